Background: an optimization exercise with open tools, aiming at small area. Do not read the settings as production practice.
Function was checked by simulation only, so behaviour that the tests miss may differ from the original.
The runs stand in the order in which they began. Some may have run side by side, so a run need not build on the results above it, and the first need not be the original design.
The series may have gaps, and a smaller design here may also do less where the tests do not look.
Power and IR drop assume default switching activity.

## config.mk

```make
export PLATFORM = sky130hd
export DESIGN_NAME = brew_core
export DESIGN_NICKNAME = brew_core
export VERILOG_FILES = /design/flow/design.v
export SDC_FILE = /design/flow/constraint.sdc
export NUM_CORES = 4
export LEC_CHECK = 0
export CAP_MARGIN = 40
export CELL_PAD_IN_SITES_DETAIL_PLACEMENT = 1
export CELL_PAD_IN_SITES_GLOBAL_PLACEMENT = 2
export CORE_MARGIN = 2
export CORE_UTILIZATION = 25
export PLACE_DENSITY = 0.35
export SLEW_MARGIN = 40
export SYNTH_MEMORY_MAX_BITS = 4096
```

## constraint.sdc

```tcl
create_clock -name core_clock -period 20.0 [get_ports {clk}]
set_input_delay 4.0000 -clock core_clock [delete_from_list [all_inputs] [get_ports {clk}]]
set_output_delay 4.0000 -clock core_clock [all_outputs]
set_load 0.01 [all_outputs]
```

## design.v

```verilog
module brew_rx (
    input  wire       clk,
    input  wire       rst,
    input  wire       step,         
    input  wire [7:0] b,            
    input  wire [1:0] kind,         
    output wire       match,        
    output wire       shift         
);
    localparam [1:0] SEEK = 2'd0, LEN = 2'd1, CMD = 2'd2, DATA = 2'd3;
    reg [1:0] st;
    reg [7:0] d;        
    reg [7:0] acc;      
    reg [1:0] cls;      
    wire is_last = st[1] && (d == 8'd3);
    assign match = step && is_last && ((acc ^ b) == 8'h00) && (cls == kind);
    assign shift = step && !is_last;
    always @(posedge clk) begin
        if (rst) begin
            st <= SEEK;
        end else if (step) begin
            acc <= (st == SEEK) ? b : (acc ^ b);
            case (st)
                SEEK: if (b == 8'hAA) st <= LEN;
                LEN: begin
                    d  <= b;
                    st <= (b[7:2] == 6'd0) ? SEEK : CMD;
                end
                CMD: begin
                    d   <= d - 8'd1;
                    cls <= (b == 8'h4D) ? 2'd0 :
                           (b == 8'h46 && d == 8'd6) ? 2'd1 :
                           (b == 8'h54) ? 2'd2 : 2'd3;
                    st  <= DATA;
                end
                default: begin
                    d <= d - 8'd1;
                    if (is_last) st <= SEEK;
                end
            endcase
        end
    end
endmodule
module brew_seq (
    input  wire [2:0] idx,
    input  wire       motor,
    input  wire       test,
    input  wire       open,         
    input  wire [3:0] mult,
    output reg  [7:0] data,
    output wire       last
);
    assign last = motor ? (idx == 3'd6) : (idx == 3'd3);
    always @(*) begin
        case (idx)
            3'd0: data = 8'hAA;
            3'd1: data = motor ? 8'h07 : 8'h04;
            3'd2: data = motor ? 8'h4D : test ? 8'h54 : 8'h46;
            3'd3: data = motor ? (open ? 8'h46 : 8'h42) : test ? 8'hFA : 8'hE8;
            3'd4: data = 8'hC8;
            3'd5: data = {4'd0, mult};
            default: data = (open ? 8'h6E : 8'h6A) ^ {4'd0, mult};
        endcase
    end
endmodule
module brew_core (
    input  wire        clk,
    input  wire        rst,
    output wire        rx_poll,
    input  wire        rx_valid,
    input  wire [7:0]  rx_data,
    input  wire        rx_err,
    output wire        tx_valid,
    output wire [7:0]  tx_data,
    output wire        tx_last,
    input  wire        tx_ready,
    input  wire        tx_err,
    input  wire [31:0] time_now,
    input  wire        h_sel,
    input  wire        h_we,
    input  wire [2:0]  h_idx,
    input  wire [15:0] h_wdata,
    output reg  [31:0] h_rdata,
    output wire        st_idle,
    output wire        st_running
);
    localparam [2:0] RS_IDLE = 3'd0, RS_RUN = 3'd1, RS_FOPEN = 3'd3, RS_FCLOSE = 3'd4, RS_TEST = 3'd5;
    localparam [2:0] PH_TOP = 3'd0, PH_FLOW = 3'd1, PH_DIV = 3'd2, PH_MOTOR = 3'd3, PH_SLEEP = 3'd4;
    localparam [1:0] S_FREE = 2'd0, S_WRITE = 2'd1, S_WAIT = 2'd2, S_DONE = 2'd3;
    localparam [1:0] R_OK = 2'b00, R_NORESP = 2'b10, R_TERR = 2'b11;    
    reg [2:0]  rs;
    reg [2:0]  ph;
    reg [1:0]  ss;               
    reg [1:0]  sres;             
    reg [5:0]  cnt;              
    reg [3:0]  pos;
    reg [15:0] target_flow;
    reg        stop_flag, flow_valid, link_ok, test_done, dir_open;
    reg [1:0]  last_res;
    reg [31:0] last_sample_time;
    reg [25:0] flow_out;
    reg [27:0] dq;               
    reg [27:0] rr;               
    reg [27:0] ee;               
    reg        e_nq;             
    reg        e_zero;
    wire host_wr = h_sel && h_we;
    wire wr_tgt  = host_wr && (h_idx == 3'd0);
    wire wr_cmd  = host_wr && (h_idx == 3'd1);
    wire [2:0] op = h_wdata[2:0];
    wire is_idle = (rs == RS_IDLE);
    wire is_run  = (rs == RS_RUN);
    wire is_test = (rs == RS_TEST);
    wire is_fo   = (rs == RS_FOPEN);
    wire is_os   = is_fo || (rs == RS_FCLOSE);
    wire [15:0] tgt_eff  = wr_tgt ? h_wdata : target_flow;
    wire        stop_req = wr_cmd && (op == 3'd2) && is_run;
    wire        stop_eff = stop_flag || stop_req;
    wire [15:0] status = {5'd0, 1'b0, last_res, 1'b0, flow_valid, test_done, link_ok, stop_flag, rs};
    reg [10:0] pos_steps;
    always @(*) begin
        case (pos)
            4'd0:    pos_steps = 11'd0;
            4'd1:    pos_steps = 11'd200;
            4'd2:    pos_steps = 11'd400;
            4'd3:    pos_steps = 11'd600;
            4'd4:    pos_steps = 11'd800;
            4'd5:    pos_steps = 11'd1000;
            4'd6:    pos_steps = 11'd1200;
            4'd7:    pos_steps = 11'd1400;
            4'd8:    pos_steps = 11'd1600;
            4'd9:    pos_steps = 11'd1800;
            default: pos_steps = 11'd2000;
        endcase
    end
    always @(*) begin
        case (h_idx)
            3'd0:    h_rdata = {16'd0, target_flow};
            3'd2:    h_rdata = {16'd0, status};
            3'd3:    h_rdata = {21'd0, pos_steps};
            3'd4:    h_rdata = flow_valid ? {6'd0, flow_out} : 32'd0;
            default: h_rdata = 32'd0;
        endcase
    end
    assign st_idle    = is_idle;
    assign st_running = is_run;
    wire seq_done = (ss == S_DONE);
    wire k_flow   = (ph == PH_FLOW);
    wire k_motor  = !is_test && !k_flow;
    wire [1:0] kind = is_test ? 2'd2 : k_flow ? 2'd1 : 2'd0;
    wire [3:0] mult  = is_run ? 4'd1 : is_fo ? (4'd10 - pos) : pos;
    wire       mopen = is_run ? dir_open : is_fo;
    brew_seq u_enc (
        .idx(cnt[2:0]), .motor(k_motor), .test(is_test), .open(mopen), .mult(mult),
        .data(tx_data), .last(tx_last)
    );
    assign tx_valid = (ss == S_WRITE);
    assign rx_poll = (ss == S_WAIT) && !cnt[5];
    wire rx_step = rx_poll && !rx_err && rx_valid;
    wire match, rx_shift;
    brew_rx u_rx (
        .clk(clk), .rst(rst), .step(rx_step), .b(rx_data), .kind(kind),
        .match(match), .shift(rx_shift)
    );
    wire [31:0] e_now  = time_now - last_sample_time;
    wire        e_hi0  = (e_now[31:2] == 30'd0);
    wire        e_is0  = e_hi0 && (e_now[1:0] == 2'd0);
    wire        e_is1  = e_hi0 && (e_now[1:0] == 2'd1);
    wire [15:0] pulses = dq[15:0];
    wire [22:0] m125   = {pulses, 7'd0} - ({6'd0, pulses, 1'b0} + {7'd0, pulses});
    wire        q27    = e_is1 && m125[22];
    wire        r1     = m125[22] && !e_is1;
    wire [1:0]  s2     = {r1, m125[21]};
    wire        q26    = e_hi0 && !e_is0 && (s2 >= e_now[1:0]);
    wire [1:0]  r2     = q26 ? (s2 - e_now[1:0]) : s2;
    wire [27:0] dv_sh  = {rr[26:0], dq[27]};
    wire [28:0] dv_sub = {1'b0, dv_sh} - {1'b0, ee};
    wire        dv_ge  = !dv_sub[28] && !e_nq;
    wire        rem_nz = (rr != 28'd0);
    wire [17:0] t3     = {2'd0, tgt_eff} + {1'b0, tgt_eff, 1'b0};
    wire [18:0] t5     = {3'd0, tgt_eff} + {1'b0, tgt_eff, 2'b0};
    wire        below  = (dq < {10'd0, t3});
    wire        above  = !e_zero && ({dq, rem_nz} > {9'd0, t5, 1'b0});
    wire        can_open  = (pos != 4'd10);
    wire        can_close = (pos != 4'd0);
    wire        mv     = below ? can_open : (above && can_close);
    wire        div_end   = (ph == PH_DIV) && (cnt == 6'd26);
    wire        need_move = is_fo ? can_open : can_close;
    wire beg = (is_idle && wr_cmd && op == 3'd5) ||
               (is_run && ph == PH_TOP && !stop_eff) ||
               (is_run && div_end && mv) ||
               (is_os && ph == PH_TOP && need_move);
    wire cnt_clr  = beg || (ss == S_WRITE && tx_ready && tx_last) || seq_done || (is_run && div_end);
    wire cnt_hold = (ss == S_WRITE) && !tx_ready;
    always @(posedge clk) begin
        if (cnt_clr)
            cnt <= 6'd0;
        else if (!cnt_hold)
            cnt <= cnt + 6'd1;
    end
    always @(posedge clk) begin
        if (rst) begin
            ss <= S_FREE;
        end else begin
            case (ss)
                S_FREE: if (beg) ss <= S_WRITE;
                S_WRITE: begin
                    if (tx_err) begin
                        sres <= R_TERR;
                        ss   <= S_DONE;
                    end else if (tx_ready && tx_last) begin
                        ss <= S_WAIT;
                    end
                end
                S_WAIT: begin
                    if (cnt[5]) begin
                        sres <= R_NORESP;
                        ss   <= S_DONE;
                    end else if (rx_err) begin
                        sres <= R_TERR;
                        ss   <= S_DONE;
                    end else if (match) begin
                        sres <= R_OK;
                        ss   <= S_DONE;
                    end
                end
                default: ss <= S_FREE;
            endcase
        end
    end
    wire c0 = is_run && (ph == PH_FLOW) && seq_done && (sres == R_OK);
    always @(posedge clk) begin
        if (c0) begin
            last_sample_time <= time_now;
            dq     <= {m125[20:0], 5'd0, q27, q26};
            rr     <= {26'd0, r2};
            ee     <= e_now[27:0];
            e_nq   <= e_is0 || (e_now[31:28] != 4'd0);
            e_zero <= e_is0;
        end else if (ph == PH_DIV && !cnt[5] && cnt != 6'd26) begin
            dq <= {dq[26:0], dv_ge};
            rr <= dv_ge ? dv_sub[27:0] : dv_sh;
        end else if (rx_shift) begin
            dq[15:0] <= {rx_data, dq[15:8]};
        end
        if (is_idle && wr_cmd && op == 3'd1)
            last_sample_time <= time_now;
        if (is_run && div_end) begin
            flow_out <= dq[27:2];
            dir_open <= below;
        end
    end
    always @(posedge clk) begin
        if (rst) begin
            pos         <= 4'd0;
            target_flow <= 16'd0;
            rs          <= RS_IDLE;
            ph          <= PH_TOP;
            stop_flag   <= 1'b0;
            flow_valid  <= 1'b0;
            link_ok     <= 1'b0;
            test_done   <= 1'b0;
            last_res    <= R_OK;
        end else begin
            if (wr_tgt)
                target_flow <= h_wdata;
            if (stop_req)
                stop_flag <= 1'b1;
            case (rs)
                RS_IDLE: begin
                    if (wr_cmd) begin
                        case (op)
                            3'd1: if (target_flow != 16'd0) rs <= RS_RUN;
                            3'd3: rs <= RS_FOPEN;
                            3'd4: rs <= RS_FCLOSE;
                            3'd5: begin
                                rs        <= RS_TEST;
                                test_done <= 1'b0;
                            end
                            default: ;
                        endcase
                    end
                end
                RS_RUN: begin
                    case (ph)
                        PH_TOP: begin
                            if (stop_eff) begin
                                stop_flag <= 1'b0;
                                rs        <= RS_IDLE;
                            end else begin
                                ph <= PH_FLOW;
                            end
                        end
                        PH_FLOW: begin
                            if (seq_done) begin
                                last_res <= sres;
                                ph       <= (sres == R_OK) ? PH_DIV : PH_SLEEP;
                            end
                        end
                        PH_DIV: begin
                            if (div_end) begin
                                flow_valid <= 1'b1;
                                ph         <= mv ? PH_MOTOR : PH_SLEEP;
                            end
                        end
                        PH_MOTOR: begin
                            if (seq_done) begin
                                last_res <= sres;
                                if (sres == R_OK)
                                    pos <= dir_open ? pos + 4'd1 : pos - 4'd1;
                                ph <= PH_SLEEP;
                            end
                        end
                        default: begin
                            if (cnt[3:0] == 4'd15)
                                ph <= PH_TOP;
                        end
                    endcase
                end
                RS_FOPEN, RS_FCLOSE: begin
                    if (ph == PH_TOP && need_move) begin
                        ph <= PH_MOTOR;
                    end else if (ph == PH_MOTOR) begin
                        if (seq_done) begin
                            last_res <= sres;
                            ph       <= PH_SLEEP;
                        end
                    end else begin
                        pos <= is_fo ? 4'd10 : 4'd0;
                        rs  <= RS_IDLE;
                        ph  <= PH_TOP;
                    end
                end
                RS_TEST: begin
                    if (seq_done) begin
                        link_ok   <= (sres == R_OK);
                        test_done <= 1'b1;
                        last_res  <= sres;
                        rs        <= RS_IDLE;
                    end
                end
                default: ;
            endcase
        end
    end
endmodule
```

## run.sh

```bash
#!/bin/bash
# synth_recipe.tcl (not shown) runs the flow's synth.tcl, then flattens the netlist and writes it again
# the make line also repeats each setting of config.mk as NAME=value (left out here)
make -C /OpenROAD-flow-scripts/flow DESIGN_CONFIG=/design/flow/config.mk WORK_HOME=/design/flow/orfs CLKGATE_MAP_FILE= SYNTH_SCRIPT=/design/flow/synth_recipe.tcl finish
```

==> impl_metrics.env, run 1 <==
export IMPL_run_status="complete, no violations"
export IMPL_switching_share_pct=37.8
export IMPL_setup_violations=0
export IMPL_ctsHtreeMaxLevel=2
export IMPL_ctsHoldBuffers=0
export IMPL_via_count_of_the_first_global_routing_pass=15200
export IMPL_worst_hold_path_type="reg2reg"
export IMPL_parity_gate_share_of_the_synthesized_area_counting_xor_and_xnor_cells_pct=6.38
export IMPL_tightest_slew_ns=0.766
export IMPL_timing_critical_path_required_ns=20.43
export IMPL_grt_start_max_net_pins=46
export IMPL_post_synth_and_or_nand_nor_area_fraction_pct=17.1
export IMPL_post_synth_arst_share_pct=0
export IMPL_static_leakage_power_uw=0.00811
export IMPL_standard_cell_core_area_um2=67000
export IMPL_timing_clock_skew_ns=0.0120
export IMPL_grt_first_pass_wirelength_mm=92.6
export IMPL_post_place_ws_ns=8.60
export IMPL_port_buffers=105
export IMPL_min_from="test_done$_SDFFE_PP0P_"
export IMPL_criticalPathCategory="in2reg"
export IMPL_cts_num_sinks=215
export IMPL_arrival_ns=11.18
export IMPL_worst_path_setup_slack_after_routing_ns=9.25
export IMPL_synth_cell_types=92
export IMPL_synth_sequential_area_ratio_pct=33.4
export IMPL_grt_setup_unrepaired="no"
export IMPL_internal_power_uw=1240
export IMPL_period_minus_slack_ns=10.75
export IMPL_area_sequential_um2=5650
export IMPL_initial_antenna_violation_count=1
export IMPL_floorplan_rows=95
export IMPL_critical_path_endpoint_type="flip-flop"
export IMPL_layout_nets=2226
export IMPL_post_synth_cell_area_avg_um2=9.03
export IMPL_cts_max_path_buffers=3
export IMPL_min_period_over_period_pct=53.7
export IMPL_via_count=13900
export IMPL_synth_comb_area_leader="compound AO/OA/AOI/OAI gates"
export IMPL_wl_mm=58.9
export IMPL_grt_overflow_total=0
export IMPL_dieArea_um2=69700
export IMPL_floorplan_initialDensity_pct=25.2
export IMPL_cts_repair_resized=0
export IMPL_power_frac_comb_pct=38.3
export IMPL_drtIter0Drc=505
export IMPL_clk_pin_slew_ns=0.06
export IMPL_most_common_layout_cells="ha_1, nand2_1, inv_1, edfxtp_1, nor2_1"
export IMPL_die_height_um=264
export IMPL_io_pins=112
export IMPL_gp_routability_congestion=0.785
export IMPL_multi_input_comb_area_um2=10500
export IMPL_crit_start="h_idx[2]"
export IMPL_grt_util_all_layers_pct=17.1
export IMPL_net_switching_power_uw=751
export IMPL_fillers=7762
export IMPL_synth_edff_count=134
export IMPL_synthAdderAreaFrac_pct=15.1
export IMPL_route_detailed_drc=0
export IMPL_timing_hold_violations_final=0
export IMPL_synth_mux_area_share_pct=3.63
export IMPL_detail_route_wl_per_cell_um=20.6
export IMPL_crit_reg2reg_launch="target_flow[2]$_SDFF_PP0_"
export IMPL_synth_flop_cell="edfxtp_1"
export IMPL_synth_cells=1871
export IMPL_layout_commonest_cell="ha_1"
export IMPL_syn2layout_area_growth_pct=19.0
export IMPL_p_seq_share_pct=30.2
export IMPL_number_of_antenna_cells_inserted=0
export IMPL_cts_tree="built"
export IMPL_max_slew_margin_pct=48.8
export IMPL_fin_setup_tns_ns=0
export IMPL_dieWidth_um=264
export IMPL_mappedNetlistArea_um2=16900
export IMPL_drv_max_cap_violation_count=0
export IMPL_synth_seq_cells=215
export IMPL_drt_antenna_violating_nets=0
export IMPL_type_of_origin_of_the_critical_path="input pin"
export IMPL_drv_slew=0
export IMPL_timing_fmax_mhz=93.0
export IMPL_power_per_cell_area_nw_per_um2=98.9
export IMPL_routed_via_density=4.86
export IMPL_clk_latency_ns=0.54
export IMPL_yosys_warnings=3
export IMPL_post_cts_setup_buffer_count=0
export IMPL_layout_cell_share_with_drive_strength_beyond_1_pct=6.33
export IMPL_clock_power_share_pct=31.5
export IMPL_synth_compound_gate_area_share_pct=19.4
export IMPL_cell_chosen_for_the_clock_root="clkbuf_16"
export IMPL_dpl_hpwl_mm=45.7
export IMPL_cts_made_buffers=34
export IMPL_detail_route_first_pass_iterations=4
export IMPL_path_max_fanout=25
export IMPL_ir_worst_vdd_uv=50.8
==> power by group through the flow <==
stage               Combinational [uW]  Clock, uW  Sequential [uW]
global placement                   765          0              613
floorplan                          529          0              568
global route                       862        672              611
CTS                                777        656              603
detailed placement                 772          0              612
finish                             761        626              601
==> cell families after synthesis <==
logic type               count (synthesis)
AND/OR/NAND/NOR                        570
flip-flops                             215
multiplexers                            60
adder cells (fa/ha/maj)                196
XOR/XNOR                               123
AO/OA/AOI/OAI                          493
buffers and inverters                  213
other                                    1
==> state kept, by name, indices dropped and copies added, names as in the netlist, 2 cells and up <==
name              count
cnt                   6
dq                   28
ee                   28
flow_out             26
last_res              2
last_sample_time     32
ph                    3
pos                   4
pos_steps             8
rr                   28
rs                    3
sres                  2
ss                    2
target_flow          16
u_rx.acc              8
u_rx.cls              2
u_rx.d                8
u_rx.st               2
==> layout make-up <==
class,count,area share [%]
sequential,215,28.1
tap,873,5.43
inverter,141,2.63
clock buffer,39,4.43
multi-input combinational,1448,52.1
timing repair buffer,126,6.01
clock inverter,21,1.27
==> critical path, stage by stage <==
cell and delay, ns:
clkdlybuf4s50_1 0.50, nor3_2 0.21, buf_4 0.33, and2_1 0.18, buf_4 0.30, mux2_2 0.42
ha_1 0.24, maj3_1 0.35, and3_1 0.18, o21a_1 0.19, o21ai_0 0.20, a21oi_1 0.12
a2111oi_0 0.40, nor2_1 0.16, a41oi_1 0.38, a21oi_1 0.15, o31ai_1 0.27, xnor2_1 0.16
ha_1 0.26, a21o_1 0.18, a2111oi_0 0.41, o21ai_0 0.22, a21oi_1 0.16, a2111oi_0 0.08
mux2i_1 0.42, nor2b_1 0.10, o31a_1 0.29, mux2_2 0.28
==> through the flow <==
step                      instance area (um^2)  util [%]  instances  hold WS, ns  power (uW)
after floorplan                          16900         -       1876        0.436        1100
after global placement                   18900      28.2       2802        0.473        1380
after detailed placement                 18900      28.3       2802        0.472        1380
after CTS                                20100      30.0       2862        0.481        2040
after global routing                     20100      30.0       2863        0.515        2150
final                                    20100      30.0       2863        0.476        1990
==> worst paths after layout <==
kind | endpoint | slack, ns | depth (start not counted)
min reg2reg | test_done$_SDFFE_PP0P_ | 0.48 | 2
max | ss[0]$_SDFFE_PP0P_ | 9.25 | 28
min | test_done$_SDFFE_PP0P_ | 0.48 | 2
max reg2reg | ss[0]$_SDFFE_PP0P_ | 13.59 | 25
==> per-layer routing <==
layer | up-vias | share of wire (%) | track usage, %
met5 | - | 0 | 0
met4 | 0 | 2.5 | 4.90
met3 | 65 | 2.2 | 2.05
met2 | 133 | 50 | 30.5
met1 | 6738 | 45 | 21.5
li1 | 6984 | - | -
==> cells in the mapped netlist, types with 9 or more instances <==
library cell  instances  area (um^2)
nand2_1             150          563
edfxtp_1            134         4020
dfxtp_1              81         1620
and3_1               13         81.3
o21a_1               29          218
xnor2_1              85          744
o21bai_1              9         67.6
nor3_1               40          200
a211oi_1             22          165
nand3_1              35          175
nor4_1               20          125
and2_1               27          169
fa_1                 14          280
ha_1                179         2240
o21ai_0             117          586
nand4_1              21          131
mux2_2               10          113
nor2b_1              34          213
nand2b_1             26          163
nor2_1              128          480
a21o_1               53          398
a22oi_1              17          128
mux2i_1              50          500
o31ai_1              11         82.6
inv_1               141          529
xor2_1               38          333
a22o_1               14          123
a31oi_1              18          113
a21oi_1             108          541
or3_1                23          144
clkbuf_1             57          214
==> inputs of run 2 (changes only) <==
--- a/design.v
+++ b/design.v
@@ -63,6 +63,39 @@
         endcase
     end
 endmodule
+module brew_add #(parameter integer W = 8) (
+    input  wire [W-1:0] a,
+    input  wire [W-1:0] b,
+    input  wire         cin,
+    output wire [W-1:0] s,
+    output wire         cout
+);
+    wire [W:0] c;
+    assign c[0] = cin;
+    genvar i;
+    generate
+        for (i = 0; i < W; i = i + 1) begin : g
+            assign s[i]   = a[i] ^ b[i] ^ c[i];
+            assign c[i+1] = (a[i] & b[i]) | (c[i] & (a[i] ^ b[i]));
+        end
+    endgenerate
+    assign cout = c[W];
+endmodule
+module brew_lt #(parameter integer W = 8) (
+    input  wire [W-1:0] a,
+    input  wire [W-1:0] b,
+    output wire         lt
+);
+    wire [W:0] c;      
+    assign c[0] = 1'b0;
+    genvar i;
+    generate
+        for (i = 0; i < W; i = i + 1) begin : g
+            assign c[i+1] = (~a[i] & b[i]) | (~(a[i] ^ b[i]) & c[i]);
+        end
+    endgenerate
+    assign lt = c[W];
+endmodule
 module brew_core (
     input  wire        clk,
     input  wire        rst,
@@ -162,25 +195,43 @@
         .clk(clk), .rst(rst), .step(rx_step), .b(rx_data), .kind(kind),
         .match(match), .shift(rx_shift)
     );
-    wire [31:0] e_now  = time_now - last_sample_time;
+    wire [31:0] e_now;
+    wire        e_c;
+    brew_add #(32) u_e (.a(time_now), .b(~last_sample_time), .cin(1'b1), .s(e_now), .cout(e_c));
     wire        e_hi0  = (e_now[31:2] == 30'd0);
     wire        e_is0  = e_hi0 && (e_now[1:0] == 2'd0);
     wire        e_is1  = e_hi0 && (e_now[1:0] == 2'd1);
     wire [15:0] pulses = dq[15:0];
-    wire [22:0] m125   = {pulses, 7'd0} - ({6'd0, pulses, 1'b0} + {7'd0, pulses});
+    wire [17:0] p3;
+    wire [22:0] m125;
+    wire        p3_c, m125_c;
+    brew_add #(17) u_p3 (.a({1'b0, pulses}), .b({pulses, 1'b0}), .cin(1'b0), .s(p3[16:0]), .cout(p3_c));
+    assign p3[17] = p3_c;
+    brew_add #(23) u_m125 (.a({pulses, 7'd0}), .b(~{5'd0, p3}), .cin(1'b1), .s(m125), .cout(m125_c));
     wire        q27    = e_is1 && m125[22];
     wire        r1     = m125[22] && !e_is1;
     wire [1:0]  s2     = {r1, m125[21]};
     wire        q26    = e_hi0 && !e_is0 && (s2 >= e_now[1:0]);
     wire [1:0]  r2     = q26 ? (s2 - e_now[1:0]) : s2;
     wire [27:0] dv_sh  = {rr[26:0], dq[27]};
-    wire [28:0] dv_sub = {1'b0, dv_sh} - {1'b0, ee};
-    wire        dv_ge  = !dv_sub[28] && !e_nq;
+    wire [27:0] dv_sub;
+    wire        dv_nb;
+    brew_add #(28) u_dv (.a(dv_sh), .b(~ee), .cin(1'b1), .s(dv_sub), .cout(dv_nb));
+    wire        dv_ge  = dv_nb && !e_nq;
     wire        rem_nz = (rr != 28'd0);
-    wire [17:0] t3     = {2'd0, tgt_eff} + {1'b0, tgt_eff, 1'b0};
-    wire [18:0] t5     = {3'd0, tgt_eff} + {1'b0, tgt_eff, 2'b0};
-    wire        below  = (dq < {10'd0, t3});
-    wire        above  = !e_zero && ({dq, rem_nz} > {9'd0, t5, 1'b0});
+    wire [17:0] t3;
+    wire [18:0] t5;
+    wire        t3_c, t5_c, lt3, gt5;
+    brew_add #(16) u_t3 (.a({1'b0, tgt_eff[15:1]}), .b(tgt_eff), .cin(1'b0), .s(t3[16:1]), .cout(t3_c));
+    assign t3[0]  = tgt_eff[0];
+    assign t3[17] = t3_c;
+    brew_add #(16) u_t5 (.a({2'b0, tgt_eff[15:2]}), .b(tgt_eff), .cin(1'b0), .s(t5[17:2]), .cout(t5_c));
+    assign t5[1:0] = tgt_eff[1:0];
+    assign t5[18]  = t5_c;
+    brew_lt #(18) u_lt3 (.a(dq[17:0]), .b(t3), .lt(lt3));
+    brew_lt #(20) u_gt5 (.a({t5, 1'b0}), .b({dq[18:0], rem_nz}), .lt(gt5));
+    wire        below  = (dq[27:18] == 10'd0) && lt3;
+    wire        above  = !e_zero && ((dq[27:19] != 9'd0) || gt5);
     wire        can_open  = (pos != 4'd10);
     wire        can_close = (pos != 4'd0);
     wire        mv     = below ? can_open : (above && can_close);
==> impl_metrics.env, run 2 <==
export IMPL_ir_worst_vdd_uv=49.4
export IMPL_cts_made_buffers=30
export IMPL_criticalPathCategory="in2reg"
export IMPL_detail_route_first_pass_iterations=5
export IMPL_drt_antenna_violating_nets=0
export IMPL_type_of_origin_of_the_critical_path="input pin"
export IMPL_period_minus_slack_ns=19.01
export IMPL_dieArea_um2=58200
export IMPL_ctsHtreeMaxLevel=1
export IMPL_timing_hold_violations_final=0
export IMPL_path_max_fanout=3
export IMPL_synth_top_cell_by_area="edfxtp_1"
export IMPL_crit_reg2reg_launch="last_sample_time[0]$_DFFE_PP_"
export IMPL_power_per_cell_area_nw_per_um2=76.7
export IMPL_route_detailed_drc=0
export IMPL_synth_cell_types=82
export IMPL_dpl_hpwl_mm=33.3
export IMPL_postLayoutCoreUtil_pct=30.8
export IMPL_post_synth_cell_area_avg_um2=10.4
export IMPL_grt_first_pass_wirelength_mm=66.9
export IMPL_via_count_of_the_first_global_routing_pass=10600
export IMPL_clk_latency_ns=0.58
export IMPL_grt_util_all_layers_pct=15.3
export IMPL_synth_cells_most_frequent="inv_1, nor2_1, edfxtp_1, fa_1, nand2_1"
export IMPL_routed_via_density=4.47
export IMPL_synth_top_area_share_pct=28.6
export IMPL_initial_antenna_violation_count=0
export IMPL_min_period_over_period_pct=95.1
export IMPL_topRoutingLayerUsed="met4"
export IMPL_clk_pin_slew_ns=0.06
export IMPL_mappedNetlistArea_um2=14100
export IMPL_fillers=6285
export IMPL_setup_violations=0
export IMPL_wl_met2_mm=21.3
export IMPL_drtIter0Drc=354
export IMPL_syn2layout_area_growth_pct=21.0
export IMPL_standard_cell_core_area_um2=55300
export IMPL_port_buffers=105
export IMPL_die_height_um=241
export IMPL_timing_fmax_mhz=52.6
export IMPL_post_synth_arst_share_pct=0
export IMPL_cell_chosen_for_the_clock_root="clkbuf_16"
export IMPL_largest_register_ffs=32
export IMPL_yosys_warnings=3
export IMPL_cts_tree="built"
export IMPL_tightest_slew_ns=0.749
export IMPL_grt_overflow_total=0
export IMPL_total_power_uw=1300
export IMPL_timing_critical_path_required_ns=20.31
export IMPL_grt_start_max_net_pins=78
export IMPL_critPathMostFrequentCell="fa_1"
export IMPL_drv_max_cap_violation_count=0
export IMPL_synth_flop_cell="edfxtp_1"
export IMPL_cts_max_path_buffers=3
export IMPL_wl_mm=43.6
export IMPL_critPathSlowestCell="clkdlybuf4s50_1"
export IMPL_synth_seq_cells=215
export IMPL_drv_slew=0
export IMPL_timing_clock_skew_ns=0.0146
export IMPL_cts_num_sinks=215
export IMPL_crit_start="time_now[0]"
export IMPL_registers_top_by_ff_count="last_sample_time"
export IMPL_cpPeakStageDelay_ns=0.47
export IMPL_critical_path_endpoint_type="flip-flop"
export IMPL_max_slew_margin_pct=48.7
export IMPL_floorplan_rows=86
export IMPL_detail_route_wl_per_cell_um=19.6
export IMPL_most_common_layout_cells="inv_1, nor2_1, edfxtp_1, fa_1, clkdlybuf4s50_1"
export IMPL_post_cts_setup_buffer_count=0
export IMPL_critical_path_n_buffers_inverters=4
export IMPL_ctsHoldBuffers=0
export IMPL_dieWidth_um=241
export IMPL_synthTopCellsByArea="edfxtp_1, fa_1, dfxtp_1"
export IMPL_synth_edff_count=134
export IMPL_timing_critical_path_max_delay_family="adder cells"
export IMPL_layout_commonest_cell="inv_1"
export IMPL_cts_repair_resized=0
export IMPL_synth_sequential_area_ratio_pct=40.1
export IMPL_synth_cells=1348
export IMPL_gp_routability_congestion=0.747
export IMPL_min_from="dq[19]$_DFFE_PP_"
export IMPL_grt_setup_unrepaired="no"
export IMPL_fin_setup_tns_ns=0
export IMPL_io_pins=112
export IMPL_route_met3_wl_mm=1.31
export IMPL_worst_hold_path_type="reg2reg"
export IMPL_arrival_ns=19.32
export IMPL_static_leakage_power_uw=0.00636
export IMPL_via_count=9923
export IMPL_number_of_antenna_cells_inserted=0
export IMPL_run_status="complete, no violations"
export IMPL_layout_nets=1712
export IMPL_yosys_cell_count_top_type="inv_1"
export IMPL_met1Wirelength_mm=20.2
export IMPL_layout_cell_share_with_drive_strength_beyond_1_pct=7.80
export IMPL_floorplan_initialDensity_pct=25.4
## run 2: where the power goes
part	leakage, uW	switching (uW)	internal, uW
logic	0.00399	133	116
registers	0.00188	30.9	490
clock network	0.000489	210	326
## run 2: cell type report
| class | instances | area [um^2] | share of cell area, % |
|---|---|---|---|
| Sequential cell | 215 | 5650 | 33.2 |
| Clock inverter | 9 | 72.6 | 0.427 |
| Multi-Input combinational cell | 904 | 7600 | 44.7 |
| Inverter | 178 | 668 | 3.93 |
| Timing Repair Buffer | 121 | 1170 | 6.88 |
| Tap cell | 748 | 936 | 5.50 |
| Clock buffer | 47 | 918 | 5.40 |
## run 2: layer usage
metal / vias to the layer above / GRT usage [%]
met3: 42 / 1.65
li1: 4841 / -
met2: 115 / 26.4
met4: 0 / 3.52
met1: 4925 / 20.5
met5: - / 0
## run 2: kinds of logic after synthesis
kind of cell    count (synthesis)  share of synthesized area [%]
simple gates                  386                           13.2
compound gates                251                           12.4
buf+inv                       234                           6.55
flops                         215                           40.1
fa+ha+maj                     195                           23.3
xor+xnor                       36                           2.24
mux                            30                           2.18
other cells                     1                         0.0267
## run 2: path summary, 6_finish.rpt
path / cells after the start / slack (ns) / endpoint
setup / recovery: 46 / 0.99 / rr[1]$_DFFE_PP_
hold / removal: 0 / 0.51 / flow_out[17]$_DFFE_PP_
setup reg to reg: 44 / 4.54 / rr[1]$_DFFE_PP_
hold reg to reg: 0 / 0.51 / flow_out[17]$_DFFE_PP_
## run 2: stage by stage
stage	hold WS (ns)	std cells	worst slack, ns	cell area [um^2]
after detailed placement	0.489	2166	0.184	16000
after global routing	0.524	2222	0.155	17000
final	0.507	2222	0.985	17000
after floorplan	0.449	1353	1.78	14100
after CTS	0.502	2222	0.806	17000
after global placement	0.490	2166	0.261	16000
==> inputs of run 3 (changes only) <==
==> flow/run.sh (new file) <==
#!/bin/bash
cp standard.sh standard_sh.txt
export BUFFER_PORTS_ARGS="-buffer_cell sky130_fd_sc_hd__buf_1"
export CTS_ARGS="-sink_clustering_enable -repair_clock_nets -dont_use_dummy_load"
bash standard.sh > standard.log 2>&1
==> standard.sh (new file) <==
#!/bin/bash
# synth_recipe.tcl (not shown) runs the flow's synth.tcl, then flattens the netlist and writes it again
# the make line also repeats each setting of config.mk as NAME=value (left out here)
make -C /OpenROAD-flow-scripts/flow DESIGN_CONFIG=/design/flow/config.mk WORK_HOME=/design/flow/orfs CLKGATE_MAP_FILE= SYNTH_SCRIPT=/design/flow/synth_recipe.tcl "${@:-finish}"
removed: run.sh
==> impl_metrics.env, run 3 <==
export IMPL_run_status="complete, no violations"
export IMPL_synth_mux_area_share_pct=2.18
export IMPL_grt_first_pass_wirelength_mm=66.6
export IMPL_critical_path_endpoint_type="flip-flop"
export IMPL_criticalPathCategory="in2reg"
export IMPL_min_period_over_period_pct=92.6
export IMPL_type_of_origin_of_the_critical_path="input pin"
export IMPL_period_minus_slack_ns=18.52
export IMPL_drtIter0Drc=397
export IMPL_timing_clock_skew_ns=0.0615
export IMPL_number_of_antenna_cells_inserted=0
export IMPL_cts_tree="built"
export IMPL_layout_commonest_cell="inv_1"
export IMPL_p_seq_share_pct=43.9
export IMPL_synth_edff_count=134
export IMPL_cts_num_sinks=215
export IMPL_max_slew_margin_pct=45.0
export IMPL_io_pins=112
export IMPL_post_cts_setup_buffer_count=0
export IMPL_detail_route_wl_per_cell_um=19.9
export IMPL_layout_nets=1711
export IMPL_post_place_ws_ns=0.640
export IMPL_wl_mm=43.7
export IMPL_internal_power_uw=833
export IMPL_grt_util_all_layers_pct=15.3
export IMPL_dpl_hpwl_mm=33.4
export IMPL_post_synth_arst_share_pct=0
export IMPL_synthAdderAreaFrac_pct=23.3
export IMPL_arrival_ns=18.84
export IMPL_clock_power_share_pct=37.3
export IMPL_port_buffers=105
export IMPL_cpPeakStageDelay_ns=0.47
export IMPL_ctsHoldBuffers=0
export IMPL_yosys_cell_count_top_type="inv_1"
export IMPL_dieArea_um2=58200
export IMPL_drv_max_cap_violation_count=0
export IMPL_synth_seq_cells=215
export IMPL_synth_cells_most_frequent="inv_1, nor2_1, edfxtp_1, fa_1, nand2_1"
export IMPL_cts_max_path_buffers=3
export IMPL_cts_made_buffers=29
export IMPL_most_common_layout_cells="inv_1, nor2_1, edfxtp_1, fa_1, buf_1"
export IMPL_dieWidth_um=241
export IMPL_largest_register_ffs=32
export IMPL_via_count=9800
export IMPL_cell_chosen_for_the_clock_root="clkbuf_16"
export IMPL_drt_antenna_violating_nets=0
export IMPL_grt_setup_unrepaired="no"
export IMPL_layout_cell_share_with_drive_strength_beyond_1_pct=6.84
export IMPL_registers_top_by_ff_count="last_sample_time"
export IMPL_worst_path_setup_slack_after_routing_ns=1.48
export IMPL_power_frac_comb_pct=18.8
export IMPL_setup_violations=0
export IMPL_fin_setup_tns_ns=0
export IMPL_drv_slew=0
export IMPL_grt_overflow_total=0
export IMPL_grt_start_max_net_pins=79
export IMPL_cts_repair_resized=0
export IMPL_path_max_fanout=3
export IMPL_routed_via_density=4.46
export IMPL_power_per_cell_area_nw_per_um2=73.6
export IMPL_timing_fmax_mhz=54.0
export IMPL_post_synth_and_or_nand_nor_area_fraction_pct=13.2
export IMPL_ir_worst_vdd_uv=66.9
export IMPL_floorplan_initialDensity_pct=25.4
export IMPL_syn2layout_area_growth_pct=14.5
export IMPL_mappedNetlistArea_um2=14100
export IMPL_switching_share_pct=29.8
export IMPL_synth_top_area_share_pct=28.6
export IMPL_synthTopCellsByArea="edfxtp_1, fa_1, dfxtp_1"
export IMPL_standard_cell_core_area_um2=55300
export IMPL_ctsHtreeMaxLevel=1
export IMPL_critPathMostFrequentCell="fa_1"
export IMPL_synth_cells=1348
export IMPL_timing_critical_path_required_ns=20.32
export IMPL_synth_flop_cell="edfxtp_1"
export IMPL_static_leakage_power_uw=0.00596
export IMPL_net_switching_power_uw=353
export IMPL_clk_latency_ns=0.59
export IMPL_critPathSlowestCell="fa_1"
export IMPL_gp_routability_congestion=0.737
export IMPL_route_detailed_drc=0
export IMPL_initial_antenna_violation_count=0
export IMPL_die_height_um=241
export IMPL_detail_route_first_pass_iterations=7
export IMPL_worst_hold_path_type="reg2reg"
export IMPL_synth_top_cell_by_area="edfxtp_1"
export IMPL_parity_gate_share_of_the_synthesized_area_counting_xor_and_xnor_cells_pct=2.24
export IMPL_clk_pin_slew_ns=0.05
export IMPL_synth_compound_gate_area_share_pct=12.3
export IMPL_floorplan_rows=86
export IMPL_tightest_slew_ns=0.824
export IMPL_timing_hold_violations_final=0
export IMPL_post_synth_cell_area_avg_um2=10.4
export IMPL_via_count_of_the_first_global_routing_pass=10400
export IMPL_synth_sequential_area_ratio_pct=40.1
export IMPL_synth_cell_types=82
export IMPL_timing_hold_ws_ns=0.492
export IMPL_synth_comb_area_leader="adder cells"
export IMPL_yosys_warnings=3
run 3: cell counts after synthesis:
Identical to the previous run, type by type.
run 3: final timing paths:
check                                start                     end  slack (ns)  cells after the start
min reg2reg               dq[19]$_DFFE_PP_  flow_out[17]$_DFFE_PP_        0.49                      0
min                       dq[19]$_DFFE_PP_  flow_out[17]$_DFFE_PP_        0.49                      0
max reg2reg  last_sample_time[0]$_DFFE_PP_         rr[1]$_DFFE_PP_        4.65                     44
max                            time_now[0]         rr[1]$_DFFE_PP_        1.48                     46
run 3: routing by layer:
metal / wire (um) / global-route usage, % / up-vias
met4: 730 / 2.81 / 0
met3: 1100 / 1.86 / 40
li1: - / - / 4810
met5: 0 / 0 / -
met2: 21300 / 26.5 / 104
met1: 20600 / 20.5 / 4846
run 3: power by group through the flow:
stage               logic (uW)  registers [uW]  clock network (uW)
finish                     223             521                 443
global route               260             524                 481
CTS                        232             522                 467
detailed placement         230             531                   0
global placement           228             531                   0
floorplan                  163             513                   0
run 3: cell families after synthesis:
kind of cell / count (synthesis)
and+or+nand+nor: 386
AOI/OAI and AO/OA: 251
buffers and inverters: 234
DFF: 215
adders and majority gates: 195
xor gates and xnor gates: 36
muxes: 30
other: 1
run 3: worst max-delay path, delay by kind of cell:
family / cells / cell delay, ns
AO/OA/AOI/OAI: 3 / 0.38
multiplexers: 1 / 0.19
AND/OR/NAND/NOR: 4 / 0.82
adder cells (fa/ha/maj): 32 / 12.90
buffers and inverters: 4 / 0.27
XOR/XNOR: 2 / 0.28
run 3: metrics by stage:
stage               instances  utilization, %  area [um^2]  power (uW)
floorplan                1353               -        14100         676
global placement         2166            27.7        15300         760
detailed placement       2166            27.8        15400         761
CTS                      2195            29.1        16100        1220
global route             2195            29.1        16100        1260
finish                   2195            29.1        16100        1190
run 3: cell type report:
class / instances / area (um^2)
Inverter: 178 / 668
Fill cell: 6298 / 39200
Multi-Input combinational cell: 904 / 7610
Tap cell: 748 / 936
Clock buffer: 29 / 726
Sequential cell: 215 / 5650
Timing Repair Buffer: 121 / 519
==> inputs of run 4 (changes only) <==
==> flow/run.sh (replaced) <==
#!/bin/bash
export BUFFER_PORTS_ARGS="-buffer_cell sky130_fd_sc_hd__buf_1"
export CTS_ARGS="-sink_clustering_enable -repair_clock_nets -dont_use_dummy_load -buf_list {sky130_fd_sc_hd__clkbuf_2 sky130_fd_sc_hd__clkbuf_4} -root_buf sky130_fd_sc_hd__clkbuf_4"
bash standard.sh > standard.log 2>&1
==> impl_metrics.env, run 4 <==
export IMPL_run_status="complete, no violations"
export IMPL_period_minus_slack_ns=18.38
export IMPL_clk_latency_ns=0.79
export IMPL_yosys_warnings=3
export IMPL_grt_util_all_layers_pct=15.6
export IMPL_post_synth_arst_share_pct=0
export IMPL_drt_antenna_violating_nets=0
export IMPL_type_of_origin_of_the_critical_path="input pin"
export IMPL_timing_critical_path_max_delay_family="adder cells"
export IMPL_critPathMostFrequentCell="fa_1"
export IMPL_yosys_cell_count_top_type="inv_1"
export IMPL_critical_path_endpoint_type="flip-flop"
export IMPL_setup_violations=0
export IMPL_grt_overflow_total=0
export IMPL_synth_cells_most_frequent="inv_1, nor2_1, edfxtp_1, fa_1, nand2_1"
export IMPL_synth_sequential_area_ratio_pct=40.1
export IMPL_grt_setup_unrepaired="no"
export IMPL_syn2layout_area_growth_pct=13.4
export IMPL_via_count=10000
export IMPL_drv_slew=0
export IMPL_cts_num_sinks=215
export IMPL_critPathSlowestCell="fa_1"
export IMPL_synth_cells=1348
export IMPL_fin_setup_tns_ns=0
export IMPL_timing_fmax_mhz=54.4
export IMPL_clk_pin_slew_ns=0.06
export IMPL_path_max_fanout=3
export IMPL_critical_path_n_buffers_inverters=4
export IMPL_ir_worst_vdd_uv=28.7
export IMPL_ctsHtreeMaxLevel=3
export IMPL_synth_top_cell_by_area="edfxtp_1"
export IMPL_cts_made_buffers=74
export IMPL_static_leakage_power_uw=0.00594
export IMPL_worst_hold_path_type="reg2reg"
export IMPL_routed_via_density=4.47
export IMPL_via_count_of_the_first_global_routing_pass=10800
export IMPL_max_slew_margin_pct=44.4
export IMPL_gp_routability_congestion=0.737
export IMPL_grt_start_max_net_pins=79
export IMPL_drv_max_cap_violation_count=0
export IMPL_cts_max_path_buffers=3
export IMPL_floorplan_rows=86
export IMPL_synth_seq_cells=215
export IMPL_synthTopCellsByArea="edfxtp_1, fa_1, dfxtp_1"
export IMPL_initial_antenna_violation_count=2
export IMPL_dieArea_um2=58200
export IMPL_die_height_um=241
export IMPL_post_cts_setup_buffer_count=0
export IMPL_timing_clock_skew_ns=0.0814
export IMPL_registers_top_by_ff_count="last_sample_time"
export IMPL_tightest_slew_ns=0.833
export IMPL_synth_cell_types=82
export IMPL_min_period_over_period_pct=91.9
export IMPL_port_buffers=105
export IMPL_synth_flop_cell="edfxtp_1"
export IMPL_dpl_hpwl_mm=33.4
export IMPL_criticalPathCategory="in2reg"
export IMPL_standard_cell_core_area_um2=55300
export IMPL_layout_cell_share_with_drive_strength_beyond_1_pct=9.58
export IMPL_detail_route_first_pass_iterations=4
export IMPL_drtIter0Drc=386
export IMPL_power_per_cell_area_nw_per_um2=69.4
export IMPL_io_pins=112
export IMPL_post_synth_cell_area_avg_um2=10.4
export IMPL_cell_chosen_for_the_clock_root="clkbuf_4"
export IMPL_timing_hold_violations_final=0
export IMPL_arrival_ns=18.84
export IMPL_cpPeakStageDelay_ns=0.47
export IMPL_route_detailed_drc=0
export IMPL_most_common_layout_cells="inv_1, nor2_1, edfxtp_1, fa_1, buf_1"
export IMPL_timing_critical_path_required_ns=20.46
export IMPL_wl_mm=44.2
export IMPL_synth_edff_count=134
export IMPL_layout_commonest_cell="inv_1"
export IMPL_detail_route_wl_per_cell_um=19.7
export IMPL_cts_tree="built"
export IMPL_fillers=6356
export IMPL_postLayoutCoreUtil_pct=28.8
export IMPL_synth_top_area_share_pct=28.6
export IMPL_largest_register_ffs=32
export IMPL_dieWidth_um=241
export IMPL_floorplan_initialDensity_pct=25.4
export IMPL_layout_nets=1756
export IMPL_mappedNetlistArea_um2=14100
export IMPL_grt_first_pass_wirelength_mm=67.4
export IMPL_ctsHoldBuffers=0
export IMPL_cts_repair_resized=0
-- run 4: changes by cell type in the layout (fill, tap and decap cells not counted) --
cell / change
clkbuf_4: +74
clkbuf_16: -29
diode_2: +4
mux2i_1: +1
mux2i_2: -1
-- run 4: per-layer routing --
layer  part of all wire, %  track usage, %  vias up
li1                      -               -     4927
met1                    46            20.2     4877
met2                    48            26.3      158
met3                   3.7            3.34       71
met4                   2.0            4.36        0
met5                     0               0        -
-- run 4: logic make-up (layout without fill, tap and decap cells) --
group	count (synthesis)	in the layout	share of synthesized area, %
simple gates	386	386	13.2
compound gates	251	251	12.4
buf+inv	234	373	6.55
flops	215	215	40.1
fa+ha+maj	195	195	23.3
xor+xnor	36	36	2.24
mux	30	30	2.18
other cells	1	10	0.0267
-- run 4: final timing paths --
path | from | end | slack (ns) | depth (start not counted)
setup / recovery | time_now[0] | rr[1]$_DFFE_PP_ | 1.62 | 46
hold / removal | dq[20]$_DFFE_PP_ | flow_out[18]$_DFFE_PP_ | 0.48 | 0
setup reg to reg | last_sample_time[0]$_DFFE_PP_ | rr[1]$_DFFE_PP_ | 4.62 | 44
hold reg to reg | dq[20]$_DFFE_PP_ | flow_out[18]$_DFFE_PP_ | 0.48 | 0
-- run 4: per-stage QoR --
stage	hold slack (ns)	std cells	area (um^2)	power [uW]	worst slack [ns]
4_1_cts	0.483	2240	15900	1150	1.49
6_report	0.475	2244	15900	1110	1.62
3_3_place_gp	0.493	2166	15300	760	0.697
2_1_floorplan	0.449	1353	14100	676	1.78
5_1_grt	0.495	2244	15900	1190	0.909
3_5_place_dp	0.491	2166	15400	761	0.640
-- run 4: worst register-to-register path, delay by kind of cell (launching register included) --
kind                     cells  cell delay [ns]
AND/OR/NAND/NOR              4             0.82
buffers and inverters        2             0.13
multiplexers                 1             0.19
adder cells (fa/ha/maj)     32            12.91
flip-flops                   1             0.38
XOR/XNOR                     2             0.28
AO/OA/AOI/OAI                3             0.38
-- run 4: final cells by class --
class	count	area [um^2]	share of cell area, %
Antenna cell	4	10.0	0.0628
Clock buffer	74	556	3.49
Inverter	178	668	4.19
Multi-Input combinational cell	904	7610	47.7
Sequential cell	215	5650	35.4
Tap cell	748	936	5.87
Timing Repair Buffer	121	519	3.26
-- run 4: where the power goes --
group / total (uW) / internal, uW / leakage, uW / switching [uW]
clock network: 363 / 166 / 0.000340 / 197
registers: 521 / 490 / 0.00188 / 30.8
logic: 222 / 91.7 / 0.00373 / 130
total: 1110 / 748 / 0.00594 / 358
==> inputs of run 5 (changes only) <==
==> flow/run.sh (replaced) <==
#!/bin/bash
export BUFFER_PORTS_ARGS="-buffer_cell sky130_fd_sc_hd__buf_1"
export CTS_ARGS="-sink_clustering_enable -repair_clock_nets -dont_use_dummy_load -buf_list {sky130_fd_sc_hd__clkbuf_1 sky130_fd_sc_hd__clkbuf_2} -root_buf sky130_fd_sc_hd__clkbuf_2 -sink_clustering_size 10"
bash standard.sh > standard.log 2>&1
==> impl_metrics.env, run 5 <==
export IMPL_static_leakage_power_uw=0.00591
export IMPL_layout_nets=1755
export IMPL_grt_setup_unrepaired="no"
export IMPL_floorplan_rows=86
export IMPL_detailed_place_area_um2=15400
export IMPL_layout_cell_share_with_drive_strength_beyond_1_pct=9.52
export IMPL_cts_num_sinks=215
export IMPL_cts_max_path_buffers=3
export IMPL_drv_max_cap_violation_count=0
export IMPL_grt_util_all_layers_pct=15.7
export IMPL_timing_fmax_mhz=55.0
export IMPL_post_synth_cell_area_avg_um2=10.4
export IMPL_cell_chosen_for_the_clock_root="clkbuf_2"
export IMPL_synth_flop_cell="edfxtp_1"
export IMPL_worst_hold_path_type="reg2reg"
export IMPL_criticalPathCategory="in2reg"
export IMPL_period_minus_slack_ns=18.19
export IMPL_synth_top_cell_by_area="edfxtp_1"
export IMPL_dieArea_um2=58200
export IMPL_ctsHoldBuffers=0
export IMPL_detail_route_first_pass_iterations=4
export IMPL_dpl_hpwl_mm=33.4
export IMPL_synth_cells_most_frequent="inv_1, nor2_1, edfxtp_1, fa_1, nand2_1"
export IMPL_drv_slew=0
export IMPL_yosys_cell_count_top_type="inv_1"
export IMPL_synthTopCellsByArea="edfxtp_1, fa_1, dfxtp_1"
export IMPL_via_count_of_the_first_global_routing_pass=10800
export IMPL_timing_clock_skew_ns=0.123
export IMPL_synth_cells=1348
export IMPL_grt_first_pass_wirelength_mm=67.5
export IMPL_critPathSlowestCell="fa_1"
export IMPL_drt_antenna_violating_nets=0
export IMPL_yosys_warnings=3
export IMPL_post_synth_arst_share_pct=0
export IMPL_via_count=10100
export IMPL_cpPeakStageDelay_ns=0.47
export IMPL_power_per_cell_area_nw_per_um2=65.7
export IMPL_post_cts_setup_buffer_count=0
export IMPL_fin_setup_tns_ns=0
export IMPL_critPathMostFrequentCell="fa_1"
export IMPL_synth_top_area_share_pct=28.6
export IMPL_gp_routability_congestion=0.737
export IMPL_type_of_origin_of_the_critical_path="input pin"
export IMPL_wl_mm=44.3
export IMPL_drtIter0Drc=369
export IMPL_layout_commonest_cell="inv_1"
export IMPL_min_period_over_period_pct=91.0
export IMPL_grt_overflow_total=0
export IMPL_clk_latency_ns=1.00
export IMPL_tightest_slew_ns=0.844
export IMPL_largest_register_ffs=32
export IMPL_routed_via_density=4.48
export IMPL_detail_route_wl_per_cell_um=19.7
export IMPL_arrival_ns=18.83
export IMPL_final_area_um2=15800
export IMPL_synth_edff_count=134
export IMPL_most_common_layout_cells="inv_1, nor2_1, edfxtp_1, fa_1, buf_1"
export IMPL_io_pins=112
export IMPL_die_height_um=241
export IMPL_timing_critical_path_required_ns=20.64
export IMPL_worst_path_setup_slack_after_routing_ns=1.81
export IMPL_clk_pin_slew_ns=0.09
export IMPL_port_buffers=105
export IMPL_max_slew_margin_pct=43.7
export IMPL_critical_path_endpoint_type="flip-flop"
export IMPL_standard_cell_core_area_um2=55300
export IMPL_ctsHtreeMaxLevel=3
export IMPL_floorplan_initialDensity_pct=25.4
export IMPL_run_status="complete, no violations"
export IMPL_initial_antenna_violation_count=2
export IMPL_ir_worst_vdd_uv=26.9
export IMPL_setup_violations=0
export IMPL_syn2layout_area_growth_pct=12.0
export IMPL_post_place_ws_ns=0.640
export IMPL_path_max_fanout=3
export IMPL_timing_hold_violations_final=0
export IMPL_cts_tree="built"
export IMPL_synth_seq_cells=215
export IMPL_registers_top_by_ff_count="last_sample_time"
export IMPL_cts_made_buffers=73
export IMPL_dieWidth_um=241
export IMPL_route_detailed_drc=0
export IMPL_synth_cell_types=82
export IMPL_cts_repair_resized=0
export IMPL_mappedNetlistArea_um2=14100
export IMPL_synth_sequential_area_ratio_pct=40.1
export IMPL_grt_start_max_net_pins=79
run 5: cell counts after synthesis:
No cell type changed its count.
run 5: layout make-up:
type	instances	area, um^2
multi-input combinational	904	7610
fill	6382	39600
inverter	178	668
antenna	4	10.0
sequential	215	5650
timing repair buffer	121	519
tap	748	936
clock buffer	73	365
run 5: critical path: cells and delay by family:
| kind | cells | cell delay [ns] |
|---|---|---|
| xor+xnor | 2 | 0.28 |
| fa+ha+maj | 32 | 12.89 |
| simple gates | 4 | 0.81 |
| buf+inv | 4 | 0.27 |
| compound gates | 3 | 0.38 |
| mux | 1 | 0.19 |
run 5: kinds of logic (layout without fill, tap and decap cells):
logic type	Yosys count	in the layout	share of synthesized area, %
multiplexers	30	30	2.18
AND/OR/NAND/NOR	386	386	13.2
other	1	10	0.0267
adder cells (fa/ha/maj)	195	195	23.3
buffers and inverters	234	372	6.55
XOR/XNOR	36	36	2.24
AO/OA/AOI/OAI	251	251	12.4
flip-flops	215	215	40.1
run 5: final timing paths:
check | from | end | slack (ns) | cells past startpoint
hold reg to reg | dq[20]$_DFFE_PP_ | flow_out[18]$_DFFE_PP_ | 0.47 | 0
setup reg to reg | last_sample_time[0]$_DFFE_PP_ | rr[1]$_DFFE_PP_ | 4.61 | 44
hold / removal | dq[20]$_DFFE_PP_ | flow_out[18]$_DFFE_PP_ | 0.47 | 0
setup / recovery | time_now[0] | rr[1]$_DFFE_PP_ | 1.81 | 46
run 5: per-stage QoR:
stage	instances	hold slack [ns]	utilization [%]	power, uW
floorplan	1353	0.449	-	676
global placement	2166	0.493	27.7	760
detailed placement	2166	0.491	27.8	761
CTS	2239	0.484	28.4	1070
global route	2243	0.500	28.5	1120
finish	2243	0.466	28.5	1030
run 5: report_power, final:
part | total [uW] | internal, uW | switching (uW) | leakage [uW]
clock network | 293 | 94.4 | 198 | 0.000303
registers | 520 | 489 | 31.0 | 0.00188
logic | 222 | 91.8 | 131 | 0.00373
run 5: layer usage:
layer  vias to the layer above  GRT usage (%)  part of all wire, %
met1                      4900           20.3                   46
met2                       156           26.4                   48
met3                        82           3.31                  3.4
li1                       4912              -                    -
met4                         0           4.28                  2.1
met5                         -              0                    0
==> inputs of run 6 (changes only) <==
--- a/design.v
+++ b/design.v
@@ -84,10 +84,11 @@
 module brew_lt #(parameter integer W = 8) (
     input  wire [W-1:0] a,
     input  wire [W-1:0] b,
+    input  wire         cin,
     output wire         lt
 );
     wire [W:0] c;      
-    assign c[0] = 1'b0;
+    assign c[0] = cin;
     genvar i;
     generate
         for (i = 0; i < W; i = i + 1) begin : g
@@ -195,12 +196,14 @@
         .clk(clk), .rst(rst), .step(rx_step), .b(rx_data), .kind(kind),
         .match(match), .shift(rx_shift)
     );
-    wire [31:0] e_now;
-    wire        e_c;
-    brew_add #(32) u_e (.a(time_now), .b(~last_sample_time), .cin(1'b1), .s(e_now), .cout(e_c));
-    wire        e_hi0  = (e_now[31:2] == 30'd0);
-    wire        e_is0  = e_hi0 && (e_now[1:0] == 2'd0);
-    wire        e_is1  = e_hi0 && (e_now[1:0] == 2'd1);
+    wire [31:0] ne;
+    wire        ne_c;
+    brew_add #(32) u_e (.a(last_sample_time), .b(~time_now), .cin(1'b1), .s(ne), .cout(ne_c));
+    wire        ne_lo_nz = (ne[27:0] != 28'd0);
+    wire        e_is0  = !ne_lo_nz && (ne[31:28] == 4'd0);
+    wire        e_small = (ne[31:2] == 30'h3FFFFFFF) && (ne[1:0] != 2'd0);    
+    wire        e_is1  = e_small && (ne[1:0] == 2'd3);
+    wire [1:0]  e_lo   = {ne[1] ^ ne[0], ne[0]};                            
     wire [15:0] pulses = dq[15:0];
     wire [17:0] p3;
     wire [22:0] m125;
@@ -211,27 +214,25 @@
     wire        q27    = e_is1 && m125[22];
     wire        r1     = m125[22] && !e_is1;
     wire [1:0]  s2     = {r1, m125[21]};
-    wire        q26    = e_hi0 && !e_is0 && (s2 >= e_now[1:0]);
-    wire [1:0]  r2     = q26 ? (s2 - e_now[1:0]) : s2;
+    wire        q26    = e_small && (s2 >= e_lo);
+    wire [1:0]  r2     = q26 ? (s2 - e_lo) : s2;
     wire [27:0] dv_sh  = {rr[26:0], dq[27]};
     wire [27:0] dv_sub;
     wire        dv_nb;
-    brew_add #(28) u_dv (.a(dv_sh), .b(~ee), .cin(1'b1), .s(dv_sub), .cout(dv_nb));
+    brew_add #(28) u_dv (.a(dv_sh), .b(ee), .cin(1'b0), .s(dv_sub), .cout(dv_nb));
     wire        dv_ge  = dv_nb && !e_nq;
     wire        rem_nz = (rr != 28'd0);
-    wire [17:0] t3;
-    wire [18:0] t5;
-    wire        t3_c, t5_c, lt3, gt5;
-    brew_add #(16) u_t3 (.a({1'b0, tgt_eff[15:1]}), .b(tgt_eff), .cin(1'b0), .s(t3[16:1]), .cout(t3_c));
-    assign t3[0]  = tgt_eff[0];
-    assign t3[17] = t3_c;
-    brew_add #(16) u_t5 (.a({2'b0, tgt_eff[15:2]}), .b(tgt_eff), .cin(1'b0), .s(t5[17:2]), .cout(t5_c));
-    assign t5[1:0] = tgt_eff[1:0];
-    assign t5[18]  = t5_c;
-    brew_lt #(18) u_lt3 (.a(dq[17:0]), .b(t3), .lt(lt3));
-    brew_lt #(20) u_gt5 (.a({t5, 1'b0}), .b({dq[18:0], rem_nz}), .lt(gt5));
-    wire        below  = (dq[27:18] == 10'd0) && lt3;
-    wire        above  = !e_zero && ((dq[27:19] != 9'd0) || gt5);
+    wire [18:0] qb;              
+    wire        qb_c;            
+    brew_add #(19) u_qb (.a(dq[18:0]), .b(~{3'b0, tgt_eff}), .cin(1'b1), .s(qb), .cout(qb_c));
+    wire        q_hi_nz = (dq[27:19] != 9'd0);
+    wire        q_ge_t  = qb_c || q_hi_nz;                               
+    wire        b_hi_nz = q_hi_nz && (qb_c || (dq[27:20] != 8'd0));     
+    wire        lt2, gt8;
+    brew_lt #(16) u_lt2 (.a(qb[16:1]), .b(tgt_eff), .cin(1'b0), .lt(lt2));
+    brew_lt #(17) u_gt8 (.a({1'b0, tgt_eff}), .b(qb[18:2]), .cin((qb[1:0] != 2'd0) || rem_nz), .lt(gt8));
+    wire        below  = !q_ge_t || (!b_hi_nz && (qb[18:17] == 2'd0) && lt2);
+    wire        above  = !e_zero && q_ge_t && (b_hi_nz || gt8);
     wire        can_open  = (pos != 4'd10);
     wire        can_close = (pos != 4'd0);
     wire        mv     = below ? can_open : (above && can_close);
@@ -285,8 +286,8 @@
             last_sample_time <= time_now;
             dq     <= {m125[20:0], 5'd0, q27, q26};
             rr     <= {26'd0, r2};
-            ee     <= e_now[27:0];
-            e_nq   <= e_is0 || (e_now[31:28] != 4'd0);
+            ee     <= ne[27:0];
+            e_nq   <= !(ne_lo_nz && (ne[31:28] == 4'hF));
             e_zero <= e_is0;
         end else if (ph == PH_DIV && !cnt[5] && cnt != 6'd26) begin
             dq <= {dq[26:0], dv_ge};
==> impl_metrics.env, run 6 <==
export IMPL_worstSetupPathDepth=45
export IMPL_synth_sequential_area_ratio_pct=40.9
export IMPL_grt_first_pass_wirelength_mm=68.1
export IMPL_synth_top_cell_by_area="edfxtp_1"
export IMPL_timing_hold_violations_final=0
export IMPL_post_synth_arst_share_pct=0
export IMPL_cts_repair_resized=0
export IMPL_timing_critical_path_max_delay_family="adder cells"
export IMPL_drv_slew=0
export IMPL_drtIter0Drc=344
export IMPL_period_minus_slack_ns=18.94
export IMPL_arrival_ns=19.74
export IMPL_ctsHoldBuffers=0
export IMPL_syn2layout_area_growth_pct=11.5
export IMPL_cts_num_sinks=215
export IMPL_fin_setup_tns_ns=0
export IMPL_clk_latency_ns=1.00
export IMPL_clk_pin_slew_ns=0.09
export IMPL_critPathMostFrequentCell="fa_1"
export IMPL_post_place_cells=2050
export IMPL_grt_setup_unrepaired="no"
export IMPL_static_leakage_power_uw=0.00606
export IMPL_dpl_hpwl_mm=33.2
export IMPL_cts_max_path_buffers=3
export IMPL_reg2regPathDepth=45
export IMPL_setup_violations=0
export IMPL_drt_antenna_violating_nets=0
export IMPL_synth_edff_count=134
export IMPL_timing_hold_ws_ns=0.460
export IMPL_synth_top_area_share_pct=29.2
export IMPL_grt_start_max_net_pins=77
export IMPL_crit_start="time_now[0]"
export IMPL_max_slew_margin_pct=50.2
export IMPL_crit_reg2reg_launch="last_sample_time[0]$_DFFE_PP_"
export IMPL_worst_hold_path_type="reg2reg"
export IMPL_tightest_slew_ns=0.747
export IMPL_synth_cells_most_frequent="edfxtp_1, inv_1, nor2_1, fa_1, nand2_1"
export IMPL_reg2reg_to="rr[1]$_DFFE_PP_"
export IMPL_timing_critical_path_required_ns=20.80
export IMPL_ir_worst_vdd_uv=25.2
export IMPL_dieArea_um2=57100
export IMPL_path_max_fanout=3
export IMPL_registers_top_by_ff_count="last_sample_time"
export IMPL_timing_fmax_mhz=52.8
export IMPL_wl_mm=44.0
export IMPL_cp_endpoint="rr[1]$_DFFE_PP_"
export IMPL_via_count_of_the_first_global_routing_pass=11100
export IMPL_cpPeakStageDelay_ns=0.47
export IMPL_fillers=6262
export IMPL_synth_cell_types=84
export IMPL_regToRegSetupSlack_ns=3.81
export IMPL_dieWidth_um=239
export IMPL_critical_path_n_buffers_inverters=3
export IMPL_post_synth_cell_area_avg_um2=10.8
export IMPL_yosys_warnings=3
export IMPL_min_period_over_period_pct=94.7
export IMPL_detail_route_wl_per_cell_um=20.7
export IMPL_layout_cell_share_with_drive_strength_beyond_1_pct=9.03
export IMPL_timing_clock_skew_ns=0.139
export IMPL_cts_made_buffers=72
export IMPL_floorplan_rows=86
export IMPL_critPathSlowestCell="fa_1"
export IMPL_instances_no_fill=2129
export IMPL_grt_util_all_layers_pct=16.0
export IMPL_detail_route_first_pass_iterations=4
export IMPL_standard_cell_core_area_um2=54900
export IMPL_floorplan_initialDensity_pct=25.1
export IMPL_criticalPathCategory="in2reg"
export IMPL_synth_seq_cells=215
export IMPL_ctsHtreeMaxLevel=3
export IMPL_io_pins=112
export IMPL_largest_register_ffs=32
export IMPL_port_buffers=105
export IMPL_initial_antenna_violation_count=3
export IMPL_routed_via_density=4.70
export IMPL_grt_overflow_total=0
export IMPL_run_status="complete, no violations"
export IMPL_mappedNetlistArea_um2=13800
export IMPL_synthTopCellsByArea="edfxtp_1, fa_1, dfxtp_1"
export IMPL_critical_path_endpoint_type="flip-flop"
export IMPL_power_per_cell_area_nw_per_um2=78.1
export IMPL_synth_flop_cell="edfxtp_1"
export IMPL_most_common_layout_cells="inv_1, edfxtp_1, buf_1, nor2_1, fa_1"
export IMPL_cell_chosen_for_the_clock_root="clkbuf_2"
export IMPL_cts_tree="built"
export IMPL_layout_nets=1665
export IMPL_type_of_origin_of_the_critical_path="input pin"
export IMPL_via_count=9999
export IMPL_synth_cells=1280
export IMPL_route_detailed_drc=0
export IMPL_die_height_um=239
export IMPL_gp_routability_congestion=0.736
export IMPL_drv_max_cap_violation_count=0
export IMPL_post_cts_setup_buffer_count=0
## run 6: cell types whose count changed in the layout (fill, tap and decap cells not counted), moves of 6 or more
cell      delta
nor2_1      -42
a21oi_1     -32
inv_1       -42
nor4_1       +6
fa_1        -12
a22oi_1      -7
nand2b_1     -7
mux2i_2     -10
mux2i_1     +43
## run 6: worst min-delay path by stage
stage | startpoint | to | slack (ns) | depth (start not counted)
global route | dq[18]$_DFFE_PP_ | flow_out[16]$_DFFE_PP_ | 0.48 | 0
finish | dq[18]$_DFFE_PP_ | flow_out[16]$_DFFE_PP_ | 0.46 | 0
CTS | dq[18]$_DFFE_PP_ | flow_out[16]$_DFFE_PP_ | 0.46 | 0
global placement | dq[17]$_DFFE_PP_ | flow_out[15]$_DFFE_PP_ | 0.44 | 0
detailed placement | dq[18]$_DFFE_PP_ | flow_out[16]$_DFFE_PP_ | 0.44 | 0
floorplan | dq[16]$_DFFE_PP_ | flow_out[14]$_DFFE_PP_ | 0.43 | 0
## run 6: per-layer routing
layer / global-route usage, % / wire length [um]
met4: 5.36 / 1180
met1: 20.4 / 19900
met2: 26.8 / 21100
met3: 3.37 / 1830
met5: 0 / 0
## run 6: kinds of logic (layout without fill, tap and decap cells)
family	after synthesis	after routing	share of synthesized area (%)
AO/OA/AOI/OAI	227	227	11.6
buffers and inverters	196	329	5.67
XOR/XNOR	31	31	2.07
adder cells (fa/ha/maj)	178	178	21.5
AND/OR/NAND/NOR	370	370	13.6
other	1	13	0.0272
flip-flops	215	215	40.9
multiplexers	62	62	4.59
## run 6: layout make-up
cell class                 count  area [um^2]  share of cell area [%]
multi-input combinational    874         7450                    48.4
inverter                     136          512                    3.33
sequential                   215         5650                    36.7
timing repair buffer         121          519                    3.37
clock buffer                  72          360                    2.34
tap                          704          881                    5.72
antenna                        7         17.5                   0.114
## run 6: metrics by stage
stage | utilization (%) | cell area [um^2] | setup slack [ns] | power (uW)
after global placement | 27.3 | 15000 | -0.0330 | 939
final | 28.0 | 15400 | 1.06 | 1200
after global routing | 28.0 | 15400 | 0.478 | 1320
after CTS | 28.0 | 15400 | 0.990 | 1250
after floorplan | - | 13800 | 0.907 | 804
after detailed placement | 27.3 | 15000 | -0.171 | 939
## run 6: report_power, final
part | switching, uW | internal [uW]
sequential | 53.6 | 503
combinational | 199 | 158
clock | 196 | 93.0
total | 448 | 754
==> inputs of run 7 (changes only) <==
==> flow/run.sh (replaced) <==
#!/bin/bash
export BUFFER_PORTS_ARGS="-buffer_cell sky130_fd_sc_hd__buf_1"
export CTS_ARGS="-sink_clustering_enable -repair_clock_nets -dont_use_dummy_load -buf_list {sky130_fd_sc_hd__clkbuf_4} -root_buf sky130_fd_sc_hd__clkbuf_4 -sink_clustering_size 16 -sink_clustering_max_diameter 40"
bash standard.sh > standard.log 2>&1
--- a/config.mk
+++ b/config.mk
@@ -9,7 +9,7 @@
 export CELL_PAD_IN_SITES_DETAIL_PLACEMENT = 1
 export CELL_PAD_IN_SITES_GLOBAL_PLACEMENT = 2
 export CORE_MARGIN = 2
-export CORE_UTILIZATION = 25
-export PLACE_DENSITY = 0.35
+export CORE_UTILIZATION = 50
+export PLACE_DENSITY = 0.6
 export SLEW_MARGIN = 40
 export SYNTH_MEMORY_MAX_BITS = 4096
==> impl_metrics.env, run 7 <==
export IMPL_synth_top_cell_by_area="edfxtp_1"
export IMPL_critical_path_n_buffers_inverters=3
export IMPL_switching_share_pct=34.5
export IMPL_floorplan_initialDensity_pct=51.1
export IMPL_critical_path_endpoint_type="flip-flop"
export IMPL_mappedNetlistArea_um2=13800
export IMPL_internal_power_uw=750
export IMPL_layout_nets=1627
export IMPL_detail_route_wl_per_cell_um=20.2
export IMPL_grt_setup_unrepaired="no"
export IMPL_detail_route_first_pass_iterations=5
export IMPL_met1Wirelength_mm=15.8
export IMPL_dieWidth_um=170
export IMPL_cts_made_buffers=39
export IMPL_standard_cell_core_area_um2=27000
export IMPL_syn2layout_area_growth_pct=7.53
export IMPL_layout_cell_share_with_drive_strength_beyond_1_pct=6.52
export IMPL_cts_tree="built"
export IMPL_clock_power_share_pct=20.8
export IMPL_dieArea_um2=28900
export IMPL_setup_violations=0
export IMPL_wl_mm=34.7
export IMPL_cts_num_sinks=215
export IMPL_critPathMostFrequentCell="fa_1"
export IMPL_registers_top_by_ff_count="last_sample_time"
export IMPL_clk_pin_slew_ns=0.10
export IMPL_wl_met2_mm=17.2
export IMPL_grt_util_all_layers_pct=24.8
export IMPL_arrival_ns=19.71
export IMPL_detailed_place_area_um2=14500
export IMPL_timing_clock_skew_ns=0.0753
export IMPL_synth_edff_count=134
export IMPL_yosys_warnings=3
export IMPL_post_synth_arst_share_pct=0
export IMPL_gp_routability_congestion=0.806
export IMPL_clk_latency_ns=0.66
export IMPL_synthTopCellsByArea="edfxtp_1, fa_1, dfxtp_1"
export IMPL_drv_slew=0
export IMPL_route_met3_wl_mm=1.17
export IMPL_fillers=2991
export IMPL_period_minus_slack_ns=19.29
export IMPL_synth_cells_most_frequent="edfxtp_1, inv_1, nor2_1, fa_1, nand2_1"
export IMPL_cell_chosen_for_the_clock_root="clkbuf_4"
export IMPL_critPathSlowestCell="fa_1"
export IMPL_type_of_origin_of_the_critical_path="input pin"
export IMPL_via_count_of_the_first_global_routing_pass=10400
export IMPL_timing_fmax_mhz=51.8
export IMPL_power_frac_comb_pct=30.9
export IMPL_grt_first_pass_wirelength_mm=55.9
export IMPL_timing_critical_path_max_delay_family="adder cells"
export IMPL_grt_start_max_net_pins=76
export IMPL_post_synth_cell_area_avg_um2=10.8
export IMPL_die_height_um=170
export IMPL_synth_cell_types=84
export IMPL_grt_overflow_total=0
export IMPL_worst_hold_path_type="reg2reg"
export IMPL_ctsHtreeMaxLevel=2
export IMPL_criticalPathCategory="in2reg"
export IMPL_tightest_slew_ns=0.810
export IMPL_drt_antenna_violating_nets=0
export IMPL_path_max_fanout=3
export IMPL_synth_flop_cell="edfxtp_1"
export IMPL_drtIter0Drc=506
export IMPL_ir_worst_vdd_uv=44.9
export IMPL_p_seq_share_pct=48.4
export IMPL_synth_cells=1280
export IMPL_topRoutingLayerUsed="met4"
export IMPL_io_pins=112
export IMPL_initial_antenna_violation_count=1
export IMPL_max_slew_margin_pct=46.0
export IMPL_timing_critical_path_required_ns=20.42
export IMPL_port_buffers=105
export IMPL_net_switching_power_uw=395
export IMPL_run_status="complete, no violations"
export IMPL_largest_register_ffs=32
export IMPL_drv_max_cap_violation_count=0
export IMPL_cpPeakStageDelay_ns=0.48
export IMPL_routed_via_density=5.75
export IMPL_dpl_hpwl_mm=27.1
export IMPL_cts_max_path_buffers=3
export IMPL_min_period_over_period_pct=96.4
export IMPL_floorplan_rows=60
export IMPL_route_detailed_drc=0
export IMPL_worst_path_setup_slack_after_routing_ns=0.712
export IMPL_via_count=9895
export IMPL_post_cts_setup_buffer_count=0
export IMPL_synth_sequential_area_ratio_pct=40.9
export IMPL_timing_hold_violations_final=0
export IMPL_post_place_ws_ns=-0.0788
export IMPL_power_per_cell_area_nw_per_um2=77.2
export IMPL_static_leakage_power_uw=0.00592
export IMPL_synth_top_area_share_pct=29.2
export IMPL_final_area_um2=14800
export IMPL_total_power_uw=1150
export IMPL_most_common_layout_cells="inv_1, edfxtp_1, buf_1, nor2_1, fa_1"
export IMPL_synth_seq_cells=215
==> run 7: cell counts after synthesis <==
No cell type changed its count.
==> run 7: final timing paths <==
kind                                               startpoint                      to  slack [ns]  cells after the start
worst max register to register  last_sample_time[0]$_DFFE_PP_         rr[1]$_DFFE_PP_        3.80                     45
worst min-delay path                         dq[18]$_DFFE_PP_  flow_out[16]$_DFFE_PP_        0.46                      0
worst min register to register               dq[18]$_DFFE_PP_  flow_out[16]$_DFFE_PP_        0.46                      0
worst max-delay path                              time_now[0]         rr[1]$_DFFE_PP_        0.71                     45
==> run 7: power by group through the flow <==
stage | registers, uW | logic [uW] | clock network [uW]
after floorplan | 543 | 261 | 0
final | 554 | 354 | 238
after CTS | 554 | 359 | 248
after global placement | 562 | 331 | 0
after detailed placement | 564 | 357 | 0
after global routing | 560 | 409 | 263
==> run 7: cells by family after synthesis <==
logic type                 Yosys count  synth area share [%]
AOI/OAI and AO/OA                  227                  11.6
and+or+nand+nor                    370                  13.6
muxes                               62                  4.59
buffers and inverters              196                  5.67
DFF                                215                  40.9
other                                1                0.0272
adders and majority gates          178                  21.5
xor gates and xnor gates            31                  2.07
==> run 7: area by class of cell <==
type / count / area (um^2) / share of cell area, %
multi-input combinational: 874 / 7450 / 50.2
antenna: 1 / 2.50 / 0.0169
tap: 341 / 427 / 2.88
clock buffer: 39 / 293 / 1.97
inverter: 136 / 512 / 3.45
sequential: 215 / 5650 / 38.0
timing repair buffer: 116 / 505 / 3.41
==> run 7: timing repair <==
action                     CTS  global route
setup endpoints to repair    0             1
gates resized for setup      0             3
hold buffers                 0             0
==> run 7: layer usage <==
layer / up-vias / GRT usage, %
met5: - / 0
met4: 0 / 5.69
met3: 45 / 3.47
met2: 182 / 43.3
met1: 4935 / 32.8
li1: 4733 / -
==> run 7: stage by stage <==
step                cells  util, %  setup TNS (ns)  hold slack [ns]
global placement     1680     53.5               0            0.448
detailed placement   1682     53.8         -0.0788            0.443
CTS                  1721     54.8               0            0.464
finish               1722     54.9               0            0.463
global route         1722     54.9               0            0.474
floorplan            1285        -               0            0.426
==> inputs of run 8 (changes only) <==
==> flow/run.sh (replaced) <==
#!/bin/bash
# The standard layout (standard.sh) with: an area-oriented ABC script in
# synthesis, the smallest buffer on each port, and a small clock tree.
set -e
F=$PWD/flow
sed "s#SYNTH_SCRIPT=[^ ]*#SYNTH_SCRIPT=$F/my_synth.tcl#" standard.sh > my_standard.sh
export BUFFER_PORTS_ARGS="-buffer_cell sky130_fd_sc_hd__buf_1"
export CTS_ARGS="-sink_clustering_enable -repair_clock_nets -dont_use_dummy_load -buf_list {sky130_fd_sc_hd__clkbuf_4} -root_buf sky130_fd_sc_hd__clkbuf_4 -sink_clustering_size 16 -sink_clustering_max_diameter 40"
bash my_standard.sh > standard.log 2>&1
==> flow/abc_small.script (new file) <==
strash
dch
amap
==> flow/my_synth.tcl (new file) <==
# The standard synthesis (synth_recipe.tcl), with an area-oriented ABC script
set ::my_flow_dir [file dirname [file normalize [info script]]]
proc abc {args} {
  set i [lsearch -exact $args -script]
  if { $i >= 0 } {
    lset args [expr { $i + 1 }] [file join $::my_flow_dir abc_small.script]
  }
  yosys abc {*}$args
}
source [file join [file dirname $::my_flow_dir] synth_recipe.tcl]
==> impl_metrics.env, run 8 <==
export IMPL_cts_max_path_buffers=3
export IMPL_type_of_origin_of_the_critical_path="input pin"
export IMPL_post_place_ws_ns=-0.940
export IMPL_mappedNetlistArea_um2=13000
export IMPL_grt_first_pass_wirelength_mm=54.4
export IMPL_run_status="complete, no violations"
export IMPL_timing_clock_skew_ns=0.101
export IMPL_layout_cell_share_with_drive_strength_beyond_1_pct=6.09
export IMPL_timing_hold_violations_final=0
export IMPL_period_minus_slack_ns=19.40
export IMPL_port_buffers=105
export IMPL_drv_max_cap_violation_count=0
export IMPL_topRoutingLayerUsed="met4"
export IMPL_fillers=2862
export IMPL_total_power_uw=1510
export IMPL_layout_commonest_cell="clkinv_1"
export IMPL_grt_overflow_total=0
export IMPL_tightest_slew_ns=0.835
export IMPL_synth_edff_count=134
export IMPL_wl_met2_mm=17.1
export IMPL_multi_input_comb_area_um2=6720
export IMPL_routed_via_density=5.82
export IMPL_synth_top_area_share_pct=31.0
export IMPL_static_leakage_power_uw=0.00498
export IMPL_post_synth_cell_area_avg_um2=10.5
export IMPL_cts_tree="built"
export IMPL_area_sequential_um2=5650
export IMPL_synthTopCellsByArea="edfxtp_1, fa_1, dfxtp_1"
export IMPL_route_met3_wl_mm=1.34
export IMPL_floorplan_rows=58
export IMPL_wl_mm=33.9
export IMPL_instances_no_fill=1726
export IMPL_layout_nets=1642
export IMPL_route_detailed_drc=0
export IMPL_post_place_cells=1682
export IMPL_ctsHtreeMaxLevel=2
export IMPL_synth_seq_cells=215
export IMPL_clk_latency_ns=0.70
export IMPL_yosys_cell_count_top_type="clkinv_1"
export IMPL_syn2layout_area_growth_pct=10.3
export IMPL_dpl_hpwl_mm=25.8
export IMPL_ir_worst_vdd_uv=61.4
export IMPL_drv_slew=0
export IMPL_detail_route_wl_per_cell_um=19.6
export IMPL_critical_path_endpoint_type="flip-flop"
export IMPL_setup_violations=0
export IMPL_max_slew_margin_pct=43.9
export IMPL_drt_antenna_violating_nets=0
export IMPL_cts_num_sinks=215
export IMPL_synth_top_cell_by_area="edfxtp_1"
export IMPL_initial_antenna_violation_count=2
export IMPL_synth_sequential_area_ratio_pct=43.5
export IMPL_post_cts_setup_buffer_count=0
export IMPL_path_max_fanout=3
export IMPL_post_synth_arst_share_pct=0
export IMPL_min_period_over_period_pct=97.0
export IMPL_worst_hold_path_type="reg2reg"
export IMPL_critPathMostFrequentCell="fa_1"
export IMPL_cpPeakStageDelay_ns=0.57
export IMPL_io_pins=112
export IMPL_via_count_of_the_first_global_routing_pass=10600
export IMPL_met1Wirelength_mm=14.5
export IMPL_timing_fmax_mhz=51.5
export IMPL_power_per_cell_area_nw_per_um2=105
export IMPL_synth_cells_most_frequent="clkinv_1, nor2_1, edfxtp_1, fa_1, dfxtp_1"
export IMPL_synth_cells=1235
export IMPL_floorplan_initialDensity_pct=51.3
export IMPL_critPathSlowestCell="or4_4"
export IMPL_grt_start_max_net_pins=73
export IMPL_detail_route_first_pass_iterations=4
export IMPL_arrival_ns=19.93
export IMPL_worst_path_setup_slack_after_routing_ns=0.598
export IMPL_grt_setup_unrepaired="no"
export IMPL_via_count=10000
export IMPL_die_height_um=165
export IMPL_drtIter0Drc=503
export IMPL_clk_pin_slew_ns=0.09
export IMPL_standard_cell_core_area_um2=25300
export IMPL_criticalPathCategory="in2reg"
export IMPL_final_area_um2=14300
export IMPL_grt_util_all_layers_pct=25.6
export IMPL_dieArea_um2=27300
export IMPL_cts_made_buffers=42
export IMPL_detailed_place_area_um2=14000
export IMPL_synth_cell_types=58
export IMPL_dieWidth_um=165
export IMPL_cell_chosen_for_the_clock_root="clkbuf_4"
export IMPL_most_common_layout_cells="clkinv_1, nor2_1, edfxtp_1, buf_1, fa_1"
export IMPL_timing_critical_path_required_ns=20.52
export IMPL_registers_top_by_ff_count="last_sample_time"
export IMPL_largest_register_ffs=32
export IMPL_gp_routability_congestion=0.812
export IMPL_synth_flop_cell="edfxtp_1"
export IMPL_yosys_warnings=3
==> run 8: changes by cell type after synthesis, sizes merged, moves of 35 or more <==
cell	change
clkinv	+189
mux2i	-58
clkbuf	-41
o22ai	+35
inv	-135
nor2	+70
nand2	-43
==> run 8: stage by stage <==
step | setup TNS (ns) | util (%) | hold slack, ns
after floorplan | 0 | - | 0.435
after global placement | -1.58 | 55.0 | 0.444
after detailed placement | -2.61 | 55.1 | 0.447
after CTS | 0 | 56.4 | 0.443
after global routing | 0 | 56.6 | 0.456
final | 0 | 56.6 | 0.452
==> run 8: where the power goes <==
group	switching [uW]	internal, uW
clock network	155	95.7
logic	377	256
registers	82.0	545
==> run 8: path summary, 6_finish.rpt <==
path / slack (ns) / cells after the start / endpoint / from
max reg2reg: 3.61 / 47 / rr[0]$_DFFE_PP_ / last_sample_time[0]$_DFFE_PP_
min: 0.45 / 0 / flow_out[22]$_DFFE_PP_ / dq[24]$_DFFE_PP_
min reg2reg: 0.45 / 0 / flow_out[22]$_DFFE_PP_ / dq[24]$_DFFE_PP_
max: 0.60 / 47 / rr[0]$_DFFE_PP_ / time_now[0]
==> run 8: area by class of cell <==
| cell class | instances | area share (%) |
|---|---|---|
| tap | 330 | 2.88 |
| antenna | 1 | 0.0175 |
| multi-input combinational | 827 | 46.9 |
| timing repair buffer | 121 | 3.65 |
| clock buffer | 42 | 2.20 |
| inverter | 190 | 4.98 |
| sequential | 215 | 39.4 |
==> run 8: routing by layer <==
layer | global-route usage, % | vias to the layer above
met5 | 0 | -
met4 | 7.79 | 0
met3 | 3.65 | 74
met2 | 45.3 | 197
met1 | 32.7 | 5034
li1 | - | 4739
==> run 8: timing repair <==
item | 4_1_cts | 5_1_grt
endpoints found under the setup margin | 3 | 3
gates resized for setup | 5 | 6
hold buffers | 0 | 0
pin swaps | 1 | 2
==> run 8: cell families after synthesis <==
group                      synth area share, %
and+or+nand+nor                           13.5
AOI/OAI and AO/OA                         14.1
DFF                                       43.5
buffers and inverters                     5.89
adders and majority gates                 22.9
xor gates and xnor gates                 0.135
other                                   0.0289
==> run 8: critical path: cells and delay by family <==
| kind | cells | cell delay, ns |
|---|---|---|
| AOI/OAI and AO/OA | 5 | 1.00 |
| xor gates and xnor gates | 1 | 0.17 |
| buffers and inverters | 4 | 0.41 |
| adders and majority gates | 32 | 13.32 |
| and+or+nand+nor | 5 | 1.02 |
==> inputs of run 9 (changes only) <==
==> flow/run.sh (replaced) <==
#!/bin/bash
export BUFFER_PORTS_ARGS="-buffer_cell sky130_fd_sc_hd__buf_1"
export CTS_ARGS="-sink_clustering_enable -repair_clock_nets -dont_use_dummy_load -buf_list {sky130_fd_sc_hd__clkbuf_4 sky130_fd_sc_hd__clkbuf_8} -root_buf sky130_fd_sc_hd__clkbuf_8 -sink_clustering_size 16 -sink_clustering_max_diameter 80"
bash standard.sh > standard.log 2>&1
removed: flow/abc_small.script
removed: flow/my_synth.tcl
==> impl_metrics.env, run 9 <==
export IMPL_drv_max_cap_violation_count=0
export IMPL_power_per_cell_area_nw_per_um2=76.2
export IMPL_fin_setup_tns_ns=0
export IMPL_setup_violations=0
export IMPL_layout_nets=1605
export IMPL_cts_max_path_buffers=3
export IMPL_synth_compound_gate_area_share_pct=11.6
export IMPL_floorplan_rows=60
export IMPL_worst_hold_path_type="reg2reg"
export IMPL_number_of_antenna_cells_inserted=0
export IMPL_die_height_um=170
export IMPL_most_common_layout_cells="inv_1, edfxtp_1, buf_1, nor2_1, fa_1"
export IMPL_min_from="dq[18]$_DFFE_PP_"
export IMPL_criticalPathCategory="in2reg"
export IMPL_clk_pin_slew_ns=0.11
export IMPL_largest_register_ffs=32
export IMPL_critPathSlowestCell="fa_1"
export IMPL_routed_via_density=5.73
export IMPL_run_status="complete, no violations"
export IMPL_grt_start_max_net_pins=76
export IMPL_ctsHtreeMaxLevel=1
export IMPL_dpl_hpwl_mm=27.1
export IMPL_wl_mm=34.6
export IMPL_post_cts_setup_buffer_count=0
export IMPL_drtIter0Drc=469
export IMPL_timing_critical_path_required_ns=20.40
export IMPL_worst_path_setup_slack_after_routing_ns=0.720
export IMPL_hold_path_endpoint="flow_out[16]$_DFFE_PP_"
export IMPL_grt_setup_unrepaired="no"
export IMPL_syn2layout_area_growth_pct=7.12
export IMPL_synthAdderAreaFrac_pct=21.5
export IMPL_grt_first_pass_wirelength_mm=55.8
export IMPL_yosys_warnings=3
export IMPL_cts_num_sinks=215
export IMPL_grt_overflow_total=0
export IMPL_grt_util_all_layers_pct=24.7
export IMPL_cpPeakStageDelay_ns=0.48
export IMPL_io_pins=112
export IMPL_clk_latency_ns=0.55
export IMPL_post_synth_cell_area_avg_um2=10.8
export IMPL_layout_cell_share_with_drive_strength_beyond_1_pct=5.15
export IMPL_reg2reg_to="rr[1]$_DFFE_PP_"
export IMPL_cts_made_buffers=17
export IMPL_timing_fmax_mhz=51.9
export IMPL_synth_mux_area_share_pct=4.59
export IMPL_type_of_origin_of_the_critical_path="input pin"
export IMPL_dieArea_um2=28900
export IMPL_mappedNetlistArea_um2=13800
export IMPL_max_slew_margin_pct=46.1
export IMPL_standard_cell_core_area_um2=27000
export IMPL_synth_top_area_share_pct=29.2
export IMPL_post_synth_arst_share_pct=0
export IMPL_reg2regPathDepth=45
export IMPL_synth_cells_most_frequent="edfxtp_1, inv_1, nor2_1, fa_1, nand2_1"
export IMPL_initial_antenna_violation_count=0
export IMPL_crit_start="time_now[0]"
export IMPL_synth_flop_cell="edfxtp_1"
export IMPL_synthTopCellsByArea="edfxtp_1, fa_1, dfxtp_1"
export IMPL_tightest_slew_ns=0.808
export IMPL_drv_slew=0
export IMPL_synth_cells=1280
export IMPL_timing_hold_violations_final=0
export IMPL_synth_seq_cells=215
export IMPL_period_minus_slack_ns=19.28
export IMPL_synth_cell_types=84
export IMPL_cell_chosen_for_the_clock_root="clkbuf_8"
export IMPL_parity_gate_share_of_the_synthesized_area_counting_xor_and_xnor_cells_pct=2.07
export IMPL_critPathMostFrequentCell="fa_1"
export IMPL_synth_top_cell_by_area="edfxtp_1"
export IMPL_postLayoutCoreUtil_pct=54.7
export IMPL_static_leakage_power_uw=0.00586
export IMPL_detail_route_wl_per_cell_um=20.4
export IMPL_fillers=2967
export IMPL_timing_clock_skew_ns=0.0359
export IMPL_synth_edff_count=134
export IMPL_drt_antenna_violating_nets=0
export IMPL_cts_tree="built"
export IMPL_synth_comb_area_leader="adder cells"
export IMPL_via_count=9743
export IMPL_post_synth_and_or_nand_nor_area_fraction_pct=13.6
export IMPL_arrival_ns=19.68
export IMPL_detail_route_first_pass_iterations=4
export IMPL_registers_top_by_ff_count="last_sample_time"
export IMPL_crit_reg2reg_launch="last_sample_time[0]$_DFFE_PP_"
export IMPL_ir_worst_vdd_uv=46.2
export IMPL_port_buffers=105
export IMPL_gp_routability_congestion=0.806
export IMPL_route_detailed_drc=0
export IMPL_critical_path_endpoint_type="flip-flop"
export IMPL_regToRegSetupSlack_ns=3.87
export IMPL_dieWidth_um=170
export IMPL_floorplan_initialDensity_pct=51.1
export IMPL_min_period_over_period_pct=96.4
export IMPL_hold_depth=0
export IMPL_path_max_fanout=3
export IMPL_post_place_ws_ns=-0.0788
export IMPL_via_count_of_the_first_global_routing_pass=10300
export IMPL_synth_sequential_area_ratio_pct=40.9
run 9: changes by cell type after synthesis, moves of 35 or more:
cell      delta
inv_1      +134
nand2_1     +43
clkinv_1   -190
nor2_1      -70
o22ai_1     -35
clkbuf_1    +41
mux2i_1     +58
run 9: cell type report:
type | count | area, um^2 | area share [%]
clock buffer | 17 | 234 | 1.58
inverter | 136 | 512 | 3.46
multi-input combinational | 874 | 7460 | 50.5
sequential | 215 | 5650 | 38.2
tap | 341 | 427 | 2.89
timing repair buffer | 116 | 505 | 3.42
run 9: worst max path at each step:
stage	to	slack (ns)	cells after the start
final	rr[1]$_DFFE_PP_	0.72	45
after global routing	rr[1]$_DFFE_PP_	0.04	45
after CTS	rr[1]$_DFFE_PP_	0.44	45
after detailed placement	rr[1]$_DFFE_PP_	-0.08	45
after global placement	rr[1]$_DFFE_PP_	0.14	45
after floorplan	rr[1]$_DFFE_PP_	0.91	44
run 9: kinds of logic after synthesis:
| group | after synthesis |
|---|---|
| compound gates | 227 |
| fa+ha+maj | 178 |
| other cells | 1 |
| flops | 215 |
| buf+inv | 196 |
| xor+xnor | 31 |
| mux | 62 |
| simple gates | 370 |
run 9: stage by stage:
| stage | hold WS, ns | std cells | total power, uW | area [um^2] |
|---|---|---|---|---|
| 4_1_cts | 0.467 | 1699 | 1140 | 14800 |
| 2_1_floorplan | 0.426 | 1285 | 804 | 13800 |
| 3_5_place_dp | 0.443 | 1682 | 921 | 14500 |
| 5_1_grt | 0.495 | 1699 | 1210 | 14800 |
| 3_3_place_gp | 0.448 | 1680 | 893 | 14500 |
| 6_report | 0.465 | 1699 | 1130 | 14800 |
run 9: routing by layer:
| layer | up-vias | track usage (%) | part of all wire (%) |
|---|---|---|---|
| met5 | - | 0 | 0 |
| li1 | 4681 | - | - |
| met2 | 168 | 43.2 | 49 |
| met1 | 4848 | 33.1 | 46 |
| met4 | 0 | 5.46 | 2.0 |
| met3 | 46 | 2.81 | 3.2 |
run 9: timing repair:
item                                    4_1_cts  5_1_grt
endpoints found under the setup margin        0        2
resized for setup                             0        5
hold buffers                                  0        0
run 9: worst max-delay path: cells and delay by family:
| family | cells | cell delay [ns] |
|---|---|---|
| simple gates | 7 | 0.89 |
| buf+inv | 3 | 0.22 |
| xor+xnor | 1 | 0.23 |
| fa+ha+maj | 32 | 13.82 |
| mux | 1 | 0.36 |
| compound gates | 1 | 0.15 |
run 9: power breakdown:
| group | internal (uW) | total, uW | leakage (uW) | switching, uW |
|---|---|---|---|---|
| clock network | 77.0 | 220 | 0.000122 | 143 |
| registers | 503 | 553 | 0.00188 | 50.8 |
| logic | 158 | 353 | 0.00386 | 195 |
==> inputs of run 10 (changes only) <==
==> flow/run.sh (replaced) <==
#!/bin/bash
# The standard layout (standard.sh) with three changes:
#  - synthesis uses an area-oriented ABC script (flow/abc_small.script);
#    everything else in synthesis is synth_recipe.tcl unchanged,
#  - each port gets the smallest buffer (buf_1),
#  - the clock tree uses small clock buffers and no dummy loads.
# Each tool's output is in standard.log and in the ORFS logs under orfs/logs.
set -e
F=$PWD/flow
sed "s#SYNTH_SCRIPT=[^ ]*#SYNTH_SCRIPT=$F/my_synth.tcl#" standard.sh > my_standard.sh
export BUFFER_PORTS_ARGS="-buffer_cell sky130_fd_sc_hd__buf_1"
export CTS_ARGS="-sink_clustering_enable -repair_clock_nets -dont_use_dummy_load -buf_list {sky130_fd_sc_hd__clkbuf_4 sky130_fd_sc_hd__clkbuf_8} -root_buf sky130_fd_sc_hd__clkbuf_8 -sink_clustering_size 16 -sink_clustering_max_diameter 80"
bash my_standard.sh > standard.log 2>&1
==> flow/abc_small.script (new file) <==
strash
dch
amap
==> flow/my_synth.tcl (new file) <==
# The standard synthesis (synth_recipe.tcl), with an area-oriented ABC script
set ::my_flow_dir [file dirname [file normalize [info script]]]
proc abc {args} {
  set i [lsearch -exact $args -script]
  if { $i >= 0 } {
    lset args [expr { $i + 1 }] [file join $::my_flow_dir abc_small.script]
  }
  yosys abc {*}$args
}
source [file join [file dirname $::my_flow_dir] synth_recipe.tcl]
==> impl_metrics.env, run 10 <==
export IMPL_timing_clock_skew_ns=0.0468
export IMPL_synth_top_cell_by_area="edfxtp_1"
export IMPL_ctsHoldBuffers=0
export IMPL_synth_cells_most_frequent="clkinv_1, nor2_1, edfxtp_1, fa_1, dfxtp_1"
export IMPL_clk_pin_slew_ns=0.10
export IMPL_synth_top_area_share_pct=31.0
export IMPL_power_per_cell_area_nw_per_um2=104
export IMPL_regToRegSetupSlack_ns=3.80
export IMPL_initial_antenna_violation_count=1
export IMPL_floorplan_rows=58
export IMPL_cts_made_buffers=18
export IMPL_post_synth_cell_area_avg_um2=10.5
export IMPL_arrival_ns=19.73
export IMPL_reg2regPathDepth=47
export IMPL_type_of_origin_of_the_critical_path="input pin"
export IMPL_standard_cell_core_area_um2=25300
export IMPL_grt_first_pass_wirelength_mm=53.9
export IMPL_detail_route_wl_per_cell_um=19.6
export IMPL_min_period_over_period_pct=96.8
export IMPL_port_buffers=105
export IMPL_layout_commonest_cell="clkinv_1"
export IMPL_via_count=9888
export IMPL_cp_endpoint="rr[0]$_DFFE_PP_"
export IMPL_ir_worst_vdd_uv=63.5
export IMPL_detail_route_first_pass_iterations=5
export IMPL_worst_path_setup_slack_after_routing_ns=0.641
export IMPL_fin_setup_tns_ns=0
export IMPL_synth_sequential_area_ratio_pct=43.5
export IMPL_crit_reg2reg_launch="last_sample_time[0]$_DFFE_PP_"
export IMPL_cts_max_path_buffers=3
export IMPL_mappedNetlistArea_um2=13000
export IMPL_setup_violations=0
export IMPL_reg2reg_to="rr[0]$_DFFE_PP_"
export IMPL_worst_hold_path_type="reg2reg"
export IMPL_post_synth_arst_share_pct=0
export IMPL_synth_flop_cell="edfxtp_1"
export IMPL_synth_seq_cells=215
export IMPL_timing_hold_ws_ns=0.478
export IMPL_dieArea_um2=27300
export IMPL_yosys_warnings=3
export IMPL_path_max_fanout=3
export IMPL_grt_overflow_total=0
export IMPL_run_status="complete, no violations"
export IMPL_cts_num_sinks=215
export IMPL_worstSetupPathDepth=47
export IMPL_synth_cells=1235
export IMPL_post_place_ws_ns=-0.940
export IMPL_yosys_cell_count_top_type="clkinv_1"
export IMPL_cts_tree="built"
export IMPL_tightest_slew_ns=0.814
export IMPL_number_of_antenna_cells_inserted=0
export IMPL_synthTopCellsByArea="edfxtp_1, fa_1, dfxtp_1"
export IMPL_cell_chosen_for_the_clock_root="clkbuf_8"
export IMPL_io_pins=112
export IMPL_drv_max_cap_violation_count=0
export IMPL_post_cts_setup_buffer_count=0
export IMPL_critical_path_n_buffers_inverters=4
export IMPL_static_leakage_power_uw=0.00492
export IMPL_dpl_hpwl_mm=25.8
export IMPL_grt_util_all_layers_pct=25.2
export IMPL_syn2layout_area_growth_pct=9.84
export IMPL_crit_start="time_now[0]"
export IMPL_timing_fmax_mhz=51.7
export IMPL_routed_via_density=5.81
export IMPL_drtIter0Drc=615
export IMPL_drt_antenna_violating_nets=0
export IMPL_criticalPathCategory="in2reg"
export IMPL_floorplan_initialDensity_pct=51.3
export IMPL_timing_hold_violations_final=0
export IMPL_synth_edff_count=134
export IMPL_layout_nets=1618
export IMPL_critical_path_endpoint_type="flip-flop"
export IMPL_clk_latency_ns=0.54
export IMPL_timing_critical_path_required_ns=20.38
export IMPL_dieWidth_um=165
export IMPL_drv_slew=0
export IMPL_via_count_of_the_first_global_routing_pass=10300
export IMPL_wl_mm=33.4
export IMPL_layout_cell_share_with_drive_strength_beyond_1_pct=4.67
export IMPL_route_detailed_drc=0
export IMPL_critPathMostFrequentCell="fa_1"
export IMPL_gp_routability_congestion=0.812
export IMPL_cpPeakStageDelay_ns=0.57
export IMPL_grt_setup_unrepaired="no"
export IMPL_ctsHtreeMaxLevel=1
export IMPL_most_common_layout_cells="clkinv_1, nor2_1, edfxtp_1, buf_1, fa_1"
export IMPL_critPathSlowestCell="or4_4"
export IMPL_die_height_um=165
export IMPL_grt_start_max_net_pins=73
export IMPL_registers_top_by_ff_count="last_sample_time"
export IMPL_max_slew_margin_pct=45.3
export IMPL_synth_cell_types=58
export IMPL_period_minus_slack_ns=19.36
export IMPL_largest_register_ffs=32
export IMPL_timing_critical_path_max_delay_family="adder cells"
==> run 10: cells by family after synthesis <==
logic type	count (synthesis)	synth area share, %
fa+ha+maj	178	22.9
flops	215	43.5
simple gates	377	13.5
buf+inv	198	5.89
other cells	1	0.0289
compound gates	264	14.1
xor+xnor	2	0.135
==> run 10: final cells by class <==
cell class	count	area, um^2
fill	2854	11100
clock buffer	18	248
timing repair buffer	121	523
multi-input combinational	827	6730
sequential	215	5650
inverter	190	714
tap	330	413
==> run 10: where the power goes <==
group	switching [uW]	total, uW	internal [uW]
Clock	143	225	81.2
Sequential	81.7	626	544
Combinational	377	633	256
==> run 10: worst reg2reg max path, delay by kind of cell (launching register included) <==
kind,cells,cell delay [ns]
compound gates,5,0.99
simple gates,5,1.02
buf+inv,4,0.36
fa+ha+maj,32,13.14
flops,1,0.38
xor+xnor,1,0.17
==> run 10: timing repair <==
action	in CTS	in global routing
pin swaps	1	2
gates resized for setup	8	6
endpoints found under the setup margin	3	3
==> run 10: how the worst min path moves through the flow <==
stage                     start                     end  slack [ns]  depth (start not counted)
6_report       dq[17]$_DFFE_PP_  flow_out[15]$_DFFE_PP_        0.48                          0
5_1_grt        dq[17]$_DFFE_PP_  flow_out[15]$_DFFE_PP_        0.48                          0
4_1_cts        dq[17]$_DFFE_PP_  flow_out[15]$_DFFE_PP_        0.47                          0
3_5_place_dp   dq[17]$_DFFE_PP_  flow_out[15]$_DFFE_PP_        0.45                          0
3_3_place_gp   dq[16]$_DFFE_PP_  flow_out[14]$_DFFE_PP_        0.44                          0
2_1_floorplan  dq[16]$_DFFE_PP_  flow_out[14]$_DFFE_PP_        0.43                          0
==> run 10: through the flow <==
stage               total power [uW]  std cells  cell area (um^2)  util, %
floorplan                       1070       1240             13000        -
global placement                1230       1681             13900     55.0
detailed placement              1270       1682             14000     55.1
CTS                             1500       1700             14200     56.2
global route                    1610       1701             14300     56.3
finish                          1480       1701             14300     56.3
==> run 10: per-layer routing <==
metal / vias up / global-route usage, % / share of wire (%)
met3: 44 / 2.60 / 3.5
met2: 177 / 45.1 / 50
met5: - / 0 / 0
met1: 4997 / 33.2 / 44
li1: 4670 / - / -
met4: 0 / 5.57 / 2.2
==> inputs of run 11 (changes only) <==
==> run.sh (new file) <==
#!/bin/bash
# synth_recipe.tcl (not shown) runs the flow's synth.tcl, then flattens the netlist and writes it again
# the make line also repeats each setting of config.mk as NAME=value (left out here)
make -C /OpenROAD-flow-scripts/flow DESIGN_CONFIG=/design/flow/config.mk WORK_HOME=/design/flow/orfs CLKGATE_MAP_FILE= SYNTH_SCRIPT=/design/flow/synth_recipe.tcl finish
--- a/config.mk
+++ b/config.mk
@@ -10,6 +10,9 @@
 export CELL_PAD_IN_SITES_GLOBAL_PLACEMENT = 2
 export CORE_MARGIN = 2
 export CORE_UTILIZATION = 50
+export CTS_BUF_LIST = sky130_fd_sc_hd__clkbuf_4 sky130_fd_sc_hd__clkbuf_8
+export CTS_CLUSTER_DIAMETER = 80
+export CTS_CLUSTER_SIZE = 16
 export PLACE_DENSITY = 0.6
 export SLEW_MARGIN = 40
 export SYNTH_MEMORY_MAX_BITS = 4096
removed: flow/run.sh
removed: flow/abc_small.script
removed: flow/my_synth.tcl
removed: standard.sh
==> impl_metrics.env, run 11 <==
export IMPL_mappedNetlistArea_um2=13800
export IMPL_synth_cells=1280
export IMPL_dieWidth_um=170
export IMPL_synth_top_cell_by_area="edfxtp_1"
export IMPL_cpPeakStageDelay_ns=0.50
export IMPL_clk_pin_slew_ns=0.11
export IMPL_type_of_origin_of_the_critical_path="input pin"
export IMPL_registers_top_by_ff_count="last_sample_time"
export IMPL_grt_setup_unrepaired="no"
export IMPL_cts_tree="built"
export IMPL_grt_first_pass_wirelength_mm=56.3
export IMPL_dieArea_um2=28900
export IMPL_ir_worst_vdd_uv=58.3
export IMPL_timing_critical_path_required_ns=20.41
export IMPL_critPathSlowestCell="clkdlybuf4s50_1"
export IMPL_switching_share_pct=33.7
export IMPL_wl_mm=34.9
export IMPL_cell_chosen_for_the_clock_root="clkbuf_8"
export IMPL_worst_hold_path_type="reg2reg"
export IMPL_grt_start_max_net_pins=80
export IMPL_post_place_ws_ns=-0.613
export IMPL_max_slew_margin_pct=47.3
export IMPL_clk_latency_ns=0.55
export IMPL_routed_via_density=5.72
export IMPL_synth_seq_cells=215
export IMPL_layout_cell_share_with_drive_strength_beyond_1_pct=6.68
export IMPL_drt_antenna_violating_nets=0
export IMPL_post_synth_arst_share_pct=0
export IMPL_route_detailed_drc=0
export IMPL_net_switching_power_uw=402
export IMPL_synth_top_area_share_pct=29.2
export IMPL_syn2layout_area_growth_pct=13.0
export IMPL_power_frac_comb_pct=32.0
export IMPL_cts_max_path_buffers=3
export IMPL_run_status="complete, no violations"
export IMPL_standard_cell_core_area_um2=27000
export IMPL_dpl_hpwl_mm=27.4
export IMPL_cts_made_buffers=18
export IMPL_internal_power_uw=790
export IMPL_gp_routability_congestion=0.829
export IMPL_timing_clock_skew_ns=0.0299
export IMPL_yosys_warnings=3
export IMPL_path_max_fanout=3
export IMPL_synth_cell_types=84
export IMPL_via_count=9830
export IMPL_largest_register_ffs=32
export IMPL_synth_cells_most_frequent="edfxtp_1, inv_1, nor2_1, fa_1, nand2_1"
export IMPL_via_count_of_the_first_global_routing_pass=10600
export IMPL_period_minus_slack_ns=19.44
export IMPL_floorplan_rows=60
export IMPL_cts_num_sinks=215
export IMPL_post_synth_cell_area_avg_um2=10.8
export IMPL_min_period_over_period_pct=97.2
export IMPL_drv_slew=0
export IMPL_worst_path_setup_slack_after_routing_ns=0.563
export IMPL_port_buffers=105
export IMPL_drtIter0Drc=541
export IMPL_clock_power_share_pct=21.6
export IMPL_die_height_um=170
export IMPL_synth_edff_count=134
export IMPL_io_pins=112
export IMPL_power_per_cell_area_nw_per_um2=76.5
export IMPL_criticalPathCategory="in2reg"
export IMPL_number_of_antenna_cells_inserted=0
export IMPL_initial_antenna_violation_count=0
export IMPL_layout_nets=1610
export IMPL_arrival_ns=19.84
export IMPL_fin_setup_tns_ns=0
export IMPL_grt_overflow_total=0
export IMPL_critPathMostFrequentCell="fa_1"
export IMPL_static_leakage_power_uw=0.00622
export IMPL_grt_util_all_layers_pct=24.8
export IMPL_timing_fmax_mhz=51.4
export IMPL_p_seq_share_pct=46.4
export IMPL_synthTopCellsByArea="edfxtp_1, fa_1, dfxtp_1"
export IMPL_timing_hold_violations_final=0
export IMPL_detail_route_first_pass_iterations=4
export IMPL_ctsHtreeMaxLevel=1
export IMPL_drv_max_cap_violation_count=0
export IMPL_postLayoutCoreUtil_pct=57.7
export IMPL_fillers=2917
export IMPL_timing_hold_ws_ns=0.495
export IMPL_setup_violations=0
export IMPL_most_common_layout_cells="inv_1, edfxtp_1, clkdlybuf4s50_1, nor2_1, nand2_1"
export IMPL_synth_flop_cell="edfxtp_1"
export IMPL_critical_path_endpoint_type="flip-flop"
export IMPL_synth_sequential_area_ratio_pct=40.9
export IMPL_tightest_slew_ns=0.791
export IMPL_floorplan_initialDensity_pct=51.1
export IMPL_detail_route_wl_per_cell_um=20.3
-- run 11: kinds of logic after synthesis --
group	count (synthesis)	share of synthesized area (%)
and+or+nand+nor	370	13.6
DFF	215	40.9
AOI/OAI and AO/OA	227	11.6
other	1	0.0272
muxes	62	4.59
xor gates and xnor gates	31	2.07
adders and majority gates	178	21.5
buffers and inverters	196	5.67
-- run 11: final cells by class --
type	instances	area (um^2)	area share, %
Tap cell	341	427	2.73
Inverter	136	512	3.28
Sequential cell	215	5650	36.2
Timing Repair Buffer	120	1200	7.68
Clock inverter	6	41.3	0.265
Clock buffer	26	308	1.97
Multi-Input combinational cell	874	7470	47.9
-- run 11: repair_timing --
item,4_1_cts,5_1_grt
hold buffers,0,0
setup buffers,0,0
resized for setup,0,9
setup endpoints to repair,0,3
-- run 11: per-stage QoR --
stage | total power (uW) | instance area [um^2] | std cells
4_1_cts | 1210 | 15600 | 1718
3_3_place_gp | 919 | 15100 | 1683
3_5_place_dp | 948 | 15200 | 1686
2_1_floorplan | 804 | 13800 | 1285
5_1_grt | 1270 | 15600 | 1718
6_report | 1190 | 15600 | 1718
-- run 11: critical path, delay by kind of cell --
kind            cells  cell delay, ns
fa+ha+maj          32           13.60
compound gates      1            0.13
simple gates        7            0.89
buf+inv             3            0.62
mux                 1            0.34
xor+xnor            1            0.23
-- run 11: path summary, 6_finish.rpt --
check                                                    from                     end  slack, ns  depth (start not counted)
worst max-delay path                              time_now[0]         rr[1]$_DFFE_PP_       0.56                         45
worst min-delay path                         dq[18]$_DFFE_PP_  flow_out[16]$_DFFE_PP_       0.50                          0
worst max register to register  last_sample_time[0]$_DFFE_PP_         rr[1]$_DFFE_PP_       4.08                         45
worst min register to register               dq[18]$_DFFE_PP_  flow_out[16]$_DFFE_PP_       0.50                          0
-- run 11: per-layer routing --
| layer | up-vias | global-route usage, % | wire length [um] |
|---|---|---|---|
| met2 | 192 | 43.1 | 17200 |
| met5 | - | 0 | 0 |
| li1 | 4692 | - | - |
| met3 | 53 | 2.74 | 1160 |
| met1 | 4893 | 33.1 | 15600 |
| met4 | 0 | 6.80 | 920 |
-- run 11: power by group through the flow --
stage                     clock, uW  combinational, uW  sequential [uW]
after floorplan                   0                261              543
after detailed placement          0                383              565
after global routing            279                435              561
after CTS                       266                387              555
final                           257                382              554
after global placement            0                357              562
==> inputs of run 12 (changes only) <==
--- a/design.v
+++ b/design.v
@@ -13,13 +13,14 @@
     reg [7:0] acc;      
     reg [1:0] cls;      
     wire is_last = st[1] && (d == 8'd3);
-    assign match = step && is_last && ((acc ^ b) == 8'h00) && (cls == kind);
+    wire [7:0] ax = acc ^ b;
+    assign match = step && is_last && (ax == 8'h00) && (cls == kind);
     assign shift = step && !is_last;
     always @(posedge clk) begin
         if (rst) begin
             st <= SEEK;
         end else if (step) begin
-            acc <= (st == SEEK) ? b : (acc ^ b);
+            acc <= (st == SEEK) ? b : ax;
             case (st)
                 SEEK: if (b == 8'hAA) st <= LEN;
                 LEN: begin
@@ -282,16 +283,16 @@
     end
     wire c0 = is_run && (ph == PH_FLOW) && seq_done && (sres == R_OK);
     always @(posedge clk) begin
+        rr        <= c0 ? {26'd0, r2} : (dv_ge ? dv_sub : dv_sh);
+        dq[27:16] <= c0 ? m125[20:9] : dq[26:15];
         if (c0) begin
             last_sample_time <= time_now;
-            dq     <= {m125[20:0], 5'd0, q27, q26};
-            rr     <= {26'd0, r2};
-            ee     <= ne[27:0];
-            e_nq   <= !(ne_lo_nz && (ne[31:28] == 4'hF));
-            e_zero <= e_is0;
-        end else if (ph == PH_DIV && !cnt[5] && cnt != 6'd26) begin
-            dq <= {dq[26:0], dv_ge};
-            rr <= dv_ge ? dv_sub[27:0] : dv_sh;
+            dq[15:0] <= {m125[8:0], 5'd0, q27, q26};
+            ee       <= ne[27:0];
+            e_nq     <= !(ne_lo_nz && (ne[31:28] == 4'hF));
+            e_zero   <= e_is0;
+        end else if (ph == PH_DIV) begin
+            dq[15:0] <= {dq[14:0], dv_ge};
         end else if (rx_shift) begin
             dq[15:0] <= {rx_data, dq[15:8]};
         end
==> flow/run.sh (new file) <==
#!/bin/bash
# The standard layout (standard.sh) with three changes:
#  - synthesis uses an area-oriented ABC script (flow/abc_small.script);
#    everything else in synthesis is synth_recipe.tcl unchanged,
#  - each port gets the smallest buffer (buf_1),
#  - the clock tree uses small clock buffers and no dummy loads.
# Each tool's output is in standard.log and in the ORFS logs under orfs/logs.
set -e
F=$PWD/flow
sed "s#SYNTH_SCRIPT=[^ ]*#SYNTH_SCRIPT=$F/my_synth.tcl#" standard.sh > my_standard.sh
export BUFFER_PORTS_ARGS="-buffer_cell sky130_fd_sc_hd__buf_1"
export CTS_ARGS="-sink_clustering_enable -repair_clock_nets -dont_use_dummy_load -buf_list {sky130_fd_sc_hd__clkbuf_4 sky130_fd_sc_hd__clkbuf_8} -root_buf sky130_fd_sc_hd__clkbuf_8 -sink_clustering_size 16 -sink_clustering_max_diameter 80"
bash my_standard.sh > standard.log 2>&1
==> flow/abc_small.script (new file) <==
strash
dch
amap
==> flow/my_synth.tcl (new file) <==
# The standard synthesis (synth_recipe.tcl), with an area-oriented ABC script
set ::my_flow_dir [file dirname [file normalize [info script]]]
proc abc {args} {
  set i [lsearch -exact $args -script]
  if { $i >= 0 } {
    lset args [expr { $i + 1 }] [file join $::my_flow_dir abc_small.script]
  }
  yosys abc {*}$args
}
source [file join [file dirname $::my_flow_dir] synth_recipe.tcl]
==> standard.sh (new file) <==
#!/bin/bash
# synth_recipe.tcl (not shown) runs the flow's synth.tcl, then flattens the netlist and writes it again
# the make line also repeats each setting of config.mk as NAME=value (left out here)
make -C /OpenROAD-flow-scripts/flow DESIGN_CONFIG=/design/flow/config.mk WORK_HOME=/design/flow/orfs CLKGATE_MAP_FILE= SYNTH_SCRIPT=/design/flow/synth_recipe.tcl "${@:-finish}"
--- a/config.mk
+++ b/config.mk
@@ -10,9 +10,6 @@
 export CELL_PAD_IN_SITES_GLOBAL_PLACEMENT = 2
 export CORE_MARGIN = 2
 export CORE_UTILIZATION = 50
-export CTS_BUF_LIST = sky130_fd_sc_hd__clkbuf_4 sky130_fd_sc_hd__clkbuf_8
-export CTS_CLUSTER_DIAMETER = 80
-export CTS_CLUSTER_SIZE = 16
 export PLACE_DENSITY = 0.6
 export SLEW_MARGIN = 40
 export SYNTH_MEMORY_MAX_BITS = 4096
removed: run.sh
==> impl_metrics.env, run 12 <==
export IMPL_floorplan_rows=58
export IMPL_timing_hold_ws_ns=0.454
export IMPL_grt_util_all_layers_pct=24.8
export IMPL_routed_via_density=5.71
export IMPL_cts_repair_resized=0
export IMPL_detailed_place_area_um2=13600
export IMPL_net_switching_power_uw=629
export IMPL_yosys_warnings=3
export IMPL_layout_commonest_cell="clkinv_1"
export IMPL_static_leakage_power_uw=0.00491
export IMPL_grt_overflow_total=0
export IMPL_p_seq_share_pct=40.9
export IMPL_total_power_uw=1540
export IMPL_clock_power_share_pct=13.9
export IMPL_cpPeakStageDelay_ns=0.49
export IMPL_syn2layout_area_growth_pct=9.25
export IMPL_ir_worst_vdd_uv=68.2
export IMPL_ctsHoldBuffers=0
export IMPL_type_of_origin_of_the_critical_path="input pin"
export IMPL_number_of_antenna_cells_inserted=0
export IMPL_timing_hold_violations_final=0
export IMPL_arrival_ns=19.77
export IMPL_standard_cell_core_area_um2=25000
export IMPL_dieWidth_um=163
export IMPL_die_height_um=163
export IMPL_registers_top_by_ff_count="last_sample_time"
export IMPL_post_cts_setup_buffer_count=0
export IMPL_port_buffers=105
export IMPL_min_period_over_period_pct=96.6
export IMPL_via_count_of_the_first_global_routing_pass=10100
export IMPL_cell_chosen_for_the_clock_root="clkbuf_8"
export IMPL_synth_sequential_area_ratio_pct=43.4
export IMPL_mappedNetlistArea_um2=12700
export IMPL_criticalPathCategory="in2reg"
export IMPL_synth_cell_types=56
export IMPL_yosys_cell_count_top_type="clkinv_1"
export IMPL_post_synth_cell_area_avg_um2=10.5
export IMPL_clk_pin_slew_ns=0.10
export IMPL_most_common_layout_cells="clkinv_1, nor2_1, edfxtp_1, buf_1, fa_1"
export IMPL_detail_route_first_pass_iterations=4
export IMPL_power_frac_comb_pct=45.3
export IMPL_wl_mm=32.1
export IMPL_tightest_slew_ns=0.887
export IMPL_synth_edff_count=120
export IMPL_initial_antenna_violation_count=0
export IMPL_io_pins=112
export IMPL_grt_start_max_net_pins=53
export IMPL_switching_share_pct=41.0
export IMPL_layout_cell_share_with_drive_strength_beyond_1_pct=2.98
export IMPL_fillers=2839
export IMPL_cts_max_path_buffers=3
export IMPL_timing_fmax_mhz=51.8
export IMPL_post_synth_arst_share_pct=0
export IMPL_route_detailed_drc=0
export IMPL_synth_cells_most_frequent="clkinv_1, nor2_1, edfxtp_1, fa_1, dfxtp_1"
export IMPL_synth_flop_cell="edfxtp_1"
export IMPL_critPathSlowestCell="fa_1"
export IMPL_drv_max_cap_violation_count=0
export IMPL_synth_top_cell_by_area="edfxtp_1"
export IMPL_run_status="complete, no violations"
export IMPL_timing_clock_skew_ns=0.0429
export IMPL_clk_latency_ns=0.53
export IMPL_synthTopCellsByArea="edfxtp_1, fa_1, dfxtp_1"
export IMPL_detail_route_wl_per_cell_um=19.2
export IMPL_grt_first_pass_wirelength_mm=52.3
export IMPL_drtIter0Drc=453
export IMPL_final_area_um2=13800
export IMPL_largest_register_ffs=32
export IMPL_critPathMostFrequentCell="fa_1"
export IMPL_layout_nets=1588
export IMPL_drt_antenna_violating_nets=0
export IMPL_power_per_cell_area_nw_per_um2=111
export IMPL_drv_slew=0
export IMPL_period_minus_slack_ns=19.32
export IMPL_ctsHtreeMaxLevel=1
export IMPL_dpl_hpwl_mm=25.1
export IMPL_gp_routability_congestion=0.830
export IMPL_max_slew_margin_pct=40.7
export IMPL_cts_made_buffers=17
export IMPL_critical_path_endpoint_type="flip-flop"
export IMPL_path_max_fanout=5
export IMPL_setup_violations=0
export IMPL_dieArea_um2=26600
export IMPL_synth_cells=1210
export IMPL_synth_top_area_share_pct=28.4
export IMPL_cts_num_sinks=215
export IMPL_via_count=9537
export IMPL_internal_power_uw=907
export IMPL_cts_tree="built"
export IMPL_timing_critical_path_required_ns=20.45
export IMPL_synth_seq_cells=215
export IMPL_floorplan_initialDensity_pct=50.6
export IMPL_worst_hold_path_type="reg2reg"
[run 12: changes by cell type in the layout (fill, tap and decap cells not counted), moves of 20 or more]
cell | before | now
buf_1 | 0 | 105
clkinv_1 | 0 | 189
clkdlybuf4s50_1 | 105 | 0
xnor2_1 | 23 | 0
mux2i_1 | 58 | 0
a211oi_1 | 44 | 13
nand2_1 | 96 | 67
nor2_1 | 102 | 162
a22oi_1 | 8 | 31
nor2b_1 | 11 | 31
o22ai_1 | 2 | 44
inv_1 | 134 | 0
[run 12: stage by stage]
stage                     instances  worst slack [ns]  setup TNS, ns  util (%)
after floorplan                1215             0.839              0         -
after global placement         1651             0.175              0      54.1
after detailed placement       1653            -0.165         -0.385      54.2
after CTS                      1670             0.368              0      55.2
after global routing           1671           -0.0380        -0.0380      55.3
final                          1671             0.682              0      55.3
[run 12: final cells by class]
class                      instances  area, um^2  share of cell area, %
multi-input combinational        803        6490                   46.9
sequential                       215        5510                   39.8
inverter                         189         709                   5.12
timing repair buffer             117         495                   3.58
tap                              330         413                   2.98
clock buffer                      17         234                   1.69
[run 12: power groups by stage]
stage / sequential (uW) / clock, uW / combinational, uW
floorplan: 606 / 0 / 512
global placement: 637 / 0 / 663
detailed placement: 638 / 0 / 700
CTS: 628 / 224 / 705
global route: 637 / 236 / 810
finish: 628 / 213 / 695
[run 12: final timing paths]
check,start,to,slack (ns),depth (start not counted)
min,dq[16]$_DFF_P_,flow_out[14]$_DFFE_PP_,0.45,0
min reg2reg,dq[16]$_DFF_P_,flow_out[14]$_DFFE_PP_,0.45,0
max,time_now[0],rr[1]$_DFF_P_,0.68,47
max reg2reg,last_sample_time[0]$_DFFE_PP_,rr[1]$_DFF_P_,3.83,47
[run 12: metal layers]
| metal | wire (um) | global-route usage, % |
|---|---|---|
| met1 | 13900 | 31.6 |
| met5 | 0 | 0 |
| met4 | 991 | 6.96 |
| met2 | 16300 | 44.8 |
| met3 | 858 | 2.41 |
[run 12: kinds of logic after synthesis]
group,after synthesis,share of synthesized area (%)
xor+xnor,1,0.0691
other cells,1,0.0296
fa+ha+maj,178,23.4
buf+inv,197,6.01
flops,215,43.4
simple gates,360,13.1
compound gates,258,13.9
[run 12: critical path, delay by kind of cell]
family	cells	cell delay, ns
simple gates	6	0.68
compound gates	4	0.49
buf+inv	4	0.43
fa+ha+maj	32	13.97
xor+xnor	1	0.18
==> inputs of run 13 (changes only) <==
--- a/design.v
+++ b/design.v
@@ -205,7 +205,7 @@
     wire        e_small = (ne[31:2] == 30'h3FFFFFFF) && (ne[1:0] != 2'd0);    
     wire        e_is1  = e_small && (ne[1:0] == 2'd3);
     wire [1:0]  e_lo   = {ne[1] ^ ne[0], ne[0]};                            
-    wire [15:0] pulses = dq[15:0];
+    wire [15:0] pulses = ee[15:0];
     wire [17:0] p3;
     wire [22:0] m125;
     wire        p3_c, m125_c;
@@ -283,18 +283,15 @@
     end
     wire c0 = is_run && (ph == PH_FLOW) && seq_done && (sres == R_OK);
     always @(posedge clk) begin
-        rr        <= c0 ? {26'd0, r2} : (dv_ge ? dv_sub : dv_sh);
-        dq[27:16] <= c0 ? m125[20:9] : dq[26:15];
+        rr <= c0 ? {26'd0, r2} : (dv_ge ? dv_sub : dv_sh);
+        dq <= c0 ? {m125[20:0], 5'd0, q27, q26} : {dq[26:0], dv_ge};
         if (c0) begin
             last_sample_time <= time_now;
-            dq[15:0] <= {m125[8:0], 5'd0, q27, q26};
             ee       <= ne[27:0];
             e_nq     <= !(ne_lo_nz && (ne[31:28] == 4'hF));
             e_zero   <= e_is0;
-        end else if (ph == PH_DIV) begin
-            dq[15:0] <= {dq[14:0], dv_ge};
         end else if (rx_shift) begin
-            dq[15:0] <= {rx_data, dq[15:8]};
+            ee[15:0] <= {rx_data, ee[15:8]};
         end
         if (is_idle && wr_cmd && op == 3'd1)
             last_sample_time <= time_now;
==> impl_metrics.env, run 13 <==
export IMPL_mappedNetlistArea_um2=12500
export IMPL_type_of_origin_of_the_critical_path="input pin"
export IMPL_period_minus_slack_ns=18.77
export IMPL_timing_critical_path_required_ns=20.49
export IMPL_timing_clock_skew_ns=0.0487
export IMPL_via_count=9269
export IMPL_internal_power_uw=839
export IMPL_power_frac_comb_pct=41.6
export IMPL_yosys_cell_count_top_type="clkinv_1"
export IMPL_static_leakage_power_uw=0.00490
export IMPL_path_max_fanout=4
export IMPL_post_synth_arst_share_pct=0
export IMPL_synth_cells_most_frequent="clkinv_1, nor2_1, edfxtp_1, dfxtp_1, fa_1"
export IMPL_layout_nets=1576
export IMPL_cts_tree="built"
export IMPL_via_count_of_the_first_global_routing_pass=9839
export IMPL_grt_overflow_total=0
export IMPL_largest_register_ffs=32
export IMPL_final_area_um2=13700
export IMPL_synth_edff_count=109
export IMPL_cpPeakStageDelay_ns=0.48
export IMPL_worst_path_setup_slack_after_routing_ns=1.23
export IMPL_io_pins=112
export IMPL_drt_antenna_violating_nets=0
export IMPL_max_slew_margin_pct=47.3
export IMPL_run_status="complete, no violations"
export IMPL_net_switching_power_uw=551
export IMPL_dpl_hpwl_mm=25.3
export IMPL_cts_max_path_buffers=3
export IMPL_synth_seq_cells=215
export IMPL_cell_chosen_for_the_clock_root="clkbuf_8"
export IMPL_grt_setup_unrepaired="no"
export IMPL_p_seq_share_pct=42.7
export IMPL_ir_worst_vdd_uv=55.1
export IMPL_fin_setup_tns_ns=0
export IMPL_die_height_um=162
export IMPL_power_per_cell_area_nw_per_um2=102
export IMPL_cts_num_sinks=215
export IMPL_detail_route_first_pass_iterations=9
export IMPL_arrival_ns=19.26
export IMPL_post_synth_cell_area_avg_um2=10.5
export IMPL_critPathMostFrequentCell="fa_1"
export IMPL_area_sequential_um2=5400
export IMPL_dieWidth_um=162
export IMPL_most_common_layout_cells="clkinv_1, nor2_1, edfxtp_1, dfxtp_1, buf_1"
export IMPL_post_cts_setup_buffer_count=0
export IMPL_critical_path_n_buffers_inverters=6
export IMPL_routed_via_density=5.61
export IMPL_multi_input_comb_area_um2=6400
export IMPL_timing_hold_violations_final=0
export IMPL_synth_top_area_share_pct=26.2
export IMPL_gp_routability_congestion=0.827
export IMPL_synth_cell_types=55
export IMPL_layout_commonest_cell="clkinv_1"
export IMPL_post_place_ws_ns=0.600
export IMPL_cts_made_buffers=17
export IMPL_ctsHoldBuffers=0
export IMPL_timing_critical_path_max_delay_family="adder cells"
export IMPL_criticalPathCategory="in2reg"
export IMPL_grt_start_max_net_pins=92
export IMPL_grt_first_pass_wirelength_mm=52.3
export IMPL_worstSetupPathDepth=48
export IMPL_timing_hold_ws_ns=0.463
export IMPL_switching_share_pct=39.6
export IMPL_drv_max_cap_violation_count=0
export IMPL_timing_fmax_mhz=53.3
export IMPL_min_period_over_period_pct=93.9
export IMPL_worst_hold_path_type="reg2reg"
export IMPL_registers_top_by_ff_count="last_sample_time"
export IMPL_standard_cell_core_area_um2=24500
export IMPL_synthTopCellsByArea="edfxtp_1, dfxtp_1, fa_1"
export IMPL_dieArea_um2=26300
export IMPL_clk_latency_ns=0.53
export IMPL_port_buffers=105
export IMPL_synth_flop_cell="edfxtp_1"
export IMPL_synth_top_cell_by_area="edfxtp_1"
export IMPL_detailed_place_area_um2=13400
export IMPL_reg2regPathDepth=48
export IMPL_yosys_warnings=3
export IMPL_wl_mm=32.1
export IMPL_hold_depth=2
export IMPL_fillers=2768
export IMPL_number_of_antenna_cells_inserted=0
export IMPL_detail_route_wl_per_cell_um=19.4
export IMPL_drv_slew=0
export IMPL_syn2layout_area_growth_pct=9.27
export IMPL_setup_violations=0
export IMPL_tightest_slew_ns=0.788
export IMPL_initial_antenna_violation_count=0
export IMPL_clock_power_share_pct=15.7
export IMPL_drtIter0Drc=520
export IMPL_grt_util_all_layers_pct=25.1
export IMPL_critical_path_endpoint_type="flip-flop"
export IMPL_layout_cell_share_with_drive_strength_beyond_1_pct=2.79
export IMPL_floorplan_rows=57
export IMPL_route_detailed_drc=0
export IMPL_cts_repair_resized=0
export IMPL_critPathSlowestCell="fa_1"
export IMPL_synth_sequential_area_ratio_pct=43.1
export IMPL_floorplan_initialDensity_pct=51.1
export IMPL_ctsHtreeMaxLevel=1
export IMPL_clk_pin_slew_ns=0.10
export IMPL_synth_cells=1197
[run 13: changes by cell type in the layout (fill, tap and decap cells not counted), sizes merged, moves of 4 or more]
cell,change
clkinv,+8
o22ai,-4
edfxtp,-11
nor2,-19
nand4,-5
dfxtp,+11
or4,-6
a22o,+9
a211oi,-6
nor4,+9
[run 13: metal layers]
| layer | vias to the layer above | track usage [%] | share of wire, % |
|---|---|---|---|
| met1 | 4592 | 33.2 | 45 |
| met4 | 0 | 6.03 | 2.5 |
| met2 | 175 | 44.4 | 49 |
| met5 | - | 0 | 0 |
| li1 | 4461 | - | - |
| met3 | 41 | 2.60 | 3.2 |
[run 13: final cells by class]
| cell class | count | share of cell area [%] |
|---|---|---|
| sequential | 215 | 39.5 |
| multi-input combinational | 782 | 46.8 |
| tap | 324 | 2.97 |
| inverter | 197 | 5.41 |
| timing repair buffer | 117 | 3.66 |
| clock buffer | 17 | 1.71 |
[run 13: power groups by stage]
stage,logic (uW),clock network [uW],registers [uW]
floorplan,414,0,584
global placement,543,0,602
detailed placement,580,0,604
CTS,583,223,594
global route,667,236,605
finish,578,218,594
[run 13: cells by family (layout without fill, tap and decap cells)]
| logic type | Yosys count | in the layout | share of synthesized area, % |
|---|---|---|---|
| buf+inv | 205 | 331 | 6.33 |
| xor+xnor | 1 | 1 | 0.0700 |
| simple gates | 342 | 342 | 12.6 |
| other cells | 1 | 6 | 0.0300 |
| compound gates | 254 | 254 | 14.0 |
| fa+ha+maj | 179 | 179 | 23.8 |
| flops | 215 | 215 | 43.1 |
[run 13: worst min-delay path: cells and delay by family, from the launching register on]
family	cells	cell delay (ns)
AOI/OAI and AO/OA	1	0.07
buffers and inverters	1	0.06
DFF	1	0.33
[run 13: stage by stage]
step / utilization, % / total power (uW) / instances
2_1_floorplan: - / 998 / 1202
3_3_place_gp: 54.6 / 1140 / 1631
3_5_place_dp: 54.9 / 1180 / 1634
4_1_cts: 55.8 / 1400 / 1651
5_1_grt: 55.9 / 1510 / 1652
6_report: 55.9 / 1390 / 1652
[run 13: worst paths after layout]
kind / startpoint / to / slack [ns]
worst max-delay path: time_now[0] / rr[0]$_DFF_P_ / 1.23
worst min-delay path: dq[18]$_DFF_P_ / dq[19]$_DFF_P_ / 0.46
worst max register to register: last_sample_time[0]$_DFFE_PP_ / rr[0]$_DFF_P_ / 4.38
worst min register to register: dq[18]$_DFF_P_ / dq[19]$_DFF_P_ / 0.46
==> inputs of run 14 (changes only) <==
--- a/flow/run.sh
+++ b/flow/run.sh
@@ -9,5 +9,5 @@
 F=$PWD/flow
 sed "s#SYNTH_SCRIPT=[^ ]*#SYNTH_SCRIPT=$F/my_synth.tcl#" standard.sh > my_standard.sh
 export BUFFER_PORTS_ARGS="-buffer_cell sky130_fd_sc_hd__buf_1"
-export CTS_ARGS="-sink_clustering_enable -repair_clock_nets -dont_use_dummy_load -buf_list {sky130_fd_sc_hd__clkbuf_4 sky130_fd_sc_hd__clkbuf_8} -root_buf sky130_fd_sc_hd__clkbuf_8 -sink_clustering_size 16 -sink_clustering_max_diameter 80"
+export CTS_ARGS="-sink_clustering_enable -repair_clock_nets -dont_use_dummy_load -buf_list {sky130_fd_sc_hd__clkbuf_4} -root_buf sky130_fd_sc_hd__clkbuf_4 -sink_clustering_size 10 -sink_clustering_max_diameter 80"
 bash my_standard.sh > standard.log 2>&1
==> impl_metrics.env, run 14 <==
export IMPL_run_status="complete, no violations"
export IMPL_registers_top_by_ff_count="last_sample_time"
export IMPL_timing_hold_ws_ns=0.464
export IMPL_cts_max_path_buffers=3
export IMPL_via_count_of_the_first_global_routing_pass=9939
export IMPL_crit_reg2reg_launch="last_sample_time[0]$_DFFE_PP_"
export IMPL_synth_cells_most_frequent="clkinv_1, nor2_1, edfxtp_1, dfxtp_1, fa_1"
export IMPL_synth_edff_count=109
export IMPL_synth_top_area_share_pct=26.2
export IMPL_timing_critical_path_required_ns=20.63
export IMPL_timing_hold_violations_final=0
export IMPL_wl_mm=32.4
export IMPL_cpPeakStageDelay_ns=0.48
export IMPL_post_synth_and_or_nand_nor_area_fraction_pct=12.6
export IMPL_synthAdderAreaFrac_pct=23.8
export IMPL_synth_cells=1197
export IMPL_critical_path_endpoint_type="flip-flop"
export IMPL_grt_overflow_total=0
export IMPL_initial_antenna_violation_count=1
export IMPL_max_slew_margin_pct=47.9
export IMPL_layout_cell_share_with_drive_strength_beyond_1_pct=3.37
export IMPL_reg2reg_to="rr[0]$_DFF_P_"
export IMPL_standard_cell_core_area_um2=24500
export IMPL_parity_gate_share_of_the_synthesized_area_counting_xor_and_xnor_cells_pct=0.0700
export IMPL_static_leakage_power_uw=0.00489
export IMPL_detail_route_first_pass_iterations=7
export IMPL_arrival_ns=19.25
export IMPL_min_period_over_period_pct=93.1
export IMPL_synth_comb_area_leader="adder cells"
export IMPL_critical_path_n_buffers_inverters=6
export IMPL_synth_compound_gate_area_share_pct=14.0
export IMPL_route_detailed_drc=0
export IMPL_worst_hold_path_type="reg2reg"
export IMPL_postLayoutCoreUtil_pct=55.7
export IMPL_largest_register_ffs=32
export IMPL_cts_tree="built"
export IMPL_drv_slew=0
export IMPL_cts_num_sinks=215
export IMPL_grt_first_pass_wirelength_mm=52.6
export IMPL_regToRegSetupSlack_ns=4.37
export IMPL_cts_made_buffers=25
export IMPL_dpl_hpwl_mm=25.3
export IMPL_synth_mux_area_share_pct=0
export IMPL_grt_setup_unrepaired="no"
export IMPL_drtIter0Drc=583
export IMPL_worstSetupPathDepth=48
export IMPL_synth_cell_types=55
export IMPL_detail_route_wl_per_cell_um=19.5
export IMPL_topRoutingLayerUsed="met4"
export IMPL_critPathMostFrequentCell="fa_1"
export IMPL_ctsHtreeMaxLevel=1
export IMPL_clk_pin_slew_ns=0.11
export IMPL_gp_routability_congestion=0.827
export IMPL_crit_start="time_now[0]"
export IMPL_post_synth_cell_area_avg_um2=10.5
export IMPL_power_per_cell_area_nw_per_um2=101
export IMPL_drt_antenna_violating_nets=0
export IMPL_layout_nets=1584
export IMPL_timing_clock_skew_ns=0.0532
export IMPL_fin_setup_tns_ns=0
export IMPL_critPathSlowestCell="fa_1"
export IMPL_criticalPathCategory="in2reg"
export IMPL_grt_start_max_net_pins=92
export IMPL_grt_util_all_layers_pct=25.2
export IMPL_floorplan_rows=57
export IMPL_period_minus_slack_ns=18.62
export IMPL_setup_violations=0
export IMPL_ir_worst_vdd_uv=54.7
export IMPL_synth_flop_cell="edfxtp_1"
export IMPL_die_height_um=162
export IMPL_timing_fmax_mhz=53.7
export IMPL_routed_via_density=5.62
export IMPL_cts_repair_resized=0
export IMPL_post_synth_arst_share_pct=0
export IMPL_total_power_uw=1380
export IMPL_wl_met2_mm=15.9
export IMPL_ctsHoldBuffers=0
export IMPL_yosys_warnings=3
export IMPL_cell_chosen_for_the_clock_root="clkbuf_4"
export IMPL_io_pins=112
export IMPL_floorplan_initialDensity_pct=51.1
export IMPL_clk_latency_ns=0.68
export IMPL_synthTopCellsByArea="edfxtp_1, dfxtp_1, fa_1"
export IMPL_via_count=9340
export IMPL_synth_top_cell_by_area="edfxtp_1"
export IMPL_dieArea_um2=26300
export IMPL_timing_critical_path_max_delay_family="adder cells"
export IMPL_drv_max_cap_violation_count=0
export IMPL_tightest_slew_ns=0.774
export IMPL_dieWidth_um=162
export IMPL_yosys_cell_count_top_type="clkinv_1"
export IMPL_synth_seq_cells=215
export IMPL_met1Wirelength_mm=14.6
export IMPL_layout_commonest_cell="clkinv_1"
export IMPL_path_max_fanout=4
export IMPL_synth_sequential_area_ratio_pct=43.1
export IMPL_post_cts_setup_buffer_count=0
export IMPL_mappedNetlistArea_um2=12500
export IMPL_most_common_layout_cells="clkinv_1, nor2_1, edfxtp_1, dfxtp_1, buf_1"
export IMPL_reg2regPathDepth=48
export IMPL_cp_endpoint="rr[0]$_DFF_P_"
export IMPL_port_buffers=105
export IMPL_syn2layout_area_growth_pct=8.92
export IMPL_route_met3_wl_mm=1.18
export IMPL_type_of_origin_of_the_critical_path="input pin"
run 14: worst min-delay path by stage:
stage | to | from | depth (start not counted)
CTS | flow_out[16]$_DFFE_PP_ | dq[18]$_DFF_P_ | 0
global route | flow_out[13]$_DFFE_PP_ | dq[15]$_DFF_P_ | 0
global placement | flow_out[16]$_DFFE_PP_ | dq[18]$_DFF_P_ | 0
detailed placement | flow_out[16]$_DFFE_PP_ | dq[18]$_DFF_P_ | 0
finish | flow_out[16]$_DFFE_PP_ | dq[18]$_DFF_P_ | 0
floorplan | flow_out[13]$_DFFE_PP_ | dq[15]$_DFF_P_ | 0
run 14: worst reg2reg max path, delay by kind of cell, from the launching register on:
| kind | cells | cell delay [ns] |
|---|---|---|
| AOI/OAI and AO/OA | 4 | 0.73 |
| xor gates and xnor gates | 1 | 0.16 |
| adders and majority gates | 32 | 13.08 |
| buffers and inverters | 6 | 0.58 |
| DFF | 1 | 0.39 |
| and+or+nand+nor | 5 | 0.65 |
run 14: through the flow:
stage / instance area [um^2] / worst slack (ns) / instances
floorplan: 12500 / 1.49 / 1202
global placement: 13400 / 0.857 / 1631
detailed placement: 13400 / 0.600 / 1634
CTS: 13600 / 1.31 / 1659
global route: 13600 / 0.541 / 1661
finish: 13600 / 1.38 / 1661
run 14: cell type report:
type	count	area [um^2]
Sequential cell	215	5400
Timing Repair Buffer	117	500
Fill cell	2774	10800
Multi-Input combinational cell	782	6400
Antenna cell	1	2.50
Clock buffer	25	188
Tap cell	324	405
Inverter	197	739
run 14: logic make-up after synthesis:
group	Yosys count
AO/OA/AOI/OAI	254
XOR/XNOR	1
adder cells (fa/ha/maj)	179
buffers and inverters	205
flip-flops	215
other	1
AND/OR/NAND/NOR	342
run 14: per-layer routing:
| metal | track usage, % | vias to the layer above |
|---|---|---|
| li1 | - | 4489 |
| met1 | 33.3 | 4621 |
| met2 | 44.8 | 187 |
| met3 | 2.99 | 43 |
| met4 | 5.51 | 0 |
| met5 | 0 | - |
run 14: power by group:
group          internal, uW  leakage, uW  total (uW)  switching (uW)
logic                   234      0.00292         580             346
registers               528      0.00185         594            65.5
clock network          57.4     0.000115         202             144
total                   820      0.00489        1380             555
==> inputs of run 15 (changes only) <==
==> flow/run.sh (replaced) <==
#!/bin/bash
# The standard layout (standard.sh) with these changes:
#  - synthesis: an area-oriented ABC script (flow/abc_small.script) and no
#    full/half-adder cell extraction (ADDER_MAP_FILE empty); everything else
#    is synth_recipe.tcl unchanged, so the registers are the standard ones,
#  - each port gets the smallest buffer (buf_1),
#  - the clock tree uses small clock buffers and no dummy loads.
# Each tool's output is in standard.log and in the ORFS logs under orfs/logs.
set -e
F=$PWD/flow
sed "s#SYNTH_SCRIPT=[^ ]*#SYNTH_SCRIPT=$F/my_synth.tcl ADDER_MAP_FILE=#" standard.sh > my_standard.sh
export BUFFER_PORTS_ARGS="-buffer_cell sky130_fd_sc_hd__buf_1"
export CTS_ARGS="-sink_clustering_enable -repair_clock_nets -dont_use_dummy_load -buf_list {sky130_fd_sc_hd__clkbuf_4} -root_buf sky130_fd_sc_hd__clkbuf_4 -sink_clustering_size 9 -sink_clustering_max_diameter 80"
bash my_standard.sh > standard.log 2>&1
==> flow/abc_small.script (replaced) <==
strash
dch -f
amap
==> impl_metrics.env, run 15 <==
export IMPL_run_status="aborted with a tool error"
export IMPL_failing_step="global placement (3_3_place_gp)"
export IMPL_error="[ERROR GPL-0301] Utilization 102.592 % exceeds 100%."
export IMPL_synth_sequential_area_ratio_pct=45.8
export IMPL_synth_seq_cells=215
export IMPL_synth_top_area_share_pct=27.8
export IMPL_die_height_um=157
export IMPL_synthTopCellsByArea="edfxtp_1, dfxtp_1, o21ai_0"
export IMPL_post_synth_arst_share_pct=0
export IMPL_synth_flop_cell="edfxtp_1"
export IMPL_synth_edff_count=109
export IMPL_mappedNetlistArea_um2=11800
export IMPL_post_synth_cell_area_avg_um2=7.88
export IMPL_synth_top_cell_by_area="edfxtp_1"
export IMPL_yosys_warnings=3
export IMPL_port_buffers=105
export IMPL_yosys_cell_count_top_type="nor2_1"
export IMPL_floorplan_initialDensity_pct=50.6
export IMPL_dieWidth_um=157
export IMPL_synth_cells=1495
export IMPL_io_pins=112
export IMPL_synth_cell_types=48
export IMPL_floorplan_rows=56
export IMPL_synth_cells_most_frequent="nor2_1, o21ai_0, clkinv_1, a21oi_1, nand2_1"
run 15: cell families after synthesis:
family / share of synthesized area, %
AOI/OAI and AO/OA: 30.1
and+or+nand+nor: 17.4
DFF: 45.8
buffers and inverters: 6.50
xor gates and xnor gates: 0.0744
other: 0.0318
==> inputs of run 16 (changes only) <==
--- a/config.mk
+++ b/config.mk
@@ -9,7 +9,7 @@
 export CELL_PAD_IN_SITES_DETAIL_PLACEMENT = 1
 export CELL_PAD_IN_SITES_GLOBAL_PLACEMENT = 2
 export CORE_MARGIN = 2
-export CORE_UTILIZATION = 50
+export CORE_UTILIZATION = 40
 export PLACE_DENSITY = 0.6
 export SLEW_MARGIN = 40
 export SYNTH_MEMORY_MAX_BITS = 4096
==> impl_metrics.env, run 16 <==
export IMPL_cpPeakStageDelay_ns=0.23
export IMPL_cts_repair_resized=0
export IMPL_port_buffers=105
export IMPL_crit_reg2reg_launch="last_sample_time[1]$_DFFE_PP_"
export IMPL_hold_depth=2
export IMPL_power_per_cell_area_nw_per_um2=98.2
export IMPL_synth_top_cell_by_area="edfxtp_1"
export IMPL_dieArea_um2=30800
export IMPL_synthAdderAreaFrac_pct=0
export IMPL_synthTopCellsByArea="edfxtp_1, dfxtp_1, o21ai_0"
export IMPL_type_of_origin_of_the_critical_path="input pin"
export IMPL_hold_path_endpoint="dq[2]$_SDFF_PP0_"
export IMPL_die_height_um=176
export IMPL_post_synth_arst_share_pct=0
export IMPL_cts_tree="built"
export IMPL_most_common_layout_cells="nor2_1, o21ai_0, clkinv_1, a21oi_1, nand2_1"
export IMPL_ctsHoldBuffers=0
export IMPL_period_minus_slack_ns=11.91
export IMPL_area_sequential_um2=5400
export IMPL_via_count_of_the_first_global_routing_pass=11100
export IMPL_registers_top_by_ff_count="last_sample_time"
export IMPL_critPathSlowestCell="nor3_1"
export IMPL_drt_antenna_violating_nets=0
export IMPL_clk_latency_ns=0.71
export IMPL_grt_start_max_net_pins=67
export IMPL_dpl_hpwl_mm=26.6
export IMPL_post_synth_cell_area_avg_um2=7.88
export IMPL_yosys_warnings=3
export IMPL_clk_pin_slew_ns=0.12
export IMPL_drv_slew=0
export IMPL_post_synth_and_or_nand_nor_area_fraction_pct=17.4
export IMPL_static_leakage_power_uw=0.00432
export IMPL_timing_clock_skew_ns=0.0447
export IMPL_tightest_slew_ns=0.807
export IMPL_drtIter0Drc=563
export IMPL_regToRegSetupSlack_ns=11.13
export IMPL_grt_util_all_layers_pct=22.3
export IMPL_fillers=3652
export IMPL_ctsHtreeMaxLevel=1
export IMPL_standard_cell_core_area_um2=28900
export IMPL_timing_hold_violations_final=0
export IMPL_synth_sequential_area_ratio_pct=45.8
export IMPL_fin_setup_tns_ns=0
export IMPL_reg2reg_to="rr[0]$_DFF_P_"
export IMPL_synth_top_area_share_pct=27.8
export IMPL_largest_register_ffs=32
export IMPL_final_area_um2=13000
export IMPL_timing_fmax_mhz=84.0
export IMPL_timing_critical_path_max_delay_family="simple AND/OR/NAND/NOR gates"
export IMPL_cts_max_path_buffers=3
export IMPL_cts_num_sinks=215
export IMPL_min_period_over_period_pct=59.5
export IMPL_syn2layout_area_growth_pct=10.4
export IMPL_parity_gate_share_of_the_synthesized_area_counting_xor_and_xnor_cells_pct=0.0744
export IMPL_min_from="dq[1]$_DFF_P_"
export IMPL_cts_made_buffers=27
export IMPL_post_cts_setup_buffer_count=0
export IMPL_run_status="complete, no violations"
export IMPL_floorplan_initialDensity_pct=40.8
export IMPL_layout_cell_share_with_drive_strength_beyond_1_pct=3.05
export IMPL_timing_critical_path_required_ns=20.61
export IMPL_critical_path_n_buffers_inverters=1
export IMPL_multi_input_comb_area_um2=5690
export IMPL_synth_comb_area_leader="compound AO/OA/AOI/OAI gates"
export IMPL_drv_max_cap_violation_count=0
export IMPL_layout_nets=1707
export IMPL_synth_edff_count=109
export IMPL_dieWidth_um=176
export IMPL_path_max_fanout=4
export IMPL_via_count=11400
export IMPL_ir_worst_vdd_uv=39.7
export IMPL_synth_cells_most_frequent="nor2_1, o21ai_0, clkinv_1, a21oi_1, nand2_1"
export IMPL_grt_overflow_total=0
export IMPL_grt_setup_unrepaired="no"
export IMPL_initial_antenna_violation_count=1
export IMPL_floorplan_rows=62
export IMPL_synth_mux_area_share_pct=0
export IMPL_critical_path_endpoint_type="flip-flop"
export IMPL_synth_compound_gate_area_share_pct=30.1
export IMPL_synth_seq_cells=215
export IMPL_synth_cells=1495
export IMPL_route_detailed_drc=0
export IMPL_reg2regPathDepth=75
export IMPL_wl_mm=34.7
export IMPL_routed_via_density=5.62
export IMPL_worst_hold_path_type="reg2reg"
export IMPL_detail_route_first_pass_iterations=5
export IMPL_criticalPathCategory="in2reg"
export IMPL_cell_chosen_for_the_clock_root="clkbuf_4"
export IMPL_yosys_cell_count_top_type="nor2_1"
export IMPL_arrival_ns=12.51
export IMPL_io_pins=112
export IMPL_grt_first_pass_wirelength_mm=55.9
export IMPL_gp_routability_congestion=0.830
export IMPL_synth_cell_types=48
export IMPL_max_slew_margin_pct=46.1
export IMPL_setup_violations=0
export IMPL_layout_commonest_cell="nor2_1"
export IMPL_synth_flop_cell="edfxtp_1"
export IMPL_detail_route_wl_per_cell_um=17.2
export IMPL_detailed_place_area_um2=12800
export IMPL_mappedNetlistArea_um2=11800
run 16: cell counts after synthesis:
No cell type changed its count.
run 16: layer usage:
layer	vias up	wire [um]	GRT usage, %
li1	5760	-	-
met1	5377	16000	29.0
met2	182	16800	39.8
met3	45	1140	2.68
met4	0	707	4.79
met5	-	0	0
run 16: how the worst max path moves through the flow:
stage                startpoint            endpoint  slack, ns  cells past startpoint
floorplan              h_idx[0]  ss[0]$_SDFFE_PP0P_       9.25                     50
global placement    time_now[1]       rr[0]$_DFF_P_       7.62                     75
detailed placement  time_now[1]       rr[0]$_DFF_P_       7.22                     75
CTS                 time_now[1]       rr[0]$_DFF_P_       7.96                     75
global route        time_now[1]       rr[0]$_DFF_P_       6.43                     75
finish              time_now[1]       rr[0]$_DFF_P_       8.09                     75
run 16: layout make-up:
cell class	count	share of cell area [%]
Antenna cell	1	0.0192
Clock buffer	27	1.56
Inverter	192	5.54
Multi-Input combinational cell	1087	43.8
Sequential cell	215	41.5
Tap cell	384	3.69
Timing Repair Buffer	117	3.93
run 16: worst register-to-register path, delay by kind of cell, from the launching register on:
kind / cells / cell delay (ns)
DFF: 1 / 0.38
AOI/OAI and AO/OA: 35 / 4.15
and+or+nand+nor: 39 / 4.20
buffers and inverters: 1 / 0.08
run 16: logic make-up after synthesis:
group / after synthesis
AO/OA/AOI/OAI: 602
XOR/XNOR: 1
buffers and inverters: 198
flip-flops: 215
other: 1
AND/OR/NAND/NOR: 478
run 16: per-stage QoR:
step	utilization [%]	setup slack [ns]	instances	hold WS, ns	power [uW]
global placement	44.1	7.62	1992	0.420	1060
finish	45.1	8.09	2023	0.467	1280
detailed placement	44.3	7.22	1994	0.434	1080
CTS	45.0	7.96	2021	0.465	1290
global route	45.1	6.43	2023	0.479	1390
floorplan	-	9.25	1500	0.416	938
run 16: power by group:
part | switching, uW | leakage [uW] | internal (uW)
sequential | 68.0 | 0.00186 | 535
combinational | 302 | 0.00234 | 163
clock | 148 | 0.000124 | 61.7
==> inputs of run 17 (changes only) <==
--- a/design.v
+++ b/design.v
@@ -152,22 +152,12 @@
     wire        stop_req = wr_cmd && (op == 3'd2) && is_run;
     wire        stop_eff = stop_flag || stop_req;
     wire [15:0] status = {5'd0, 1'b0, last_res, 1'b0, flow_valid, test_done, link_ok, stop_flag, rs};
-    reg [10:0] pos_steps;
-    always @(*) begin
-        case (pos)
-            4'd0:    pos_steps = 11'd0;
-            4'd1:    pos_steps = 11'd200;
-            4'd2:    pos_steps = 11'd400;
-            4'd3:    pos_steps = 11'd600;
-            4'd4:    pos_steps = 11'd800;
-            4'd5:    pos_steps = 11'd1000;
-            4'd6:    pos_steps = 11'd1200;
-            4'd7:    pos_steps = 11'd1400;
-            4'd8:    pos_steps = 11'd1600;
-            4'd9:    pos_steps = 11'd1800;
-            default: pos_steps = 11'd2000;
-        endcase
-    end
+    wire [7:0] pos25 = (pos == 4'd1) ? 8'd25  : (pos == 4'd2) ? 8'd50  :
+                       (pos == 4'd3) ? 8'd75  : (pos == 4'd4) ? 8'd100 :
+                       (pos == 4'd5) ? 8'd125 : (pos == 4'd6) ? 8'd150 :
+                       (pos == 4'd7) ? 8'd175 : (pos == 4'd8) ? 8'd200 :
+                       (pos == 4'd9) ? 8'd225 : (pos == 4'd10) ? 8'd250 : 8'd0;
+    wire [10:0] pos_steps = {pos25, 3'b000};
     always @(*) begin
         case (h_idx)
             3'd0:    h_rdata = {16'd0, target_flow};
==> flow/abc_small.script (replaced) <==
strash
dc2
dch
amap
==> impl_metrics.env, run 17 <==
export IMPL_area_sequential_um2=5240
export IMPL_timing_critical_path_max_delay_family="compound AO/OA/AOI/OAI gates"
export IMPL_path_max_fanout=4
export IMPL_routed_via_density=5.59
export IMPL_ir_worst_vdd_uv=44.6
export IMPL_synth_comb_area_leader="compound AO/OA/AOI/OAI gates"
export IMPL_timing_hold_ws_ns=0.451
export IMPL_run_status="complete, no violations"
export IMPL_tightest_slew_ns=0.787
export IMPL_grt_overflow_total=0
export IMPL_hold_depth=0
export IMPL_yosys_warnings=3
export IMPL_parity_gate_share_of_the_synthesized_area_counting_xor_and_xnor_cells_pct=0
export IMPL_drv_max_cap_violation_count=0
export IMPL_layout_commonest_cell="o21ai_0"
export IMPL_synth_seq_cells=207
export IMPL_via_count_of_the_first_global_routing_pass=11000
export IMPL_post_place_cells=1964
export IMPL_ctsHoldBuffers=0
export IMPL_p_seq_share_pct=44.3
export IMPL_wl_mm=34.5
export IMPL_dieWidth_um=175
export IMPL_cts_repair_resized=0
export IMPL_most_common_layout_cells="o21ai_0, clkinv_1, nor2_1, nand2_1, edfxtp_1"
export IMPL_switching_share_pct=42.0
export IMPL_power_frac_comb_pct=40.4
export IMPL_post_synth_cell_area_avg_um2=7.92
export IMPL_reg2reg_to="rr[0]$_DFF_P_"
export IMPL_internal_power_uw=766
export IMPL_post_synth_arst_share_pct=0
export IMPL_synth_edff_count=109
export IMPL_clock_power_share_pct=15.3
export IMPL_grt_setup_unrepaired="no"
export IMPL_synth_mux_area_share_pct=0
export IMPL_cpPeakStageDelay_ns=0.41
export IMPL_timing_fmax_mhz=87.8
export IMPL_drt_antenna_violating_nets=0
export IMPL_timing_critical_path_required_ns=20.58
export IMPL_post_cts_setup_buffer_count=0
export IMPL_max_slew_margin_pct=47.3
export IMPL_clk_latency_ns=0.69
export IMPL_critical_path_endpoint_type="flip-flop"
export IMPL_instances_no_fill=1991
export IMPL_min_period_over_period_pct=56.9
export IMPL_floorplan_rows=62
export IMPL_regToRegSetupSlack_ns=11.63
export IMPL_setup_violations=0
export IMPL_timing_hold_violations_final=0
export IMPL_layout_nets=1675
export IMPL_die_height_um=175
export IMPL_clk_pin_slew_ns=0.12
export IMPL_via_count=11100
export IMPL_synth_cell_types=48
export IMPL_detailed_place_area_um2=12600
export IMPL_io_pins=112
export IMPL_dpl_hpwl_mm=26.3
export IMPL_floorplan_initialDensity_pct=40.5
export IMPL_synth_compound_gate_area_share_pct=30.5
export IMPL_fillers=3633
export IMPL_drtIter0Drc=515
export IMPL_cell_chosen_for_the_clock_root="clkbuf_4"
export IMPL_yosys_cell_count_top_type="o21ai_0"
export IMPL_min_from="dq[18]$_DFF_P_"
export IMPL_synthAdderAreaFrac_pct=0
export IMPL_grt_first_pass_wirelength_mm=56.5
export IMPL_port_buffers=105
export IMPL_synth_flop_cell="edfxtp_1"
export IMPL_gp_routability_congestion=0.889
export IMPL_layout_cell_share_with_drive_strength_beyond_1_pct=2.68
export IMPL_synth_cells_most_frequent="o21ai_0, clkinv_1, nor2_1, nand2_1, edfxtp_1"
export IMPL_arrival_ns=11.97
export IMPL_post_synth_and_or_nand_nor_area_fraction_pct=17.0
export IMPL_hold_path_endpoint="flow_out[16]$_DFFE_PP_"
export IMPL_critPathMostFrequentCell="o21ai_0"
export IMPL_critPathSlowestCell="a2111o_1"
export IMPL_dieArea_um2=30500
export IMPL_synth_top_cell_by_area="edfxtp_1"
export IMPL_synth_top_area_share_pct=28.1
export IMPL_net_switching_power_uw=554
export IMPL_type_of_origin_of_the_critical_path="input pin"
export IMPL_critical_path_n_buffers_inverters=1
export IMPL_initial_antenna_violation_count=3
export IMPL_registers_top_by_ff_count="last_sample_time"
export IMPL_drv_slew=0
export IMPL_detail_route_wl_per_cell_um=17.3
export IMPL_ctsHtreeMaxLevel=1
export IMPL_period_minus_slack_ns=11.39
export IMPL_crit_reg2reg_launch="last_sample_time[1]$_DFFE_PP_"
export IMPL_static_leakage_power_uw=0.00417
export IMPL_detail_route_first_pass_iterations=6
export IMPL_cts_made_buffers=26
export IMPL_fin_setup_tns_ns=0
export IMPL_multi_input_comb_area_um2=5580
export IMPL_cts_num_sinks=207
export IMPL_standard_cell_core_area_um2=28700
export IMPL_synth_sequential_area_ratio_pct=45.0
export IMPL_largest_register_ffs=32
export IMPL_cts_tree="built"
export IMPL_cts_max_path_buffers=3
export IMPL_reg2regPathDepth=69
export IMPL_synthTopCellsByArea="edfxtp_1, dfxtp_1, o21ai_0"
export IMPL_power_per_cell_area_nw_per_um2=103
export IMPL_final_area_um2=12800
export IMPL_postLayoutCoreUtil_pct=44.5
export IMPL_synth_cells=1468
export IMPL_timing_clock_skew_ns=0.0437
export IMPL_criticalPathCategory="in2reg"
export IMPL_syn2layout_area_growth_pct=9.82
export IMPL_route_detailed_drc=0
export IMPL_grt_util_all_layers_pct=22.7
export IMPL_grt_start_max_net_pins=59
export IMPL_mappedNetlistArea_um2=11600
export IMPL_worst_hold_path_type="reg2reg"
run 17: worst max-delay path by stage:
stage,endpoint,from,cells past startpoint
2_1_floorplan,ss[0]$_SDFFE_PP0P_,h_idx[1],47
3_3_place_gp,rr[0]$_DFF_P_,time_now[1],69
6_report,rr[0]$_DFF_P_,time_now[1],69
4_1_cts,rr[0]$_DFF_P_,time_now[1],69
3_5_place_dp,rr[0]$_DFF_P_,time_now[1],69
5_1_grt,rr[0]$_DFF_P_,time_now[1],70
run 17: layout make-up:
type                       count  share of cell area, %
antenna                        1                 0.0196
clock buffer                  26                   1.53
inverter                     219                   6.44
multi-input combinational   1041                   43.7
sequential                   207                   41.0
tap                          384                   3.76
timing repair buffer         113                   3.56
run 17: cells by family after synthesis:
kind of cell           count (synthesis)
AND/OR/NAND/NOR                      454
AO/OA/AOI/OAI                        581
flip-flops                           207
buffers and inverters                225
other                                  1
run 17: power by group through the flow:
stage                     logic, uW  clock network (uW)  registers (uW)
final                           533                 203             584
after CTS                       534                 214             584
after global routing            620                 226             594
after floorplan                 400                   0             572
after global placement          517                   0             593
after detailed placement        530                   0             594
run 17: per-stage QoR:
step	power, uW	setup slack [ns]
3_5_place_dp	1120	7.76
5_1_grt	1440	7.31
4_1_cts	1330	8.44
6_report	1320	8.61
2_1_floorplan	972	9.21
3_3_place_gp	1110	8.17
run 17: per-layer routing:
layer  share of wire (%)  wire length, um  track usage [%]  up-vias
met5               0.038               13                0        -
met4                 2.8              960             6.67        2
met3                 3.4             1180             3.11       51
met2                  46            16000             38.2      185
met1                  47            16300             30.5     5225
li1                    -                -                -     5675
==> inputs of run 18 (changes only) <==
--- a/design.v
+++ b/design.v
@@ -120,12 +120,11 @@
     output wire        st_running
 );
     localparam [2:0] RS_IDLE = 3'd0, RS_RUN = 3'd1, RS_FOPEN = 3'd3, RS_FCLOSE = 3'd4, RS_TEST = 3'd5;
-    localparam [2:0] PH_TOP = 3'd0, PH_FLOW = 3'd1, PH_DIV = 3'd2, PH_MOTOR = 3'd3, PH_SLEEP = 3'd4;
-    localparam [1:0] S_FREE = 2'd0, S_WRITE = 2'd1, S_WAIT = 2'd2, S_DONE = 2'd3;
+    localparam [2:0] T_TOP = 3'd0, T_WRITE = 3'd1, T_WAIT = 3'd2, T_DONE = 3'd3, T_DIV = 3'd4, T_SLEEP = 3'd5;
     localparam [1:0] R_OK = 2'b00, R_NORESP = 2'b10, R_TERR = 2'b11;    
     reg [2:0]  rs;
-    reg [2:0]  ph;
-    reg [1:0]  ss;               
+    reg [2:0]  st;
+    reg        fl;               
     reg [1:0]  sres;             
     reg [5:0]  cnt;              
     reg [3:0]  pos;
@@ -169,18 +168,17 @@
     end
     assign st_idle    = is_idle;
     assign st_running = is_run;
-    wire seq_done = (ss == S_DONE);
-    wire k_flow   = (ph == PH_FLOW);
-    wire k_motor  = !is_test && !k_flow;
-    wire [1:0] kind = is_test ? 2'd2 : k_flow ? 2'd1 : 2'd0;
+    wire seq_done = (st == T_DONE);
+    wire k_motor  = !is_test && !fl;
+    wire [1:0] kind = is_test ? 2'd2 : fl ? 2'd1 : 2'd0;
     wire [3:0] mult  = is_run ? 4'd1 : is_fo ? (4'd10 - pos) : pos;
     wire       mopen = is_run ? dir_open : is_fo;
     brew_seq u_enc (
         .idx(cnt[2:0]), .motor(k_motor), .test(is_test), .open(mopen), .mult(mult),
         .data(tx_data), .last(tx_last)
     );
-    assign tx_valid = (ss == S_WRITE);
-    assign rx_poll = (ss == S_WAIT) && !cnt[5];
+    assign tx_valid = (st == T_WRITE);
+    assign rx_poll = (st == T_WAIT) && !cnt[5];
     wire rx_step = rx_poll && !rx_err && rx_valid;
     wire match, rx_shift;
     brew_rx u_rx (
@@ -227,14 +225,15 @@
     wire        can_open  = (pos != 4'd10);
     wire        can_close = (pos != 4'd0);
     wire        mv     = below ? can_open : (above && can_close);
-    wire        div_end   = (ph == PH_DIV) && (cnt == 6'd26);
+    wire        div_end   = (st == T_DIV) && (cnt == 6'd26);
     wire        need_move = is_fo ? can_open : can_close;
+    wire at_top = (st == T_TOP);
     wire beg = (is_idle && wr_cmd && op == 3'd5) ||
-               (is_run && ph == PH_TOP && !stop_eff) ||
-               (is_run && div_end && mv) ||
-               (is_os && ph == PH_TOP && need_move);
-    wire cnt_clr  = beg || (ss == S_WRITE && tx_ready && tx_last) || seq_done || (is_run && div_end);
-    wire cnt_hold = (ss == S_WRITE) && !tx_ready;
+               (is_run && at_top && !stop_eff) ||
+               (div_end && mv) ||
+               (is_os && at_top && need_move);
+    wire cnt_clr  = beg || (st == T_WRITE && tx_ready && tx_last) || seq_done || div_end;
+    wire cnt_hold = (st == T_WRITE) && !tx_ready;
     always @(posedge clk) begin
         if (cnt_clr)
             cnt <= 6'd0;
@@ -242,60 +241,40 @@
             cnt <= cnt + 6'd1;
     end
     always @(posedge clk) begin
-        if (rst) begin
-            ss <= S_FREE;
-        end else begin
-            case (ss)
-                S_FREE: if (beg) ss <= S_WRITE;
-                S_WRITE: begin
-                    if (tx_err) begin
-                        sres <= R_TERR;
-                        ss   <= S_DONE;
-                    end else if (tx_ready && tx_last) begin
-                        ss <= S_WAIT;
-                    end
-                end
-                S_WAIT: begin
-                    if (cnt[5]) begin
-                        sres <= R_NORESP;
-                        ss   <= S_DONE;
-                    end else if (rx_err) begin
-                        sres <= R_TERR;
-                        ss   <= S_DONE;
-                    end else if (match) begin
-                        sres <= R_OK;
-                        ss   <= S_DONE;
-                    end
-                end
-                default: ss <= S_FREE;
-            endcase
+        if (st == T_WRITE) begin
+            if (tx_err) sres <= R_TERR;
+        end else if (st == T_WAIT) begin
+            if (cnt[5])       sres <= R_NORESP;
+            else if (rx_err)  sres <= R_TERR;
+            else if (match)   sres <= R_OK;
         end
     end
-    wire c0 = is_run && (ph == PH_FLOW) && seq_done && (sres == R_OK);
+    wire c0 = seq_done && fl && (sres == R_OK);
     always @(posedge clk) begin
         rr <= c0 ? {26'd0, r2} : (dv_ge ? dv_sub : dv_sh);
         dq <= c0 ? {m125[20:0], 5'd0, q27, q26} : {dq[26:0], dv_ge};
-        if (c0) begin
-            last_sample_time <= time_now;
-            ee       <= ne[27:0];
-            e_nq     <= !(ne_lo_nz && (ne[31:28] == 4'hF));
-            e_zero   <= e_is0;
-        end else if (rx_shift) begin
-            ee[15:0] <= {rx_data, ee[15:8]};
+        if (st != T_DIV) begin
+            ee[27:16] <= ne[27:16];
+            e_nq      <= !(ne_lo_nz && (ne[31:28] == 4'hF));
+            e_zero    <= e_is0;
         end
-        if (is_idle && wr_cmd && op == 3'd1)
+        if (c0)
+            ee[15:0] <= ne[15:0];
+        else if (rx_shift)
+            ee[15:0] <= {rx_data, ee[15:8]};
+        if (c0 || !is_run)
             last_sample_time <= time_now;
-        if (is_run && div_end) begin
+        if (div_end)
             flow_out <= dq[27:2];
+        if (st == T_DIV)
             dir_open <= below;
-        end
     end
     always @(posedge clk) begin
         if (rst) begin
             pos         <= 4'd0;
             target_flow <= 16'd0;
             rs          <= RS_IDLE;
-            ph          <= PH_TOP;
+            st          <= T_TOP;
             stop_flag   <= 1'b0;
             flow_valid  <= 1'b0;
             link_ok     <= 1'b0;
@@ -306,80 +285,83 @@
                 target_flow <= h_wdata;
             if (stop_req)
                 stop_flag <= 1'b1;
-            case (rs)
-                RS_IDLE: begin
-                    if (wr_cmd) begin
-                        case (op)
-                            3'd1: if (target_flow != 16'd0) rs <= RS_RUN;
-                            3'd3: rs <= RS_FOPEN;
-                            3'd4: rs <= RS_FCLOSE;
-                            3'd5: begin
-                                rs        <= RS_TEST;
-                                test_done <= 1'b0;
-                            end
-                            default: ;
-                        endcase
-                    end
-                end
-                RS_RUN: begin
-                    case (ph)
-                        PH_TOP: begin
-                            if (stop_eff) begin
-                                stop_flag <= 1'b0;
-                                rs        <= RS_IDLE;
-                            end else begin
-                                ph <= PH_FLOW;
-                            end
-                        end
-                        PH_FLOW: begin
-                            if (seq_done) begin
-                                last_res <= sres;
-                                ph       <= (sres == R_OK) ? PH_DIV : PH_SLEEP;
-                            end
-                        end
-                        PH_DIV: begin
-                            if (div_end) begin
-                                flow_valid <= 1'b1;
-                                ph         <= mv ? PH_MOTOR : PH_SLEEP;
-                            end
+            case (st)
+                T_TOP: begin
+                    if (is_idle) begin
+                        if (wr_cmd) begin
+                            case (op)
+                                3'd1: if (target_flow != 16'd0) rs <= RS_RUN;
+                                3'd3: rs <= RS_FOPEN;
+                                3'd4: rs <= RS_FCLOSE;
+                                3'd5: begin
+                                    rs        <= RS_TEST;
+                                    test_done <= 1'b0;
+                                    st        <= T_WRITE;
+                                    fl        <= 1'b0;
+                                end
+                                default: ;
+                            endcase
+                        end
+                    end else if (is_run) begin
+                        if (stop_eff) begin
+                            stop_flag <= 1'b0;
+                            rs        <= RS_IDLE;
+                        end else begin
+                            st <= T_WRITE;
+                            fl <= 1'b1;
+                        end
+                    end else begin                                   
+                        if (need_move) begin
+                            st <= T_WRITE;
+                            fl <= 1'b0;
+                        end else begin
+                            pos <= is_fo ? 4'd10 : 4'd0;
+                            rs  <= RS_IDLE;
                         end
-                        PH_MOTOR: begin
-                            if (seq_done) begin
-                                last_res <= sres;
-                                if (sres == R_OK)
-                                    pos <= dir_open ? pos + 4'd1 : pos - 4'd1;
-                                ph <= PH_SLEEP;
-                            end
-                        end
-                        default: begin
-                            if (cnt[3:0] == 4'd15)
-                                ph <= PH_TOP;
-                        end
-                    endcase
-                end
-                RS_FOPEN, RS_FCLOSE: begin
-                    if (ph == PH_TOP && need_move) begin
-                        ph <= PH_MOTOR;
-                    end else if (ph == PH_MOTOR) begin
-                        if (seq_done) begin
-                            last_res <= sres;
-                            ph       <= PH_SLEEP;
-                        end
-                    end else begin
-                        pos <= is_fo ? 4'd10 : 4'd0;
-                        rs  <= RS_IDLE;
-                        ph  <= PH_TOP;
                     end
                 end
-                RS_TEST: begin
-                    if (seq_done) begin
+                T_WRITE: begin
+                    if (tx_err)
+                        st <= T_DONE;
+                    else if (tx_ready && tx_last)
+                        st <= T_WAIT;
+                end
+                T_WAIT: begin
+                    if (cnt[5] || rx_err || match)
+                        st <= T_DONE;
+                end
+                T_DONE: begin
+                    last_res <= sres;
+                    if (is_test) begin
                         link_ok   <= (sres == R_OK);
                         test_done <= 1'b1;
-                        last_res  <= sres;
                         rs        <= RS_IDLE;
+                        st        <= T_TOP;
+                    end else if (fl) begin
+                        st <= (sres == R_OK) ? T_DIV : T_SLEEP;
+                    end else begin
+                        if (is_run && sres == R_OK)
+                            pos <= dir_open ? pos + 4'd1 : pos - 4'd1;
+                        st <= T_SLEEP;
+                    end
+                end
+                T_DIV: begin
+                    if (div_end) begin
+                        flow_valid <= 1'b1;
+                        st         <= mv ? T_WRITE : T_SLEEP;
+                        fl         <= 1'b0;
+                    end
+                end
+                default: begin                                       
+                    if (is_run) begin
+                        if (cnt[3:0] == 4'd15)
+                            st <= T_TOP;
+                    end else begin
+                        pos <= is_fo ? 4'd10 : 4'd0;
+                        rs  <= RS_IDLE;
+                        st  <= T_TOP;
                     end
                 end
-                default: ;
             endcase
         end
     end
--- a/flow/run.sh
+++ b/flow/run.sh
@@ -10,5 +10,5 @@
 F=$PWD/flow
 sed "s#SYNTH_SCRIPT=[^ ]*#SYNTH_SCRIPT=$F/my_synth.tcl ADDER_MAP_FILE=#" standard.sh > my_standard.sh
 export BUFFER_PORTS_ARGS="-buffer_cell sky130_fd_sc_hd__buf_1"
-export CTS_ARGS="-sink_clustering_enable -repair_clock_nets -dont_use_dummy_load -buf_list {sky130_fd_sc_hd__clkbuf_4} -root_buf sky130_fd_sc_hd__clkbuf_4 -sink_clustering_size 9 -sink_clustering_max_diameter 80"
+export CTS_ARGS="-sink_clustering_enable -repair_clock_nets -dont_use_dummy_load -buf_list {sky130_fd_sc_hd__clkbuf_4} -root_buf sky130_fd_sc_hd__clkbuf_4 -sink_clustering_size 8 -sink_clustering_max_diameter 80"
 bash my_standard.sh > standard.log 2>&1
==> flow/abc_small.script (replaced) <==
strash
dch -f
amap
==> impl_metrics.env, run 18 <==
export IMPL_run_status="complete, no violations"
export IMPL_gp_routability_congestion=0.840
export IMPL_static_leakage_power_uw=0.00430
export IMPL_syn2layout_area_growth_pct=10.1
export IMPL_cts_made_buffers=29
export IMPL_io_pins=112
export IMPL_post_synth_and_or_nand_nor_area_fraction_pct=18.3
export IMPL_die_height_um=174
export IMPL_ir_worst_vdd_uv=46.3
export IMPL_timing_hold_violations_final=0
export IMPL_initial_antenna_violation_count=2
export IMPL_fin_setup_tns_ns=0
export IMPL_multi_input_comb_area_um2=5620
export IMPL_ctsHoldBuffers=0
export IMPL_synthAdderAreaFrac_pct=0
export IMPL_most_common_layout_cells="nor2_1, o21ai_0, clkinv_1, a21oi_1, nand2_1"
export IMPL_yosys_warnings=3
export IMPL_registers_top_by_ff_count="last_sample_time"
export IMPL_period_minus_slack_ns=11.94
export IMPL_drv_max_cap_violation_count=0
export IMPL_drv_slew=0
export IMPL_detail_route_wl_per_cell_um=17.4
export IMPL_cell_chosen_for_the_clock_root="clkbuf_4"
export IMPL_largest_register_ffs=32
export IMPL_synth_edff_count=110
export IMPL_wl_mm=35.0
export IMPL_synth_cell_types=47
export IMPL_power_frac_comb_pct=43.8
export IMPL_ctsHtreeMaxLevel=1
export IMPL_critPathSlowestCell="a311oi_1"
export IMPL_area_sequential_um2=5230
export IMPL_worst_hold_path_type="reg2reg"
export IMPL_critical_path_endpoint_type="flip-flop"
export IMPL_synthTopCellsByArea="edfxtp_1, dfxtp_1, o21ai_0"
export IMPL_setup_violations=0
export IMPL_synth_mux_area_share_pct=0
export IMPL_cts_num_sinks=206
export IMPL_synth_seq_cells=206
export IMPL_dieWidth_um=174
export IMPL_synth_flop_cell="edfxtp_1"
export IMPL_routed_via_density=5.61
export IMPL_yosys_cell_count_top_type="nor2_1"
export IMPL_grt_util_all_layers_pct=22.8
export IMPL_cts_repair_resized=0
export IMPL_via_count_of_the_first_global_routing_pass=11300
export IMPL_clk_pin_slew_ns=0.09
export IMPL_grt_first_pass_wirelength_mm=56.7
export IMPL_post_synth_arst_share_pct=0
export IMPL_synth_sequential_area_ratio_pct=45.2
export IMPL_mappedNetlistArea_um2=11500
export IMPL_grt_start_max_net_pins=63
export IMPL_clock_power_share_pct=14.4
export IMPL_p_seq_share_pct=41.8
export IMPL_synth_top_cell_by_area="edfxtp_1"
export IMPL_critical_path_n_buffers_inverters=2
export IMPL_type_of_origin_of_the_critical_path="input pin"
export IMPL_post_cts_setup_buffer_count=0
export IMPL_cts_max_path_buffers=3
export IMPL_crit_start="time_now[1]"
export IMPL_max_slew_margin_pct=48.2
export IMPL_detail_route_first_pass_iterations=5
export IMPL_timing_clock_skew_ns=0.0649
export IMPL_path_max_fanout=4
export IMPL_drtIter0Drc=536
export IMPL_postLayoutCoreUtil_pct=44.5
export IMPL_post_synth_cell_area_avg_um2=7.77
export IMPL_min_period_over_period_pct=59.7
export IMPL_standard_cell_core_area_um2=28500
export IMPL_layout_commonest_cell="nor2_1"
export IMPL_layout_cell_share_with_drive_strength_beyond_1_pct=2.76
export IMPL_clk_latency_ns=0.71
export IMPL_parity_gate_share_of_the_synthesized_area_counting_xor_and_xnor_cells_pct=0
export IMPL_via_count=11300
export IMPL_dieArea_um2=30200
export IMPL_timing_fmax_mhz=83.8
export IMPL_port_buffers=105
export IMPL_power_per_cell_area_nw_per_um2=114
export IMPL_route_detailed_drc=0
export IMPL_synth_compound_gate_area_share_pct=30.1
export IMPL_synth_comb_area_leader="compound AO/OA/AOI/OAI gates"
export IMPL_internal_power_uw=814
export IMPL_min_from="dq[22]$_DFF_P_"
export IMPL_tightest_slew_ns=0.775
export IMPL_cts_tree="built"
export IMPL_post_place_cells=1984
export IMPL_crit_reg2reg_launch="last_sample_time[1]$_DFFE_PP_"
export IMPL_drt_antenna_violating_nets=0
export IMPL_fillers=3692
export IMPL_synth_top_area_share_pct=28.6
export IMPL_cpPeakStageDelay_ns=0.40
export IMPL_switching_share_pct=44.0
export IMPL_layout_nets=1698
export IMPL_grt_setup_unrepaired="no"
export IMPL_floorplan_initialDensity_pct=40.4
export IMPL_criticalPathCategory="in2reg"
export IMPL_critPathMostFrequentCell="o21ai_0"
export IMPL_instances_no_fill=2015
export IMPL_dpl_hpwl_mm=26.8
export IMPL_synth_cells_most_frequent="nor2_1, o21ai_0, clkinv_1, a21oi_1, nand2_1"
export IMPL_floorplan_rows=62
export IMPL_synth_cells=1486
export IMPL_timing_critical_path_max_delay_family="compound AO/OA/AOI/OAI gates"
export IMPL_arrival_ns=12.50
export IMPL_net_switching_power_uw=640
export IMPL_grt_overflow_total=0
export IMPL_timing_critical_path_required_ns=20.56
## run 18: worst reg2reg max path: cells and delay by family (launching register included)
kind                   cells  cell delay, ns
flip-flops                 1            0.38
AO/OA/AOI/OAI             35            4.56
buffers and inverters      2            0.23
AND/OR/NAND/NOR           36            3.61
## run 18: cell families (layout without fill, tap and decap cells)
| family | Yosys count | count (layout) |
|---|---|---|
| flops | 206 | 206 |
| simple gates | 495 | 495 |
| compound gates | 593 | 593 |
| buf+inv | 191 | 329 |
| other cells | 1 | 8 |
## run 18: final timing paths
| check | end | slack (ns) | depth (start not counted) |
|---|---|---|---|
| max reg2reg | rr[0]$_DFF_P_ | 11.06 | 73 |
| min reg2reg | flow_out[20]$_DFFE_PP_ | 0.46 | 0 |
| max | rr[0]$_DFF_P_ | 8.06 | 73 |
| min | flow_out[20]$_DFFE_PP_ | 0.46 | 0 |
## run 18: power by group through the flow
stage / logic (uW) / registers, uW / clock network, uW
6_report: 636 / 608 / 210
2_1_floorplan: 479 / 595 / 0
5_1_grt: 735 / 620 / 236
3_5_place_dp: 638 / 617 / 0
3_3_place_gp: 618 / 615 / 0
4_1_cts: 642 / 608 / 221
## run 18: per-stage QoR
stage	hold slack [ns]	power, uW	setup slack [ns]	area, um^2
finish	0.463	1450	8.06	12700
CTS	0.471	1470	7.97	12700
global placement	0.445	1230	7.89	12500
floorplan	0.416	1070	9.33	11600
global route	0.487	1590	6.36	12700
detailed placement	0.439	1260	7.26	12500
## run 18: layer usage
metal  vias to the layer above  GRT usage (%)  routed length (um)  share of wire, %
li1                       5722              -                   -                 -
met5                         -              0                   0                 0
met4                         0           6.86                 917               2.6
met3                        57           3.06                1560               4.4
met1                      5316           28.6               15600                45
met2                       216           40.7               16900                48
## run 18: final cells by class
type                       count  area share (%)
timing repair buffer         115            3.70
sequential                   206            41.1
tap                          384            3.78
multi-input combinational   1094            44.2
antenna                        2          0.0394
clock buffer                  29            1.71
inverter                     185            5.46
==> inputs of run 19 (changes only) <==
--- a/design.v
+++ b/design.v
@@ -98,6 +98,24 @@
     endgenerate
     assign lt = c[W];
 endmodule
+module brew_sub #(parameter integer W = 8) (
+    input  wire [W-1:0] a,
+    input  wire [W-1:0] b,
+    output wire [W-1:0] d,
+    output wire         nb
+);
+    wire [W:0] c;      
+    assign c[0] = 1'b1;
+    genvar i;
+    generate
+        for (i = 0; i < W; i = i + 1) begin : g
+            wire x = a[i] ^ b[i];
+            assign d[i]   = ~(x ^ c[i]);
+            assign c[i+1] = x ? a[i] : c[i];
+        end
+    endgenerate
+    assign nb = c[W];
+endmodule
 module brew_core (
     input  wire        clk,
     input  wire        rst,
@@ -187,7 +205,7 @@
     );
     wire [31:0] ne;
     wire        ne_c;
-    brew_add #(32) u_e (.a(last_sample_time), .b(~time_now), .cin(1'b1), .s(ne), .cout(ne_c));
+    brew_sub #(32) u_e (.a(last_sample_time), .b(time_now), .d(ne), .nb(ne_c));
     wire        ne_lo_nz = (ne[27:0] != 28'd0);
     wire        e_is0  = !ne_lo_nz && (ne[31:28] == 4'd0);
     wire        e_small = (ne[31:2] == 30'h3FFFFFFF) && (ne[1:0] != 2'd0);    
@@ -199,7 +217,7 @@
     wire        p3_c, m125_c;
     brew_add #(17) u_p3 (.a({1'b0, pulses}), .b({pulses, 1'b0}), .cin(1'b0), .s(p3[16:0]), .cout(p3_c));
     assign p3[17] = p3_c;
-    brew_add #(23) u_m125 (.a({pulses, 7'd0}), .b(~{5'd0, p3}), .cin(1'b1), .s(m125), .cout(m125_c));
+    brew_sub #(23) u_m125 (.a({pulses, 7'd0}), .b({5'd0, p3}), .d(m125), .nb(m125_c));
     wire        q27    = e_is1 && m125[22];
     wire        r1     = m125[22] && !e_is1;
     wire [1:0]  s2     = {r1, m125[21]};
@@ -213,7 +231,7 @@
     wire        rem_nz = (rr != 28'd0);
     wire [18:0] qb;              
     wire        qb_c;            
-    brew_add #(19) u_qb (.a(dq[18:0]), .b(~{3'b0, tgt_eff}), .cin(1'b1), .s(qb), .cout(qb_c));
+    brew_sub #(19) u_qb (.a(dq[18:0]), .b({3'b0, tgt_eff}), .d(qb), .nb(qb_c));
     wire        q_hi_nz = (dq[27:19] != 9'd0);
     wire        q_ge_t  = qb_c || q_hi_nz;                               
     wire        b_hi_nz = q_hi_nz && (qb_c || (dq[27:20] != 8'd0));     
==> impl_metrics.env, run 19 <==
export IMPL_run_status="complete, no violations"
export IMPL_min_period_over_period_pct=60.7
export IMPL_dieArea_um2=30100
export IMPL_drtIter0Drc=568
export IMPL_timing_hold_violations_final=0
export IMPL_post_cts_setup_buffer_count=0
export IMPL_grt_util_all_layers_pct=22.8
export IMPL_post_place_ws_ns=7.12
export IMPL_via_count_of_the_first_global_routing_pass=11200
export IMPL_cts_max_path_buffers=3
export IMPL_timing_critical_path_required_ns=20.62
export IMPL_timing_clock_skew_ns=0.0328
export IMPL_standard_cell_core_area_um2=28500
export IMPL_type_of_origin_of_the_critical_path="input pin"
export IMPL_floorplan_initialDensity_pct=40.3
export IMPL_layout_cell_share_with_drive_strength_beyond_1_pct=2.71
export IMPL_ctsHtreeMaxLevel=1
export IMPL_detail_route_first_pass_iterations=7
export IMPL_via_count=11200
export IMPL_reg2regPathDepth=61
export IMPL_layout_commonest_cell="o21ai_0"
export IMPL_timing_hold_ws_ns=0.450
export IMPL_synth_compound_gate_area_share_pct=29.8
export IMPL_grt_overflow_total=0
export IMPL_synth_comb_area_leader="compound AO/OA/AOI/OAI gates"
export IMPL_timing_fmax_mhz=82.4
export IMPL_criticalPathCategory="in2reg"
export IMPL_synthAdderAreaFrac_pct=0
export IMPL_drv_max_cap_violation_count=0
export IMPL_static_leakage_power_uw=0.00419
export IMPL_initial_antenna_violation_count=1
export IMPL_dpl_hpwl_mm=26.8
export IMPL_arrival_ns=12.76
export IMPL_period_minus_slack_ns=12.14
export IMPL_area_sequential_um2=5230
export IMPL_max_slew_margin_pct=47.6
export IMPL_ctsHoldBuffers=0
export IMPL_synth_cells=1480
export IMPL_layout_nets=1692
export IMPL_drt_antenna_violating_nets=0
export IMPL_cell_chosen_for_the_clock_root="clkbuf_4"
export IMPL_synth_cell_types=47
export IMPL_post_synth_cell_area_avg_um2=7.77
export IMPL_ir_worst_vdd_uv=53.0
export IMPL_synth_mux_area_share_pct=0
export IMPL_cts_num_sinks=206
export IMPL_clk_latency_ns=0.71
export IMPL_syn2layout_area_growth_pct=10.1
export IMPL_synth_top_cell_by_area="edfxtp_1"
export IMPL_critPathMostFrequentCell="o21ai_0"
export IMPL_worstSetupPathDepth=63
export IMPL_port_buffers=105
export IMPL_registers_top_by_ff_count="last_sample_time"
export IMPL_floorplan_rows=62
export IMPL_synth_sequential_area_ratio_pct=45.4
export IMPL_synth_edff_count=110
export IMPL_clk_pin_slew_ns=0.10
export IMPL_critPathSlowestCell="or4_1"
export IMPL_io_pins=112
export IMPL_yosys_cell_count_top_type="o21ai_0"
export IMPL_synthTopCellsByArea="edfxtp_1, dfxtp_1, o21ai_0"
export IMPL_synth_flop_cell="edfxtp_1"
export IMPL_grt_start_max_net_pins=67
export IMPL_multi_input_comb_area_um2=5540
export IMPL_grt_setup_unrepaired="no"
export IMPL_synth_top_area_share_pct=28.7
export IMPL_most_common_layout_cells="o21ai_0, nor2_1, clkinv_1, a21oi_1, nand2_1"
export IMPL_fillers=3680
export IMPL_detail_route_wl_per_cell_um=17.4
export IMPL_cts_repair_resized=0
export IMPL_grt_first_pass_wirelength_mm=56.4
export IMPL_dieWidth_um=174
export IMPL_worst_hold_path_type="reg2reg"
export IMPL_timing_critical_path_max_delay_family="compound AO/OA/AOI/OAI gates"
export IMPL_routed_via_density=5.59
export IMPL_post_synth_arst_share_pct=0
export IMPL_mappedNetlistArea_um2=11500
export IMPL_gp_routability_congestion=0.858
export IMPL_critical_path_endpoint_type="flip-flop"
export IMPL_cts_made_buffers=29
export IMPL_synth_seq_cells=206
export IMPL_worst_path_setup_slack_after_routing_ns=7.86
export IMPL_fin_setup_tns_ns=0
export IMPL_cts_tree="built"
export IMPL_parity_gate_share_of_the_synthesized_area_counting_xor_and_xnor_cells_pct=0
export IMPL_cpPeakStageDelay_ns=0.47
export IMPL_drv_slew=0
export IMPL_hold_depth=0
export IMPL_route_detailed_drc=0
export IMPL_path_max_fanout=3
export IMPL_post_synth_and_or_nand_nor_area_fraction_pct=18.0
export IMPL_critical_path_n_buffers_inverters=3
export IMPL_yosys_warnings=3
export IMPL_power_per_cell_area_nw_per_um2=97.5
export IMPL_largest_register_ffs=32
export IMPL_die_height_um=174
export IMPL_tightest_slew_ns=0.778
export IMPL_wl_mm=34.9
export IMPL_synth_cells_most_frequent="o21ai_0, nor2_1, clkinv_1, a21oi_1, nand2_1"
export IMPL_setup_violations=0
run 19: cell families after synthesis:
logic type	Yosys count
and+or+nand+nor	477
DFF	206
buffers and inverters	201
AOI/OAI and AO/OA	595
other	1
run 19: routing by layer:
layer  global-route usage [%]  vias up  share of wire (%)
met5                        0        -                  0
met4                     5.74        0                2.2
met3                     2.28       54                3.5
met2                     41.9      181                 49
met1                     28.6     5272                 45
li1                         -     5712                  -
run 19: path summary, 6_finish.rpt:
check	slack [ns]	to	from
setup / recovery	7.86	rr[0]$_DFF_P_	time_now[1]
hold / removal	0.45	flow_out[16]$_DFFE_PP_	dq[18]$_DFF_P_
setup reg to reg	10.94	rr[0]$_DFF_P_	last_sample_time[1]$_DFFE_PP_
hold reg to reg	0.45	flow_out[16]$_DFFE_PP_	dq[18]$_DFF_P_
run 19: layout make-up:
cell class              count  share of cell area [%]
clock buffers              29                    1.72
inverters                 195                    5.78
flip-flops and latches    206                    41.2
well taps                 384                    3.79
repair buffers            115                    3.70
diodes                      1                  0.0198
multi-input cells        1078                    43.7
run 19: power breakdown:
group / internal, uW / total (uW) / leakage, uW / switching, uW
combinational: 151 / 443 / 0.00220 / 292
clock: 66.1 / 211 / 0.000133 / 145
sequential: 521 / 582 / 0.00186 / 60.1
run 19: per-stage QoR:
step	cells	cell area, um^2	power [uW]	util (%)
6_report	2008	12700	1240	44.4
5_1_grt	2008	12700	1340	44.4
4_1_cts	2007	12700	1250	44.4
3_5_place_dp	1978	12400	1040	43.6
3_3_place_gp	1978	12400	1020	43.6
2_1_floorplan	1485	11500	903	-
==> inputs of run 20 (changes only) <==
--- a/config.mk
+++ b/config.mk
@@ -5,11 +5,11 @@
 export SDC_FILE = /design/flow/constraint.sdc
 export NUM_CORES = 4
 export LEC_CHECK = 0
-export CAP_MARGIN = 40
+export CAP_MARGIN = 10
 export CELL_PAD_IN_SITES_DETAIL_PLACEMENT = 1
 export CELL_PAD_IN_SITES_GLOBAL_PLACEMENT = 2
 export CORE_MARGIN = 2
 export CORE_UTILIZATION = 40
 export PLACE_DENSITY = 0.6
-export SLEW_MARGIN = 40
+export SLEW_MARGIN = 10
 export SYNTH_MEMORY_MAX_BITS = 4096
==> impl_metrics.env, run 20 <==
export IMPL_run_status="complete, no violations"
export IMPL_most_common_layout_cells="o21ai_0, nor2_1, clkinv_1, a21oi_1, nand2_1"
export IMPL_power_per_cell_area_nw_per_um2=97.6
export IMPL_post_cts_setup_buffer_count=0
export IMPL_initial_antenna_violation_count=2
export IMPL_max_slew_margin_pct=25.6
export IMPL_critical_path_endpoint_type="flip-flop"
export IMPL_layout_nets=1692
export IMPL_net_switching_power_uw=497
export IMPL_floorplan_initialDensity_pct=40.3
export IMPL_cts_repair_resized=0
export IMPL_worst_hold_path_type="reg2reg"
export IMPL_via_count_of_the_first_global_routing_pass=11300
export IMPL_synth_top_cell_by_area="edfxtp_1"
export IMPL_detail_route_first_pass_iterations=5
export IMPL_reg2reg_to="rr[0]$_DFF_P_"
export IMPL_dieArea_um2=30100
export IMPL_hold_depth=0
export IMPL_floorplan_rows=62
export IMPL_crit_start="time_now[1]"
export IMPL_gp_routability_congestion=0.858
export IMPL_post_synth_arst_share_pct=0
export IMPL_wl_mm=34.9
export IMPL_standard_cell_core_area_um2=28500
export IMPL_dieWidth_um=174
export IMPL_timing_clock_skew_ns=0.0808
export IMPL_power_frac_comb_pct=35.8
export IMPL_internal_power_uw=739
export IMPL_route_detailed_drc=0
export IMPL_timing_hold_violations_final=0
export IMPL_registers_top_by_ff_count="last_sample_time"
export IMPL_cts_made_buffers=29
export IMPL_cp_endpoint="rr[0]$_DFF_P_"
export IMPL_static_leakage_power_uw=0.00419
export IMPL_via_count=11200
export IMPL_drv_slew=0
export IMPL_reg2regPathDepth=61
export IMPL_detail_route_wl_per_cell_um=17.4
export IMPL_crit_reg2reg_launch="last_sample_time[1]$_DFFE_PP_"
export IMPL_switching_share_pct=40.2
export IMPL_path_max_fanout=3
export IMPL_synth_cells_most_frequent="o21ai_0, nor2_1, clkinv_1, a21oi_1, nand2_1"
export IMPL_area_sequential_um2=5230
export IMPL_timing_critical_path_required_ns=20.60
export IMPL_clk_pin_slew_ns=0.10
export IMPL_period_minus_slack_ns=12.09
export IMPL_yosys_cell_count_top_type="o21ai_0"
export IMPL_synth_top_area_share_pct=28.7
export IMPL_drt_antenna_violating_nets=0
export IMPL_grt_first_pass_wirelength_mm=56.8
export IMPL_min_from="dq[18]$_DFF_P_"
export IMPL_synthTopCellsByArea="edfxtp_1, dfxtp_1, o21ai_0"
export IMPL_mappedNetlistArea_um2=11500
export IMPL_post_synth_cell_area_avg_um2=7.77
export IMPL_die_height_um=174
export IMPL_clk_latency_ns=0.74
export IMPL_cts_tree="built"
export IMPL_layout_commonest_cell="o21ai_0"
export IMPL_setup_violations=0
export IMPL_synth_seq_cells=206
export IMPL_synth_cell_types=47
export IMPL_drtIter0Drc=579
export IMPL_critPathSlowestCell="or4_1"
export IMPL_cts_num_sinks=206
export IMPL_ir_worst_vdd_uv=46.0
export IMPL_largest_register_ffs=32
export IMPL_regToRegSetupSlack_ns=11.01
export IMPL_routed_via_density=5.59
export IMPL_cell_chosen_for_the_clock_root="clkbuf_4"
export IMPL_grt_start_max_net_pins=67
export IMPL_tightest_slew_ns=1.11
export IMPL_ctsHtreeMaxLevel=1
export IMPL_synth_edff_count=110
export IMPL_multi_input_comb_area_um2=5530
export IMPL_timing_hold_ws_ns=0.452
export IMPL_grt_overflow_total=0
export IMPL_yosys_warnings=3
export IMPL_cts_max_path_buffers=3
export IMPL_layout_cell_share_with_drive_strength_beyond_1_pct=2.53
export IMPL_clock_power_share_pct=17.2
export IMPL_drv_max_cap_violation_count=0
export IMPL_p_seq_share_pct=47.1
export IMPL_type_of_origin_of_the_critical_path="input pin"
export IMPL_synth_sequential_area_ratio_pct=45.4
export IMPL_arrival_ns=12.70
export IMPL_grt_setup_unrepaired="no"
export IMPL_critPathMostFrequentCell="o21ai_0"
export IMPL_port_buffers=105
export IMPL_syn2layout_area_growth_pct=10.0
export IMPL_cpPeakStageDelay_ns=0.48
export IMPL_fin_setup_tns_ns=0
export IMPL_ctsHoldBuffers=0
export IMPL_dpl_hpwl_mm=26.8
export IMPL_criticalPathCategory="in2reg"
export IMPL_grt_util_all_layers_pct=23.0
export IMPL_synth_cells=1480
export IMPL_fillers=3645
export IMPL_synth_flop_cell="edfxtp_1"
export IMPL_timing_fmax_mhz=82.7
export IMPL_min_period_over_period_pct=60.5
export IMPL_io_pins=112
[run 20: cell counts after synthesis]
Identical to the previous run, type by type.
[run 20: layer usage]
| metal | part of all wire [%] | wire length [um] | vias to the layer above | global-route usage (%) |
|---|---|---|---|---|
| met4 | 1.4 | 503 | 0 | 4.48 |
| met3 | 3.8 | 1320 | 38 | 2.79 |
| li1 | - | - | 5729 | - |
| met1 | 45 | 15800 | 5265 | 28.9 |
| met5 | 0 | 0 | - | 0 |
| met2 | 50 | 17300 | 196 | 42.4 |
[run 20: cell type report]
| class | instances | area share, % |
|---|---|---|
| diodes | 1 | 0.0198 |
| repair buffers | 115 | 3.71 |
| flip-flops and latches | 206 | 41.3 |
| multi-input cells | 1078 | 43.7 |
| clock buffers | 29 | 1.72 |
| well taps | 384 | 3.80 |
| inverters | 195 | 5.78 |
[run 20: kinds of logic (layout without fill, tap and decap cells)]
logic type | Yosys count | after routing | synth area share (%)
AOI/OAI and AO/OA | 595 | 595 | 29.8
buffers and inverters | 201 | 339 | 6.75
DFF | 206 | 206 | 45.4
other | 1 | 7 | 0.0326
and+or+nand+nor | 477 | 477 | 18.0
[run 20: critical path: cells and delay by family]
family | cells | cell delay, ns
AOI/OAI and AO/OA | 35 | 5.46
buffers and inverters | 3 | 0.29
and+or+nand+nor | 25 | 2.94
[run 20: stage by stage]
step / area (um^2) / std cells / total power, uW / setup slack (ns) / util, %
finish: 12700 / 2008 / 1240 / 7.91 / 44.3
global route: 12700 / 2008 / 1340 / 6.31 / 44.3
CTS: 12700 / 2007 / 1250 / 7.84 / 44.3
detailed placement: 12400 / 1978 / 1040 / 7.15 / 43.6
global placement: 12400 / 1978 / 1020 / 7.73 / 43.6
floorplan: 11500 / 1485 / 903 / 8.87 / -
[run 20: power groups by stage]
| stage | Clock [uW] | Combinational [uW] | Sequential, uW |
|---|---|---|---|
| final | 212 | 442 | 582 |
| after floorplan | 0 | 330 | 573 |
| after global routing | 240 | 512 | 591 |
| after CTS | 224 | 446 | 582 |
| after global placement | 0 | 431 | 589 |
| after detailed placement | 0 | 444 | 591 |
[run 20: worst min-delay path by stage]
stage / endpoint
2_1_floorplan: flow_out[14]$_DFFE_PP_
3_3_place_gp: flow_out[16]$_DFFE_PP_
3_5_place_dp: flow_out[16]$_DFFE_PP_
4_1_cts: dq[2]$_SDFF_PP0_
5_1_grt: flow_out[16]$_DFFE_PP_
6_report: flow_out[16]$_DFFE_PP_
==> inputs of run 21 (changes only) <==
--- a/config.mk
+++ b/config.mk
@@ -5,11 +5,11 @@
 export SDC_FILE = /design/flow/constraint.sdc
 export NUM_CORES = 4
 export LEC_CHECK = 0
-export CAP_MARGIN = 10
+export CAP_MARGIN = 0
 export CELL_PAD_IN_SITES_DETAIL_PLACEMENT = 1
 export CELL_PAD_IN_SITES_GLOBAL_PLACEMENT = 2
 export CORE_MARGIN = 2
 export CORE_UTILIZATION = 40
 export PLACE_DENSITY = 0.6
-export SLEW_MARGIN = 10
+export SLEW_MARGIN = 0
 export SYNTH_MEMORY_MAX_BITS = 4096
==> impl_metrics.env, run 21 <==
export IMPL_wl_mm=34.9
export IMPL_detail_route_first_pass_iterations=5
export IMPL_fin_setup_tns_ns=0
export IMPL_timing_clock_skew_ns=0.0808
export IMPL_total_power_uw=1240
export IMPL_net_switching_power_uw=497
export IMPL_cts_made_buffers=29
export IMPL_globalRoute_busiestLayer="met2"
export IMPL_hold_depth=0
export IMPL_timing_fmax_mhz=82.7
export IMPL_parity_gate_share_of_the_synthesized_area_counting_xor_and_xnor_cells_pct=0
export IMPL_floorplan_rows=62
export IMPL_cts_repair_resized=0
export IMPL_final_area_um2=12700
export IMPL_critical_path_n_buffers_inverters=3
export IMPL_dieArea_um2=30100
export IMPL_grt_first_pass_wirelength_mm=56.8
export IMPL_dpl_hpwl_mm=26.8
export IMPL_post_synth_cell_area_avg_um2=7.77
export IMPL_critical_path_endpoint_type="flip-flop"
export IMPL_internal_power_uw=739
export IMPL_cts_num_sinks=206
export IMPL_synth_top_area_share_pct=28.7
export IMPL_mappedNetlistArea_um2=11500
export IMPL_largest_register_ffs=32
export IMPL_multi_input_comb_area_um2=5530
export IMPL_synth_mux_area_share_pct=0
export IMPL_timing_hold_violations_final=0
export IMPL_arrival_ns=12.70
export IMPL_synthTopCellsByArea="edfxtp_1, dfxtp_1, o21ai_0"
export IMPL_max_slew_margin_pct=25.6
export IMPL_grt_use_met1_pct=28.9
export IMPL_ctsHtreeMaxLevel=1
export IMPL_post_synth_arst_share_pct=0
export IMPL_type_of_origin_of_the_critical_path="input pin"
export IMPL_drv_max_cap_violation_count=0
export IMPL_static_leakage_power_uw=0.00419
export IMPL_floorplan_initialDensity_pct=40.3
export IMPL_synth_top_cell_by_area="edfxtp_1"
export IMPL_cpPeakStageDelay_ns=0.48
export IMPL_period_minus_slack_ns=12.09
export IMPL_io_pins=112
export IMPL_post_cts_setup_buffer_count=0
export IMPL_die_height_um=174
export IMPL_synth_compound_gate_area_share_pct=29.8
export IMPL_grt_start_max_net_pins=67
export IMPL_synthAdderAreaFrac_pct=0
export IMPL_cts_tree="built"
export IMPL_p_seq_share_pct=47.1
export IMPL_synth_cells_most_frequent="o21ai_0, nor2_1, clkinv_1, a21oi_1, nand2_1"
export IMPL_power_frac_comb_pct=35.8
export IMPL_critPathMostFrequentCell="o21ai_0"
export IMPL_routed_via_density=5.59
export IMPL_synth_sequential_area_ratio_pct=45.4
export IMPL_critPathSlowestCell="or4_1"
export IMPL_cell_chosen_for_the_clock_root="clkbuf_4"
export IMPL_regToRegSetupSlack_ns=11.01
export IMPL_ctsHoldBuffers=0
export IMPL_drt_antenna_violating_nets=0
export IMPL_worstSetupPathDepth=63
export IMPL_via_count=11200
export IMPL_worst_hold_path_type="reg2reg"
export IMPL_detailed_place_area_um2=12400
export IMPL_drv_slew=0
export IMPL_synth_seq_cells=206
export IMPL_yosys_cell_count_top_type="o21ai_0"
export IMPL_clock_power_share_pct=17.2
export IMPL_most_common_layout_cells="o21ai_0, nor2_1, clkinv_1, a21oi_1, nand2_1"
export IMPL_grt_met2_usage_pct=42.4
export IMPL_synth_cells=1480
export IMPL_run_status="complete, no violations"
export IMPL_reg2regPathDepth=61
export IMPL_clk_pin_slew_ns=0.10
export IMPL_criticalPathCategory="in2reg"
export IMPL_gp_routability_congestion=0.858
export IMPL_switching_share_pct=40.2
export IMPL_min_period_over_period_pct=60.5
export IMPL_layout_cell_share_with_drive_strength_beyond_1_pct=2.53
export IMPL_yosys_warnings=3
export IMPL_timing_critical_path_max_delay_family="compound AO/OA/AOI/OAI gates"
export IMPL_synth_cell_types=47
export IMPL_detail_route_wl_per_cell_um=17.4
export IMPL_synth_edff_count=110
export IMPL_port_buffers=105
export IMPL_grt_setup_unrepaired="no"
export IMPL_via_count_of_the_first_global_routing_pass=11300
export IMPL_standard_cell_core_area_um2=28500
export IMPL_layout_nets=1692
export IMPL_gr_usage_met3_pct=2.79
export IMPL_fillers=3645
export IMPL_power_per_cell_area_nw_per_um2=97.6
export IMPL_path_max_fanout=3
export IMPL_drtIter0Drc=579
export IMPL_synth_comb_area_leader="compound AO/OA/AOI/OAI gates"
export IMPL_grt_util_all_layers_pct=23.0
export IMPL_grt_overflow_total=0
export IMPL_post_synth_and_or_nand_nor_area_fraction_pct=18.0
export IMPL_route_detailed_drc=0
export IMPL_syn2layout_area_growth_pct=10.0
export IMPL_ir_worst_vdd_uv=46.0
export IMPL_setup_violations=0
export IMPL_registers_top_by_ff_count="last_sample_time"
export IMPL_timing_critical_path_required_ns=20.60
export IMPL_clk_latency_ns=0.74
export IMPL_dieWidth_um=174
export IMPL_synth_flop_cell="edfxtp_1"
export IMPL_area_sequential_um2=5230
export IMPL_initial_antenna_violation_count=2
export IMPL_cts_max_path_buffers=3
export IMPL_layout_commonest_cell="o21ai_0"
export IMPL_tightest_slew_ns=1.11
[run 21: cell families (layout without fill, tap and decap cells)]
group,after synthesis,count (layout)
AO/OA/AOI/OAI,595,595
AND/OR/NAND/NOR,477,477
flip-flops,206,206
buffers and inverters,201,339
other,1,7
[run 21: per-stage QoR]
step,worst slack [ns],hold slack (ns),instances,util (%)
final,7.91,0.452,2008,44.3
after global placement,7.73,0.425,1978,43.6
after CTS,7.84,0.445,2007,44.3
after floorplan,8.87,0.416,1485,-
after detailed placement,7.15,0.438,1978,43.6
after global routing,6.31,0.473,2008,44.3
[run 21: layout make-up]
cell class | count | area share [%]
Antenna cell | 1 | 0.0198
Sequential cell | 206 | 41.3
Clock buffer | 29 | 1.72
Multi-Input combinational cell | 1078 | 43.7
Timing Repair Buffer | 115 | 3.71
Tap cell | 384 | 3.80
Inverter | 195 | 5.78
[run 21: power by group through the flow]
stage	sequential (uW)	combinational, uW	clock [uW]
after floorplan	573	330	0
after global placement	589	431	0
after detailed placement	591	444	0
after CTS	582	446	224
after global routing	591	512	240
final	582	442	212
[run 21: layer usage]
layer	routed length, um	vias up	part of all wire, %
li1	-	5729	-
met1	15800	5265	45
met2	17300	196	50
met3	1320	38	3.8
met4	503	0	1.4
met5	0	-	0
[run 21: worst reg2reg max path: cells and delay by family, from the launching register on]
family                 cells  cell delay, ns
AOI/OAI and AO/OA         35            5.48
and+or+nand+nor           25            2.95
DFF                        1            0.41
buffers and inverters      1            0.10
[run 21: worst paths after layout]
kind,startpoint,endpoint
worst max-delay path,time_now[1],rr[0]$_DFF_P_
worst min-delay path,dq[18]$_DFF_P_,flow_out[16]$_DFFE_PP_
worst max register to register,last_sample_time[1]$_DFFE_PP_,rr[0]$_DFF_P_
worst min register to register,dq[18]$_DFF_P_,flow_out[16]$_DFFE_PP_
==> inputs of run 22 (changes only) <==
==> run.sh (new file) <==
#!/bin/bash
# synth_recipe.tcl (not shown) runs the flow's synth.tcl, then flattens the netlist and writes it again
# the make line also repeats each setting of config.mk as NAME=value (left out here)
make -C /OpenROAD-flow-scripts/flow DESIGN_CONFIG=/design/flow/config.mk WORK_HOME=/design/flow/orfs CLKGATE_MAP_FILE= SYNTH_SCRIPT=/design/flow/synth_recipe.tcl finish
==> config.mk (replaced) <==
export PLATFORM = sky130hd
export DESIGN_NAME = brew_core
export DESIGN_NICKNAME = brew_core
export VERILOG_FILES = /design/flow/design.v
export SDC_FILE = /design/flow/constraint.sdc
export NUM_CORES = 4
export LEC_CHECK = 0
export CAP_MARGIN = 40
export CELL_PAD_IN_SITES_DETAIL_PLACEMENT = 1
export CELL_PAD_IN_SITES_GLOBAL_PLACEMENT = 2
export CORE_MARGIN = 2
export CORE_UTILIZATION = 50
export CTS_BUF_LIST = sky130_fd_sc_hd__clkbuf_4 sky130_fd_sc_hd__clkbuf_8
export CTS_CLUSTER_DIAMETER = 80
export CTS_CLUSTER_SIZE = 16
export PLACE_DENSITY = 0.6
export SLEW_MARGIN = 40
export SYNTH_MEMORY_MAX_BITS = 4096
removed: flow/run.sh
removed: flow/abc_small.script
removed: flow/my_synth.tcl
removed: standard.sh
==> impl_metrics.env, run 22 <==
export IMPL_reg2regPathDepth=37
export IMPL_floorplan_rows=61
export IMPL_cell_chosen_for_the_clock_root="clkbuf_8"
export IMPL_layout_nets=1802
export IMPL_instances_no_fill=2016
export IMPL_cts_tree="built"
export IMPL_clk_latency_ns=0.54
export IMPL_cts_made_buffers=18
export IMPL_ctsHtreeMaxLevel=1
export IMPL_cpPeakStageDelay_ns=0.49
export IMPL_grt_overflow_total=0
export IMPL_detail_route_first_pass_iterations=6
export IMPL_layout_commonest_cell="nand2_1"
export IMPL_synth_seq_cells=206
export IMPL_hold_depth=0
export IMPL_max_slew_margin_pct=41.4
export IMPL_standard_cell_core_area_um2=27600
export IMPL_regToRegSetupSlack_ns=5.82
export IMPL_dpl_hpwl_mm=28.9
export IMPL_cts_max_path_buffers=3
export IMPL_criticalPathCategory="reg2reg"
export IMPL_yosys_warnings=3
export IMPL_worst_hold_path_type="reg2reg"
export IMPL_total_power_uw=1620
export IMPL_timing_hold_violations_final=0
export IMPL_die_height_um=171
export IMPL_period_minus_slack_ns=14.18
export IMPL_path_max_fanout=29
export IMPL_largest_register_ffs=32
export IMPL_timing_clock_skew_ns=0.0238
export IMPL_layout_cell_share_with_drive_strength_beyond_1_pct=5.49
export IMPL_dieWidth_um=171
export IMPL_number_of_antenna_cells_inserted=0
export IMPL_syn2layout_area_growth_pct=12.8
export IMPL_synth_cells_most_frequent="nand2_1, nor2_1, edfxtp_1, inv_1, dfxtp_1"
export IMPL_detailed_place_area_um2=15400
export IMPL_synth_cells=1547
export IMPL_synth_top_cell_by_area="edfxtp_1"
export IMPL_fin_setup_tns_ns=0
export IMPL_gr_usage_met3_pct=2.72
export IMPL_synthTopCellsByArea="edfxtp_1, dfxtp_1, nand2_1"
export IMPL_crit_reg2reg_launch="ee[0]$_DFFE_PP_"
export IMPL_most_common_layout_cells="nand2_1, nor2_1, edfxtp_1, clkdlybuf4s50_1, inv_1"
export IMPL_clk_pin_slew_ns=0.11
export IMPL_reg2reg_to="rr[0]$_DFF_P_"
export IMPL_synth_cell_types=92
export IMPL_via_count_of_the_first_global_routing_pass=11700
export IMPL_detail_route_wl_per_cell_um=18.4
export IMPL_grt_use_met1_pct=32.6
export IMPL_port_buffers=105
export IMPL_arrival_ns=14.62
export IMPL_grt_setup_unrepaired="no"
export IMPL_drtIter0Drc=520
export IMPL_wl_mm=37.0
export IMPL_timing_critical_path_required_ns=20.44
export IMPL_gp_routability_congestion=0.847
export IMPL_tightest_slew_ns=0.868
export IMPL_post_synth_cell_area_avg_um2=9.04
export IMPL_power_per_cell_area_nw_per_um2=103
export IMPL_drv_slew=0
export IMPL_type_of_origin_of_the_critical_path="flip-flop"
export IMPL_drv_max_cap_violation_count=0
export IMPL_ir_worst_vdd_uv=75.7
export IMPL_post_synth_arst_share_pct=0
export IMPL_critical_path_endpoint_type="flip-flop"
export IMPL_grt_util_all_layers_pct=25.5
export IMPL_setup_violations=0
export IMPL_mappedNetlistArea_um2=14000
export IMPL_yosys_cell_count_top_type="nand2_1"
export IMPL_floorplan_initialDensity_pct=50.6
export IMPL_post_cts_setup_buffer_count=0
export IMPL_post_place_cells=1984
export IMPL_registers_top_by_ff_count="last_sample_time"
export IMPL_min_period_over_period_pct=70.9
export IMPL_grt_start_max_net_pins=76
export IMPL_cts_num_sinks=206
export IMPL_critPathMostFrequentCell="fa_1"
export IMPL_run_status="complete, no violations"
export IMPL_hold_path_endpoint="flow_out[19]$_DFFE_PP_"
export IMPL_synth_flop_cell="edfxtp_1"
export IMPL_static_leakage_power_uw=0.00625
export IMPL_synth_sequential_area_ratio_pct=37.4
export IMPL_critPathSlowestCell="edfxtp_1"
export IMPL_routed_via_density=5.60
export IMPL_synth_edff_count=110
export IMPL_grt_met2_usage_pct=46.0
export IMPL_via_count=11300
export IMPL_final_area_um2=15800
export IMPL_globalRoute_busiestLayer="met2"
export IMPL_min_from="dq[21]$_DFF_P_"
export IMPL_cts_repair_resized=0
export IMPL_initial_antenna_violation_count=0
export IMPL_timing_fmax_mhz=70.5
export IMPL_synth_top_area_share_pct=23.6
export IMPL_ctsHoldBuffers=0
export IMPL_drt_antenna_violating_nets=0
export IMPL_io_pins=112
export IMPL_dieArea_um2=29300
export IMPL_grt_first_pass_wirelength_mm=60.1
export IMPL_route_detailed_drc=0
## run 22: changes by cell type after synthesis, moves of 60 or more
cell / previous run / this run
clkinv_1: 195 / 0
o21ai_0: 249 / 85
inv_1: 0 / 103
nor2_1: 208 / 115
xnor2_1: 0 / 88
nand2_1: 142 / 225
o22ai_1: 90 / 10
ha_1: 0 / 67
a21oi_1: 148 / 88
## run 22: metal layers
layer | wire length [um] | vias up
li1 | - | 5535
met1 | 16500 | 5531
met2 | 18400 | 175
met3 | 1130 | 49
met4 | 1000 | 0
met5 | 0 | -
## run 22: report_power, final
group          switching (uW)  leakage [uW]  internal (uW)  total, uW
registers                83.1       0.00185            535        618
logic                     409       0.00419            320        730
clock network             155      0.000209            120        275
total                     648       0.00625            975       1620
## run 22: per-stage QoR
stage	util [%]	worst slack [ns]	hold WS [ns]
after floorplan	-	6.45	0.421
after detailed placement	55.7	5.72	0.439
after global placement	55.6	6.04	0.441
after CTS	57.1	5.70	0.466
final	57.1	5.82	0.465
after global routing	57.1	5.29	0.498
## run 22: cells by family (layout without fill, tap and decap cells)
logic type,after synthesis,after routing,synth area share [%]
compound gates,313,313,14.5
simple gates,580,580,19.9
buf+inv,164,250,4.64
other cells,1,6,0.0268
flops,206,206,37.4
fa+ha+maj,131,131,13.7
mux,23,23,1.68
xor+xnor,129,129,8.13
## run 22: worst max path at each step
stage                                from                 to  depth (start not counted)
after floorplan           ee[0]$_DFFE_PP_  rr[10]$_SDFF_PP0_                         35
after global placement    ee[0]$_DFFE_PP_      rr[0]$_DFF_P_                         37
after detailed placement  ee[0]$_DFFE_PP_      rr[0]$_DFF_P_                         37
after CTS                 ee[0]$_DFFE_PP_      rr[0]$_DFF_P_                         37
after global routing      ee[0]$_DFFE_PP_      rr[0]$_DFF_P_                         37
final                     ee[0]$_DFFE_PP_      rr[0]$_DFF_P_                         37
## run 22: area by class of cell
cell class,count,area (um^2)
fill,3214,11900
multi-input combinational,1182,8180
sequential,206,5230
timing repair buffer,114,1120
tap,378,473
inverter,104,390
clock buffer,27,322
clock inverter,5,68.8
## run 22: worst max-delay path: cells and delay by family (launching register included)
kind                     cells  cell delay, ns
adder cells (fa/ha/maj)     28           12.42
flip-flops                   1            0.49
AND/OR/NAND/NOR              3            0.40
buffers and inverters        3            0.38
AO/OA/AOI/OAI                3            0.36
==> inputs of run 23 (changes only) <==
==> flow/run.sh (new file) <==
#!/bin/bash
# The standard layout (standard.sh) with these changes:
#  - synthesis: an area-oriented ABC script (flow/abc_small.script) and no
#    full/half-adder cell extraction (ADDER_MAP_FILE empty); everything else
#    is synth_recipe.tcl unchanged, so the registers are the standard ones,
#  - each port gets the smallest buffer (buf_1),
#  - the clock tree uses small clock buffers and no dummy loads.
# Each tool's output is in standard.log and in the ORFS logs under orfs/logs.
set -e
F=$PWD/flow
sed "s#SYNTH_SCRIPT=[^ ]*#SYNTH_SCRIPT=$F/my_synth.tcl ADDER_MAP_FILE=#" standard.sh > my_standard.sh
export BUFFER_PORTS_ARGS="-buffer_cell sky130_fd_sc_hd__buf_1"
export CTS_ARGS="-sink_clustering_enable -repair_clock_nets -dont_use_dummy_load -buf_list {sky130_fd_sc_hd__clkbuf_4} -root_buf sky130_fd_sc_hd__clkbuf_4 -sink_clustering_size 8 -sink_clustering_max_diameter 80"
bash my_standard.sh > standard.log 2>&1
==> flow/abc_small.script (new file) <==
strash
dch -f
amap
==> flow/my_synth.tcl (new file) <==
# The standard synthesis (synth_recipe.tcl), with an area-oriented ABC script
set ::my_flow_dir [file dirname [file normalize [info script]]]
proc abc {args} {
  set i [lsearch -exact $args -script]
  if { $i >= 0 } {
    lset args [expr { $i + 1 }] [file join $::my_flow_dir abc_small.script]
  }
  yosys abc {*}$args
}
source [file join [file dirname $::my_flow_dir] synth_recipe.tcl]
==> standard.sh (new file) <==
#!/bin/bash
# synth_recipe.tcl (not shown) runs the flow's synth.tcl, then flattens the netlist and writes it again
# the make line also repeats each setting of config.mk as NAME=value (left out here)
make -C /OpenROAD-flow-scripts/flow DESIGN_CONFIG=/design/flow/config.mk WORK_HOME=/design/flow/orfs CLKGATE_MAP_FILE= SYNTH_SCRIPT=/design/flow/synth_recipe.tcl "${@:-finish}"
==> config.mk (replaced) <==
export PLATFORM = sky130hd
export DESIGN_NAME = brew_core
export DESIGN_NICKNAME = brew_core
export VERILOG_FILES = /design/flow/design.v
export SDC_FILE = /design/flow/constraint.sdc
export NUM_CORES = 4
export LEC_CHECK = 0
export CAP_MARGIN = 10
export CELL_PAD_IN_SITES_DETAIL_PLACEMENT = 1
export CELL_PAD_IN_SITES_GLOBAL_PLACEMENT = 2
export CORE_MARGIN = 2
export CORE_UTILIZATION = 45
export PLACE_DENSITY = 0.7
export SLEW_MARGIN = 10
export SYNTH_MEMORY_MAX_BITS = 4096
removed: run.sh
==> impl_metrics.env, run 23 <==
export IMPL_run_status="complete, no violations"
export IMPL_post_synth_cell_area_avg_um2=7.77
export IMPL_cts_num_sinks=206
export IMPL_synthTopCellsByArea="edfxtp_1, dfxtp_1, o21ai_0"
export IMPL_detail_route_first_pass_iterations=5
export IMPL_post_synth_arst_share_pct=0
export IMPL_type_of_origin_of_the_critical_path="input pin"
export IMPL_critPathMostFrequentCell="o21ai_0"
export IMPL_mappedNetlistArea_um2=11500
export IMPL_critical_path_endpoint_type="flip-flop"
export IMPL_layout_nets=1691
export IMPL_synth_cells_most_frequent="o21ai_0, nor2_1, clkinv_1, a21oi_1, nand2_1"
export IMPL_grt_met2_usage_pct=46.0
export IMPL_reg2regPathDepth=61
export IMPL_synth_flop_cell="edfxtp_1"
export IMPL_synth_edff_count=110
export IMPL_synth_seq_cells=206
export IMPL_tightest_slew_ns=1.14
export IMPL_grt_overflow_total=0
export IMPL_gr_usage_met3_pct=3.06
export IMPL_static_leakage_power_uw=0.00419
export IMPL_detailed_place_area_um2=12400
export IMPL_dieWidth_um=164
export IMPL_port_buffers=105
export IMPL_clk_latency_ns=0.69
export IMPL_dpl_hpwl_mm=26.2
export IMPL_routed_via_density=5.81
export IMPL_post_place_cells=1923
export IMPL_via_count_of_the_first_global_routing_pass=11100
export IMPL_io_pins=112
export IMPL_drtIter0Drc=648
export IMPL_layout_commonest_cell="o21ai_0"
export IMPL_min_from="dq[18]$_DFF_P_"
export IMPL_synth_cells=1480
export IMPL_min_period_over_period_pct=60.9
export IMPL_grt_use_met1_pct=31.2
export IMPL_yosys_warnings=3
export IMPL_setup_violations=0
export IMPL_grt_setup_unrepaired="no"
export IMPL_ctsHoldBuffers=0
export IMPL_timing_hold_ws_ns=0.449
export IMPL_registers_top_by_ff_count="last_sample_time"
export IMPL_arrival_ns=12.80
export IMPL_reg2reg_to="rr[0]$_DFF_P_"
export IMPL_critPathSlowestCell="or4_1"
export IMPL_die_height_um=164
export IMPL_crit_start="time_now[1]"
export IMPL_most_common_layout_cells="o21ai_0, nor2_1, clkinv_1, a21oi_1, nand2_1"
export IMPL_timing_fmax_mhz=82.1
export IMPL_synth_cell_types=47
export IMPL_fin_setup_tns_ns=0
export IMPL_clk_pin_slew_ns=0.10
export IMPL_drv_max_cap_violation_count=0
export IMPL_cts_tree="built"
export IMPL_power_per_cell_area_nw_per_um2=98.2
export IMPL_layout_cell_share_with_drive_strength_beyond_1_pct=2.47
export IMPL_regToRegSetupSlack_ns=10.94
export IMPL_max_slew_margin_pct=23.7
export IMPL_timing_clock_skew_ns=0.0274
export IMPL_cpPeakStageDelay_ns=0.47
export IMPL_grt_start_max_net_pins=67
export IMPL_cts_repair_resized=0
export IMPL_cell_chosen_for_the_clock_root="clkbuf_4"
export IMPL_ir_worst_vdd_uv=49.0
export IMPL_floorplan_initialDensity_pct=45.8
export IMPL_largest_register_ffs=32
export IMPL_route_detailed_drc=0
export IMPL_initial_antenna_violation_count=1
export IMPL_synth_sequential_area_ratio_pct=45.4
export IMPL_timing_critical_path_required_ns=20.63
export IMPL_criticalPathCategory="in2reg"
export IMPL_path_max_fanout=3
export IMPL_cts_max_path_buffers=3
export IMPL_cp_endpoint="rr[0]$_DFF_P_"
export IMPL_floorplan_rows=58
export IMPL_grt_first_pass_wirelength_mm=54.1
export IMPL_wl_mm=34.1
export IMPL_drv_slew=0
export IMPL_cts_made_buffers=29
export IMPL_gp_routability_congestion=0.858
export IMPL_total_power_uw=1240
export IMPL_standard_cell_core_area_um2=25100
export IMPL_globalRoute_busiestLayer="met2"
export IMPL_timing_hold_violations_final=0
export IMPL_period_minus_slack_ns=12.17
export IMPL_hold_depth=0
export IMPL_instances_no_fill=1954
export IMPL_yosys_cell_count_top_type="o21ai_0"
export IMPL_via_count=11300
export IMPL_syn2layout_area_growth_pct=9.42
export IMPL_drt_antenna_violating_nets=0
export IMPL_dieArea_um2=26900
export IMPL_synth_top_area_share_pct=28.7
export IMPL_grt_util_all_layers_pct=25.0
export IMPL_worst_hold_path_type="reg2reg"
export IMPL_post_cts_setup_buffer_count=0
export IMPL_ctsHtreeMaxLevel=1
export IMPL_synth_top_cell_by_area="edfxtp_1"
export IMPL_crit_reg2reg_launch="last_sample_time[1]$_DFFE_PP_"
export IMPL_final_area_um2=12600
export IMPL_detail_route_wl_per_cell_um=17.4
==> run 23: cell type report <==
cell class,count,area [um^2]
Antenna cell,2,5.00
Clock buffer,29,218
Fill cell,3265,12500
Inverter,195,732
Multi-Input combinational cell,1078,5530
Sequential cell,206,5230
Tap cell,330,413
Timing Repair Buffer,114,462
==> run 23: worst max-delay path: cells and delay by family <==
family / cells / cell delay (ns)
buffers and inverters: 3 / 0.32
and+or+nand+nor: 25 / 2.93
AOI/OAI and AO/OA: 35 / 5.55
==> run 23: logic make-up after synthesis <==
| family | Yosys count | share of synthesized area (%) |
|---|---|---|
| AOI/OAI and AO/OA | 595 | 29.8 |
| buffers and inverters | 201 | 6.75 |
| DFF | 206 | 45.4 |
| other | 1 | 0.0326 |
| and+or+nand+nor | 477 | 18.0 |
==> run 23: report_power, final <==
| part | internal (uW) | switching [uW] |
|---|---|---|
| clock network | 66.1 | 141 |
| registers | 522 | 61.1 |
| logic | 152 | 294 |
==> run 23: stage by stage <==
stage	setup WS, ns	util, %
after floorplan	8.87	-
after global placement	7.75	49.2
after detailed placement	7.11	49.2
after CTS	7.84	50.1
after global routing	6.34	50.1
final	7.83	50.1
==> run 23: how the worst min path moves through the flow <==
stage | to | slack [ns]
2_1_floorplan | flow_out[14]$_DFFE_PP_ | 0.42
3_3_place_gp | flow_out[16]$_DFFE_PP_ | 0.43
3_5_place_dp | flow_out[16]$_DFFE_PP_ | 0.44
4_1_cts | flow_out[16]$_DFFE_PP_ | 0.45
5_1_grt | flow_out[16]$_DFFE_PP_ | 0.47
6_report | flow_out[16]$_DFFE_PP_ | 0.45
==> run 23: layer usage <==
metal	vias to the layer above	wire, um
li1	5713	-
met1	5385	15100
met2	213	17100
met3	34	1250
met4	0	637
met5	-	0
==> inputs of run 24 (changes only) <==
--- a/config.mk
+++ b/config.mk
@@ -10,6 +10,7 @@
 export CELL_PAD_IN_SITES_GLOBAL_PLACEMENT = 2
 export CORE_MARGIN = 2
 export CORE_UTILIZATION = 45
+export GPL_TIMING_DRIVEN = 0
 export PLACE_DENSITY = 0.7
 export SLEW_MARGIN = 10
 export SYNTH_MEMORY_MAX_BITS = 4096
==> impl_metrics.env, run 24 <==
export IMPL_run_status="complete, no violations"
export IMPL_post_cts_setup_buffer_count=0
export IMPL_via_count=11300
export IMPL_path_max_fanout=3
export IMPL_timing_clock_skew_ns=0.0574
export IMPL_grt_overflow_total=0
export IMPL_standard_cell_core_area_um2=25100
export IMPL_most_common_layout_cells="o21ai_0, nor2_1, clkinv_1, a21oi_1, nand2_1"
export IMPL_synth_sequential_area_ratio_pct=45.4
export IMPL_multi_input_comb_area_um2=5540
export IMPL_synth_cell_types=47
export IMPL_static_leakage_power_uw=0.00421
export IMPL_final_area_um2=12600
export IMPL_layout_nets=1692
export IMPL_dieArea_um2=26900
export IMPL_synth_cells_most_frequent="o21ai_0, nor2_1, clkinv_1, a21oi_1, nand2_1"
export IMPL_setup_violations=0
export IMPL_grt_first_pass_wirelength_mm=55.0
export IMPL_critPathSlowestCell="or4_1"
export IMPL_regToRegSetupSlack_ns=10.49
export IMPL_grt_start_max_net_pins=50
export IMPL_mappedNetlistArea_um2=11500
export IMPL_min_period_over_period_pct=62.9
export IMPL_post_synth_cell_area_avg_um2=7.77
export IMPL_clk_latency_ns=0.70
export IMPL_postLayoutCoreUtil_pct=50.3
export IMPL_arrival_ns=13.21
export IMPL_synth_seq_cells=206
export IMPL_grt_util_all_layers_pct=25.2
export IMPL_drt_antenna_violating_nets=0
export IMPL_critPathMostFrequentCell="o21ai_0"
export IMPL_syn2layout_area_growth_pct=9.89
export IMPL_fin_setup_tns_ns=0
export IMPL_fillers=3248
export IMPL_period_minus_slack_ns=12.58
export IMPL_critical_path_endpoint_type="flip-flop"
export IMPL_grt_setup_unrepaired="no"
export IMPL_port_buffers=105
export IMPL_synth_cells=1480
export IMPL_synth_top_cell_by_area="edfxtp_1"
export IMPL_detail_route_first_pass_iterations=6
export IMPL_die_height_um=164
export IMPL_floorplan_rows=58
export IMPL_clk_pin_slew_ns=0.10
export IMPL_cts_tree="built"
export IMPL_cts_max_path_buffers=3
export IMPL_yosys_cell_count_top_type="o21ai_0"
export IMPL_yosys_warnings=3
export IMPL_registers_top_by_ff_count="last_sample_time"
export IMPL_timing_critical_path_required_ns=20.63
export IMPL_cts_num_sinks=206
export IMPL_post_synth_arst_share_pct=0
export IMPL_type_of_origin_of_the_critical_path="input pin"
export IMPL_cts_repair_resized=0
export IMPL_floorplan_initialDensity_pct=45.8
export IMPL_layout_commonest_cell="o21ai_0"
export IMPL_area_sequential_um2=5230
export IMPL_worst_hold_path_type="reg2reg"
export IMPL_cpPeakStageDelay_ns=0.49
export IMPL_ir_worst_vdd_uv=51.5
export IMPL_timing_hold_violations_final=0
export IMPL_gp_routability_congestion=0.845
export IMPL_ctsHtreeMaxLevel=1
export IMPL_routed_via_density=5.79
export IMPL_max_slew_margin_pct=18.2
export IMPL_power_per_cell_area_nw_per_um2=97.9
export IMPL_wl_mm=33.9
export IMPL_cts_made_buffers=29
export IMPL_tightest_slew_ns=1.22
export IMPL_detailed_place_area_um2=12400
export IMPL_synth_edff_count=110
export IMPL_synth_flop_cell="edfxtp_1"
export IMPL_ctsHoldBuffers=0
export IMPL_synth_top_area_share_pct=28.7
export IMPL_drv_max_cap_violation_count=0
export IMPL_initial_antenna_violation_count=1
export IMPL_layout_cell_share_with_drive_strength_beyond_1_pct=2.83
export IMPL_timing_fmax_mhz=79.5
export IMPL_largest_register_ffs=32
export IMPL_route_detailed_drc=0
export IMPL_drtIter0Drc=666
export IMPL_drv_slew=0
export IMPL_cell_chosen_for_the_clock_root="clkbuf_4"
export IMPL_criticalPathCategory="in2reg"
export IMPL_synthTopCellsByArea="edfxtp_1, dfxtp_1, o21ai_0"
export IMPL_via_count_of_the_first_global_routing_pass=11200
export IMPL_dpl_hpwl_mm=26.2
export IMPL_dieWidth_um=164
export IMPL_io_pins=112
export IMPL_detail_route_wl_per_cell_um=17.3
[run 24: stage by stage]
step	setup WS [ns]	hold WS (ns)	power, uW	std cells
3_3_place_gp	7.06	0.422	1010	1920
5_1_grt	5.94	0.469	1340	1955
6_report	7.42	0.448	1240	1955
4_1_cts	7.31	0.453	1250	1953
2_1_floorplan	8.87	0.416	903	1485
3_5_place_dp	6.68	0.441	1040	1924
[run 24: worst max-delay path, delay by kind of cell]
family	cells	cell delay, ns
AOI/OAI and AO/OA	35	5.90
buffers and inverters	3	0.31
and+or+nand+nor	25	2.99
[run 24: final cells by class]
cell class                      instances  area share (%)
Antenna cell                            2          0.0396
Buffer                                  6           0.356
Clock buffer                           29            1.72
Inverter                              195            5.80
Multi-Input combinational cell       1078            43.8
Sequential cell                       206            41.3
Tap cell                              330            3.27
Timing Repair Buffer                  109            3.65
[run 24: path summary, 6_finish.rpt]
| check | from | to | cells past startpoint |
|---|---|---|---|
| max | time_now[1] | rr[0]$_DFF_P_ | 63 |
| min | dq[22]$_DFF_P_ | dq[23]$_DFF_P_ | 2 |
| min reg2reg | dq[22]$_DFF_P_ | dq[23]$_DFF_P_ | 2 |
| max reg2reg | last_sample_time[1]$_DFFE_PP_ | rr[0]$_DFF_P_ | 61 |
[run 24: power by group]
group | leakage (uW) | switching, uW | internal, uW
Clock | 0.000133 | 144 | 66.1
Sequential | 0.00186 | 60.4 | 522
Combinational | 0.00222 | 294 | 151
Total | 0.00421 | 498 | 739
[run 24: kinds of logic after synthesis]
| family | Yosys count | share of synthesized area [%] |
|---|---|---|
| AO/OA/AOI/OAI | 595 | 29.8 |
| buffers and inverters | 201 | 6.75 |
| flip-flops | 206 | 45.4 |
| other | 1 | 0.0326 |
| AND/OR/NAND/NOR | 477 | 18.0 |
[run 24: per-layer routing]
| metal | global-route usage [%] | up-vias | share of wire (%) |
|---|---|---|---|
| li1 | - | 5717 | - |
| met2 | 46.0 | 191 | 50 |
| met3 | 2.73 | 45 | 3.1 |
| met5 | 0 | - | 0 |
| met4 | 6.86 | 0 | 2.3 |
| met1 | 31.6 | 5364 | 45 |

[port drivers added, routing unchanged]
How much do the figures lean on ideal ports? The routed layouts below were timed once more, with nothing changed but the port constraints.
Step 1 assumes that a clkbuf_16 drives the clock port and a buf_2 every other input.
Step 2 also shifts input and output timing later by t, the mid clock arrival at the registers, as if the neighbouring blocks saw the same clock.
Three values: ideal, step 1, step 2; two values: the first two.
run	t, ns	slack for setup (ns)	worst hold slack (ns)	worst setup path after step 2	pins driven straight from the clock port
run 1	0.597	9.250 / 9.281 / 8.684	0.476 / 0.476 / 0.476	input to register	1
run 2	0.625	0.985 / 1.019 / 0.394	0.507 / 0.507 / 0.507	input to register	1
run 3	0.619	1.485 / 1.523 / 0.904	0.492 / 0.492 / 0.492	input to register	1
run 4	0.794	1.625 / 1.653 / 0.858	0.475 / 0.475 / 0.475	input to register	1
run 5	0.990	1.806 / 1.832 / 0.842	0.466 / 0.466 / 0.466	input to register	1
run 6	0.984	1.063 / 1.092 / 0.108	0.460 / 0.460 / 0.460	input to register	1
run 7	0.663	0.712 / 0.730 / 0.067	0.463 / 0.463 / 0.463	input to register	1
run 8	0.696	0.598 / 0.628 / -0.068	0.452 / 0.452 / 0.452	input to register	1
run 9	0.576	0.720 / 0.741 / 0.165	0.465 / 0.465 / 0.465	input to register	1
run 10	0.560	0.641 / 0.668 / 0.108	0.478 / 0.478 / 0.478	input to register	1
run 11	0.586	0.563 / 0.577 / -0.009	0.495 / 0.495 / 0.495	input to register	1
run 12	0.551	0.682 / 0.702 / 0.151	0.454 / 0.454 / 0.454	input to register	1
run 13	0.554	1.229 / 1.248 / 0.693	0.463 / 0.463 / 0.463	input to register	1
run 14	0.698	1.377 / 1.393 / 0.695	0.464 / 0.464 / 0.464	input to register	1
run 16	0.728	8.093 / 8.114 / 7.386	0.467 / 0.467 / 0.467	input to register	1
run 17	0.713	8.614 / 8.630 / 7.917	0.451 / 0.451 / 0.451	input to register	1
run 18	0.719	8.063 / 8.084 / 7.365	0.463 / 0.463 / 0.463	input to register	1
run 19	0.742	7.864 / 7.888 / 7.146	0.450 / 0.450 / 0.450	input to register	1
run 20	0.746	7.906 / 7.932 / 7.185	0.452 / 0.452 / 0.452	input to register	1
run 21	0.746	7.906 / 7.932 / 7.185	0.452 / 0.452 / 0.452	input to register	1
run 22	0.581	5.824 / 5.824 / 5.824	0.465 / 0.465 / 0.465	register to register	1
run 23	0.726	7.827 / 7.850 / 7.124	0.449 / 0.449 / 0.449	input to register	1
run 24	0.721	7.416 / 7.430 / 6.709	0.448 / 0.448 / 0.448	input to register	1
With both steps, setup timing fails in run 8 and run 11, where it was met with ideal ports. The setup slack of run 5, which loses most, moves by +0.026 ns with the drivers and by -0.964 ns with both steps.
